From an optimization exercise on the open Yosys and OpenROAD flow, aimed at small area, a short achievable clock period and few clock cycles per item; shortcuts taken in it are not production practice. Where RTL was checked, it was by simulation tests only, not by an equivalence proof against the original. Order is by start time. A run may have started before the one above it ended, and the first run may already hold edits. Some runs may be left out. An edit can pass the tests and still lose a function that they never use. The RTL of runs 4 and 5 was laid out without a check of its function. No activity file was given, so power comes from the tool's default toggle rates.

### design/flow/config.mk
export PLATFORM = sky130hd
export DESIGN_NAME = pib_top
export DESIGN_NICKNAME = pib_top
export VERILOG_FILES = /design/flow/design.v
export SDC_FILE = /design/flow/constraint.sdc
export NUM_CORES = 8
export LEC_CHECK = 0
export CAP_MARGIN = 20
export CORE_MARGIN = 2
export CORE_UTILIZATION = 25
export PLACE_DENSITY = 0.45
export SLEW_MARGIN = 20
### design/flow/constraint.sdc
create_clock -name core_clock -period 12.0 [get_ports {clk}]
set_input_delay 2.4000 -clock core_clock [delete_from_list [all_inputs] [get_ports {clk}]]
set_output_delay 2.4000 -clock core_clock [all_outputs]
set_load 0.01 [all_outputs]
### design/flow/design.v
module pib_buf #(
    parameter SIZE = 64
) (
    input  wire              clk,
    input  wire [SIZE-1:0]   we,
    input  wire [8*SIZE-1:0] wdata,
    output wire [8*SIZE-1:0] mem_flat
);
    reg [7:0] mem [0:SIZE-1];
    genvar k;
    generate
        for (k = 0; k < SIZE; k = k + 1) begin : g_byte
            always @(posedge clk)
                if (we[k]) mem[k] <= wdata[8*k +: 8];
            assign mem_flat[8*k +: 8] = mem[k];
        end
    endgenerate
endmodule
module pib_top (
    input  wire        clk,
    input  wire        rst,           
    input  wire        host_valid,
    input  wire        host_write,
    input  wire [1:0]  host_size,     
    input  wire [17:0] host_addr,     
    input  wire [31:0] host_wdata,
    output wire        host_ready,
    output wire [31:0] host_rdata,
    output wire        host_err
);
    localparam FRAME_BUF_SIZE = 64;
    localparam LPM_CAPACITY   = 16;
    localparam [3:0] C_OK = 4'd0, C_TRUNC_HDR = 4'd1, C_TRUNC_ICMP = 4'd2,
                     C_BAD_IHL = 4'd3, C_FRAME_LEN_ERR = 4'd4,
                     C_ENTRY_INVALID = 4'd5, C_TABLE_FULL = 4'd6,
                     C_RANGE_ERR = 4'd7, C_ILLEGAL_CMD = 4'd8;
    reg [31:0] r_cmd;
    reg [3:0]  r_status;
    reg [8:1]  r_errlog;
    reg [15:0] r_frame_len;
    reg [31:0] r_arg0, r_arg1;
    reg [4:0]  r_lpm_count;
    reg        r_hdr_valid;
    reg [7:0]  r_p_ver_ihl;
    reg [15:0] r_p_total_len;
    reg [7:0]  r_p_protocol;
    reg [31:0] r_p_src, r_p_dst;
    reg [5:0]  r_p_plen;            
    reg [7:0]  r_p_icmp_type, r_p_icmp_code;
    reg [15:0] r_p_icmp_cksum, r_p_icmp_id, r_p_icmp_seq;
    reg [31:0] r_m_addr;
    reg        r_m_allow, r_m_hit;
    reg [5:0]  r_m_len;
    reg [1:0]  r_c_verdict;         
    reg [15:0] r_ck_result;
    reg [6:0]  r_r_len;
    reg [31:0] t_key  [0:LPM_CAPACITY-1];
    reg [5:0]  t_plen [0:LPM_CAPACITY-1];
    reg        t_deny [0:LPM_CAPACITY-1];
    reg        busy;
    reg [6:0]  e_p;                 
    reg [15:0] acc;                 
    function [31:0] mask32(input [5:0] n);
        integer b;
        begin
            for (b = 0; b < 32; b = b + 1)
                mask32[b] = (n >= 6'd32 - b);
        end
    endfunction
    function [31:0] csa(input [15:0] a, input [15:0] b, input [15:0] c);
        reg [15:0] cy;
        begin
            cy  = (a & b) | (a & c) | (b & c);
            csa = {cy[14:0], cy[15], a ^ b ^ c};
        end
    endfunction
    function [15:0] eac(input [15:0] a, input [15:0] b);
        reg [16:0] t;
        begin
            t   = {1'b0, a} + {1'b0, b};
            eac = t[15:0] + {15'd0, t[16]};
        end
    endfunction
    function [15:0] swap16(input [15:0] x);
        swap16 = {x[7:0], x[15:8]};
    endfunction
    wire [1:0]  region = host_addr[17:16];
    wire [7:0]  roff   = host_addr[7:0];
    reg reg_known;
    always @(*) begin
        case (roff)
            8'h00, 8'h04, 8'h08, 8'h0C, 8'h10, 8'h14, 8'h18, 8'h1C, 8'h20,
            8'h40, 8'h44, 8'h48, 8'h4C, 8'h50, 8'h54, 8'h58, 8'h5C,
            8'h60, 8'h64, 8'h68, 8'h6C, 8'h70,
            8'h80, 8'h84, 8'h88, 8'h90, 8'h94: reg_known = 1'b1;
            default:                            reg_known = 1'b0;
        endcase
    end
    wire reg_legal   = (region == 2'd0) && (host_addr[15:8] == 8'd0) &&
                       (host_size == 2'd2) && reg_known;
    wire buf_aligned = (host_size == 2'd0) ||
                       (host_size == 2'd1 && host_addr[0] == 1'b0) ||
                       (host_size == 2'd2 && host_addr[1:0] == 2'd0);
    wire buf_legal   = (host_size != 2'd3) && buf_aligned && (host_addr[15:6] == 10'd0);
    wire fbuf_legal  = (region == 2'd1) && buf_legal;
    wire rbuf_legal  = (region == 2'd2) && buf_legal;
    wire acc_legal   = reg_legal || fbuf_legal || rbuf_legal;
    wire idle_wr   = host_valid && host_write && !busy;
    wire reg_wr    = idle_wr && reg_legal;
    wire cmd_write = reg_wr && (roff == 8'h00);
    wire [31:0] w        = host_wdata;
    wire        w_hi0    = (w[31:8] == 24'd0);
    wire        d_nop    = (w[7:0] == 8'h00) && w_hi0;
    wire        d_parse  = (w[7:0] == 8'h01) && w_hi0;
    wire        d_class  = (w[7:0] == 8'h02) && w_hi0;
    wire        d_clear  = (w[7:0] == 8'h10) && w_hi0;
    wire        d_insert = (w[7:0] == 8'h11) && (w[15:14] == 2'd0) && (w[31:17] == 15'd0);
    wire        d_match  = (w[7:0] == 8'h12) && w_hi0;
    wire        d_cksum  = (w[7:0] == 8'h20) && (w[31:9] == 23'd0);
    wire        d_echo   = (w[7:0] == 8'h21) && w_hi0;
    wire [15:0] a_start  = r_arg1[15:0];
    wire [15:0] a_len    = r_arg1[31:16];
    wire [16:0] a_end    = {1'b0, a_start} + {1'b0, a_len};
    wire        ck_bad   = (a_end > 17'd64);
    wire        echo_bad = ck_bad || (a_len > 16'd56);
    wire        ins_bad  = (w[13:8] > 6'd32);
    wire go_multi = cmd_write && ((d_cksum && !ck_bad) || (d_echo && !echo_bad) ||
                                  d_match || (d_insert && !ins_bad));
    wire m_stream = r_cmd[5];                
    wire m_echo   = r_cmd[5] && r_cmd[0];
    wire m_rbuf   = r_cmd[8];                
    wire m_ins    = !r_cmd[5] && r_cmd[0];   
    wire m_byte   = (a_start[1:0] != 2'd0);  
    wire [511:0] fm, rm;
    wire [63:0]  f_we, r_we;
    wire [511:0] r_wd;
    wire [63:0]  f_lanes;
    pib_buf #(.SIZE(FRAME_BUF_SIZE)) u_fbuf (
        .clk(clk), .we(f_we), .wdata({8{f_lanes}}), .mem_flat(fm));
    wire [7:0]  f_b0   = fm[7:0];
    wire [3:0]  f_ihl  = fm[3:0];
    wire [15:0] f_tlen = {fm[2*8 +: 8], fm[3*8 +: 8]};
    wire [7:0]  f_prot = fm[9*8 +: 8];
    wire [31:0] f_src  = {fm[12*8 +: 8], fm[13*8 +: 8], fm[14*8 +: 8], fm[15*8 +: 8]};
    wire [31:0] f_dst  = {fm[16*8 +: 8], fm[17*8 +: 8], fm[18*8 +: 8], fm[19*8 +: 8]};
    wire [3:0] e_idx = busy ? e_p[5:2] : f_ihl;
    wire [3:0] idx   = host_addr[5:2] | ({4{host_write}} & e_idx);
    reg [127:0] fch, rch;    
    always @(*) begin
        case (idx[3:2])
            2'd0: begin fch = fm[127:0];   rch = rm[127:0];   end
            2'd1: begin fch = fm[255:128]; rch = rm[255:128]; end
            2'd2: begin fch = fm[383:256]; rch = rm[383:256]; end
            default: begin fch = fm[511:384]; rch = rm[511:384]; end
        endcase
    end
    function [31:0] cword(input [127:0] c, input [1:0] k);
        reg [127:0] x;
        begin
            x = c >> (32 * k);
            cword = {x[7:0], x[15:8], x[23:16], x[31:24]};
        end
    endfunction
    wire [31:0] fword = cword(fch, idx[1:0]);
    wire [31:0] rword = cword(rch, idx[1:0]);
    function [31:0] steer(input [31:0] wd, input [1:0] sz, input [1:0] a);
        begin
            case (sz)
                2'd0: case (a)
                          2'd0:    steer = {24'd0, wd[31:24]};
                          2'd1:    steer = {24'd0, wd[23:16]};
                          2'd2:    steer = {24'd0, wd[15:8]};
                          default: steer = {24'd0, wd[7:0]};
                      endcase
                2'd1:    steer = a[1] ? {16'd0, wd[15:0]} : {16'd0, wd[31:16]};
                default: steer = wd;
            endcase
        end
    endfunction
    wire [31:0] bword = region[0] ? fword : rword;
    wire p_exam = r_hdr_valid && (r_p_protocol == 8'd1) && (r_p_plen >= 6'd8);
    wire p_echo = p_exam && (r_p_icmp_type == 8'd8);
    reg [31:0] reg_rdata;
    always @(*) begin
        case (roff[7:2])
            6'h00: reg_rdata = r_cmd;
            6'h01: reg_rdata = {28'd0, r_status};
            6'h02: reg_rdata = {23'd0, r_errlog, 1'b0};
            6'h03: reg_rdata = {16'd0, r_frame_len};
            6'h04: reg_rdata = r_arg0;
            6'h05: reg_rdata = r_arg1;
            6'h06: reg_rdata = FRAME_BUF_SIZE;
            6'h07: reg_rdata = LPM_CAPACITY;
            6'h08: reg_rdata = {27'd0, r_lpm_count};
            6'h10: reg_rdata = {28'd0, p_exam && !p_echo, p_echo, p_exam, r_hdr_valid};
            6'h11: reg_rdata = {24'd0, r_p_ver_ihl};
            6'h12: reg_rdata = {16'd0, r_p_total_len};
            6'h13: reg_rdata = {24'd0, r_p_protocol};
            6'h14: reg_rdata = r_p_src;
            6'h15: reg_rdata = r_p_dst;
            6'h16: reg_rdata = {26'd0, r_hdr_valid ? r_p_ver_ihl[3:0] : 4'd0, 2'd0};
            6'h17: reg_rdata = {26'd0, r_p_plen};
            6'h18: reg_rdata = {24'd0, r_p_icmp_type};
            6'h19: reg_rdata = {24'd0, r_p_icmp_code};
            6'h1A: reg_rdata = {16'd0, r_p_icmp_cksum};
            6'h1B: reg_rdata = {16'd0, r_p_icmp_id};
            6'h1C: reg_rdata = {16'd0, r_p_icmp_seq};
            6'h20: reg_rdata = r_m_addr;
            6'h21: reg_rdata = {18'd0, r_m_len, 6'd0, r_m_hit, r_m_allow};
            6'h22: reg_rdata = {30'd0, r_c_verdict};
            6'h24: reg_rdata = {16'd0, r_ck_result};
            6'h25: reg_rdata = {25'd0, r_r_len};
            default: reg_rdata = 32'd0;
        endcase
    end
    assign host_rdata = (region == 2'd0) ? reg_rdata : steer(bword, host_size, host_addr[1:0]);
    assign host_err   = !acc_legal;
    wire [7:0] hl0 = (host_size == 2'd2) ? w[31:24] : (host_size == 2'd1) ? w[15:8] : w[7:0];
    wire [7:0] hl1 = (host_size == 2'd2) ? w[23:16] : w[7:0];
    wire [7:0] hl2 = (host_size != 2'd0) ? w[15:8]  : w[7:0];
    wire [7:0] hl3 = w[7:0];
    wire [31:0] h_lanes = {hl3, hl2, hl1, hl0};       
    reg [3:0] h_be;
    always @(*) begin
        case (host_size)
            2'd0:    h_be = 4'b0001 << host_addr[1:0];
            2'd1:    h_be = host_addr[1] ? 4'b1100 : 4'b0011;
            default: h_be = 4'b1111;
        endcase
    end
    wire h_fwr = idle_wr && fbuf_legal;
    wire h_rwr = idle_wr && rbuf_legal;
    genvar gi;
    generate
        for (gi = 0; gi < 64; gi = gi + 1) begin : g_hwe
            wire hit = (host_addr[5:2] == gi / 4) && h_be[gi % 4];
            assign f_we[gi] = h_fwr && hit;
        end
    endgenerate
    assign f_lanes = {h_lanes, h_lanes};
    wire [6:0] s7 = a_start[6:0];
    wire [6:0] e7 = a_end[6:0];
    wire [6:0] bnd = (m_echo && m_byte) ? e_p + 7'd1 :
                     m_echo             ? {e_p[6:3] + 4'd1, 3'd0} :
                                          {e_p[6:4] + 3'd1, 4'd0};
    wire       e_last = (bnd >= e7);
    wire [6:0] hi_eff = e_last ? e7 : bnd;
    wire [6:0] hrel   = hi_eff - {e_p[6:4], 4'd0};       
    wire [15:0] cmask;
    generate
        for (gi = 0; gi < 16; gi = gi + 1) begin : g_cmask
            assign cmask[gi] = busy && m_stream && (gi >= e_p[3:0]) && (gi < hrel);
        end
    endgenerate
    wire        src_r = !m_echo && m_rbuf;
    wire [127:0] sch  = src_r ? rch : fch;
    wire [15:0] sw [0:7];
    generate
        for (gi = 0; gi < 8; gi = gi + 1) begin : g_sw
            assign sw[gi] = {sch[16*gi +: 8] & {8{cmask[2*gi]}},
                             sch[16*gi + 8 +: 8] & {8{cmask[2*gi+1]}}};
        end
    endgenerate
    wire [31:0] l1a = csa(sw[0], sw[1], sw[2]);
    wire [31:0] l1b = csa(sw[3], sw[4], sw[5]);
    wire [31:0] l1c = csa(sw[6], sw[7], acc);
    wire [31:0] l2a = csa(l1a[15:0], l1a[31:16], l1b[15:0]);
    wire [31:0] l2b = csa(l1b[31:16], l1c[15:0], l1c[31:16]);
    wire [31:0] l3  = csa(l2a[15:0], l2a[31:16], l2b[15:0]);
    wire [31:0] l4  = csa(l3[15:0], l3[31:16], l2b[31:16]);
    wire [15:0] sum_next = eac(l4[15:0], l4[31:16]);
    wire        s_odd  = a_start[0];
    wire [15:0] ck_fin = ~(s_odd ? swap16(sum_next) : sum_next);
    wire [15:0] idsq      = eac(r_arg0[31:16], r_arg0[15:0]);
    wire [15:0] acc_echo0 = s_odd ? swap16(idsq) : idsq;
    wire [63:0]  fch8  = e_p[3] ? fch[127:64] : fch[63:0];
    wire [63:0]  cp8   = a_start[2] ? {fch8[31:0], fch8[63:32]} : fch8;
    wire [7:0]   cpb   = fword[31 - 8*e_p[1:0] -: 8];
    wire [63:0]  e_lanes = m_byte ? {8{cpb}} : cp8;
    wire [6:0]   dlo = e_p - s7 + 7'd8;
    wire [6:0]   dhi = hi_eff - s7 + 7'd8;
    wire         e_copy = busy && m_echo;
    wire         e_fin  = busy && m_echo && e_last;
    wire [63:0] r_lanes = busy ? e_lanes : {h_lanes, h_lanes};
    wire [63:0] e_hdr   = {r_arg0[7:0], r_arg0[15:8], r_arg0[23:16], r_arg0[31:24],
                           ck_fin[7:0], ck_fin[15:8], 16'd0};    
    generate
        for (gi = 0; gi < 64; gi = gi + 1) begin : g_rwe
            wire hhit = (host_addr[5:2] == gi / 4) && h_be[gi % 4];
            wire ehit;
            if (gi < 8) begin : g_lo
                assign ehit = e_fin;
                assign r_wd[8*gi +: 8] = busy ? e_hdr[8*gi +: 8] : r_lanes[8*(gi%8) +: 8];
            end else begin : g_hi
                assign ehit = e_copy && (gi >= dlo) && (gi < dhi);
                assign r_wd[8*gi +: 8] = r_lanes[8*(gi%8) +: 8];
            end
            assign r_we[gi] = (h_rwr && hhit) || ehit;
        end
    endgenerate
    pib_buf #(.SIZE(FRAME_BUF_SIZE)) u_rbuf (
        .clk(clk), .we(r_we), .wdata(r_wd), .mem_flat(rm));
    wire [31:0] icmp_a = fword;                       
    reg  [31:0] icmp_b;                               
    always @(*) begin
        case (f_ihl[1:0])
            2'd0: icmp_b = cword(fch, 2'd1);
            2'd1: icmp_b = cword(fch, 2'd2);
            2'd2: icmp_b = cword(fch, 2'd3);
            default: icmp_b = f_ihl[3] ? {fm[48*8 +: 8], fm[49*8 +: 8], fm[50*8 +: 8], fm[51*8 +: 8]}
                                       : {fm[32*8 +: 8], fm[33*8 +: 8], fm[34*8 +: 8], fm[35*8 +: 8]};
        endcase
    end
    wire [15:0] L        = r_frame_len;
    wire        pf_len   = (L > 16'd64);
    wire        pf_short = (L < 16'd20);
    wire        p_load   = !pf_len && !pf_short;
    wire        pf_ihl   = (f_ihl < 4'd5);
    wire [6:0]  p_hl     = {1'b0, f_ihl, 2'b00};
    wire        pf_trunc = (L[6:0] < p_hl);
    wire        p_hdr    = p_load && !pf_ihl && !pf_trunc;
    wire [6:0]  p_pay    = L[6:0] - p_hl;
    wire        p_icmp   = p_hdr && (f_prot == 8'd1);
    wire        pf_ticmp = p_icmp && (p_pay < 7'd8);
    wire        p_ex     = p_icmp && !pf_ticmp;
    wire        p_ech    = p_ex && (icmp_a[31:24] == 8'd8);
    wire [3:0]  p_code   = pf_len ? C_FRAME_LEN_ERR : pf_short ? C_TRUNC_HDR :
                           pf_ihl ? C_BAD_IHL : pf_trunc ? C_TRUNC_HDR :
                           pf_ticmp ? C_TRUNC_ICMP : C_OK;
    wire        p_ok     = (p_code == C_OK);
    wire [31:0] lpm_a = busy ? r_arg0 : f_dst;
    wire [15:0] cov;
    wire [5:0]  plv [0:15];
    generate
        for (gi = 0; gi < 16; gi = gi + 1) begin : g_lpm
            assign plv[gi] = t_plen[gi];
            assign cov[gi] = (gi < r_lpm_count) &&
                             ((lpm_a & mask32(t_plen[gi])) == t_key[gi]);
        end
    endgenerate
    reg [15:0] cand;
    reg [5:0]  mlen;
    reg [15:0] bitv;
    integer bi, ei;
    always @(*) begin
        cand = cov;
        for (bi = 5; bi >= 0; bi = bi - 1) begin
            for (ei = 0; ei < 16; ei = ei + 1) bitv[ei] = plv[ei][bi];
            mlen[bi] = |(cand & bitv);
            if (mlen[bi]) cand = cand & bitv;
        end
    end
    wire l_hit = |cov;
    reg  l_deny;
    always @(*) begin
        l_deny = 1'b0;
        for (ei = 0; ei < 16; ei = ei + 1) l_deny = l_deny | (cand[ei] & t_deny[ei]);
    end
    wire [5:0]  i_plen = r_cmd[13:8];
    wire        i_deny = r_cmd[16];
    wire [31:0] i_key  = r_arg0 & mask32(i_plen);
    wire [15:0] dup;
    generate
        for (gi = 0; gi < 16; gi = gi + 1) begin : g_dup
            assign dup[gi] = cov[gi] && (t_plen[gi] == i_plen);
        end
    endgenerate
    wire i_dup  = |dup;
    wire i_full = r_lpm_count[4];
    wire i_app  = busy && !m_stream && m_ins && !i_dup && !i_full;
    integer ti;
    always @(posedge clk) begin
        for (ti = 0; ti < LPM_CAPACITY; ti = ti + 1) begin
            if (i_app && r_lpm_count[3:0] == ti) begin
                t_key[ti]  <= i_key;
                t_plen[ti] <= i_plen;
            end
            if ((i_app && r_lpm_count[3:0] == ti) ||
                (busy && !m_stream && m_ins && dup[ti]))
                t_deny[ti] <= i_deny;
        end
    end
    reg        fin;           
    reg [3:0]  fin_code;
    always @(*) begin
        fin = 1'b0;
        fin_code = C_OK;
        if (busy) begin
            if (m_stream) begin
                fin = e_last;
            end else begin
                fin = 1'b1;
                if (m_ins && !i_dup && i_full) fin_code = C_TABLE_FULL;
            end
        end else if (cmd_write) begin
            if (d_nop || d_clear) begin
                fin = 1'b1;
            end else if (d_parse || d_class) begin
                fin = 1'b1;
                fin_code = p_code;
            end else if (d_insert) begin
                fin = ins_bad;
                fin_code = C_ENTRY_INVALID;
            end else if (d_match) begin
                fin = 1'b0;
            end else if (d_cksum) begin
                fin = ck_bad;
                fin_code = C_RANGE_ERR;
            end else if (d_echo) begin
                fin = echo_bad;
                fin_code = C_RANGE_ERR;
            end else begin
                fin = 1'b1;
                fin_code = C_ILLEGAL_CMD;
            end
        end
    end
    assign host_ready = busy ? (!m_stream || e_last) : (host_valid && !go_multi);
    always @(posedge clk) begin
        if (rst) begin
            busy            <= 1'b0;
            e_p             <= 7'd0;
            acc             <= 16'd0;
            r_cmd           <= 32'd0;
            r_status        <= 4'd0;
            r_errlog        <= 8'd0;
            r_frame_len     <= 16'd0;
            r_arg0          <= 32'd0;
            r_arg1          <= 32'd0;
            r_lpm_count     <= 5'd0;
            r_hdr_valid     <= 1'b0;
            r_p_ver_ihl     <= 8'd0;
            r_p_total_len   <= 16'd0;
            r_p_protocol    <= 8'd0;
            r_p_src         <= 32'd0;
            r_p_dst         <= 32'd0;
            r_p_plen        <= 6'd0;
            r_p_icmp_type   <= 8'd0;
            r_p_icmp_code   <= 8'd0;
            r_p_icmp_cksum  <= 16'd0;
            r_p_icmp_id     <= 16'd0;
            r_p_icmp_seq    <= 16'd0;
            r_m_addr        <= 32'd0;
            r_m_allow       <= 1'b0;
            r_m_hit         <= 1'b0;
            r_m_len         <= 6'd0;
            r_c_verdict     <= 2'd0;
            r_ck_result     <= 16'd0;
            r_r_len         <= 7'd0;
        end else begin
            if (reg_wr) begin
                case (roff)
                    8'h00: r_cmd <= w;
                    8'h08: r_errlog <= r_errlog & ~w[8:1];
                    8'h0C: r_frame_len <= w[15:0];
                    8'h10: r_arg0 <= w;
                    8'h14: r_arg1 <= w;
                    default: ;
                endcase
            end
            if (fin) begin
                r_status <= fin_code;
                if (fin_code != C_OK) r_errlog[fin_code] <= 1'b1;
            end
            if (cmd_write) begin
                if (go_multi) busy <= 1'b1;
                e_p <= s7;
                acc <= d_echo ? acc_echo0 : 16'd0;
                if (d_clear) r_lpm_count <= 5'd0;
                if (d_parse || d_class) begin
                    r_hdr_valid    <= p_hdr;
                    r_p_ver_ihl    <= p_load ? f_b0   : 8'd0;
                    r_p_total_len  <= p_load ? f_tlen : 16'd0;
                    r_p_protocol   <= p_load ? f_prot : 8'd0;
                    r_p_src        <= p_load ? f_src  : 32'd0;
                    r_p_dst        <= p_load ? f_dst  : 32'd0;
                    r_p_plen       <= p_hdr  ? p_pay[5:0] : 6'd0;
                    r_p_icmp_type  <= p_ex   ? icmp_a[31:24] : 8'd0;
                    r_p_icmp_code  <= p_ech  ? icmp_a[23:16] : 8'd0;
                    r_p_icmp_cksum <= p_ech  ? icmp_a[15:0]  : 16'd0;
                    r_p_icmp_id    <= p_ech  ? icmp_b[31:16] : 16'd0;
                    r_p_icmp_seq   <= p_ech  ? icmp_b[15:0]  : 16'd0;
                end
                if (d_class) begin
                    r_m_addr    <= p_ok ? f_dst : 32'd0;
                    r_m_hit     <= p_ok && l_hit;
                    r_m_allow   <= p_ok && l_hit && !l_deny;
                    r_m_len     <= p_ok ? mlen : 6'd0;
                    r_c_verdict <= p_ok ? 2'b01 : 2'b10;
                end
            end
            if (busy) begin
                if (m_stream) begin
                    e_p <= bnd;
                    acc <= sum_next;
                    if (e_last) begin
                        busy <= 1'b0;
                        if (m_echo) r_r_len <= a_len[6:0] + 7'd8;
                        else        r_ck_result <= ck_fin;
                    end
                end else begin
                    busy <= 1'b0;
                    if (!m_ins) begin
                        r_m_addr  <= r_arg0;
                        r_m_hit   <= l_hit;
                        r_m_allow <= l_hit && !l_deny;
                        r_m_len   <= mlen;
                    end else if (i_app) begin
                        r_lpm_count <= r_lpm_count + 5'd1;
                    end
                end
            end
        end
    end
endmodule
### design/flow/run.sh
#!/bin/bash
# synth_recipe.tcl (not shown) runs the flow's synth.tcl, then flattens the netlist and writes it again
# the make line also repeats each setting of config.mk as NAME=value (left out here)
make -C /OpenROAD-flow-scripts/flow DESIGN_CONFIG=/design/flow/config.mk WORK_HOME=/design/flow/orfs CLKGATE_MAP_FILE= SYNTH_SCRIPT=/design/flow/synth_recipe.tcl finish
==> flow_summary.json, run 1 <==
{
  "status": "finished clean",
  "routedWlPerCell_um": 38.78,
  "htreeDepth": 4,
  "max-cap-violations": 0,
  "cts_buffers": 232,
  "slew_violations": 0,
  "place_hpwl_mm": 462.8,
  "cp_max_fo": 6,
  "numClockSinks": 2033,
  "cp_data_arrival_time_ns": 12.15,
  "synthesis.nets": 9945,
  "clock_skew_ns": 0.1534,
  "final_antenna_net_count": 0,
  "relSlewSlack_pct": 7.115,
  "die_h_um": 663.8,
  "synthCells": 9665,
  "grt_pass1_wl_mm": 819.0,
  "grtUsageTotal_pct": 27.12,
  "antenna_found_initial": 97,
  "max_freq_mhz": 87.31,
  "synth_compound_area_share_pct": 15.17,
  "end_kind": "register",
  "regArea_um2": 57230,
  "async_flop_share_pct": 0,
  "cts.root.buffer_cell": "clkbuf_16",
  "synth_cell_type_count": 105,
  "cp_top_family": "adder cells",
  "netlist_area_um2": 108800,
  "clk_path_buf_depth": 4,
  "whs_ns": 0.4501,
  "max_stage_delay_ns": 0.59,
  "start_util_pct": 25.09,
  "timing.final.crit_period_ns": 11.45,
  "synth_xor_area_share_pct": 3.911,
  "post-route-util_pct": 29.91,
  "num_vias": 94530,
  "critPathRequiredTime_ns": 12.69,
  "synth_comb_area_leader": "compound AO/OA/AOI/OAI gates",
  "dr.pass1.iters": 12,
  "synth-adder-area-share_pct": 3.405,
  "final_common_cell": "edfxtp_1",
  "path_buf_inv": 12,
  "area_growth_pct": 19.25,
  "worstSetupPathType": "register to register",
  "place_congestion": 1.040,
  "first_global_vias": 88040,
  "die_w_um": 663.8,
  "finalSetupViolCount": 0,
  "core-area_um2": 433900,
  "yosys.area_share.simple_pct": 12.11,
  "drive_gt1_share_pct": 18.02,
  "drc": 0,
  "pin_count": 90,
  "fin_crit_sh_pct": 95.45,
  "row_count": 242,
  "tightest_slew_ns": 1.384,
  "critPathMostFrequentCell": "a21oi_2",
  "cts.clk_slew.worst_paths_ns": 0.07,
  "cts_hold_buf": 0,
  "ir_drop_mv": 0.1289,
  "synth-main-ff-cell": "edfxtp_1",
  "fillers": 44260,
  "clk_latency_ns": 1.02,
  "hold_violations": 0,
  "gr-total-overflow": 0,
  "min_delay_path_depth": 2,
  "leakage_uw": 0.04273,
  "cts_tree": "built",
  "first_iter_violations": 15620,
  "dieArea_um2": 440700,
  "ff2ff_path_depth": 65,
  "cp.depth": 65,
  "muxShareOfSynthArea_pct": 9.090,
  "syn_avg_cell_area_um2": 11.26,
  "synth-edff-count": 1648,
  "nets": 10360,
  "yosysSeqAreaShare_pct": 52.55,
  "critPathSlowestCell": "fa_2",
  "yosysWarnings": 6,
  "most-common-layout-cells": "edfxtp_1, nand2_1, buf_4",
  "portBuffers": 89,
  "power_density_nw_per_um2": 122.5,
  "synth_seq_cells": 2033,
  "multiInputGateArea_um2": 48910,
  "vias_per_cell": 5.895,
  "grt_max_degree": 155,
  "start_kind": "register",
  "min_path_type": "register to register",
  "wl_mm": 621.9
}
-- routing by layer --
| metal | GRT usage [%] | up-vias | routed length [um] |
|---|---|---|---|
| met5 | 0 | - | 252 |
| met4 | 14.69 | 24 | 40860 |
| met3 | 7.199 | 1409 | 67490 |
| met2 | 40.38 | 6815 | 265900 |
| met1 | 35.80 | 48530 | 247500 |
| li1 | - | 37750 | - |
-- kinds of logic after synthesis --
group | after synthesis
simple gates | 2828
compound gates | 2501
flops | 2033
buf+inv | 1061
mux | 531
xor+xnor | 486
fa+ha+maj | 225
-- worst register-to-register path: cells and delay by family (launching register included) --
| family | cells | cell delay [ns] |
|---|---|---|
| AOI/OAI and AO/OA | 22 | 3.21 |
| adders and majority gates | 11 | 4.11 |
| buffers and inverters | 12 | 1.33 |
| xor gates and xnor gates | 4 | 0.64 |
| muxes | 1 | 0.22 |
| DFF | 1 | 0.33 |
| and+or+nand+nor | 15 | 1.32 |
-- report_power, final --
group / switching, uW / leakage [uW] / total, uW / internal, uW
Combinational: 680 / 0.0209 / 950 / 270
Clock: 3210 / 0.00370 / 7360 / 4150
Sequential: 0.00301 / 0.0181 / 7600 / 7600
Total: 3890 / 0.0427 / 15900 / 12000
-- Yosys cell counts (32+ instances only) --
cell type / count / area share (%)
a21o_1: 116 / 0.80
o211ai_1: 72 / 0.50
dfxtp_1: 385 / 7.1
nand4_1: 184 / 1.1
a22oi_1: 203 / 1.4
ha_1: 105 / 1.2
nor2b_1: 53 / 0.30
mux4_2: 352 / 7.3
mux2_2: 99 / 1.0
nand3_1: 250 / 1.1
or3_1: 33 / 0.19
xor2_1: 146 / 1.2
o21ai_0: 244 / 1.1
nor3_1: 208 / 0.96
o21a_1: 32 / 0.22
a221oi_1: 91 / 0.73
nor2_1: 602 / 2.1
a21oi_1: 783 / 3.6
mux2i_1: 71 / 0.65
nor4_1: 128 / 0.74
and2_1: 96 / 0.55
a31oi_1: 135 / 0.78
o32ai_1: 32 / 0.26
fa_1: 119 / 2.2
edfxtp_1: 1648 / 45
and3_1: 43 / 0.25
o22ai_1: 106 / 0.61
buf_2: 37 / 0.17
o21bai_1: 35 / 0.24
a211oi_1: 301 / 2.1
xnor2_1: 340 / 2.7
a311oi_1: 60 / 0.48
inv_1: 343 / 1.2
a22o_1: 45 / 0.36
clkbuf_1: 568 / 2.0
nand2_1: 1080 / 3.7
buf_1: 94 / 0.32
-- registers in the layout (all words and copies together) (netlist names), 96 cells and up --
register    cells
t_plen         96
u_fbuf.mem    512
u_rbuf.mem    512
t_key         512
-- final cells by class --
class | count | area share [%]
diodes | 32 | 0.06170
clock buffers | 294 | 4.770
clock inverters | 129 | 1.118
inverters | 348 | 1.006
multi-input cells | 6571 | 37.68
flip-flops and latches | 2033 | 44.09
well taps | 5734 | 5.528
repair buffers | 896 | 5.743
-- path summary, 6_finish.rpt --
path | startpoint | to | slack [ns]
hold reg to reg | r_p_dst[13]$_SDFFE_PP0P_ | r_p_dst[13]$_SDFFE_PP0P_ | 0.45
hold / removal | r_p_dst[13]$_SDFFE_PP0P_ | r_p_dst[13]$_SDFFE_PP0P_ | 0.45
setup / recovery | r_arg1[0]$_SDFFE_PP0P_ | u_rbuf.mem[2][7]$_DFFE_PP_ | 0.55
setup reg to reg | r_arg1[0]$_SDFFE_PP0P_ | u_rbuf.mem[2][7]$_DFFE_PP_ | 0.55
-- per-stage QoR --
stage	cells	area, um2	total power, uW	setup TNS (ns)	setup slack (ns)
6_report	16040	129800	15910	0	0.5461
5_1_grt	16010	129700	16230	-0.06438	-0.03876
4_1_cts	15990	129300	15960	0	0.03734
3_5_place_dp	15570	121600	8664	-4.259	-0.3561
3_3_place_gp	15560	121400	8660	-14.64	-0.6855
2_1_floorplan	9665	108900	8136	0	0.01120
-- what timing repair did --
action / in CTS / in global routing
pin swaps: 0 / 29
endpoints found under the setup margin: 28 / 43
cloned: 0 / 0
setup buffers: 0 / 8
gates resized for setup: 6 / 42
Testbench counts, summed over its fixed seeds: cycles 39,988, items 1,200.
==> run 2, diff against run 1 <==
--- a/design/flow/config.mk
+++ b/design/flow/config.mk
@@ -6,7 +6,9 @@
 export NUM_CORES = 8
 export LEC_CHECK = 0
+export ABC_CLOCK_PERIOD_IN_PS = 6000
 export CAP_MARGIN = 20
 export CORE_MARGIN = 2
 export CORE_UTILIZATION = 25
 export PLACE_DENSITY = 0.45
+export SETUP_SLACK_MARGIN = 4.5
 export SLEW_MARGIN = 20
==> flow_summary.json, run 2 <==
{
  "min_path_type": "register to register",
  "start_util_pct": 25.09,
  "async_flop_share_pct": 0,
  "cts_buffers": 224,
  "synth_top_area_share_pct": 45.47,
  "critPathMostFrequentCell": "a21oi_2",
  "clk_latency_ns": 1.01,
  "finalInstanceArea_um2": 134400,
  "netlist_top_cells_area": "edfxtp_1, mux4_2, dfxtp_1",
  "cts.root.buffer_cell": "clkbuf_16",
  "cts.clk_slew.worst_paths_ns": 0.06,
  "max-cap-violations": 0,
  "clock_skew_ns": 0.1235,
  "rsz0062_at_grt": "yes",
  "core-area_um2": 433900,
  "r2r_end": "u_rbuf.mem[2][7]$_DFFE_PP_",
  "yosysSeqAreaShare_pct": 52.55,
  "area_growth_pct": 23.45,
  "place_congestion": 1.001,
  "yosysWarnings": 6,
  "hold_start": "r_p_dst[21]$_SDFFE_PP0P_",
  "syn_avg_cell_area_um2": 11.26,
  "relSlewSlack_pct": 12.49,
  "netlist_area_um2": 108800,
  "grt_max_degree": 79,
  "final_common_cell": "edfxtp_1",
  "pin_count": 90,
  "final_antenna_net_count": 0,
  "wl_mm": 605.0,
  "min_delay_path_depth": 2,
  "gr-total-overflow": 0,
  "r2r_slack_ns": 0.82,
  "ir_drop_mv": 0.1327,
  "die_h_um": 663.8,
  "drive_gt1_share_pct": 22.24,
  "critPathSlowestCell": "fa_1",
  "nets": 10460,
  "synth_seq_cells": 2033,
  "synth-main-ff-cell": "edfxtp_1",
  "dr.pass1.iters": 7,
  "synth-edff-count": 1648,
  "clk_path_buf_depth": 4,
  "fin_crit_sh_pct": 93.17,
  "vias_per_cell": 5.893,
  "hold_violations": 0,
  "routedWlPerCell_um": 37.47,
  "synthCells": 9665,
  "num_vias": 95150,
  "ff2ff_path_depth": 61,
  "die_w_um": 663.8,
  "dpl-instance-area_um2": 120200,
  "finalSetupViolCount": 0,
  "timing.final.crit_period_ns": 11.18,
  "antenna_found_initial": 66,
  "place_hpwl_mm": 429.3,
  "grt_pass1_wl_mm": 802.4,
  "fillers": 43810,
  "synthesis.nets": 9945,
  "status": "finished clean",
  "max_stage_delay_ns": 0.58,
  "netlist_top_cells_count": "edfxtp_1, nand2_1, a21oi_1",
  "htreeDepth": 4,
  "critPathRequiredTime_ns": 12.72,
  "end_kind": "register",
  "timing.rr.start": "r_arg1[0]$_SDFFE_PP0P_",
  "dieArea_um2": 440700,
  "stdcell_count": 16150,
  "cts_hold_buf": 0,
  "synth_cell_type_count": 105,
  "max_freq_mhz": 89.44,
  "portBuffers": 89,
  "grtUsageTotal_pct": 26.33,
  "power_density_nw_per_um2": 118.2,
  "most-common-layout-cells": "edfxtp_1, nand2_1, buf_4",
  "numClockSinks": 2033,
  "cp_data_arrival_time_ns": 11.90,
  "row_count": 242,
  "reg_top3": "t_key: 512 flops, u_fbuf.mem: 512 flops, u_rbuf.mem: 512 flops",
  "hold_end": "r_p_dst[21]$_SDFFE_PP0P_",
  "place_inst": 15340,
  "first_global_vias": 89050,
  "first_iter_violations": 15300,
  "tightest_slew_ns": 1.308,
  "leakage_uw": 0.04421,
  "synth_most_common_cell": "edfxtp_1",
  "drc": 0,
  "cp_max_fo": 7,
  "synth_top_area_cell": "edfxtp_1",
  "start_kind": "register",
  "slew_violations": 0,
  "worstSetupPathType": "register to register",
  "cts_tree": "built"
}
## run 2: cell types whose count changed in the layout (fill, tap and decap cells not counted), moves of 27 or more
cell / previous run / this run
a211oi_2: 2 / 44
a21oi_1: 754 / 697
a21oi_2: 17 / 44
a211oi_1: 299 / 243
a21oi_4: 14 / 46
clkdlybuf4s50_1: 78 / 23
buf_6: 0 / 105
buf_4: 765 / 702
o22ai_1: 95 / 61
buf_12: 32 / 86
## run 2: timing repair
item | 4_1_cts | 5_1_grt
pin swaps | 185 | 78
setup endpoints to repair | 566 | 159
cloned | 16 | 0
resized for setup | 762 | 117
setup buffers | 281 | 31
## run 2: layout make-up
class | count | area, um2 | area share, %
multi-input cells | 6575 | 51510 | 38.33
repair buffers | 994 | 9668 | 7.195
diodes | 48 | 120.1 | 0.08939
clock buffers | 293 | 6125 | 4.558
flip-flops and latches | 2033 | 57240 | 42.60
well taps | 5734 | 7174 | 5.339
clock inverters | 120 | 1221 | 0.9088
inverters | 348 | 1313 | 0.9768
## run 2: cells by family after synthesis
logic type / Yosys count / synth area share, %
AO/OA/AOI/OAI: 2501 / 15.17
adder cells (fa/ha/maj): 225 / 3.405
buffers and inverters: 1061 / 3.768
multiplexers: 531 / 9.090
XOR/XNOR: 486 / 3.911
AND/OR/NAND/NOR: 2828 / 12.11
flip-flops: 2033 / 52.55
## run 2: worst max-delay path by stage
stage | cells after the start | start | slack [ns] | end
6_report | 61 | r_arg1[0]$_SDFFE_PP0P_ | 0.82 | u_rbuf.mem[2][7]$_DFFE_PP_
5_1_grt | 64 | r_arg1[0]$_SDFFE_PP0P_ | 0.43 | u_rbuf.mem[3][7]$_DFFE_PP_
4_1_cts | 61 | r_arg1[0]$_SDFFE_PP0P_ | 1.15 | u_rbuf.mem[2][7]$_DFFE_PP_
3_5_place_dp | 58 | r_arg1[0]$_SDFFE_PP0P_ | 0.14 | u_rbuf.mem[2][7]$_DFFE_PP_
3_3_place_gp | 58 | r_arg1[0]$_SDFFE_PP0P_ | -0.03 | u_rbuf.mem[2][7]$_DFFE_PP_
2_1_floorplan | 60 | r_arg1[0]$_SDFFE_PP0P_ | 1.61 | u_rbuf.mem[2][7]$_DFFE_PP_
## run 2: report_power, final
part           switching [uW]  internal [uW]
clock network            3140           4020
logic                     738            385
registers             0.00278           7600
total                    3880          12000
## run 2: worst max-delay path, delay by kind of cell (launching register included)
family / cells / cell delay, ns
AO/OA/AOI/OAI: 21 / 2.92
buffers and inverters: 8 / 0.83
flip-flops: 1 / 0.35
multiplexers: 1 / 0.22
XOR/XNOR: 4 / 0.75
AND/OR/NAND/NOR: 15 / 1.81
adder cells (fa/ha/maj): 12 / 3.98
## run 2: layer usage
metal,track usage [%],up-vias,share of wire (%)
li1,-,38040,-
met1,34.59,48660,39
met2,39.15,6860,43
met3,5.645,1558,10
met4,17.02,26,7.7
met5,0,-,0.024
## run 2: metrics by stage
step	power (uW)	hold WS, ns	TNS (ns)	utilization, %	setup slack (ns)
final	15890	0.4506	0	30.97	0.8195
after global routing	16200	0.4634	0	30.94	0.4295
after CTS	15900	0.4523	0	30.70	1.150
after global placement	8608	0.4383	-0.06512	27.64	-0.03288
after floorplan	8146	0.4312	0	-	1.612
after detailed placement	8612	0.4444	0	27.70	0.1421
==> run 3, diff against run 2 <==
--- a/design/flow/config.mk
+++ b/design/flow/config.mk
@@ -9,6 +9,8 @@
 export CAP_MARGIN = 20
 export CORE_MARGIN = 2
-export CORE_UTILIZATION = 25
-export PLACE_DENSITY = 0.45
+export CORE_UTILIZATION = 55
+export CTS_BUF_LIST = sky130_fd_sc_hd__clkbuf_4 sky130_fd_sc_hd__clkbuf_8
+export CTS_CLUSTER_SIZE = 30
+export PLACE_DENSITY = 0.65
 export SETUP_SLACK_MARGIN = 4.5
 export SLEW_MARGIN = 20
==> flow_summary.json, run 3 <==
{
  "cp_data_arrival_time_ns": 8.90,
  "wl_mm": 569.8,
  "synth-edff-count": 1648,
  "syn_avg_cell_area_um2": 11.26,
  "hold_violations": 0,
  "area_growth_pct": 20.72,
  "yosysSeqAreaShare_pct": 52.55,
  "grt_pass1_wl_mm": 755.5,
  "clk_path_buf_depth": 4,
  "max_freq_mhz": 88.47,
  "cts_tree": "built",
  "critPathSlowestCell": "fa_2",
  "cp_max_fo": 2,
  "power_density_nw_per_um2": 117.9,
  "fin_crit_sh_pct": 94.19,
  "place_congestion": 1.141,
  "multiInputGateArea_um2": 51770,
  "stdcell_count": 13400,
  "synth_seq_cells": 2033,
  "first_iter_violations": 22720,
  "worstSetupPathType": "register to output pin",
  "regArea_um2": 57230,
  "most-common-layout-cells": "edfxtp_1, nand2_1, buf_4",
  "hold_start": "r_p_src[6]$_SDFFE_PP0P_",
  "path_buf_inv": 47,
  "finalInstanceArea_um2": 131400,
  "routedWlPerCell_um": 42.53,
  "synthesis.nets": 9945,
  "drc": 0,
  "synth_most_common_cell": "edfxtp_1",
  "max-cap-violations": 0,
  "final_common_cell": "edfxtp_1",
  "pin_count": 90,
  "cts.root.buffer_cell": "clkbuf_8",
  "max_stage_delay_ns": 0.40,
  "die_w_um": 448.9,
  "num_vias": 102700,
  "portBuffers": 89,
  "die_h_um": 448.9,
  "slew_violations": 0,
  "r2r_end": "r_ck_result[10]$_SDFFE_PP0P_",
  "ir_drop_mv": 0.1550,
  "relSlewSlack_pct": 10.14,
  "vias_per_cell": 7.664,
  "numClockSinks": 2033,
  "synth_top_area_share_pct": 45.47,
  "end_kind": "output pin",
  "violations": "antenna violations",
  "core-area_um2": 197000,
  "timing.rr.start": "r_arg1[16]$_SDFFE_PP0P_",
  "async_flop_share_pct": 0,
  "drive_gt1_share_pct": 25.02,
  "clk_latency_ns": 1.17,
  "tightest_slew_ns": 1.344,
  "htreeDepth": 5,
  "leakage_uw": 0.04485,
  "fillers": 14580,
  "grtUsageTotal_pct": 54.35,
  "nets": 10630,
  "cts.clk_slew.worst_paths_ns": 0.06,
  "netlist_top_cells_area": "edfxtp_1, mux4_2, dfxtp_1",
  "synth_top_area_cell": "edfxtp_1",
  "place_hpwl_mm": 391.5,
  "start_util_pct": 55.25,
  "synthCells": 9665,
  "yosysWarnings": 6,
  "critPathMostFrequentCell": "buf_6",
  "tns_ns": 0,
  "hold_end": "r_p_src[6]$_SDFFE_PP0P_",
  "min_delay_path_depth": 2,
  "timing.final.crit_period_ns": 11.30,
  "start_kind": "register",
  "rsz0062_at_grt": "yes",
  "reg_top3": "t_key: 512 flops, u_fbuf.mem: 512 flops, u_rbuf.mem: 512 flops",
  "netlist_top_cells_count": "edfxtp_1, nand2_1, a21oi_1",
  "clock_skew_ns": 0.09050,
  "netlist_area_um2": 108800,
  "place_inst": 12170,
  "dieArea_um2": 201500,
  "row_count": 163,
  "min_path_type": "register to register",
  "finalSetupViolCount": 0,
  "r2r_slack_ns": 0.71,
  "total_power_uw": 15490,
  "cp_top_family": "buffers and inverters",
  "synth-main-ff-cell": "edfxtp_1",
  "post-route-util_pct": 66.70,
  "dpl-instance-area_um2": 115300,
  "antenna_found_initial": 75,
  "gr-total-overflow": 0,
  "final_antenna_net_count": 1,
  "first_global_vias": 92580,
  "ff2ff_path_depth": 62,
  "synth_cell_type_count": 105,
  "grt_max_degree": 101,
  "dr.pass1.iters": 10,
  "cts_buffers": 356,
  "status": "complete, but fails checks",
  "critPathRequiredTime_ns": 9.60
}
-- run 3: cell counts after synthesis --
No cell type changed its count.
-- run 3: worst max-delay path by stage --
stage	from	end	slack [ns]	cells after the start
floorplan	r_arg1[0]$_SDFFE_PP0P_	u_rbuf.mem[2][7]$_DFFE_PP_	1.61	60
global placement	host_write	u_rbuf.mem[2][7]$_DFFE_PP_	0.53	46
detailed placement	host_write	r_ck_result[7]$_SDFFE_PP0P_	0.44	45
CTS	r_arg1[16]$_SDFFE_PP0P_	u_rbuf.mem[3][7]$_DFFE_PP_	1.17	65
global route	r_arg1[16]$_SDFFE_PP0P_	r_ck_result[15]$_SDFFE_PP0P_	0.45	64
finish	r_arg1[16]$_SDFFE_PP0P_	host_ready	0.70	61
-- run 3: cell type report --
cell class                      instances  area share [%]
Clock inverter                        137          0.8903
Tap cell                             2640           2.514
Sequential cell                      2033           43.56
Antenna cell                          140          0.2666
Multi-Input combinational cell       6574           39.40
Clock buffer                          494           4.655
Inverter                              348           1.002
Timing Repair Buffer                 1033           7.713
-- run 3: per-layer routing --
layer  part of all wire (%)  track usage, %  vias up
met3                     20           31.06     2782
met1                     34           69.72    49650
li1                       -               -    38510
met2                     38           68.77    11700
met5                   0.23           1.870        -
met4                    8.5           35.73       52
-- run 3: report_power, final --
part | total (uW) | leakage, uW | internal (uW) | switching (uW)
Sequential | 7600 | 0.0181 | 7600 | 0.00292
Combinational | 1050 | 0.0229 | 362 | 688
Clock | 6840 | 0.00386 | 3740 | 3100
Total | 15500 | 0.0449 | 11700 | 3790
-- run 3: timing repair --
item | in CTS | in global routing
gates cloned | 10 | 4
resized for setup | 825 | 233
hold buffers | 0 | 0
pin swaps | 197 | 111
setup buffers | 305 | 131
setup endpoints to repair | 96 | 356
-- run 3: tightest hold or removal path, cell delays in order (launching register included) --
cell     delay [ns]
dfxtp_1        0.31
nand2_1        0.05
a21oi_1        0.05
-- run 3: cells by family (layout without fill, tap and decap cells) --
family	count (synthesis)	after routing	synth area share [%]
fa+ha+maj	225	225	3.405
mux	531	531	9.090
buf+inv	1061	2012	3.768
simple gates	2828	2828	12.11
compound gates	2501	2504	15.17
other cells	0	140	0
xor+xnor	486	486	3.911
flops	2033	2033	52.55
-- run 3: through the flow --
step           setup WS, ns  hold slack (ns)
6_report             0.6968           0.4542
5_1_grt              0.4488           0.4667
4_1_cts               1.169           0.4522
3_5_place_dp         0.4366           0.4437
3_3_place_gp         0.5258           0.4374
2_1_floorplan         1.612           0.4312
==> run 4, diff against run 3 <==
--- a/design/flow/design.v
+++ b/design/flow/design.v
@@ -61,4 +61,8 @@
     reg [6:0]  e_p;                 
     reg [15:0] acc;                 
+    reg [6:0]  e_end;               
+    reg [6:0]  e_q, e_qn;           
+    reg [6:0]  e_dend;              
+    reg        r_ck_bad, r_echo_bad;    
     function [31:0] mask32(input [5:0] n);
         integer b;
@@ -76,8 +80,19 @@
     endfunction
     function [15:0] eac(input [15:0] a, input [15:0] b);
-        reg [16:0] t;
+        reg [15:0] g, p, G, P;
+        integer k, d;
         begin
-            t   = {1'b0, a} + {1'b0, b};
-            eac = t[15:0] + {15'd0, t[16]};
+            g = a & b;
+            p = a ^ b;
+            G = g;
+            P = p;
+            for (d = 1; d < 16; d = d * 2)
+                for (k = 15; k >= d; k = k - 1) begin
+                    G[k] = G[k] | (P[k] & G[k-d]);
+                    P[k] = P[k] & P[k-d];
+                end
+            eac[0] = p[0] ^ G[15];
+            for (k = 1; k < 16; k = k + 1)
+                eac[k] = p[k] ^ (G[k-1] | (P[k-1] & G[15]));
         end
     endfunction
@@ -121,7 +136,11 @@
     wire [15:0] a_start  = r_arg1[15:0];
     wire [15:0] a_len    = r_arg1[31:16];
-    wire [16:0] a_end    = {1'b0, a_start} + {1'b0, a_len};
-    wire        ck_bad   = (a_end > 17'd64);
-    wire        echo_bad = ck_bad || (a_len > 16'd56);
+    wire        ck_bad   = r_ck_bad;
+    wire        echo_bad = r_echo_bad;
+    wire [31:0] arg1_nx  = (reg_wr && roff == 8'h14) ? w : r_arg1;
+    wire [7:0]  arg1_sum = {1'b0, arg1_nx[6:0]} + {1'b0, arg1_nx[22:16]};
+    wire        ck_bad_nx = (arg1_nx[15:7] != 9'd0) || (arg1_nx[31:23] != 9'd0) ||
+                            (arg1_sum > 8'd64);
+    wire        echo_bad_nx = ck_bad_nx || (arg1_nx[22:16] > 7'd56);
     wire        ins_bad  = (w[13:8] > 6'd32);
     wire go_multi = cmd_write && ((d_cksum && !ck_bad) || (d_echo && !echo_bad) ||
@@ -240,15 +259,17 @@
     assign f_lanes = {h_lanes, h_lanes};
     wire [6:0] s7 = a_start[6:0];
-    wire [6:0] e7 = a_end[6:0];
     wire [6:0] bnd = (m_echo && m_byte) ? e_p + 7'd1 :
                      m_echo             ? {e_p[6:3] + 4'd1, 3'd0} :
                                           {e_p[6:4] + 3'd1, 4'd0};
-    wire       e_last = (bnd >= e7);
-    wire [6:0] hi_eff = e_last ? e7 : bnd;
-    wire [6:0] hrel   = hi_eff - {e_p[6:4], 4'd0};       
+    wire       e_last = (bnd >= e_end);
+    wire       end_here = (e_end[6:4] == e_p[6:4]);    
     wire [15:0] cmask;
     generate
         for (gi = 0; gi < 16; gi = gi + 1) begin : g_cmask
-            assign cmask[gi] = busy && m_stream && (gi >= e_p[3:0]) && (gi < hrel);
+            wire lt_bnd = !m_echo ? 1'b1 :
+                          m_byte  ? (gi == e_p[3:0]) :
+                                    (e_p[3] || gi < 8);
+            wire lt_end = !end_here || (gi < e_end[3:0]);
+            assign cmask[gi] = busy && m_stream && (gi >= e_p[3:0]) && lt_bnd && lt_end;
         end
     endgenerate
@@ -278,6 +299,4 @@
     wire [7:0]   cpb   = fword[31 - 8*e_p[1:0] -: 8];
     wire [63:0]  e_lanes = m_byte ? {8{cpb}} : cp8;
-    wire [6:0]   dlo = e_p - s7 + 7'd8;
-    wire [6:0]   dhi = hi_eff - s7 + 7'd8;
     wire         e_copy = busy && m_echo;
     wire         e_fin  = busy && m_echo && e_last;
@@ -293,5 +312,5 @@
                 assign r_wd[8*gi +: 8] = busy ? e_hdr[8*gi +: 8] : r_lanes[8*(gi%8) +: 8];
             end else begin : g_hi
-                assign ehit = e_copy && (gi >= dlo) && (gi < dhi);
+                assign ehit = e_copy && (gi >= e_q) && (gi < e_qn) && (gi < e_dend);
                 assign r_wd[8*gi +: 8] = r_lanes[8*(gi%8) +: 8];
             end
@@ -448,5 +467,9 @@
             r_ck_result     <= 16'd0;
             r_r_len         <= 7'd0;
+            r_ck_bad        <= 1'b0;
+            r_echo_bad      <= 1'b0;
         end else begin
+            r_ck_bad   <= ck_bad_nx;
+            r_echo_bad <= echo_bad_nx;
             if (reg_wr) begin
                 case (roff)
@@ -465,5 +488,9 @@
             if (cmd_write) begin
                 if (go_multi) busy <= 1'b1;
-                e_p <= s7;
+                e_p    <= s7;
+                e_end  <= s7 + a_len[6:0];
+                e_dend <= a_len[6:0] + 7'd8;
+                e_q    <= 7'd8;
+                e_qn   <= m_byte ? 7'd9 : (7'd16 - {4'd0, s7[2:0]});
                 acc <= d_echo ? acc_echo0 : 16'd0;
                 if (d_clear) r_lpm_count <= 5'd0;
@@ -492,9 +519,11 @@
             if (busy) begin
                 if (m_stream) begin
-                    e_p <= bnd;
-                    acc <= sum_next;
+                    e_p  <= bnd;
+                    e_q  <= e_qn;
+                    e_qn <= e_qn + (m_byte ? 7'd1 : 7'd8);
+                    acc  <= sum_next;
                     if (e_last) begin
                         busy <= 1'b0;
-                        if (m_echo) r_r_len <= a_len[6:0] + 7'd8;
+                        if (m_echo) r_r_len <= e_dend;
                         else        r_ck_result <= ck_fin;
                     end
==> design/flow/config.mk (replaced) <==
export PLATFORM = sky130hd
export DESIGN_NAME = pib_top
export DESIGN_NICKNAME = pib_top
export VERILOG_FILES = /design/flow/design.v
export SDC_FILE = /design/flow/constraint.sdc
export NUM_CORES = 8
export LEC_CHECK = 0
export CAP_MARGIN = 20
export CORE_MARGIN = 2
export CORE_UTILIZATION = 45
export PLACE_DENSITY = 0.6
export SETUP_SLACK_MARGIN = 4.5
export SLEW_MARGIN = 20
==> flow_summary.json, run 4 <==
{
  "cts_tree": "built",
  "grtUsageTotal_pct": 48.10,
  "ir_drop_mv": 0.1545,
  "yosysWarnings": 6,
  "ff2ff_path_depth": 42,
  "synth_most_common_cell": "edfxtp_1",
  "status": "finished clean",
  "grt_pass1_wl_mm": 797.9,
  "cp_max_fo": 18,
  "dpl-instance-area_um2": 115600,
  "pre_cts_ws_ns": 0.7942,
  "worstSetupPathType": "input pin to register",
  "clk_latency_ns": 0.97,
  "slew_violations": 0,
  "yosysSeqAreaShare_pct": 53.49,
  "fin_crit_sh_pct": 75.89,
  "cp.depth": 36,
  "netlist_top_cells_area": "edfxtp_1, mux4_2, dfxtp_1",
  "place_hpwl_mm": 415.1,
  "grt_max_degree": 148,
  "clk_path_buf_depth": 3,
  "tns_ns": 0,
  "dieArea_um2": 245200,
  "portBuffers": 89,
  "busiest_layer": "met2",
  "nets": 10430,
  "min_delay_path_depth": 2,
  "synth_cell_type_count": 104,
  "end_kind": "register",
  "die_h_um": 495.2,
  "drc": 0,
  "max-cap-violations": 0,
  "stdcell_count": 13630,
  "timing.final.crit_period_ns": 9.107,
  "netlist_top_cells_count": "edfxtp_1, nand2_1, a21oi_1",
  "syn_avg_cell_area_um2": 11.33,
  "num_vias": 97940,
  "finalInstanceArea_um2": 132300,
  "antenna_found_initial": 82,
  "finalSetupViolCount": 0,
  "gr-total-overflow": 0,
  "core-area_um2": 240300,
  "post-route-util_pct": 55.05,
  "row_count": 180,
  "critPathSlowestCell": "mux4_2",
  "wl_mm": 601.7,
  "area_growth_pct": 21.83,
  "power_density_nw_per_um2": 120.3,
  "cts.clk_slew.worst_paths_ns": 0.07,
  "leakage_uw": 0.04313,
  "place_congestion": 1.113,
  "start_util_pct": 45.18,
  "setup_ws_ns": 2.893,
  "first_global_vias": 89850,
  "synth_top_area_share_pct": 46.35,
  "min_path_type": "register to register",
  "cp_top_family": "adder cells",
  "vias_per_cell": 7.185,
  "place_inst": 12610,
  "pin_count": 90,
  "clock_skew_ns": 0.07579,
  "critPathMostFrequentCell": "inv_1",
  "cp_data_arrival_time_ns": 9.76,
  "cts.root.buffer_cell": "clkbuf_16",
  "synth-edff-count": 1676,
  "met2_usage_pct": 69.39,
  "die_w_um": 495.2,
  "final_antenna_net_count": 0,
  "hold_violations": 0,
  "max_stage_delay_ns": 0.66,
  "most-common-layout-cells": "edfxtp_1, nand2_1, buf_4",
  "final_common_cell": "edfxtp_1",
  "netlist_area_um2": 108600,
  "routedWlPerCell_um": 44.14,
  "rsz0062_at_grt": "yes",
  "synthCells": 9582,
  "synth_seq_cells": 2063,
  "use_met1_pct": 56.85,
  "grt_use_met3_pct": 16.26,
  "dr.pass1.iters": 7,
  "first_iter_violations": 17690,
  "synthesis.nets": 9835,
  "async_flop_share_pct": 0,
  "reg_top3": "t_key: 512 flops, u_fbuf.mem: 512 flops, u_rbuf.mem: 512 flops",
  "tightest_slew_ns": 1.318,
  "path_buf_inv": 8,
  "relSlewSlack_pct": 12.15,
  "max_freq_mhz": 109.8,
  "numClockSinks": 2063,
  "synth-main-ff-cell": "edfxtp_1",
  "htreeDepth": 4,
  "cts_buffers": 223,
  "start_kind": "input pin",
  "synth_top_area_cell": "edfxtp_1",
  "drive_gt1_share_pct": 24.08,
  "critPathRequiredTime_ns": 12.66
}
## run 4: changes by cell type after synthesis, sizes merged, moves of 21 or more
cell,change
nand2,+76
o211ai,-24
nor4,-24
ha,-25
a22oi,+57
a211oi,-22
nand4,-43
edfxtp,+28
o21bai,-23
o32ai,-21
a31oi,-22
## run 4: tightest hold or removal path: stages, from the launching register on
cell and delay [ns]:
dfxtp_1 0.31, nand2_1 0.05, a21oi_1 0.05
## run 4: repair_timing
action	CTS	global route
resized for setup	803	279
hold buffers	0	0
cloned	26	3
pin swaps	140	114
setup endpoints to repair	94	90
setup buffers	385	107
endpoints found under the hold margin	0	0
## run 4: final timing paths
kind                         startpoint                          to  slack [ns]
max                        host_addr[5]  u_rbuf.mem[3][4]$_DFFE_PP_        2.89
min            r_p_src[31]$_SDFFE_PP0P_    r_p_src[31]$_SDFFE_PP0P_        0.45
max reg2reg  u_fbuf.mem[0][2]$_DFFE_PP_  u_rbuf.mem[3][4]$_DFFE_PP_        3.11
min reg2reg    r_p_src[31]$_SDFFE_PP0P_    r_p_src[31]$_SDFFE_PP0P_        0.45
## run 4: kinds of logic (layout without fill, tap and decap cells)
family,count (synthesis),after routing,share of synthesized area (%)
and+or+nand+nor,2793,2793,11.72
AOI/OAI and AO/OA,2491,2495,15.23
DFF,2063,2063,53.49
buffers and inverters,1053,1836,3.764
muxes,509,509,8.883
xor gates and xnor gates,475,475,3.832
adders and majority gates,198,198,3.088
other,0,77,0
## run 4: area by class of cell
type | count | area, um2
multi-input cells | 6470 | 50580
well taps | 3185 | 3985
clock buffers | 272 | 5887
repair buffers | 1077 | 10730
flip-flops and latches | 2063 | 58110
diodes | 77 | 192.7
fillers | 20430 | 108000
inverters | 344 | 1308
clock inverters | 143 | 1496
## run 4: metal layers
layer,up-vias,wire length (um)
met1,48350,198200
met5,-,250
met2,9209,252900
met3,2566,81570
met4,32,68700
li1,37780,-
## run 4: report_power, final
group | total [uW] | switching, uW | internal (uW)
registers | 7730 | 10.6 | 7720
clock network | 7080 | 3170 | 3900
logic | 1110 | 728 | 377
## run 4: per-stage QoR
| step | hold slack, ns | power, uW |
|---|---|---|
| floorplan | 0.4314 | 8290 |
| global placement | 0.4389 | 8701 |
| detailed placement | 0.4443 | 8708 |
| CTS | 0.4520 | 15800 |
| global route | 0.4628 | 16160 |
| finish | 0.4527 | 15910 |
==> run 5, diff against run 4 <==
--- a/design/flow/design.v
+++ b/design/flow/design.v
@@ -163,6 +163,5 @@
     wire [31:0] f_src  = {fm[12*8 +: 8], fm[13*8 +: 8], fm[14*8 +: 8], fm[15*8 +: 8]};
     wire [31:0] f_dst  = {fm[16*8 +: 8], fm[17*8 +: 8], fm[18*8 +: 8], fm[19*8 +: 8]};
-    wire [3:0] e_idx = busy ? e_p[5:2] : f_ihl;
-    wire [3:0] idx   = host_addr[5:2] | ({4{host_write}} & e_idx);
+    wire [3:0] idx = busy ? e_p[5:2] : f_ihl;
     reg [127:0] fch, rch;    
     always @(*) begin
@@ -182,5 +181,17 @@
     endfunction
     wire [31:0] fword = cword(fch, idx[1:0]);
-    wire [31:0] rword = cword(rch, idx[1:0]);
+    reg [31:0] bword;
+    integer hk;
+    always @(*) begin
+        bword = 32'd0;
+        for (hk = 0; hk < 16; hk = hk + 1) begin
+            if (host_addr[5:2] == hk && host_addr[16])
+                bword = bword | {fm[(4*hk)*8 +: 8], fm[(4*hk+1)*8 +: 8],
+                                 fm[(4*hk+2)*8 +: 8], fm[(4*hk+3)*8 +: 8]};
+            if (host_addr[5:2] == hk && host_addr[17])
+                bword = bword | {rm[(4*hk)*8 +: 8], rm[(4*hk+1)*8 +: 8],
+                                 rm[(4*hk+2)*8 +: 8], rm[(4*hk+3)*8 +: 8]};
+        end
+    end
     function [31:0] steer(input [31:0] wd, input [1:0] sz, input [1:0] a);
         begin
@@ -197,5 +208,4 @@
         end
     endfunction
-    wire [31:0] bword = region[0] ? fword : rword;
     wire p_exam = r_hdr_valid && (r_p_protocol == 8'd1) && (r_p_plen >= 6'd8);
     wire p_echo = p_exam && (r_p_icmp_type == 8'd8);
==> flow_summary.json, run 5 <==
{
  "status": "finished clean",
  "cp_max_fo": 11,
  "ir_drop_mv": 0.1869,
  "relSlewSlack_pct": 9.579,
  "power_density_nw_per_um2": 114.6,
  "max_stage_delay_ns": 1.05,
  "tns_ns": 0,
  "synth-adder-area-share_pct": 2.968,
  "critPathLaunch": "busy$_SDFF_PP0_",
  "muxShareOfSynthArea_pct": 8.538,
  "finalSetupViolCount": 0,
  "clk_latency_ns": 0.99,
  "seqPwrFrac_pct": 48.1,
  "htreeDepth": 4,
  "place_congestion": 1.152,
  "cts.clk_slew.worst_paths_ns": 0.06,
  "area_growth_pct": 24.06,
  "timing.rr.start": "busy$_SDFF_PP0_",
  "clk_path_buf_depth": 3,
  "cts_buffers": 223,
  "synthesis.nets": 10450,
  "gr-total-overflow": 0,
  "yosysSeqAreaShare_pct": 51.41,
  "ff2ff_path_depth": 38,
  "max-cap-violations": 0,
  "grt_pass1_wl_mm": 943.2,
  "synth_comb_area_leader": "compound AO/OA/AOI/OAI gates",
  "pin_count": 90,
  "row_count": 183,
  "combPwrFrac_pct": 5.1,
  "synthCells": 10200,
  "synth_xor_area_share_pct": 3.838,
  "synth_top_area_cell": "edfxtp_1",
  "netlist_area_um2": 113000,
  "yosys.area_share.simple_pct": 11.93,
  "portBuffers": 89,
  "setup.worst_path.end": "u_rbuf.mem[3][3]$_DFFE_PP_",
  "synth-edff-count": 1676,
  "num_vias": 112800,
  "cts_tree": "built",
  "max_freq_mhz": 116.6,
  "nets": 11070,
  "grt_max_degree": 93,
  "yosysWarnings": 6,
  "wl_mm": 732.7,
  "final_common_cell": "edfxtp_1",
  "start_util_pct": 45.34,
  "power.internal_uw": 12210,
  "die_h_um": 505.0,
  "slew_violations": 0,
  "synth_compound_area_share_pct": 17.44,
  "r2r_end": "u_rbuf.mem[3][3]$_DFFE_PP_",
  "numClockSinks": 2063,
  "routedWlPerCell_um": 50.72,
  "p_sw_share_pct": 23.96,
  "rsz0062_at_grt": "yes",
  "min_path_type": "register to register",
  "power_switching_uw": 3847,
  "first_global_vias": 101300,
  "clock_skew_ns": 0.08745,
  "place_hpwl_mm": 489.5,
  "tightest_slew_ns": 1.356,
  "grtUsageTotal_pct": 55.16,
  "async_flop_share_pct": 0,
  "critPathSlowestCell": "a21oi_1",
  "cts.root.buffer_cell": "clkbuf_16",
  "start_kind": "register",
  "dr.pass1.iters": 12,
  "clkPwrFrac_pct": 46.8,
  "synth-main-ff-cell": "edfxtp_1",
  "vias_per_cell": 7.807,
  "fillers": 21010,
  "fin_crit_sh_pct": 71.50,
  "netlist_top_cells_area": "edfxtp_1, mux4_2, dfxtp_1",
  "synth_top_area_share_pct": 44.55,
  "drc": 0,
  "synth_cell_type_count": 108,
  "synth_seq_cells": 2063,
  "reg_top3": "t_key: 512 flops, u_fbuf.mem: 512 flops, u_rbuf.mem: 512 flops",
  "dieArea_um2": 255100,
  "hold_violations": 0,
  "antenna_found_initial": 86,
  "cp_data_arrival_time_ns": 9.24,
  "cts_hold_buf": 0,
  "leakage_uw": 0.04523,
  "worstSetupPathType": "register to register",
  "first_iter_violations": 22660,
  "syn_avg_cell_area_um2": 11.08,
  "place_inst": 13320,
  "core-area_um2": 249100,
  "die_w_um": 505.0,
  "timing.final.crit_period_ns": 8.580,
  "critPathRequiredTime_ns": 12.66,
  "most-common-layout-cells": "edfxtp_1, nand2_1, buf_4",
  "r2r_slack_ns": 3.42,
  "final_antenna_net_count": 0,
  "netlist_top_cells_count": "edfxtp_1, nand2_1, a21oi_1",
  "drive_gt1_share_pct": 25.27,
  "end_kind": "register",
  "stdcell_count": 14440,
  "synth_most_common_cell": "edfxtp_1"
}
## run 5: cell count changes after synthesis, moves of 20 or more
cell      before   now
nand4_1      141   232
a211oi_1     279   248
o22ai_1      118    93
and2_1       104    62
a22oi_1      260   506
a221oi_1      74   189
nand3_1      268   297
clkbuf_1     574   638
nand2_1     1157  1204
xnor2_1      348   369
a22o_1        33   137
or4_1         25    45
a21oi_1      774   799
## run 5: how the worst min path moves through the flow
stage                                               start                         endpoint  slack, ns  depth (start not counted)
after global routing              r_p_dst[7]$_SDFFE_PP0P_          r_p_dst[7]$_SDFFE_PP0P_       0.47                          2
after global placement           r_p_dst[28]$_SDFFE_PP0P_         r_p_dst[28]$_SDFFE_PP0P_       0.44                          2
after detailed placement         r_p_plen[0]$_SDFFE_PP0P_         r_p_plen[0]$_SDFFE_PP0P_       0.44                          2
after floorplan           r_p_icmp_cksum[11]$_SDFFE_PP0P_  r_p_icmp_cksum[11]$_SDFFE_PP0P_       0.43                          2
after CTS                        r_p_dst[24]$_SDFFE_PP0P_         r_p_dst[24]$_SDFFE_PP0P_       0.45                          2
final                            r_p_dst[24]$_SDFFE_PP0P_         r_p_dst[24]$_SDFFE_PP0P_       0.45                          2
## run 5: what timing repair did
item | 4_1_cts | 5_1_grt
setup buffers | 312 | 244
setup endpoints to repair | 92 | 87
gates cloned | 26 | 9
pin swaps | 182 | 209
gates resized for setup | 878 | 440
## run 5: metal layers
| layer | track usage (%) | share of wire [%] | vias to the layer above |
|---|---|---|---|
| met3 | 27.00 | 16 | 4388 |
| met2 | 75.98 | 40 | 13010 |
| met4 | 56.49 | 13 | 40 |
| met5 | 1.182 | 0.076 | - |
| met1 | 59.86 | 30 | 54550 |
| li1 | - | - | 40780 |
## run 5: kinds of logic (layout without fill, tap and decap cells)
group	after synthesis	count (layout)
AO/OA/AOI/OAI	2883	2883
XOR/XNOR	495	495
adder cells (fa/ha/maj)	198	198
buffers and inverters	1124	1941
flip-flops	2063	2063
multiplexers	504	504
other	0	97
AND/OR/NAND/NOR	2930	2933
## run 5: power groups by stage
stage	combinational [uW]	clock (uW)	sequential, uW
5_1_grt	786	7750	7720
2_1_floorplan	223	0	7870
3_3_place_gp	587	0	7880
4_1_cts	679	7470	7730
3_5_place_dp	590	0	7880
6_report	812	7520	7730
## run 5: cell type report
| class | count | area, um2 | share of cell area, % |
|---|---|---|---|
| Tap cell | 3330 | 4167 | 2.973 |
| Sequential cell | 2063 | 58120 | 41.47 |
| Clock buffer | 273 | 5943 | 4.241 |
| Timing Repair Buffer | 1170 | 12710 | 9.068 |
| Inverter | 345 | 1325 | 0.9455 |
| Multi-Input combinational cell | 7013 | 55720 | 39.76 |
| Antenna cell | 97 | 242.7 | 0.1732 |
| Clock inverter | 153 | 1921 | 1.370 |
## run 5: worst max-delay path, delay by kind of cell (launching register included)
kind / cells / cell delay [ns]
adders and majority gates: 5 / 1.76
buffers and inverters: 10 / 1.41
AOI/OAI and AO/OA: 15 / 3.14
muxes: 4 / 1.04
and+or+nand+nor: 3 / 0.32
DFF: 1 / 0.36
xor gates and xnor gates: 1 / 0.22
## run 5: through the flow
stage / power (uW) / area [um2] / hold slack (ns) / setup slack, ns / utilization, %
floorplan: 8096 / 113400 / 0.4312 / 3.812 / -
global placement: 8466 / 120600 / 0.4374 / 1.195 / 48.41
detailed placement: 8470 / 120800 / 0.4427 / 1.027 / 48.49
CTS: 15880 / 135300 / 0.4509 / 3.747 / 54.33
global route: 16260 / 139900 / 0.4670 / 3.382 / 56.17
finish: 16060 / 140100 / 0.4530 / 3.420 / 56.26
==> run 6, diff against run 5 <==
--- a/design/flow/design.v
+++ b/design/flow/design.v
@@ -58,11 +58,18 @@
     reg [5:0]  t_plen [0:LPM_CAPACITY-1];
     reg        t_deny [0:LPM_CAPACITY-1];
-    reg        busy;
+    reg [15:0] t_valid;             
+    reg        r_lsel;              
+    reg        busy;                
+    reg        e_echo;              
+    reg        e_rbuf;              
     reg [6:0]  e_p;                 
-    reg [15:0] acc;                 
-    reg [6:0]  e_end;               
     reg [6:0]  e_q, e_qn;           
+    reg [15:0] acc_s, acc_c;        
+    reg [15:0] acc_a;               
+    reg        f_pend;              
+    reg        f_echo;              
+    reg        r_ck_bad, r_echo_bad;
+    reg [6:0]  e_end;               
     reg [6:0]  e_dend;              
-    reg        r_ck_bad, r_echo_bad;    
     function [31:0] mask32(input [5:0] n);
         integer b;
@@ -100,4 +107,11 @@
         swap16 = {x[7:0], x[15:8]};
     endfunction
+    function [31:0] cword(input [127:0] c, input [1:0] k);
+        reg [127:0] x;
+        begin
+            x = c >> (32 * k);
+            cword = {x[7:0], x[15:8], x[23:16], x[31:24]};
+        end
+    endfunction
     wire [1:0]  region = host_addr[17:16];
     wire [7:0]  roff   = host_addr[7:0];
@@ -121,5 +135,9 @@
     wire rbuf_legal  = (region == 2'd2) && buf_legal;
     wire acc_legal   = reg_legal || fbuf_legal || rbuf_legal;
-    wire idle_wr   = host_valid && host_write && !busy;
+    wire cmd_addr  = (host_addr == 18'd0);
+    wire ck_addr   = (host_addr == 18'h00090);
+    wire stall     = f_pend && ((host_write && cmd_addr) ||
+                                (f_echo ? host_addr[17] : ck_addr));
+    wire idle_wr   = host_valid && host_write && !busy && !stall;
     wire reg_wr    = idle_wr && reg_legal;
     wire cmd_write = reg_wr && (roff == 8'h00);
@@ -134,21 +152,17 @@
     wire        d_cksum  = (w[7:0] == 8'h20) && (w[31:9] == 23'd0);
     wire        d_echo   = (w[7:0] == 8'h21) && w_hi0;
+    wire [5:0]  i_plen   = w[13:8];
+    wire        i_deny   = w[16];
+    wire        ins_bad  = (i_plen > 6'd32);
     wire [15:0] a_start  = r_arg1[15:0];
     wire [15:0] a_len    = r_arg1[31:16];
-    wire        ck_bad   = r_ck_bad;
-    wire        echo_bad = r_echo_bad;
-    wire [31:0] arg1_nx  = (reg_wr && roff == 8'h14) ? w : r_arg1;
-    wire [7:0]  arg1_sum = {1'b0, arg1_nx[6:0]} + {1'b0, arg1_nx[22:16]};
+    wire [31:0] arg1_nx   = (reg_wr && roff == 8'h14) ? w : r_arg1;
+    wire [7:0]  arg1_sum  = {1'b0, arg1_nx[6:0]} + {1'b0, arg1_nx[22:16]};
     wire        ck_bad_nx = (arg1_nx[15:7] != 9'd0) || (arg1_nx[31:23] != 9'd0) ||
                             (arg1_sum > 8'd64);
     wire        echo_bad_nx = ck_bad_nx || (arg1_nx[22:16] > 7'd56);
-    wire        ins_bad  = (w[13:8] > 6'd32);
-    wire go_multi = cmd_write && ((d_cksum && !ck_bad) || (d_echo && !echo_bad) ||
-                                  d_match || (d_insert && !ins_bad));
-    wire m_stream = r_cmd[5];                
-    wire m_echo   = r_cmd[5] && r_cmd[0];
-    wire m_rbuf   = r_cmd[8];                
-    wire m_ins    = !r_cmd[5] && r_cmd[0];   
-    wire m_byte   = (a_start[1:0] != 2'd0);  
+    wire l_need_arg0 = d_match || (d_insert && !ins_bad);
+    wire lmiss = cmd_write && ((d_class && r_lsel) || (l_need_arg0 && !r_lsel));
+    wire cmd_go = cmd_write && !lmiss;
     wire [511:0] fm, rm;
     wire [63:0]  f_we, r_we;
@@ -163,22 +177,116 @@
     wire [31:0] f_src  = {fm[12*8 +: 8], fm[13*8 +: 8], fm[14*8 +: 8], fm[15*8 +: 8]};
     wire [31:0] f_dst  = {fm[16*8 +: 8], fm[17*8 +: 8], fm[18*8 +: 8], fm[19*8 +: 8]};
-    wire [3:0] idx = busy ? e_p[5:2] : f_ihl;
+    wire [3:0] idx  = busy ? e_p[5:2] : w[5] ? a_start[5:2] : f_ihl;
+    wire [3:0] ridx = busy ? e_p[5:2] : a_start[5:2];
     reg [127:0] fch, rch;    
     always @(*) begin
         case (idx[3:2])
-            2'd0: begin fch = fm[127:0];   rch = rm[127:0];   end
-            2'd1: begin fch = fm[255:128]; rch = rm[255:128]; end
-            2'd2: begin fch = fm[383:256]; rch = rm[383:256]; end
-            default: begin fch = fm[511:384]; rch = rm[511:384]; end
+            2'd0:    fch = fm[127:0];
+            2'd1:    fch = fm[255:128];
+            2'd2:    fch = fm[383:256];
+            default: fch = fm[511:384];
+        endcase
+        case (ridx[3:2])
+            2'd0:    rch = rm[127:0];
+            2'd1:    rch = rm[255:128];
+            2'd2:    rch = rm[383:256];
+            default: rch = rm[511:384];
         endcase
     end
-    function [31:0] cword(input [127:0] c, input [1:0] k);
-        reg [127:0] x;
-        begin
-            x = c >> (32 * k);
-            cword = {x[7:0], x[15:8], x[23:16], x[31:24]};
-        end
-    endfunction
     wire [31:0] fword = cword(fch, idx[1:0]);
+    wire [6:0] s7     = a_start[6:0];
+    wire       m_byte = (a_start[1:0] != 2'd0);       
+    wire       s_odd  = a_start[0];
+    wire       st0    = cmd_go && ((d_cksum && !r_ck_bad) || (d_echo && !r_echo_bad));
+    wire       s_on   = st0 || busy;
+    wire       s_echo = busy ? e_echo : w[0];
+    wire       s_rbuf = busy ? e_rbuf : w[8];
+    wire [6:0] sp     = busy ? e_p : s7;              
+    wire [6:0] bnd = (s_echo && m_byte) ? sp + 7'd1 :
+                     s_echo             ? {sp[6:3] + 4'd1, 3'd0} :
+                                          {sp[6:4] + 3'd1, 4'd0};
+    wire       e_last = (bnd >= e_end);
+    wire       end_lt = (sp[6:4] < e_end[6:4]);
+    wire       end_eq = (sp[6:4] == e_end[6:4]);
+    wire [15:0] cmask;
+    genvar gi;
+    generate
+        for (gi = 0; gi < 16; gi = gi + 1) begin : g_cmask
+            wire lt_bnd = !s_echo ? 1'b1 :
+                          m_byte  ? (gi == sp[3:0]) :
+                                    (sp[3] || gi < 8);
+            wire lt_end = end_lt || (end_eq && gi < e_end[3:0]);
+            assign cmask[gi] = s_on && (gi >= sp[3:0]) && lt_bnd && lt_end;
+        end
+    endgenerate
+    wire         src_r = !s_echo && s_rbuf;
+    wire [127:0] sch   = src_r ? rch : fch;
+    wire [15:0]  sw [0:7];
+    generate
+        for (gi = 0; gi < 8; gi = gi + 1) begin : g_sw
+            assign sw[gi] = {sch[16*gi +: 8] & {8{cmask[2*gi]}},
+                             sch[16*gi + 8 +: 8] & {8{cmask[2*gi+1]}}};
+        end
+    endgenerate
+    wire [15:0] idq    = eac(r_arg0[31:16], r_arg0[15:0]);
+    wire [15:0] a_init = !s_echo ? 16'd0 : s_odd ? swap16(idq) : idq;
+    wire [31:0] l1a = csa(sw[0], sw[1], sw[2]);
+    wire [31:0] l1b = csa(sw[3], sw[4], sw[5]);
+    wire [31:0] l2a = csa(l1a[15:0], l1a[31:16], l1b[15:0]);
+    wire [31:0] l2b = csa(l1b[31:16], sw[6], sw[7]);
+    wire [31:0] l3  = csa(l2a[15:0], l2a[31:16], l2b[15:0]);
+    wire [31:0] l4  = csa(l3[15:0], l3[31:16], l2b[31:16]);
+    wire [31:0] fa3 = csa(acc_a, acc_s, acc_c);
+    wire [15:0] sum_all = eac(fa3[15:0], fa3[31:16]);
+    wire [15:0] ck_fin  = ~(s_odd ? swap16(sum_all) : sum_all);
+    wire [63:0] fch8    = sp[3] ? fch[127:64] : fch[63:0];
+    wire [63:0] cp8     = a_start[2] ? {fch8[31:0], fch8[63:32]} : fch8;
+    wire [7:0]  cpb     = fword[31 - 8*sp[1:0] -: 8];
+    wire [63:0] e_lanes = m_byte ? {8{cpb}} : cp8;
+    wire        e_copy  = s_on && s_echo;
+    wire [6:0]  cq      = busy ? e_q  : 7'd8;
+    wire [6:0]  cqn     = busy ? e_qn : (m_byte ? 7'd9 : (7'd16 - {4'd0, s7[2:0]}));
+    wire        e_hfin  = f_pend && f_echo;            
+    wire [7:0] hl0 = (host_size == 2'd2) ? w[31:24] : (host_size == 2'd1) ? w[15:8] : w[7:0];
+    wire [7:0] hl1 = (host_size == 2'd2) ? w[23:16] : w[7:0];
+    wire [7:0] hl2 = (host_size != 2'd0) ? w[15:8]  : w[7:0];
+    wire [7:0] hl3 = w[7:0];
+    wire [31:0] h_lanes = {hl3, hl2, hl1, hl0};       
+    reg [3:0] h_be;
+    always @(*) begin
+        case (host_size)
+            2'd0:    h_be = 4'b0001 << host_addr[1:0];
+            2'd1:    h_be = host_addr[1] ? 4'b1100 : 4'b0011;
+            default: h_be = 4'b1111;
+        endcase
+    end
+    wire h_fwr = idle_wr && fbuf_legal;
+    wire h_rwr = idle_wr && rbuf_legal;
+    generate
+        for (gi = 0; gi < 64; gi = gi + 1) begin : g_hwe
+            wire hit = (host_addr[5:2] == gi / 4) && h_be[gi % 4];
+            assign f_we[gi] = h_fwr && hit;
+        end
+    endgenerate
+    assign f_lanes = {h_lanes, h_lanes};
+    wire [63:0] r_lanes = host_addr[17] ? {h_lanes, h_lanes} : e_lanes;
+    wire [63:0] e_hdr   = {r_arg0[7:0], r_arg0[15:8], r_arg0[23:16], r_arg0[31:24],
+                           ck_fin[7:0], ck_fin[15:8], 16'd0};    
+    generate
+        for (gi = 0; gi < 64; gi = gi + 1) begin : g_rwe
+            wire hhit = (host_addr[5:2] == gi / 4) && h_be[gi % 4];
+            wire ehit;
+            if (gi < 8) begin : g_lo
+                assign ehit = e_hfin;
+                assign r_wd[8*gi +: 8] = e_hfin ? e_hdr[8*gi +: 8] : r_lanes[8*(gi%8) +: 8];
+            end else begin : g_hi
+                assign ehit = e_copy && (gi >= cq) && (gi < cqn) && (gi < e_dend);
+                assign r_wd[8*gi +: 8] = r_lanes[8*(gi%8) +: 8];
+            end
+            assign r_we[gi] = (h_rwr && hhit) || ehit;
+        end
+    endgenerate
+    pib_buf #(.SIZE(FRAME_BUF_SIZE)) u_rbuf (
+        .clk(clk), .we(r_we), .wdata(r_wd), .mem_flat(rm));
     reg [31:0] bword;
     integer hk;
@@ -194,18 +302,17 @@
         end
     end
-    function [31:0] steer(input [31:0] wd, input [1:0] sz, input [1:0] a);
-        begin
-            case (sz)
-                2'd0: case (a)
-                          2'd0:    steer = {24'd0, wd[31:24]};
-                          2'd1:    steer = {24'd0, wd[23:16]};
-                          2'd2:    steer = {24'd0, wd[15:8]};
-                          default: steer = {24'd0, wd[7:0]};
-                      endcase
-                2'd1:    steer = a[1] ? {16'd0, wd[15:0]} : {16'd0, wd[31:16]};
-                default: steer = wd;
-            endcase
-        end
-    endfunction
+    reg [31:0] bdata;
+    always @(*) begin
+        case (host_size)
+            2'd0: case (host_addr[1:0])
+                      2'd0:    bdata = {24'd0, bword[31:24]};
+                      2'd1:    bdata = {24'd0, bword[23:16]};
+                      2'd2:    bdata = {24'd0, bword[15:8]};
+                      default: bdata = {24'd0, bword[7:0]};
+                  endcase
+            2'd1:    bdata = host_addr[1] ? {16'd0, bword[15:0]} : {16'd0, bword[31:16]};
+            default: bdata = bword;
+        endcase
+    end
     wire p_exam = r_hdr_valid && (r_p_protocol == 8'd1) && (r_p_plen >= 6'd8);
     wire p_echo = p_exam && (r_p_icmp_type == 8'd8);
@@ -243,91 +350,6 @@
         endcase
     end
-    assign host_rdata = (region == 2'd0) ? reg_rdata : steer(bword, host_size, host_addr[1:0]);
+    assign host_rdata = (region == 2'd0) ? reg_rdata : bdata;
     assign host_err   = !acc_legal;
-    wire [7:0] hl0 = (host_size == 2'd2) ? w[31:24] : (host_size == 2'd1) ? w[15:8] : w[7:0];
-    wire [7:0] hl1 = (host_size == 2'd2) ? w[23:16] : w[7:0];
-    wire [7:0] hl2 = (host_size != 2'd0) ? w[15:8]  : w[7:0];
-    wire [7:0] hl3 = w[7:0];
-    wire [31:0] h_lanes = {hl3, hl2, hl1, hl0};       
-    reg [3:0] h_be;
-    always @(*) begin
-        case (host_size)
-            2'd0:    h_be = 4'b0001 << host_addr[1:0];
-            2'd1:    h_be = host_addr[1] ? 4'b1100 : 4'b0011;
-            default: h_be = 4'b1111;
-        endcase
-    end
-    wire h_fwr = idle_wr && fbuf_legal;
-    wire h_rwr = idle_wr && rbuf_legal;
-    genvar gi;
-    generate
-        for (gi = 0; gi < 64; gi = gi + 1) begin : g_hwe
-            wire hit = (host_addr[5:2] == gi / 4) && h_be[gi % 4];
-            assign f_we[gi] = h_fwr && hit;
-        end
-    endgenerate
-    assign f_lanes = {h_lanes, h_lanes};
-    wire [6:0] s7 = a_start[6:0];
-    wire [6:0] bnd = (m_echo && m_byte) ? e_p + 7'd1 :
-                     m_echo             ? {e_p[6:3] + 4'd1, 3'd0} :
-                                          {e_p[6:4] + 3'd1, 4'd0};
-    wire       e_last = (bnd >= e_end);
-    wire       end_here = (e_end[6:4] == e_p[6:4]);    
-    wire [15:0] cmask;
-    generate
-        for (gi = 0; gi < 16; gi = gi + 1) begin : g_cmask
-            wire lt_bnd = !m_echo ? 1'b1 :
-                          m_byte  ? (gi == e_p[3:0]) :
-                                    (e_p[3] || gi < 8);
-            wire lt_end = !end_here || (gi < e_end[3:0]);
-            assign cmask[gi] = busy && m_stream && (gi >= e_p[3:0]) && lt_bnd && lt_end;
-        end
-    endgenerate
-    wire        src_r = !m_echo && m_rbuf;
-    wire [127:0] sch  = src_r ? rch : fch;
-    wire [15:0] sw [0:7];
-    generate
-        for (gi = 0; gi < 8; gi = gi + 1) begin : g_sw
-            assign sw[gi] = {sch[16*gi +: 8] & {8{cmask[2*gi]}},
-                             sch[16*gi + 8 +: 8] & {8{cmask[2*gi+1]}}};
-        end
-    endgenerate
-    wire [31:0] l1a = csa(sw[0], sw[1], sw[2]);
-    wire [31:0] l1b = csa(sw[3], sw[4], sw[5]);
-    wire [31:0] l1c = csa(sw[6], sw[7], acc);
-    wire [31:0] l2a = csa(l1a[15:0], l1a[31:16], l1b[15:0]);
-    wire [31:0] l2b = csa(l1b[31:16], l1c[15:0], l1c[31:16]);
-    wire [31:0] l3  = csa(l2a[15:0], l2a[31:16], l2b[15:0]);
-    wire [31:0] l4  = csa(l3[15:0], l3[31:16], l2b[31:16]);
-    wire [15:0] sum_next = eac(l4[15:0], l4[31:16]);
-    wire        s_odd  = a_start[0];
-    wire [15:0] ck_fin = ~(s_odd ? swap16(sum_next) : sum_next);
-    wire [15:0] idsq      = eac(r_arg0[31:16], r_arg0[15:0]);
-    wire [15:0] acc_echo0 = s_odd ? swap16(idsq) : idsq;
-    wire [63:0]  fch8  = e_p[3] ? fch[127:64] : fch[63:0];
-    wire [63:0]  cp8   = a_start[2] ? {fch8[31:0], fch8[63:32]} : fch8;
-    wire [7:0]   cpb   = fword[31 - 8*e_p[1:0] -: 8];
-    wire [63:0]  e_lanes = m_byte ? {8{cpb}} : cp8;
-    wire         e_copy = busy && m_echo;
-    wire         e_fin  = busy && m_echo && e_last;
-    wire [63:0] r_lanes = busy ? e_lanes : {h_lanes, h_lanes};
-    wire [63:0] e_hdr   = {r_arg0[7:0], r_arg0[15:8], r_arg0[23:16], r_arg0[31:24],
-                           ck_fin[7:0], ck_fin[15:8], 16'd0};    
-    generate
-        for (gi = 0; gi < 64; gi = gi + 1) begin : g_rwe
-            wire hhit = (host_addr[5:2] == gi / 4) && h_be[gi % 4];
-            wire ehit;
-            if (gi < 8) begin : g_lo
-                assign ehit = e_fin;
-                assign r_wd[8*gi +: 8] = busy ? e_hdr[8*gi +: 8] : r_lanes[8*(gi%8) +: 8];
-            end else begin : g_hi
-                assign ehit = e_copy && (gi >= e_q) && (gi < e_qn) && (gi < e_dend);
-                assign r_wd[8*gi +: 8] = r_lanes[8*(gi%8) +: 8];
-            end
-            assign r_we[gi] = (h_rwr && hhit) || ehit;
-        end
-    endgenerate
-    pib_buf #(.SIZE(FRAME_BUF_SIZE)) u_rbuf (
-        .clk(clk), .we(r_we), .wdata(r_wd), .mem_flat(rm));
     wire [31:0] icmp_a = fword;                       
     reg  [31:0] icmp_b;                               
@@ -358,5 +380,5 @@
                            pf_ticmp ? C_TRUNC_ICMP : C_OK;
     wire        p_ok     = (p_code == C_OK);
-    wire [31:0] lpm_a = busy ? r_arg0 : f_dst;
+    wire [31:0] lpm_a = r_lsel ? r_arg0 : f_dst;
     wire [15:0] cov;
     wire [5:0]  plv [0:15];
@@ -364,5 +386,5 @@
         for (gi = 0; gi < 16; gi = gi + 1) begin : g_lpm
             assign plv[gi] = t_plen[gi];
-            assign cov[gi] = (gi < r_lpm_count) &&
+            assign cov[gi] = t_valid[gi] &&
                              ((lpm_a & mask32(t_plen[gi])) == t_key[gi]);
         end
@@ -386,7 +408,5 @@
         for (ei = 0; ei < 16; ei = ei + 1) l_deny = l_deny | (cand[ei] & t_deny[ei]);
     end
-    wire [5:0]  i_plen = r_cmd[13:8];
-    wire        i_deny = r_cmd[16];
-    wire [31:0] i_key  = r_arg0 & mask32(i_plen);
+    wire [31:0] i_key = r_arg0 & mask32(i_plen);
     wire [15:0] dup;
     generate
@@ -395,7 +415,8 @@
         end
     endgenerate
+    wire i_go   = cmd_go && d_insert && !ins_bad;
     wire i_dup  = |dup;
     wire i_full = r_lpm_count[4];
-    wire i_app  = busy && !m_stream && m_ins && !i_dup && !i_full;
+    wire i_app  = i_go && !i_dup && !i_full;
     integer ti;
     always @(posedge clk) begin
@@ -405,6 +426,5 @@
                 t_plen[ti] <= i_plen;
             end
-            if ((i_app && r_lpm_count[3:0] == ti) ||
-                (busy && !m_stream && m_ins && dup[ti]))
+            if ((i_app && r_lpm_count[3:0] == ti) || (i_go && dup[ti]))
                 t_deny[ti] <= i_deny;
         end
@@ -416,12 +436,7 @@
         fin_code = C_OK;
         if (busy) begin
-            if (m_stream) begin
-                fin = e_last;
-            end else begin
-                fin = 1'b1;
-                if (m_ins && !i_dup && i_full) fin_code = C_TABLE_FULL;
-            end
-        end else if (cmd_write) begin
-            if (d_nop || d_clear) begin
+            fin = e_last;
+        end else if (cmd_go) begin
+            if (d_nop || d_clear || d_match) begin
                 fin = 1'b1;
             end else if (d_parse || d_class) begin
@@ -429,14 +444,12 @@
                 fin_code = p_code;
             end else if (d_insert) begin
-                fin = ins_bad;
-                fin_code = C_ENTRY_INVALID;
-            end else if (d_match) begin
-                fin = 1'b0;
+                fin = 1'b1;
+                fin_code = ins_bad ? C_ENTRY_INVALID : (!i_dup && i_full) ? C_TABLE_FULL : C_OK;
             end else if (d_cksum) begin
-                fin = ck_bad;
-                fin_code = C_RANGE_ERR;
+                fin = r_ck_bad || e_last;
+                fin_code = r_ck_bad ? C_RANGE_ERR : C_OK;
             end else if (d_echo) begin
-                fin = echo_bad;
-                fin_code = C_RANGE_ERR;
+                fin = r_echo_bad || e_last;
+                fin_code = r_echo_bad ? C_RANGE_ERR : C_OK;
             end else begin
                 fin = 1'b1;
@@ -445,10 +458,25 @@
         end
     end
-    assign host_ready = busy ? (!m_stream || e_last) : (host_valid && !go_multi);
+    assign host_ready = busy ? e_last :
+                        (host_valid && !stall && !lmiss && !(st0 && !e_last));
     always @(posedge clk) begin
         if (rst) begin
             busy            <= 1'b0;
+            e_echo          <= 1'b0;
+            e_rbuf          <= 1'b0;
             e_p             <= 7'd0;
-            acc             <= 16'd0;
+            e_q             <= 7'd0;
+            e_qn            <= 7'd0;
+            acc_s           <= 16'd0;
+            acc_c           <= 16'd0;
+            acc_a           <= 16'd0;
+            f_pend          <= 1'b0;
+            f_echo          <= 1'b0;
+            r_ck_bad        <= 1'b0;
+            r_echo_bad      <= 1'b0;
+            e_end           <= 7'd0;
+            e_dend          <= 7'd8;
+            t_valid         <= 16'd0;
+            r_lsel          <= 1'b0;
             r_cmd           <= 32'd0;
             r_status        <= 4'd0;
@@ -477,32 +505,63 @@
             r_ck_result     <= 16'd0;
             r_r_len         <= 7'd0;
-            r_ck_bad        <= 1'b0;
-            r_echo_bad      <= 1'b0;
         end else begin
             r_ck_bad   <= ck_bad_nx;
             r_echo_bad <= echo_bad_nx;
+            e_end      <= arg1_sum[6:0];
+            e_dend     <= arg1_nx[22:16] + 7'd8;
             if (reg_wr) begin
                 case (roff)
                     8'h00: r_cmd <= w;
                     8'h08: r_errlog <= r_errlog & ~w[8:1];
-                    8'h0C: r_frame_len <= w[15:0];
-                    8'h10: r_arg0 <= w;
+                    8'h0C: begin r_frame_len <= w[15:0]; r_lsel <= 1'b0; end
+                    8'h10: begin r_arg0 <= w; r_lsel <= 1'b1; end
                     8'h14: r_arg1 <= w;
                     default: ;
                 endcase
             end
+            if (lmiss) r_lsel <= !r_lsel;
             if (fin) begin
                 r_status <= fin_code;
                 if (fin_code != C_OK) r_errlog[fin_code] <= 1'b1;
             end
-            if (cmd_write) begin
-                if (go_multi) busy <= 1'b1;
-                e_p    <= s7;
-                e_end  <= s7 + a_len[6:0];
-                e_dend <= a_len[6:0] + 7'd8;
-                e_q    <= 7'd8;
-                e_qn   <= m_byte ? 7'd9 : (7'd16 - {4'd0, s7[2:0]});
-                acc <= d_echo ? acc_echo0 : 16'd0;
-                if (d_clear) r_lpm_count <= 5'd0;
+            if (s_on) begin
+                e_p   <= bnd;
+                e_q   <= cqn;
+                e_qn  <= cqn + (m_byte ? 7'd1 : 7'd8);
+                acc_s <= l4[15:0];
+                acc_c <= l4[31:16];
+                acc_a <= busy ? sum_all : a_init;
+                if (e_last) begin
+                    busy   <= 1'b0;
+                    f_pend <= 1'b1;
+                    f_echo <= s_echo;
+                    if (s_echo) r_r_len <= e_dend;
+                end else begin
+                    busy <= 1'b1;
+                end
+                if (!busy) begin
+                    e_echo <= w[0];
+                    e_rbuf <= w[8];
+                end
+            end
+            if (f_pend) begin
+                f_pend <= 1'b0;
+                if (!f_echo) r_ck_result <= ck_fin;
+            end
+            if (cmd_go) begin
+                if (d_clear) begin
+                    r_lpm_count <= 5'd0;
+                    t_valid     <= 16'd0;
+                end
+                if (i_app) begin
+                    r_lpm_count <= r_lpm_count + 5'd1;
+                    t_valid[r_lpm_count[3:0]] <= 1'b1;
+                end
+                if (d_match) begin
+                    r_m_addr  <= r_arg0;
+                    r_m_hit   <= l_hit;
+                    r_m_allow <= l_hit && !l_deny;
+                    r_m_len   <= mlen;
+                end
                 if (d_parse || d_class) begin
                     r_hdr_valid    <= p_hdr;
@@ -527,27 +586,4 @@
                 end
             end
-            if (busy) begin
-                if (m_stream) begin
-                    e_p  <= bnd;
-                    e_q  <= e_qn;
-                    e_qn <= e_qn + (m_byte ? 7'd1 : 7'd8);
-                    acc  <= sum_next;
-                    if (e_last) begin
-                        busy <= 1'b0;
-                        if (m_echo) r_r_len <= e_dend;
-                        else        r_ck_result <= ck_fin;
-                    end
-                end else begin
-                    busy <= 1'b0;
-                    if (!m_ins) begin
-                        r_m_addr  <= r_arg0;
-                        r_m_hit   <= l_hit;
-                        r_m_allow <= l_hit && !l_deny;
-                        r_m_len   <= mlen;
-                    end else if (i_app) begin
-                        r_lpm_count <= r_lpm_count + 5'd1;
-                    end
-                end
-            end
         end
     end
--- a/design/flow/config.mk
+++ b/design/flow/config.mk
@@ -6,5 +6,5 @@
 export NUM_CORES = 8
 export LEC_CHECK = 0
-export CAP_MARGIN = 20
+export CAP_MARGIN = 30
 export CORE_MARGIN = 2
 export CORE_UTILIZATION = 45
==> flow_summary.json, run 6 <==
{
  "synth_cell_type_count": 98,
  "reg_top3": "t_key: 512 flops, u_fbuf.mem: 512 flops, u_rbuf.mem: 512 flops",
  "cp_max_fo": 6,
  "end_kind": "output pin",
  "timing.rr.start": "r_lsel$_SDFFE_PP0P_",
  "drc": 0,
  "fillers": 21620,
  "tns_ns": 0,
  "pre_cts_ws_ns": 1.271,
  "yosysSeqAreaShare_pct": 51.46,
  "status": "finished clean",
  "first_global_vias": 102700,
  "numClockSinks": 2116,
  "ff2ff_path_depth": 30,
  "routedWlPerCell_um": 48.85,
  "min_delay_path_depth": 2,
  "wl_mm": 725.7,
  "r2r_end": "r_m_allow$_SDFFE_PP0P_",
  "first_iter_violations": 28260,
  "cts.clk_slew.worst_paths_ns": 0.06,
  "tightest_slew_ns": 1.277,
  "async_flop_share_pct": 0,
  "netlist_top_cells_count": "edfxtp_1, nor2_1, nand2_1",
  "htreeDepth": 4,
  "critPathMostFrequentCell": "buf_12",
  "start_kind": "input pin",
  "relSlewSlack_pct": 14.00,
  "syn_avg_cell_area_um2": 10.79,
  "start_util_pct": 45.12,
  "cts_buffers": 240,
  "netlist_area_um2": 114400,
  "whs_ns": 0.4530,
  "die_h_um": 508.1,
  "nets": 11420,
  "max_stage_delay_ns": 0.87,
  "combPwrFrac_pct": 6.4,
  "yosysWarnings": 6,
  "critPathRequiredTime_ns": 9.60,
  "clock_skew_ns": 0.09678,
  "grt_max_degree": 157,
  "power.internal_uw": 12650,
  "finalSetupViolCount": 0,
  "synthesis.nets": 10850,
  "synth-edff-count": 1648,
  "vias_per_cell": 7.809,
  "worstSetupPathType": "input pin to output pin",
  "portBuffers": 89,
  "grt_pass1_wl_mm": 943.2,
  "final_antenna_net_count": 0,
  "fin_crit_sh_pct": 69.23,
  "hold_end": "r_p_dst[4]$_SDFFE_PP0P_",
  "power_density_nw_per_um2": 119.8,
  "synth_top_area_share_pct": 43.27,
  "dieArea_um2": 258200,
  "synth_seq_cells": 2116,
  "seqPwrFrac_pct": 47.0,
  "core-area_um2": 253500,
  "clkPwrFrac_pct": 46.6,
  "power_switching_uw": 4115,
  "hold_violations": 0,
  "final_common_cell": "edfxtp_1",
  "drive_gt1_share_pct": 22.07,
  "rsz0062_at_grt": "yes",
  "ir_drop_mv": 0.1474,
  "p_sw_share_pct": 24.55,
  "max-cap-violations": 0,
  "num_vias": 116000,
  "dr.pass1.iters": 13,
  "hold_start": "r_p_dst[4]$_SDFFE_PP0P_",
  "gr-total-overflow": 0,
  "pin_count": 90,
  "synth_top_area_cell": "edfxtp_1",
  "synth_most_common_cell": "edfxtp_1",
  "cp_data_arrival_time_ns": 5.91,
  "antenna_found_initial": 113,
  "clk_path_buf_depth": 4,
  "cts.root.buffer_cell": "clkbuf_16",
  "most-common-layout-cells": "edfxtp_1, nand2_1, nor2_1",
  "slew_violations": 0,
  "place_hpwl_mm": 500.1,
  "timing.final.crit_period_ns": 8.307,
  "min_path_type": "register to register",
  "grtUsageTotal_pct": 54.29,
  "row_count": 185,
  "r2r_slack_ns": 4.36,
  "netlist_top_cells_area": "edfxtp_1, dfxtp_1, mux4_2",
  "critPathSlowestCell": "o211ai_1",
  "cp_top_family": "compound AO/OA/AOI/OAI gates",
  "path_cells": "buf_12, buf_12, nor2b_4, nand2_2, buf_12, nor2_4, buf_8, a22oi_1, nand4_1, or4_4, o211ai_1, o211ai_1, buf_2",
  "clk_latency_ns": 0.99,
  "die_w_um": 508.1,
  "synthCells": 10600,
  "post-route-util_pct": 55.20,
  "synth-main-ff-cell": "edfxtp_1",
  "path_buf_inv": 5,
  "setup_ws_ns": 3.693,
  "area_growth_pct": 22.34,
  "cts_tree": "built",
  "place_congestion": 1.124,
  "max_freq_mhz": 120.4,
  "leakage_uw": 0.04573
}
run 6: cell types whose count changed after synthesis, sizes merged, moves of 61 or more:
cell	before	now
a21o	116	36
a222oi	22	179
clkbuf	638	720
dfxtp	387	468
mux2i	69	130
mux4	349	256
nand2	1206	918
nand3	297	363
nor2	589	979
o21ai	253	314
xnor2	369	298
run 6: stage by stage:
step / area, um2 / total power (uW) / std cells
after floorplan: 114500 / 8379 / 10600
after global placement: 122000 / 8881 / 13720
after detailed placement: 123100 / 8886 / 13780
after CTS: 136800 / 16570 / 14570
after global routing: 139600 / 16930 / 14750
final: 139900 / 16760 / 14860
run 6: worst max path at each step:
stage / to / cells after the start / start
2_1_floorplan: acc_s[0]$_SDFFE_PP0N_ / 24 / host_wdata[17]
3_3_place_gp: acc_s[0]$_SDFFE_PP0N_ / 23 / host_wdata[27]
3_5_place_dp: host_rdata[2] / 14 / host_addr[2]
4_1_cts: host_rdata[0] / 16 / host_addr[4]
5_1_grt: host_rdata[1] / 16 / host_addr[4]
6_report: host_rdata[1] / 13 / host_addr[4]
run 6: cell type report:
type | instances | area [um2] | area share (%)
inverters | 290 | 1105 | 0.7896
flip-flops and latches | 2116 | 58870 | 42.08
multi-input cells | 7333 | 55140 | 39.41
clock inverters | 154 | 1760 | 1.258
well taps | 3366 | 4212 | 3.010
clock buffers | 288 | 6339 | 4.530
repair buffers | 1189 | 12200 | 8.717
diodes | 120 | 300.3 | 0.2146
run 6: worst min-delay path: cells and delay by family (launching register included):
| family | cells | cell delay [ns] |
|---|---|---|
| AOI/OAI and AO/OA | 1 | 0.05 |
| and+or+nand+nor | 1 | 0.05 |
| DFF | 1 | 0.31 |
run 6: metal layers:
layer,routed length (um),global-route usage (%),up-vias
li1,-,-,42490
met1,243000,66.39,56560
met2,275000,70.25,13370
met3,135700,29.53,3518
met4,71140,41.82,68
met5,885,1.722,-
run 6: logic make-up (layout without fill, tap and decap cells):
kind of cell / count (synthesis) / in the layout / share of synthesized area, %
XOR/XNOR: 448 / 448 / 3.431
AND/OR/NAND/NOR: 3137 / 3138 / 12.59
flip-flops: 2116 / 2116 / 51.46
AO/OA/AOI/OAI: 3096 / 3096 / 18.89
multiplexers: 456 / 456 / 6.875
other: 0 / 120 / 0
adder cells (fa/ha/maj): 195 / 195 / 2.895
buffers and inverters: 1150 / 1921 / 3.859
run 6: power groups by stage:
stage,Sequential [uW],Combinational [uW],Clock (uW)
2_1_floorplan,8040,339,0
3_3_place_gp,8040,840,0
3_5_place_dp,8040,845,0
4_1_cts,7880,946,7750
5_1_grt,7880,1040,8010
6_report,7880,1080,7810
run 6: what timing repair did:
action,in CTS,in global routing
hold buffers,0,0
cloned,10,5
pin swaps,158,142
setup endpoints to repair,952,76
resized for setup,742,302
setup buffers,343,127
Testbench counts for the RTL of run 6, summed over its fixed seeds: cycles 38,968, items 1,200.
==> run 7, diff against run 6 <==
--- a/design/flow/design.v
+++ b/design/flow/design.v
@@ -60,4 +60,7 @@
     reg [15:0] t_valid;             
     reg        r_lsel;              
+    reg        r_ssel;              
+    reg [15:0] cov_r;               
+    reg        cov_ok;              
     reg        busy;                
     reg        e_echo;              
@@ -163,6 +166,9 @@
     wire        echo_bad_nx = ck_bad_nx || (arg1_nx[22:16] > 7'd56);
     wire l_need_arg0 = d_match || (d_insert && !ins_bad);
-    wire lmiss = cmd_write && ((d_class && r_lsel) || (l_need_arg0 && !r_lsel));
-    wire cmd_go = cmd_write && !lmiss;
+    wire s_cmd  = (d_cksum && !r_ck_bad) || (d_echo && !r_echo_bad);
+    wire lmiss  = (d_class && (r_lsel || !cov_ok)) || (l_need_arg0 && (!r_lsel || !cov_ok));
+    wire smiss  = (s_cmd && !r_ssel) || ((d_parse || d_class) && r_ssel);
+    wire miss   = cmd_write && (lmiss || smiss);
+    wire cmd_go = cmd_write && !miss;
     wire [511:0] fm, rm;
     wire [63:0]  f_we, r_we;
@@ -177,5 +183,5 @@
     wire [31:0] f_src  = {fm[12*8 +: 8], fm[13*8 +: 8], fm[14*8 +: 8], fm[15*8 +: 8]};
     wire [31:0] f_dst  = {fm[16*8 +: 8], fm[17*8 +: 8], fm[18*8 +: 8], fm[19*8 +: 8]};
-    wire [3:0] idx  = busy ? e_p[5:2] : w[5] ? a_start[5:2] : f_ihl;
+    wire [3:0] idx  = busy ? e_p[5:2] : r_ssel ? a_start[5:2] : f_ihl;
     wire [3:0] ridx = busy ? e_p[5:2] : a_start[5:2];
     reg [127:0] fch, rch;    
@@ -198,5 +204,5 @@
     wire       m_byte = (a_start[1:0] != 2'd0);       
     wire       s_odd  = a_start[0];
-    wire       st0    = cmd_go && ((d_cksum && !r_ck_bad) || (d_echo && !r_echo_bad));
+    wire       st0    = cmd_go && s_cmd;
     wire       s_on   = st0 || busy;
     wire       s_echo = busy ? e_echo : w[0];
@@ -380,11 +386,23 @@
                            pf_ticmp ? C_TRUNC_ICMP : C_OK;
     wire        p_ok     = (p_code == C_OK);
-    wire [31:0] lpm_a = r_lsel ? r_arg0 : f_dst;
-    wire [15:0] cov;
+    wire        wr_arg0  = reg_wr && roff == 8'h10;
+    wire        wr_flen  = reg_wr && roff == 8'h0C;
+    wire        lsel_nx  = wr_arg0 ? 1'b1 : wr_flen ? 1'b0 :
+                           (cmd_write && lmiss) ? l_need_arg0 : r_lsel;
+    wire [31:0] arg0_nx  = wr_arg0 ? w : r_arg0;
+    wire [31:0] dst_nx;
+    generate
+        for (gi = 16; gi < 20; gi = gi + 1) begin : g_dstnx
+            assign dst_nx[8*(19-gi) +: 8] = f_we[gi] ? f_lanes[8*(gi%8) +: 8] : fm[8*gi +: 8];
+        end
+    endgenerate
+    wire [31:0] lpm_a = lsel_nx ? arg0_nx : dst_nx;
+    wire [15:0] cov_nx;
+    wire [15:0] cov = cov_r;
     wire [5:0]  plv [0:15];
     generate
         for (gi = 0; gi < 16; gi = gi + 1) begin : g_lpm
             assign plv[gi] = t_plen[gi];
-            assign cov[gi] = t_valid[gi] &&
+            assign cov_nx[gi] = t_valid[gi] &&
                              ((lpm_a & mask32(t_plen[gi])) == t_key[gi]);
         end
@@ -459,16 +477,23 @@
     end
     assign host_ready = busy ? e_last :
-                        (host_valid && !stall && !lmiss && !(st0 && !e_last));
+                        (host_valid && !stall && !miss && !(st0 && !e_last));
+    always @(posedge clk) begin
+        cov_r <= cov_nx;
+        if (s_on) begin
+            e_p   <= bnd;
+            e_q   <= cqn;
+            e_qn  <= cqn + (m_byte ? 7'd1 : 7'd8);
+            acc_s <= l4[15:0];
+            acc_c <= l4[31:16];
+            acc_a <= busy ? sum_all : a_init;
+            if (!busy) begin
+                e_echo <= w[0];
+                e_rbuf <= w[8];
+            end
+        end
+    end
     always @(posedge clk) begin
         if (rst) begin
             busy            <= 1'b0;
-            e_echo          <= 1'b0;
-            e_rbuf          <= 1'b0;
-            e_p             <= 7'd0;
-            e_q             <= 7'd0;
-            e_qn            <= 7'd0;
-            acc_s           <= 16'd0;
-            acc_c           <= 16'd0;
-            acc_a           <= 16'd0;
             f_pend          <= 1'b0;
             f_echo          <= 1'b0;
@@ -479,4 +504,6 @@
             t_valid         <= 16'd0;
             r_lsel          <= 1'b0;
+            r_ssel          <= 1'b0;
+            cov_ok          <= 1'b0;
             r_cmd           <= 32'd0;
             r_status        <= 4'd0;
@@ -514,11 +541,13 @@
                     8'h00: r_cmd <= w;
                     8'h08: r_errlog <= r_errlog & ~w[8:1];
-                    8'h0C: begin r_frame_len <= w[15:0]; r_lsel <= 1'b0; end
-                    8'h10: begin r_arg0 <= w; r_lsel <= 1'b1; end
-                    8'h14: r_arg1 <= w;
+                    8'h0C: begin r_frame_len <= w[15:0]; r_ssel <= 1'b0; end
+                    8'h10: r_arg0 <= w;
+                    8'h14: begin r_arg1 <= w; r_ssel <= 1'b1; end
                     default: ;
                 endcase
             end
-            if (lmiss) r_lsel <= !r_lsel;
+            r_lsel <= lsel_nx;
+            cov_ok <= !(i_app || (cmd_go && d_clear));
+            if (cmd_write && smiss) r_ssel <= s_cmd;
             if (fin) begin
                 r_status <= fin_code;
@@ -526,10 +555,4 @@
             end
             if (s_on) begin
-                e_p   <= bnd;
-                e_q   <= cqn;
-                e_qn  <= cqn + (m_byte ? 7'd1 : 7'd8);
-                acc_s <= l4[15:0];
-                acc_c <= l4[31:16];
-                acc_a <= busy ? sum_all : a_init;
                 if (e_last) begin
                     busy   <= 1'b0;
@@ -540,8 +563,4 @@
                     busy <= 1'b1;
                 end
-                if (!busy) begin
-                    e_echo <= w[0];
-                    e_rbuf <= w[8];
-                end
             end
             if (f_pend) begin
--- a/design/flow/config.mk
+++ b/design/flow/config.mk
@@ -8,6 +8,6 @@
 export CAP_MARGIN = 30
 export CORE_MARGIN = 2
-export CORE_UTILIZATION = 45
+export CORE_UTILIZATION = 40
 export PLACE_DENSITY = 0.6
-export SETUP_SLACK_MARGIN = 4.5
+export SETUP_SLACK_MARGIN = 5
 export SLEW_MARGIN = 20
==> flow_summary.json, run 7 <==
{
  "leakage_uw": 0.04702,
  "grtUsageTotal_pct": 49.40,
  "htreeDepth": 4,
  "total_power_uw": 16700,
  "max_freq_mhz": 127.7,
  "grt_pass1_wl_mm": 941.6,
  "die_h_um": 535.4,
  "yosysWarnings": 6,
  "rsz0062_at_grt": "yes",
  "tns_ns": 0,
  "place_congestion": 1.122,
  "power_density_nw_per_um2": 119.1,
  "synthCells": 10280,
  "cp_max_fo": 12,
  "cts.root.buffer_cell": "clkbuf_16",
  "most-common-layout-cells": "edfxtp_1, nor2_1, nand2_1",
  "netlist_area_um2": 112900,
  "finalSetupViolCount": 0,
  "netlist_top_cells_area": "edfxtp_1, dfxtp_1, mux4_2",
  "critPathLaunch": "host_addr[6]",
  "wl_mm": 732.9,
  "cts_tree": "built",
  "clk_path_buf_depth": 4,
  "numClockSinks": 2134,
  "synth_seq_cells": 2134,
  "cp_data_arrival_time_ns": 5.43,
  "die_w_um": 535.4,
  "worstSetupPathType": "input pin to output pin",
  "hold_start": "r_p_dst[11]$_SDFFE_PP0P_",
  "first_global_vias": 98500,
  "critPathRequiredTime_ns": 9.60,
  "r2r_slack_ns": 4.80,
  "clk_latency_ns": 1.00,
  "drive_gt1_share_pct": 23.87,
  "fin_crit_sh_pct": 65.27,
  "min_delay_path_depth": 2,
  "fillers": 25100,
  "tightest_slew_ns": 1.285,
  "place_hpwl_mm": 515.8,
  "synth_most_common_cell": "edfxtp_1",
  "ff2ff_path_depth": 20,
  "cts_buffers": 242,
  "final_common_cell": "edfxtp_1",
  "synth_top_area_cell": "edfxtp_1",
  "grt_max_degree": 97,
  "pin_count": 90,
  "antenna_found_initial": 102,
  "synth-edff-count": 1687,
  "gr-total-overflow": 0,
  "clock_skew_ns": 0.08761,
  "drc": 0,
  "reg_top3": "t_key: 512 flops, u_fbuf.mem: 512 flops, u_rbuf.mem: 512 flops",
  "synth_top_area_share_pct": 44.86,
  "synth_cell_type_count": 86,
  "vias_per_cell": 7.324,
  "async_flop_share_pct": 0,
  "dr.pass1.iters": 11,
  "relSlewSlack_pct": 14.33,
  "start_util_pct": 40.11,
  "min_path_type": "register to register",
  "timing.final.crit_period_ns": 7.833,
  "cts_hold_buf": 0,
  "hold_violations": 0,
  "hold_end": "r_p_dst[11]$_SDFFE_PP0P_",
  "first_iter_violations": 24190,
  "yosysSeqAreaShare_pct": 52.78,
  "start_kind": "input pin",
  "nets": 11210,
  "portBuffers": 89,
  "r2r_end": "r_m_allow$_SDFFE_PP0P_",
  "syn_avg_cell_area_um2": 10.99,
  "ir_drop_mv": 0.1282,
  "synth-main-ff-cell": "edfxtp_1",
  "final_antenna_net_count": 0,
  "max-cap-violations": 0,
  "status": "finished clean",
  "cts.clk_slew.worst_paths_ns": 0.06,
  "synthesis.nets": 10530,
  "routedWlPerCell_um": 48.81,
  "netlist_top_cells_count": "edfxtp_1, nor2_1, nand2_1",
  "slew_violations": 0,
  "num_vias": 110000,
  "row_count": 195,
  "dieArea_um2": 286600,
  "area_growth_pct": 24.19,
  "core-area_um2": 281600,
  "timing.rr.start": "cov_r[5]$_DFF_P_",
  "end_kind": "output pin"
}
-- run 7: cell type report --
cell class	instances	area (um2)	share of cell area (%)
clock buffers	294	6507	4.640
diodes	104	260.3	0.1855
inverters	302	1186	0.8457
repair buffers	1200	12490	8.903
well taps	3743	4683	3.339
multi-input cells	7081	53990	38.49
flip-flops and latches	2134	59620	42.51
clock inverters	159	1530	1.091
-- run 7: power by group --
part / switching (uW) / total [uW] / internal [uW]
sequential: 0.115 / 7950 / 7950
combinational: 696 / 975 / 279
clock: 3400 / 7780 / 4380
-- run 7: cell families after synthesis --
group | synth area share, %
compound gates | 17.20
xor+xnor | 4.653
fa+ha+maj | 2.954
buf+inv | 3.624
flops | 52.78
mux | 7.286
simple gates | 11.50
-- run 7: worst max-delay path by stage --
stage / endpoint / slack (ns) / cells past startpoint
after floorplan: acc_s[7]$_DFFE_PN_ / 4.41 / 18
after CTS: host_rdata[6] / 4.51 / 17
final: host_rdata[6] / 4.17 / 11
after detailed placement: host_rdata[6] / 1.77 / 15
after global placement: host_rdata[6] / 1.90 / 15
after global routing: host_rdata[14] / 4.31 / 15
-- run 7: worst max-delay path, stage by stage --
cell and delay [ns]:
buf_4 0.26, nand2b_2 0.33, nor2_4 0.06, buf_4 0.21, buf_4 0.18, a22o_1 0.23
a221oi_1 0.58, o21ai_0 0.30, nor3_4 0.44, o21ai_2 0.21, buf_2 0.19
-- run 7: routing by layer --
metal  share of wire [%]  GRT usage (%)  wire [um]  up-vias
met1                  36          62.54     261400    54840
met2                  37          62.38     271700    11670
li1                    -              -          -    40800
met5               0.071         0.2165        518        -
met4                 8.7          34.06      63560       34
met3                  19          28.03     135700     2643
-- run 7: per-stage QoR --
step / instance area, um2 / std cells / hold WS [ns] / utilization (%) / setup slack [ns]
after global routing: 140100 / 14940 / 0.4728 / 49.74 / 4.310
after detailed placement: 122700 / 13970 / 0.4467 / 43.57 / 1.772
after floorplan: 113300 / 10280 / 0.4285 / - / 4.405
final: 140300 / 15020 / 0.4570 / 49.82 / 4.167
after CTS: 137400 / 14780 / 0.4535 / 48.81 / 4.509
after global placement: 121500 / 13890 / 0.4400 / 43.15 / 1.899
-- run 7: what timing repair did --
action	in CTS	in global routing
resized for setup	976	291
hold endpoints to repair	0	0
pin swaps	251	184
gates cloned	26	4
setup buffers	325	101
setup endpoints to repair	464	135
Testbench counts for the RTL of run 7, summed over its fixed seeds: cycles 38,968, items 1,200.
==> run 8, diff against run 7 <==
--- a/design/flow/config.mk
+++ b/design/flow/config.mk
@@ -8,6 +8,10 @@
 export CAP_MARGIN = 30
 export CORE_MARGIN = 2
-export CORE_UTILIZATION = 40
-export PLACE_DENSITY = 0.6
+export CORE_UTILIZATION = 50
+export CTS_BUF_LIST = sky130_fd_sc_hd__clkbuf_16
+export CTS_CLUSTER_DIAMETER = 60
+export CTS_CLUSTER_SIZE = 30
+export PLACE_DENSITY = 0.65
 export SETUP_SLACK_MARGIN = 5
 export SLEW_MARGIN = 20
+export TNS_END_PERCENT = 0
==> flow_summary.json, run 8 <==
{
  "cts_tree": "built",
  "end_kind": "output pin",
  "path_buf_inv": 6,
  "drc": 0,
  "cp_data_arrival_time_ns": 5.58,
  "row_count": 174,
  "netlist_top_cells_count": "edfxtp_1, nor2_1, nand2_1",
  "synth_cell_type_count": 86,
  "clock_skew_ns": 0.05477,
  "vias_per_cell": 8.033,
  "gr-total-overflow": 0,
  "ir_drop_mv": 0.1704,
  "synthesis.nets": 10530,
  "synth-edff-count": 1687,
  "syn_avg_cell_area_um2": 10.99,
  "dr.pass1.iters": 15,
  "tightest_slew_ns": 1.281,
  "first_global_vias": 99570,
  "cp_top_family": "buffers and inverters",
  "synthCells": 10280,
  "max_freq_mhz": 125.4,
  "antenna_found_initial": 136,
  "clk_latency_ns": 0.91,
  "grt_max_degree": 203,
  "die_h_um": 479.3,
  "final_antenna_net_count": 0,
  "pin_count": 90,
  "multiInputGateArea_um2": 51840,
  "cts_buffers": 167,
  "area_growth_pct": 16.27,
  "synth_most_common_cell": "edfxtp_1",
  "place_congestion": 1.185,
  "numClockSinks": 2134,
  "wl_mm": 687.6,
  "finalSetupViolCount": 0,
  "critPathRequiredTime_ns": 9.60,
  "post-route-util_pct": 58.44,
  "worstSetupPathType": "input pin to output pin",
  "tns_ns": 0,
  "core-area_um2": 224700,
  "htreeDepth": 4,
  "synth_top_area_share_pct": 44.86,
  "portBuffers": 89,
  "clk_path_buf_depth": 3,
  "start_kind": "input pin",
  "cts.clk_slew.worst_paths_ns": 0.07,
  "netlist_area_um2": 112900,
  "min_path_type": "register to register",
  "yosysWarnings": 6,
  "final_common_cell": "edfxtp_1",
  "hold_violations": 0,
  "cp_max_fo": 14,
  "grt_pass1_wl_mm": 901.6,
  "grtUsageTotal_pct": 58.41,
  "synth-main-ff-cell": "edfxtp_1",
  "path_cells": "bufbuf_16, nor2_4, nand2_2, buf_12, buf_12, nor2_2, buf_4, a22oi_1, nand4_1, nor3_1, buf_4, o21ai_0, dlygate4sd2_1",
  "relSlewSlack_pct": 14.58,
  "start_util_pct": 50.27,
  "fillers": 18570,
  "synth_seq_cells": 2134,
  "synth_top_area_cell": "edfxtp_1",
  "status": "finished clean",
  "rsz0062_at_grt": "yes",
  "slew_violations": 0,
  "fin_crit_sh_pct": 66.48,
  "regArea_um2": 59610,
  "netlist_top_cells_area": "edfxtp_1, dfxtp_1, mux4_2",
  "critPathSlowestCell": "a22oi_1",
  "place_hpwl_mm": 487.0,
  "num_vias": 111300,
  "leakage_uw": 0.04353,
  "die_w_um": 479.3,
  "yosysSeqAreaShare_pct": 52.78,
  "power_density_nw_per_um2": 115.3,
  "most-common-layout-cells": "edfxtp_1, nor2_1, nand2_1",
  "cts.root.buffer_cell": "clkbuf_16",
  "max_stage_delay_ns": 0.85,
  "dieArea_um2": 229700,
  "async_flop_share_pct": 0,
  "drive_gt1_share_pct": 17.91,
  "reg_top3": "t_key: 512 flops, u_fbuf.mem: 512 flops, u_rbuf.mem: 512 flops",
  "timing.final.crit_period_ns": 7.977,
  "max-cap-violations": 0,
  "routedWlPerCell_um": 49.61,
  "first_iter_violations": 27380,
  "nets": 10810
}
-- run 8: cell counts after synthesis --
Identical to the previous run, type by type.
-- run 8: report_power, final --
group          internal [uW]  switching (uW)  total (uW)
Combinational            217             632         849
Sequential              7940           0.139        7940
Clock                   3080            3260        6340
Total                  11200            3890       15100
-- run 8: worst paths after layout --
path                                   endpoint  slack (ns)  cells after the start                          start
setup / recovery                  host_rdata[4]        4.02                     13                   host_addr[4]
setup reg to reg         r_m_allow$_SDFFE_PP0P_        4.07                     20         t_plen[6][5]$_DFFE_PP_
hold / removal    r_p_total_len[4]$_SDFFE_PP0P_        0.46                      2  r_p_total_len[4]$_SDFFE_PP0P_
hold reg to reg   r_p_total_len[4]$_SDFFE_PP0P_        0.46                      2  r_p_total_len[4]$_SDFFE_PP0P_
-- run 8: repair_timing --
item,CTS,global route
gates resized for setup,483,43
pin swaps,92,25
hold buffers,0,0
cloned,6,0
endpoints found under the setup margin,499,193
setup buffers,160,17
-- run 8: per-stage QoR --
stage	setup WS [ns]	total power, uW	hold slack, ns	instances	cell area, um2
after detailed placement	1.364	8786	0.4450	13160	120700
after floorplan	4.395	8379	0.4285	10280	113000
final	4.023	15140	0.4619	13860	131300
after CTS	4.330	14970	0.4581	13640	130000
after global routing	4.137	15300	0.4768	13740	131000
after global placement	1.506	8777	0.4380	13090	119600
-- run 8: cells by family (layout without fill, tap and decap cells) --
family	Yosys count	count (layout)	share of synthesized area, %
flops	2134	2134	52.78
compound gates	2887	2887	17.20
xor+xnor	600	600	4.653
mux	491	491	7.286
simple gates	2902	2903	11.50
fa+ha+maj	197	197	2.954
buf+inv	1069	1492	3.624
other cells	0	164	0
-- run 8: final cells by class --
type / count / share of cell area [%]
diodes: 164 / 0.3125
repair buffers: 877 / 6.428
inverters: 302 / 0.8890
clock inverters: 140 / 1.343
flip-flops and latches: 2134 / 45.40
well taps: 2992 / 2.851
multi-input cells: 7078 / 39.48
clock buffers: 173 / 3.297
-- run 8: worst register-to-register path, cell delays in order, from the launching register on --
cell and delay (ns):
edfxtp_1 0.68, a22o_1 0.32, a221oi_1 0.53, and4_4 0.62, o21ai_0 0.31, o22ai_1 0.38
or3_1 0.18, a211o_1 0.51, buf_4 0.41, a2111oi_0 0.20, buf_4 0.19, a2111oi_1 0.73
and4_4 0.58, buf_4 0.39, o21ai_1 0.27, nor2_1 0.45, a2111oi_0 0.20, buf_1 0.21
and4_1 0.17, a32oi_1 0.28, o31ai_1 0.16
-- run 8: routing by layer --
layer	global-route usage, %	vias up	routed length [um]
li1	-	40000	-
met1	66.62	53740	214700
met5	4.018	-	1893
met2	74.99	13400	257800
met3	36.43	4109	133800
met4	50.50	91	79480
==> run 9, diff against run 8 <==
--- a/design/flow/config.mk
+++ b/design/flow/config.mk
@@ -8,9 +8,9 @@
 export CAP_MARGIN = 30
 export CORE_MARGIN = 2
-export CORE_UTILIZATION = 50
+export CORE_UTILIZATION = 40
 export CTS_BUF_LIST = sky130_fd_sc_hd__clkbuf_16
 export CTS_CLUSTER_DIAMETER = 60
 export CTS_CLUSTER_SIZE = 30
-export PLACE_DENSITY = 0.65
+export PLACE_DENSITY = 0.6
 export SETUP_SLACK_MARGIN = 5
 export SLEW_MARGIN = 20
==> flow_summary.json, run 9 <==
{
  "status": "finished clean",
  "most-common-layout-cells": "edfxtp_1, nor2_1, nand2_1",
  "seqPwrFrac_pct": 49.4,
  "place_congestion": 1.129,
  "yosysSeqAreaShare_pct": 52.78,
  "whs_ns": 0.4552,
  "clk_latency_ns": 0.96,
  "synth_comb_area_leader": "compound AO/OA/AOI/OAI gates",
  "first_global_vias": 96480,
  "power_switching_uw": 4301,
  "core-area_um2": 281600,
  "netlist_top_cells_count": "edfxtp_1, nor2_1, nand2_1",
  "cts.clk_slew.worst_paths_ns": 0.08,
  "synth_top_area_share_pct": 44.86,
  "die_w_um": 535.4,
  "synth_seq_cells": 2134,
  "numClockSinks": 2134,
  "end_kind": "register",
  "antenna_found_initial": 103,
  "hold_violations": 0,
  "pin_count": 90,
  "slew_violations": 0,
  "reg_top3": "t_key: 512 flops, u_fbuf.mem: 512 flops, u_rbuf.mem: 512 flops",
  "synth_most_common_cell": "edfxtp_1",
  "netlist_top_cells_area": "edfxtp_1, dfxtp_1, mux4_2",
  "htreeDepth": 4,
  "rsz0062_at_grt": "yes",
  "synthCells": 10280,
  "max-cap-violations": 0,
  "synth-edff-count": 1687,
  "final_antenna_net_count": 0,
  "async_flop_share_pct": 0,
  "muxShareOfSynthArea_pct": 7.286,
  "tns_ns": 0,
  "grtUsageTotal_pct": 48.06,
  "relSlewSlack_pct": 19.31,
  "clock_skew_ns": 0.07122,
  "final_common_cell": "edfxtp_1",
  "max_freq_mhz": 124.4,
  "syn_avg_cell_area_um2": 10.99,
  "die_h_um": 535.4,
  "first_iter_violations": 24660,
  "timing.final.crit_period_ns": 8.036,
  "num_vias": 108200,
  "synthesis.nets": 10530,
  "start_kind": "register",
  "gr-total-overflow": 0,
  "power.internal_uw": 11780,
  "synth-adder-area-share_pct": 2.954,
  "ir_drop_mv": 0.1364,
  "clkPwrFrac_pct": 45.0,
  "synth_cell_type_count": 86,
  "portBuffers": 89,
  "synth_top_area_cell": "edfxtp_1",
  "netlist_area_um2": 112900,
  "cts_tree": "built",
  "yosysWarnings": 6,
  "row_count": 195,
  "dieArea_um2": 286600,
  "vias_per_cell": 7.352,
  "place_hpwl_mm": 507.1,
  "synth-main-ff-cell": "edfxtp_1",
  "worstSetupPathType": "register to register",
  "p_sw_share_pct": 26.74,
  "area_growth_pct": 19.65,
  "dr.pass1.iters": 13,
  "drc": 0,
  "start_util_pct": 40.11,
  "clk_path_buf_depth": 4,
  "critPathRequiredTime_ns": 12.85,
  "grt_pass1_wl_mm": 918.9,
  "combPwrFrac_pct": 5.6,
  "cts_buffers": 201,
  "min_path_type": "register to register",
  "fin_crit_sh_pct": 66.97,
  "grt_max_degree": 101,
  "tightest_slew_ns": 1.210,
  "yosys.area_share.simple_pct": 11.50,
  "cp_max_fo": 22,
  "nets": 10980,
  "finalSetupViolCount": 0,
  "cts.root.buffer_cell": "clkbuf_16",
  "fillers": 25600,
  "routedWlPerCell_um": 48.40,
  "power_density_nw_per_um2": 119.0,
  "synth_compound_area_share_pct": 17.20,
  "synth_xor_area_share_pct": 4.653,
  "wl_mm": 712.6,
  "leakage_uw": 0.04487,
  "cp_data_arrival_time_ns": 8.89,
  "drive_gt1_share_pct": 20.12
}
run 9: worst paths after layout:
path | from | to | slack, ns | cells past startpoint
worst max-delay path | t_plen[6][5]$_DFFE_PP_ | r_m_allow$_SDFFE_PP0P_ | 3.96 | 20
worst min-delay path | r_p_src[31]$_SDFFE_PP0P_ | r_p_src[31]$_SDFFE_PP0P_ | 0.46 | 2
worst max register to register | t_plen[6][5]$_DFFE_PP_ | r_m_allow$_SDFFE_PP0P_ | 3.96 | 20
worst min register to register | r_p_src[31]$_SDFFE_PP0P_ | r_p_src[31]$_SDFFE_PP0P_ | 0.46 | 2
run 9: final cells by class:
type | count | area [um2] | share of cell area [%]
Sequential cell | 2134 | 59610 | 44.12
Multi-Input combinational cell | 7080 | 52360 | 38.75
Timing Repair Buffer | 1008 | 9826 | 7.271
Clock buffer | 205 | 5130 | 3.796
Tap cell | 3743 | 4683 | 3.466
Clock inverter | 168 | 2153 | 1.594
Inverter | 302 | 1164 | 0.8611
Antenna cell | 81 | 202.7 | 0.1500
run 9: what timing repair did:
action | in CTS | in global routing
hold buffers | 0 | 0
pin swaps | 122 | 45
setup endpoints to repair | 1166 | 374
gates resized for setup | 564 | 95
cloned | 10 | 2
setup buffers | 216 | 38
run 9: per-stage QoR:
step / utilization (%) / std cells / total power [uW] / worst slack (ns) / area (um2)
floorplan: - / 10280 / 8379 / 4.395 / 113000
global placement: 43.08 / 13900 / 8831 / 1.485 / 121300
detailed placement: 43.48 / 13970 / 8840 / 1.488 / 122400
CTS: 47.50 / 14570 / 15960 / 4.452 / 133800
global route: 47.94 / 14660 / 16300 / 4.323 / 135000
finish: 47.99 / 14720 / 16080 / 3.964 / 135100
run 9: power by group through the flow:
| stage | Combinational [uW] | Clock (uW) | Sequential, uW |
|---|---|---|---|
| final | 906 | 7230 | 7940 |
| after global routing | 882 | 7470 | 7940 |
| after CTS | 812 | 7200 | 7940 |
| after detailed placement | 728 | 0 | 8110 |
| after global placement | 719 | 0 | 8110 |
| after floorplan | 267 | 0 | 8110 |
run 9: worst max-delay path: stages (launching register included):
cell and delay [ns]:
edfxtp_1 0.35, buf_4 0.23, a22o_1 0.25, a221oi_1 0.61, and4_4 0.59, o21ai_1 0.44
o2111ai_1 0.60, or4_1 0.23, a211o_4 0.28, buf_4 0.34, a2111oi_1 0.15, buf_4 0.21
a2111oi_0 0.92, and4_4 0.44, o21ai_1 0.20, o2111ai_1 0.69, nor4_4 0.11, buf_4 0.21
o2111ai_1 0.47, a32oi_1 0.22, o31ai_1 0.33
run 9: per-layer routing:
layer  vias to the layer above  GRT usage (%)  part of all wire [%]
met2                     11260          61.83                    38
met4                        52          31.14                   8.2
met5                         -         0.5330                  0.17
li1                      40300              -                     -
met1                     54210          60.88                    36
met3                      2412          26.84                    18
run 9: cells by family after synthesis:
logic type,Yosys count
AND/OR/NAND/NOR,2902
AO/OA/AOI/OAI,2887
flip-flops,2134
buffers and inverters,1069
XOR/XNOR,600
multiplexers,491
adder cells (fa/ha/maj),197
==> run 10, diff against run 9 <==
--- a/design/flow/config.mk
+++ b/design/flow/config.mk
@@ -15,3 +15,2 @@
 export SETUP_SLACK_MARGIN = 5
 export SLEW_MARGIN = 20
-export TNS_END_PERCENT = 0
==> flow_summary.json, run 10 <==
{
  "timing.final.crit_period_ns": 7.818,
  "yosysSeqAreaShare_pct": 52.78,
  "place_inst": 13970,
  "place_hpwl_mm": 515.8,
  "most-common-layout-cells": "edfxtp_1, nor2_1, nand2_1",
  "synthesis.nets": 10530,
  "num_vias": 109600,
  "synth_top_area_cell": "edfxtp_1",
  "total_power_uw": 16200,
  "reg_top3": "t_key: 512 flops, u_fbuf.mem: 512 flops, u_rbuf.mem: 512 flops",
  "path_buf_inv": 4,
  "status": "finished clean",
  "first_global_vias": 98260,
  "fin_crit_sh_pct": 65.15,
  "hold_end": "r_p_dst[11]$_SDFFE_PP0P_",
  "area_growth_pct": 22.87,
  "netlist_top_cells_count": "edfxtp_1, nor2_1, nand2_1",
  "cts_buffers": 208,
  "tightest_slew_ns": 1.446,
  "slew_violations": 0,
  "die_w_um": 535.4,
  "place_congestion": 1.122,
  "synth_top_area_share_pct": 44.86,
  "fillers": 25200,
  "hold_start": "r_p_dst[11]$_SDFFE_PP0P_",
  "finalSetupViolCount": 0,
  "cp_top_family": "compound AO/OA/AOI/OAI gates",
  "synth_cell_type_count": 86,
  "ff2ff_path_depth": 18,
  "min_delay_path_depth": 2,
  "cts_hold_buf": 0,
  "worstSetupPathType": "input pin to output pin",
  "synth_seq_cells": 2134,
  "gr-total-overflow": 0,
  "r2r_end": "acc_s[3]$_DFFE_PN_",
  "netlist_top_cells_area": "edfxtp_1, dfxtp_1, mux4_2",
  "rsz0062_at_grt": "yes",
  "grtUsageTotal_pct": 49.40,
  "nets": 11140,
  "dieArea_um2": 286600,
  "start_util_pct": 40.11,
  "stdcell_count": 14920,
  "path_cells": "buf_16, buf_4, nand2_2, nor3_1, buf_4, a222oi_1, o2111ai_2, nor3_4, nor2_1, a221oi_2, o21ai_2, buf_2",
  "row_count": 195,
  "dr.pass1.iters": 11,
  "cp_data_arrival_time_ns": 5.42,
  "routedWlPerCell_um": 49.04,
  "critPathRequiredTime_ns": 9.60,
  "portBuffers": 89,
  "min_path_type": "register to register",
  "vias_per_cell": 7.343,
  "final_antenna_net_count": 0,
  "power_density_nw_per_um2": 116.8,
  "drc": 0,
  "max-cap-violations": 0,
  "start_kind": "input pin",
  "clk_path_buf_depth": 4,
  "synth_most_common_cell": "edfxtp_1",
  "tns_ns": 0,
  "leakage_uw": 0.04645,
  "timing.rr.start": "busy$_SDFFE_PP0N_",
  "synth-edff-count": 1687,
  "cp_max_fo": 11,
  "critPathMostFrequentCell": "buf_4",
  "die_h_um": 535.4,
  "wl_mm": 731.8,
  "core-area_um2": 281600,
  "grt_pass1_wl_mm": 941.0,
  "critPathSlowestCell": "a222oi_1",
  "cts.root.buffer_cell": "clkbuf_16",
  "setup_ws_ns": 4.182,
  "relSlewSlack_pct": 3.576,
  "netlist_area_um2": 112900,
  "end_kind": "output pin",
  "async_flop_share_pct": 0,
  "max_stage_delay_ns": 0.75,
  "first_iter_violations": 24280,
  "numClockSinks": 2134,
  "clk_latency_ns": 0.99,
  "synth-main-ff-cell": "edfxtp_1",
  "synthCells": 10280,
  "r2r_slack_ns": 4.58,
  "hold_violations": 0,
  "antenna_found_initial": 118,
  "cts_tree": "built",
  "htreeDepth": 4,
  "final_common_cell": "edfxtp_1",
  "pin_count": 90,
  "post-route-util_pct": 49.29,
  "pre_cts_ws_ns": 1.772,
  "cts.clk_slew.worst_paths_ns": 0.08,
  "drive_gt1_share_pct": 23.07,
  "yosysWarnings": 6,
  "clock_skew_ns": 0.06339,
  "grt_max_degree": 97,
  "syn_avg_cell_area_um2": 10.99,
  "ir_drop_mv": 0.1155,
  "max_freq_mhz": 127.9
}
[run 10: cell counts after synthesis]
Identical to the previous run, type by type.
[run 10: per-layer routing]
layer	vias to the layer above	track usage [%]	wire length, um	part of all wire (%)
met4	52	34.14	63930	8.7
li1	40670	-	-	-
met1	54680	62.58	261600	36
met5	-	1.732	916	0.13
met2	11590	61.97	269600	37
met3	2601	28.24	135800	19
[run 10: how the worst max path moves through the flow]
stage / to / slack (ns) / cells past startpoint / start
2_1_floorplan: acc_s[7]$_DFFE_PN_ / 4.41 / 18 / host_addr[3]
3_3_place_gp: host_rdata[6] / 1.90 / 15 / host_addr[2]
3_5_place_dp: host_rdata[6] / 1.77 / 15 / host_addr[2]
4_1_cts: host_rdata[6] / 4.51 / 17 / host_addr[4]
5_1_grt: host_rdata[1] / 4.35 / 12 / host_addr[2]
6_report: host_rdata[1] / 4.18 / 12 / host_addr[2]
[run 10: cells by family (layout without fill, tap and decap cells)]
logic type,count (synthesis),count (layout),synth area share [%]
simple gates,2902,2906,11.50
compound gates,2887,2887,17.20
flops,2134,2134,52.78
buf+inv,1069,1850,3.624
xor+xnor,600,600,4.653
mux,491,491,7.286
fa+ha+maj,197,197,2.954
other cells,0,116,0
[run 10: cell type report]
class | count | area (um2) | area share [%]
Antenna cell | 116 | 290.3 | 0.2092
Clock buffer | 211 | 5280 | 3.805
Clock inverter | 176 | 2096 | 1.510
Inverter | 302 | 1180 | 0.8502
Multi-Input combinational cell | 7081 | 53740 | 38.73
Sequential cell | 2134 | 59620 | 42.96
Tap cell | 3743 | 4683 | 3.375
Timing Repair Buffer | 1161 | 11880 | 8.561
[run 10: stage by stage]
stage	instance area, um2	hold WS (ns)
after CTS	136400	0.4553
after detailed placement	122700	0.4467
after global placement	121500	0.4400
final	138800	0.4570
after global routing	138500	0.4688
after floorplan	113300	0.4285
[run 10: timing repair]
action                     in CTS  in global routing
setup buffers                 317                 75
cloned                         26                  2
gates resized for setup       882                266
hold endpoints to repair        0                  0
setup endpoints to repair     464                136
pin swaps                     186                186
[run 10: power by group]
group          internal (uW)  switching (uW)  total [uW]
combinational            278             693         971
clock                   3600            3690        7290
sequential              7940           0.203        7940
[run 10: worst reg2reg max path: stages, from the launching register on]
cell	delay (ns)
dfxtp_4	0.44
clkbuf_8	0.32
nand2_1	0.25
a21boi_1	0.62
inv_1	0.30
ha_4	0.36
buf_12	0.33
a222oi_1	0.58
nor2_1	0.07
a21oi_1	0.34
nor2_1	0.12
a21oi_2	1.04
nor2_1	0.21
fa_1	0.55
inv_1	0.05
fa_1	0.50
fa_2	0.58
inv_1	0.06
fa_2	0.44
==> run 11, diff against run 10 <==
--- a/design/flow/config.mk
+++ b/design/flow/config.mk
@@ -10,6 +10,6 @@
 export CORE_UTILIZATION = 40
 export CTS_BUF_LIST = sky130_fd_sc_hd__clkbuf_16
-export CTS_CLUSTER_DIAMETER = 60
-export CTS_CLUSTER_SIZE = 30
+export CTS_CLUSTER_DIAMETER = 70
+export CTS_CLUSTER_SIZE = 35
 export PLACE_DENSITY = 0.6
 export SETUP_SLACK_MARGIN = 5
==> flow_summary.json, run 11 <==
{
  "finalInstanceArea_um2": 138100,
  "use_met1_pct": 62.51,
  "hold_start": "r_p_dst[31]$_SDFFE_PP0P_",
  "gr-total-overflow": 0,
  "netlist_top_cells_count": "edfxtp_1, nor2_1, nand2_1",
  "numClockSinks": 2134,
  "final_antenna_net_count": 0,
  "power_density_nw_per_um2": 109.9,
  "clk_path_buf_depth": 4,
  "slew_violations": 2,
  "fin_crit_sh_pct": 64.90,
  "dieArea_um2": 286600,
  "grt_max_degree": 97,
  "max_stage_delay_ns": 0.77,
  "htreeDepth": 4,
  "row_count": 195,
  "yosysWarnings": 6,
  "nets": 11130,
  "max_freq_mhz": 128.4,
  "cts.clk_slew.worst_paths_ns": 0.09,
  "synth_most_common_cell": "edfxtp_1",
  "synth-edff-count": 1687,
  "synthesis.nets": 10530,
  "first_global_vias": 97620,
  "relSlewSlack_pct": -5.636,
  "min_path_type": "register to register",
  "die_h_um": 535.4,
  "cts.root.buffer_cell": "clkbuf_16",
  "worstSetupPathType": "input pin to output pin",
  "async_flop_share_pct": 0,
  "tns_ns": 0,
  "hold_violations": 0,
  "critPathSlowestCell": "a222oi_1",
  "dpl-instance-area_um2": 122700,
  "clk_latency_ns": 0.95,
  "rsz0062_at_grt": "yes",
  "place_hpwl_mm": 515.8,
  "area_growth_pct": 22.29,
  "whs_ns": 0.4588,
  "yosysSeqAreaShare_pct": 52.78,
  "end_kind": "output pin",
  "routedWlPerCell_um": 49.16,
  "grtUsageTotal_pct": 49.32,
  "max-cap-violations": 1,
  "wl_mm": 730.1,
  "cts_tree": "built",
  "antenna_found_initial": 110,
  "leakage_uw": 0.04590,
  "start_kind": "input pin",
  "first_iter_violations": 23700,
  "synthCells": 10280,
  "synth_top_area_cell": "edfxtp_1",
  "netlist_area_um2": 112900,
  "grt_use_met3_pct": 28.17,
  "portBuffers": 89,
  "path_buf_inv": 3,
  "final_common_cell": "edfxtp_1",
  "start_util_pct": 40.11,
  "clock_skew_ns": 0.07998,
  "multiInputGateArea_um2": 54080,
  "cts_hold_buf": 0,
  "busiest_layer": "met1",
  "status": "complete, but fails checks",
  "grt_pass1_wl_mm": 938.9,
  "cp_max_fo": 11,
  "timing.rr.start": "cov_r[4]$_DFF_P_",
  "reg_top3": "t_key: 512 flops, u_fbuf.mem: 512 flops, u_rbuf.mem: 512 flops",
  "cts_buffers": 161,
  "regArea_um2": 59620,
  "critPathRequiredTime_ns": 9.60,
  "vias_per_cell": 7.356,
  "netlist_top_cells_area": "edfxtp_1, dfxtp_1, mux4_2",
  "timing.final.crit_period_ns": 7.787,
  "cp_data_arrival_time_ns": 5.39,
  "synth_seq_cells": 2134,
  "path_cells": "bufbuf_16, nand2b_1, nor3_1, buf_4, a222oi_1, o2111ai_2, nor3_4, nor2_1, a221oi_2, o21ai_2, buf_2",
  "die_w_um": 535.4,
  "core-area_um2": 281600,
  "fillers": 25250,
  "met2_usage_pct": 61.92,
  "ir_drop_mv": 0.1232,
  "drc": 0,
  "num_vias": 109200,
  "violations": "max-capacitance violations, max-slew violations",
  "synth-main-ff-cell": "edfxtp_1",
  "place_congestion": 1.122,
  "dr.pass1.iters": 10,
  "synth_cell_type_count": 86,
  "pin_count": 90,
  "cp_top_family": "compound AO/OA/AOI/OAI gates",
  "critPathLaunch": "host_addr[4]",
  "syn_avg_cell_area_um2": 10.99,
  "synth_top_area_share_pct": 44.86,
  "tightest_slew_ns": 1.585,
  "drive_gt1_share_pct": 23.51,
  "finalSetupViolCount": 0,
  "most-common-layout-cells": "edfxtp_1, nor2_1, nand2_1"
}
## run 11: cell counts after synthesis
Identical to the previous run, type by type.
## run 11: cell type report
type | count | share of cell area, %
clock inverter | 127 | 1.205
tap | 3743 | 3.391
multi-input combinational | 7081 | 39.16
sequential | 2134 | 43.17
antenna | 99 | 0.1794
clock buffer | 167 | 3.026
timing repair buffer | 1197 | 9.019
inverter | 302 | 0.8561
## run 11: routing by layer
metal  vias up  wire (um)
met5         -       1913
met3      2553     136100
met2     11590     269500
met1     54520     259200
li1      40530          -
met4        50      63300
## run 11: kinds of logic (layout without fill, tap and decap cells)
group	after synthesis	in the layout	share of synthesized area, %
flops	2134	2134	52.78
simple gates	2902	2906	11.50
other cells	0	99	0
buf+inv	1069	1793	3.624
fa+ha+maj	197	197	2.954
mux	491	491	7.286
xor+xnor	600	600	4.653
compound gates	2887	2887	17.20
## run 11: worst paths after layout
check,slack (ns),to,cells after the start
worst min register to register,0.46,r_p_dst[31]$_SDFFE_PP0P_,2
worst max register to register,4.84,r_m_allow$_SDFFE_PP0P_,19
worst max-delay path,4.21,host_rdata[1],11
worst min-delay path,0.46,r_p_dst[31]$_SDFFE_PP0P_,2
## run 11: timing repair
action                                  4_1_cts  5_1_grt
setup buffers                               336       91
pin swaps                                   233      197
hold endpoints to repair                      0        0
resized for setup                           947      343
gates cloned                                 27        4
endpoints found under the setup margin      464      155
## run 11: power breakdown
group | switching, uW | total [uW] | internal, uW
logic | 696 | 977 | 281
registers | 0.145 | 7940 | 7940
clock network | 3390 | 6260 | 2870
## run 11: worst reg2reg max path, stage by stage (launching register included)
cell       delay [ns]
dfxtp_1          0.68
a221oi_4         0.24
and4_4           0.32
o211ai_1         0.86
o2111ai_2        0.30
or4_4            0.60
a211o_4          0.38
buf_8            0.20
a2111oi_4        0.41
buf_6            0.22
a2111oi_1        0.08
buf_4            0.21
and4_4           0.28
buf_6            0.22
o211ai_1         0.44
o2111ai_1        0.22
or4_1            0.59
a211o_4          0.41
a32oi_4          0.23
o31ai_1          0.12
## run 11: through the flow
stage                     cells  util [%]  setup WS (ns)  power, uW
final                     14850     49.05          4.213      15180
after global routing      14760     48.98          4.317      15360
after CTS                 14630     48.08          4.509      15050
after detailed placement  13970     43.57          1.772       8836
after global placement    13890     43.15          1.899       8826
after floorplan           10280         -          4.405       8383
==> run 12, diff against run 11 <==
--- a/design/flow/config.mk
+++ b/design/flow/config.mk
@@ -10,7 +10,7 @@
 export CORE_UTILIZATION = 40
 export CTS_BUF_LIST = sky130_fd_sc_hd__clkbuf_16
-export CTS_CLUSTER_DIAMETER = 70
-export CTS_CLUSTER_SIZE = 35
-export PLACE_DENSITY = 0.6
+export CTS_CLUSTER_DIAMETER = 60
+export CTS_CLUSTER_SIZE = 30
+export PLACE_DENSITY = 0.7
 export SETUP_SLACK_MARGIN = 5
 export SLEW_MARGIN = 20
==> flow_summary.json, run 12 <==
{
  "status": "finished clean",
  "netlist_area_um2": 112900,
  "cts_tree": "built",
  "antenna_found_initial": 85,
  "synth_top_area_share_pct": 44.86,
  "min_path_type": "register to register",
  "timing.final.crit_period_ns": 7.822,
  "synthCells": 10280,
  "cts.root.buffer_cell": "clkbuf_16",
  "dr.pass1.iters": 13,
  "tns_ns": 0,
  "ir_drop_mv": 0.1230,
  "num_vias": 110000,
  "power.internal_uw": 11890,
  "start_util_pct": 40.11,
  "synth-main-ff-cell": "edfxtp_1",
  "clock_skew_ns": 0.09413,
  "dieArea_um2": 286600,
  "tightest_slew_ns": 1.253,
  "hold_violations": 0,
  "pin_count": 90,
  "finalSetupViolCount": 0,
  "post-route-util_pct": 49.30,
  "drive_gt1_share_pct": 23.71,
  "final_antenna_net_count": 0,
  "synth_most_common_cell": "edfxtp_1",
  "netlist_top_cells_area": "edfxtp_1, dfxtp_1, mux4_2",
  "synthesis.nets": 10530,
  "relSlewSlack_pct": 16.45,
  "power_switching_uw": 4346,
  "first_global_vias": 98640,
  "area_growth_pct": 22.90,
  "max_freq_mhz": 127.8,
  "most-common-layout-cells": "edfxtp_1, nor2_1, nand2_1",
  "end_kind": "output pin",
  "cts.clk_slew.worst_paths_ns": 0.08,
  "max-cap-violations": 0,
  "path_cells": "buf_4, clkinv_8, buf_16, buf_4, nor2_4, buf_4, buf_6, a22oi_2, nand4_1, or4_4, nand2_4, o21ai_4, buf_6, a221oi_4, o21ai_4, buf_6",
  "start_kind": "input pin",
  "first_iter_violations": 24450,
  "synth_cell_type_count": 86,
  "clk_path_buf_depth": 4,
  "grt_max_degree": 112,
  "fin_crit_sh_pct": 65.19,
  "power_density_nw_per_um2": 117.0,
  "routedWlPerCell_um": 49.19,
  "final_common_cell": "edfxtp_1",
  "syn_avg_cell_area_um2": 10.99,
  "nets": 11110,
  "grtUsageTotal_pct": 49.47,
  "yosysWarnings": 6,
  "slew_violations": 0,
  "rsz0062_at_grt": "yes",
  "synth_top_area_cell": "edfxtp_1",
  "clk_latency_ns": 1.01,
  "numClockSinks": 2134,
  "seqPwrFrac_pct": 48.9,
  "p_sw_share_pct": 26.76,
  "gr-total-overflow": 0,
  "synth_seq_cells": 2134,
  "yosysSeqAreaShare_pct": 52.78,
  "leakage_uw": 0.04625,
  "cp_data_arrival_time_ns": 5.42,
  "async_flop_share_pct": 0,
  "core-area_um2": 281600,
  "critPathRequiredTime_ns": 9.60,
  "drc": 0,
  "max_stage_delay_ns": 0.57,
  "clkPwrFrac_pct": 45.3,
  "critPathSlowestCell": "or4_4",
  "vias_per_cell": 7.391,
  "portBuffers": 89,
  "combPwrFrac_pct": 5.8,
  "htreeDepth": 4,
  "netlist_top_cells_count": "edfxtp_1, nor2_1, nand2_1",
  "reg_top3": "t_key: 512 flops, u_fbuf.mem: 512 flops, u_rbuf.mem: 512 flops",
  "grt_pass1_wl_mm": 944.4,
  "row_count": 195,
  "wl_mm": 731.9,
  "cp_max_fo": 11,
  "die_h_um": 535.4,
  "die_w_um": 535.4,
  "worstSetupPathType": "input pin to output pin",
  "place_hpwl_mm": 513.1,
  "place_congestion": 1.113,
  "cts_buffers": 205,
  "synth-edff-count": 1687
}
[run 12: path summary, 6_finish.rpt]
kind,from,to,slack [ns],depth (start not counted)
max,host_addr[17],host_rdata[1],4.18,16
min,r_p_dst[23]$_SDFFE_PP0P_,r_p_dst[23]$_SDFFE_PP0P_,0.46,2
max reg2reg,cov_r[10]$_DFF_P_,r_m_allow$_SDFFE_PP0P_,4.71,18
min reg2reg,r_p_dst[23]$_SDFFE_PP0P_,r_p_dst[23]$_SDFFE_PP0P_,0.46,2
[run 12: cells by family after synthesis]
family | Yosys count | share of synthesized area (%)
and+or+nand+nor | 2902 | 11.50
xor gates and xnor gates | 600 | 4.653
adders and majority gates | 197 | 2.954
DFF | 2134 | 52.78
buffers and inverters | 1069 | 3.624
muxes | 491 | 7.286
AOI/OAI and AO/OA | 2887 | 17.20
[run 12: cell type report]
class | count | area, um2
diodes | 98 | 245.2
clock buffers | 211 | 5280
clock inverters | 173 | 2101
fillers | 25090 | 142800
inverters | 302 | 1176
multi-input cells | 7081 | 53840
flip-flops and latches | 2134 | 59630
well taps | 3743 | 4683
repair buffers | 1137 | 11850
[run 12: routing by layer]
layer | vias to the layer above | share of wire [%] | global-route usage [%] | routed length (um)
li1 | 40600 | - | - | -
met1 | 54710 | 35 | 62.08 | 256200
met2 | 11760 | 37 | 63.23 | 272400
met3 | 2826 | 18 | 26.82 | 133600
met4 | 71 | 9.2 | 35.38 | 67530
met5 | - | 0.30 | 2.682 | 2183
[run 12: timing repair]
item,4_1_cts,5_1_grt
hold endpoints to repair,0,0
hold buffers,0,0
pin swaps,255,165
cloned,12,5
endpoints found under the setup margin,597,249
setup buffers,324,74
resized for setup,1035,260
[run 12: critical path: cells and delay by family]
family                 cells  cell delay (ns)
buffers and inverters      8             1.23
AND/OR/NAND/NOR            4             0.86
AO/OA/AOI/OAI              4             0.87
[run 12: power by group through the flow]
stage	logic, uW	clock network, uW	registers [uW]
2_1_floorplan	271	0	8110
3_3_place_gp	712	0	8110
3_5_place_dp	721	0	8110
4_1_cts	861	7320	7940
5_1_grt	925	7570	7940
6_report	947	7350	7940
[run 12: stage by stage]
stage | area (um2) | setup slack (ns) | hold slack [ns] | power (uW) | std cells
after floorplan | 113300 | 4.405 | 0.4285 | 8383 | 10280
after global placement | 121400 | 0.5792 | 0.4377 | 8824 | 13890
after detailed placement | 122500 | 1.111 | 0.4461 | 8833 | 13960
after CTS | 136400 | 4.266 | 0.4580 | 16120 | 14680
after global routing | 138600 | 4.226 | 0.4719 | 16430 | 14810
final | 138800 | 4.178 | 0.4558 | 16240 | 14880
==> run 13, diff against run 12 <==
--- a/design/flow/config.mk
+++ b/design/flow/config.mk
@@ -8,9 +8,9 @@
 export CAP_MARGIN = 30
 export CORE_MARGIN = 2
-export CORE_UTILIZATION = 40
+export CORE_UTILIZATION = 45
 export CTS_BUF_LIST = sky130_fd_sc_hd__clkbuf_16
 export CTS_CLUSTER_DIAMETER = 60
 export CTS_CLUSTER_SIZE = 30
-export PLACE_DENSITY = 0.7
+export PLACE_DENSITY = 0.65
 export SETUP_SLACK_MARGIN = 5
 export SLEW_MARGIN = 20
==> flow_summary.json, run 13 <==
{
  "status": "finished clean",
  "grt_max_degree": 93,
  "htreeDepth": 4,
  "num_vias": 112100,
  "yosysWarnings": 6,
  "vias_per_cell": 7.762,
  "row_count": 183,
  "syn_avg_cell_area_um2": 10.99,
  "synth_seq_cells": 2134,
  "antenna_found_initial": 111,
  "synth_cell_type_count": 86,
  "fillers": 21310,
  "pre_cts_ws_ns": 1.491,
  "slew_violations": 0,
  "rsz0062_at_grt": "yes",
  "finalSetupViolCount": 0,
  "tightest_slew_ns": 1.271,
  "nets": 11090,
  "timing.rr.start": "t_plen[5][5]$_DFFE_PP_",
  "place_congestion": 1.159,
  "async_flop_share_pct": 0,
  "netlist_area_um2": 112900,
  "p_sw_share_pct": 27.02,
  "max_freq_mhz": 124.4,
  "dieArea_um2": 255000,
  "clock_skew_ns": 0.07088,
  "post-route-util_pct": 54.81,
  "dr.pass1.iters": 12,
  "reg_top3": "t_key: 512 flops, u_fbuf.mem: 512 flops, u_rbuf.mem: 512 flops",
  "core-area_um2": 249100,
  "timing.final.crit_period_ns": 8.038,
  "hold_violations": 0,
  "first_global_vias": 98540,
  "most-common-layout-cells": "edfxtp_1, nor2_1, nand2_1",
  "relSlewSlack_pct": 14.89,
  "area_growth_pct": 20.90,
  "grtUsageTotal_pct": 54.90,
  "wl_mm": 727.2,
  "critPathRequiredTime_ns": 9.60,
  "clk_latency_ns": 0.94,
  "end_kind": "output pin",
  "clkPwrFrac_pct": 42.8,
  "grt_pass1_wl_mm": 932.5,
  "portBuffers": 89,
  "numClockSinks": 2134,
  "power_switching_uw": 4192,
  "start_util_pct": 45.34,
  "synthCells": 10280,
  "die_w_um": 505.0,
  "critPathLaunch": "host_addr[3]",
  "combPwrFrac_pct": 6.0,
  "hold_start": "r_p_total_len[14]$_SDFFE_PP0P_",
  "final_common_cell": "edfxtp_1",
  "gr-total-overflow": 0,
  "synth-edff-count": 1687,
  "r2r_slack_ns": 4.18,
  "final_antenna_net_count": 0,
  "cts_tree": "built",
  "place_hpwl_mm": 511.6,
  "yosysSeqAreaShare_pct": 52.78,
  "setup_ws_ns": 3.962,
  "cts.clk_slew.worst_paths_ns": 0.08,
  "seqPwrFrac_pct": 51.2,
  "leakage_uw": 0.04558,
  "synthesis.nets": 10530,
  "max-cap-violations": 0,
  "drc": 0,
  "power.internal_uw": 11320,
  "die_h_um": 505.0,
  "cp_data_arrival_time_ns": 5.64,
  "ir_drop_mv": 0.1567,
  "tns_ns": 0,
  "fin_crit_sh_pct": 66.98,
  "routedWlPerCell_um": 50.34,
  "synth-main-ff-cell": "edfxtp_1",
  "cp_max_fo": 13,
  "clk_path_buf_depth": 3,
  "worstSetupPathType": "input pin to output pin",
  "min_path_type": "register to register",
  "netlist_top_cells_count": "edfxtp_1, nor2_1, nand2_1",
  "pin_count": 90,
  "first_iter_violations": 26920,
  "cts_buffers": 172,
  "synth_most_common_cell": "edfxtp_1",
  "start_kind": "input pin",
  "synth_top_area_share_pct": 44.86,
  "netlist_top_cells_area": "edfxtp_1, dfxtp_1, mux4_2",
  "drive_gt1_share_pct": 22.84,
  "synth_top_area_cell": "edfxtp_1",
  "cts.root.buffer_cell": "clkbuf_16",
  "power_density_nw_per_um2": 113.6
}
-- run 13: changes by cell type in the layout (fill, tap and decap cells not counted), sizes merged, moves of 4 or more --
cell / before / now
clkbuf: 219 / 187
diode: 98 / 129
inv: 398 / 376
clkdlybuf4s15: 5 / 11
clkdlybuf4s50: 8 / 3
dlygate4sd2: 14 / 19
clkinv: 60 / 56
clkinvlp: 6 / 10
-- run 13: power groups by stage --
stage | clock (uW) | sequential, uW | combinational [uW]
floorplan | 0 | 8110 | 271
global placement | 0 | 8110 | 709
detailed placement | 0 | 8110 | 720
CTS | 6590 | 7940 | 822
global route | 6850 | 7940 | 897
finish | 6650 | 7940 | 928
-- run 13: kinds of logic after synthesis --
logic type	after synthesis	share of synthesized area (%)
AO/OA/AOI/OAI	2887	17.20
XOR/XNOR	600	4.653
adder cells (fa/ha/maj)	197	2.954
buffers and inverters	1069	3.624
flip-flops	2134	52.78
multiplexers	491	7.286
AND/OR/NAND/NOR	2902	11.50
-- run 13: final timing paths --
check | to | cells after the start
max | host_rdata[3] | 12
min | r_p_total_len[14]$_SDFFE_PP0P_ | 2
max reg2reg | r_m_allow$_SDFFE_PP0P_ | 22
min reg2reg | r_p_total_len[14]$_SDFFE_PP0P_ | 2
-- run 13: area by class of cell --
cell class                 instances  area, um2  area share (%)
antenna                          129      322.8          0.2364
clock buffer                     175       4379           3.207
clock inverter                   148       2143           1.570
inverter                         302       1171          0.8577
multi-input combinational       7082      53380           39.10
sequential                      2134      59620           43.67
tap                             3330       4167           3.052
timing repair buffer            1146      11350           8.311
-- run 13: critical path: stages --
cell and delay, ns:
buf_12 0.12, buf_12 0.14, nand4_1 0.15, buf_4 0.16, nor2_4 0.11, buf_4 0.31, a22o_1 0.24, a221oi_1 0.60
nand4_1 0.20, o31ai_2 0.59, o221ai_2 0.30, clkdlybuf4s15_2 0.29
-- run 13: metal layers --
metal | part of all wire, % | routed length [um] | track usage [%]
met2 | 36 | 263000 | 67.64
met4 | 9.9 | 71850 | 41.84
met3 | 20 | 144800 | 34.75
met5 | 0.27 | 1984 | 5.236
met1 | 34 | 245500 | 66.69
-- run 13: timing repair --
item / 4_1_cts / 5_1_grt
endpoints found under the setup margin: 507 / 90
cloned: 16 / 6
hold buffers: 0 / 0
setup buffers: 283 / 118
resized for setup: 840 / 238
pin swaps: 220 / 153
-- run 13: through the flow --
| step | hold slack [ns] | cell area, um2 | instances | total power [uW] |
|---|---|---|---|---|
| finish | 0.4583 | 136500 | 14450 | 15520 |
| global route | 0.4671 | 136300 | 14350 | 15690 |
| CTS | 0.4558 | 133800 | 14170 | 15360 |
| detailed placement | 0.4443 | 121800 | 13550 | 8832 |
| global placement | 0.4395 | 120700 | 13460 | 8821 |
| floorplan | 0.4285 | 113300 | 10280 | 8383 |

-- afterwards: timing with drivers on the ports --
In the flow no input, the clock included, has a driving cell. The finished layouts below were timed again as built, in two steps.
Step 1 sets driving cells, clkbuf_16 on the clock port and buf_2 on the other inputs (assumed; they add their load-dependent delay and slew).
Step 2 moves the port delays by t, midway between the first and last clock arrival at a register: inputs arrive t later, outputs are due t later. That takes back most of the time a late clock gives input paths.
Three values: ideal, step 1, step 2; two values: the first two.
run | t, ns | setup slack, ns | worst setup path at the end | pins driven straight from the clock port
run 1 | 1.059 | 0.546 / 0.546 / 0.469 | input to register | 1
run 2 | 1.061 | 0.819 / 0.819 / 0.819 | register to register | 1
run 3 | 1.245 | 0.697 / 0.591 / 0.709 | register to register | 1
run 4 | 1.022 | 2.893 / 2.887 / 1.865 | input to register | 1
run 5 | 1.062 | 3.420 / 3.420 / 3.420 | register to register | 1
run 6 | 1.046 | 3.693 / 3.640 / 3.209 | input to register | 1
run 7 | 1.068 | 4.167 / 3.908 / 3.651 | input to register | 1
run 8 | 0.976 | 4.023 / 3.782 / 3.230 | input to register | 1
run 9 | 1.030 | 3.964 / 3.964 / 3.215 | input to register | 1
run 10 | 1.073 | 4.182 / 3.973 / 3.735 | input to register | 1
run 11 | 1.027 | 4.213 / 3.962 / 3.752 | input to register | 1
run 12 | 1.087 | 4.178 / 4.132 / 3.412 | input to register | 1
run 13 | 1.013 | 3.962 / 3.908 / 3.699 | input to register | 1
The setup slack of run 4, which loses most, moves by -0.006 ns with the drivers and by -1.028 ns with both steps.
